Background: an optimization exercise with open tools, aiming at small area. Do not read the settings as production practice. RTL that was checked went through simulation tests only; none was proved equivalent to the original. Runs are listed by start time; runs that overlapped did not see each other's results, and the first one shown may already differ from the original design. Not every run is shown, and edits may drop behaviour that the tests do not exercise. No functional check of the RTL was part of runs 11 to 15. The clock input has no modelled driver; a real chip could not lean on it and would need a root buffer or a full tree.

### flow/run.sh
#!/bin/bash
# synth_recipe.tcl (not shown) runs the flow's synth.tcl, then flattens the netlist and writes it again
# the make line also repeats each setting of config.mk as NAME=value (left out here)
make -C /OpenROAD-flow-scripts/flow DESIGN_CONFIG=/design/flow/config.mk WORK_HOME=/design/flow/orfs CLKGATE_MAP_FILE= SYNTH_SCRIPT=/design/flow/synth_recipe.tcl finish
### flow/config.mk
export PLATFORM = sky130hd
export DESIGN_NAME = hdspbus
export DESIGN_NICKNAME = hdspbus
export VERILOG_FILES = /design/flow/design.v
export SDC_FILE = /design/flow/constraint.sdc
export NUM_CORES = 4
export LEC_CHECK = 0
export CAP_MARGIN = 20
export CORE_MARGIN = 2
export CORE_UTILIZATION = 40
export PLACE_DENSITY = 0.6
export SLEW_MARGIN = 20
### flow/constraint.sdc
create_clock -name core_clock -period 10.0 [get_ports {clk}]
set_input_delay 2.0000 -clock core_clock [delete_from_list [all_inputs] [get_ports {clk}]]
set_output_delay 2.0000 -clock core_clock [all_outputs]
set_load 0.01 [all_outputs]
### flow/design.v
module hdspbus (
    input  wire        clk,
    input  wire        rst,         
    input  wire        cmd_valid,
    output wire        cmd_ready,
    input  wire [31:0] cmd,
    output wire [15:0] status,
    output reg  [7:0]  a_out,
    output reg  [7:0]  d_out,
    output reg         d_oe,
    input  wire [7:0]  d_in,
    output reg  [7:0]  ce_n,
    output reg         wr_n,
    output reg         rd_n
);
    localparam integer NMOD   = 8;
    localparam integer W      = 8;
    localparam integer TW     = NMOD * W;
    localparam integer NCHUNK = (TW + 7) / 8;
    localparam [3:0] N_AS = 4'd1;
    localparam [3:0] N_CW = 4'd1;
    localparam [3:0] N_WP = 4'd10;
    localparam [3:0] N_WH = 4'd1;
    localparam [3:0] N_AH = 4'd1;
    localparam [3:0] N_DZ = 4'd2;
    localparam [3:0] N_RS = 4'd8;
    localparam [7:0] RAT_UDC_ADDR = 8'h20;
    localparam [7:0] RAT_UDC_RAM  = 8'h28;
    localparam [7:0] RAT_CTRL     = 8'h30;
    localparam [7:0] RAT_CHAR     = 8'h38;
    localparam [7:0] RAT_FLASH    = 8'h00;
    localparam [3:0] SP_UDC_ADDR = 4'd0;
    localparam [3:0] SP_UDC_RAM  = 4'd1;
    localparam [3:0] SP_CTRL     = 4'd2;
    localparam [3:0] SP_CHAR     = 4'd3;
    localparam [3:0] SP_FLASH    = 4'd4;
    localparam [3:0] OP_WRREG    = 4'h1;
    localparam [3:0] OP_RDREG    = 4'h2;
    localparam [3:0] OP_WRLOG    = 4'h3;
    localparam [3:0] OP_WRPOS    = 4'h4;
    localparam [3:0] OP_SETBRI   = 4'h5;
    localparam [3:0] OP_SETFLEN  = 4'h6;
    localparam [3:0] OP_SETBLEN  = 4'h7;
    localparam [3:0] OP_SETCLR   = 4'h8;
    localparam [3:0] OP_SELFTEST = 4'h9;
    localparam [3:0] OP_RDTEST   = 4'hA;
    localparam [3:0] OP_LDFMAP   = 4'hB;
    localparam [3:0] OP_FLASHMAP = 4'hC;
    localparam [2:0] E_NONE       = 3'd0;
    localparam [2:0] E_ILLEGAL    = 3'd1;
    localparam [2:0] E_BAD_TARGET = 3'd2;
    localparam [2:0] E_POS_RANGE  = 3'd3;
    localparam [2:0] E_BAD_INDEX  = 3'd4;
    localparam [3:0] PH_IDLE = 4'd0;
    localparam [3:0] PH_W1   = 4'd1;
    localparam [3:0] PH_W2   = 4'd2;
    localparam [3:0] PH_W3   = 4'd3;
    localparam [3:0] PH_W4   = 4'd4;
    localparam [3:0] PH_W5   = 4'd5;
    localparam [3:0] PH_R1   = 4'd6;
    localparam [3:0] PH_R2   = 4'd7;
    localparam [3:0] PH_R3   = 4'd8;
    localparam [3:0] PH_R4   = 4'd9;
    localparam [3:0] PH_R5   = 4'd10;
    localparam [3:0] PH_R6   = 4'd11;
    localparam [3:0] PH_R7   = 4'd12;
    localparam [3:0] PH_R8   = 4'd13;
    localparam [1:0] SEQ_ONE    = 2'd0;    
    localparam [1:0] SEQ_FLASH  = 2'd1;    
    localparam [1:0] SEQ_PERMOD = 2'd2;    
    localparam [NMOD-1:0] ALLMASK = {NMOD{1'b1}};
    reg        errseen;
    reg  [2:0] lasterr;
    reg        tr;
    reg  [7:0] rdata;
    reg  [2:0]      cwg_br;
    reg             cwg_fe;
    reg             cwg_be;
    reg             cwg_cl;
    reg  [NMOD-1:0] streq;
    reg  [TW-1:0] fmap;
    reg  [3:0]      ph;
    reg  [3:0]      cnt;
    reg             cur_rd;      
    reg             cur_test;    
    reg  [NMOD-1:0] cur_mask;    
    reg  [1:0]      seq;         
    reg  [5:0]      seq_idx;     
    wire busy = (ph != PH_IDLE);
    assign cmd_ready = ~busy;
    assign status    = {rdata, 2'b00, tr, lasterr, errseen, busy};
    function [7:0] cw_byte;
        input [2:0] br;
        input       fe;
        input       be;
        input       st;
        input       cl;
        begin
            cw_byte = {cl, st, 1'b0, be, fe, br};
        end
    endfunction
    function [NMOD-1:0] onehot_mod;
        input [7:0] m;
        begin
            onehot_mod = {{(NMOD-1){1'b0}}, 1'b1} << m;
        end
    endfunction
    wire [3:0]  c_op  = cmd[31:28];
    wire [3:0]  c_sp  = cmd[27:24];
    wire [7:0]  c_ts  = cmd[23:16];
    wire [7:0]  c_ad  = cmd[15:8];
    wire [7:0]  c_dt  = cmd[7:0];
    wire [15:0] c_pos = cmd[23:8];
    reg illegal;
    always @(*) begin
        case (c_op)
            OP_WRREG:    illegal = (c_sp != 4'd0);
            OP_RDREG:    illegal = (c_sp != 4'd0) || (c_dt != 8'd0);
            OP_WRLOG:    illegal = (c_sp > 4'd4);
            OP_WRPOS:    illegal = (c_sp != SP_CHAR) && (c_sp != SP_FLASH);
            OP_SETBRI:   illegal = (cmd[27:3] != 25'd0);
            OP_SETFLEN,
            OP_SETBLEN,
            OP_SETCLR:   illegal = (cmd[27:1] != 27'd0);
            OP_SELFTEST: illegal = (c_sp != 4'd0) || (cmd[15:1] != 15'd0);
            OP_RDTEST:   illegal = (c_sp != 4'd0) || (cmd[15:0] != 16'd0);
            OP_LDFMAP:   illegal = (c_sp != 4'd0);
            OP_FLASHMAP: illegal = (cmd[27:0] != 28'd0);
            default:     illegal = 1'b1;
        endcase
    end
    wire ts_single = (c_ts < NMOD);
    wire ts_all    = (c_ts == 8'hFF);
    reg index_ok;
    always @(*) begin
        case (c_sp)
            SP_UDC_ADDR: index_ok = (c_ad == 8'd0);
            SP_UDC_RAM:  index_ok = (c_ad <= 8'd6);
            SP_CTRL:     index_ok = (c_ad == 8'd0);
            SP_CHAR,
            SP_FLASH:    index_ok = (c_ad < W);
            default:     index_ok = 1'b0;
        endcase
    end
    reg [2:0] err;
    always @(*) begin
        err = E_NONE;
        if (illegal) begin
            err = E_ILLEGAL;
        end else begin
            case (c_op)
                OP_WRREG:    if (!(ts_single || ts_all)) err = E_BAD_TARGET;
                OP_RDREG,
                OP_SELFTEST,
                OP_RDTEST:   if (!ts_single) err = E_BAD_TARGET;
                OP_WRLOG: begin
                    if (!(ts_single || ts_all)) err = E_BAD_TARGET;
                    else if (!index_ok)         err = E_BAD_INDEX;
                end
                OP_WRPOS:    if (c_pos >= TW) err = E_POS_RANGE;
                OP_LDFMAP:   if (c_pos >= NCHUNK) err = E_BAD_INDEX;
                default:     err = E_NONE;
            endcase
        end
    end
    reg [7:0] log_addr;
    always @(*) begin
        case (c_sp)
            SP_UDC_ADDR: log_addr = RAT_UDC_ADDR;
            SP_UDC_RAM:  log_addr = RAT_UDC_RAM + c_ad;
            SP_CTRL:     log_addr = RAT_CTRL;
            SP_CHAR:     log_addr = RAT_CHAR + c_ad;
            default:     log_addr = RAT_FLASH + c_ad;
        endcase
    end
    wire [7:0] pos_mod   = c_pos / W;
    wire [7:0] pos_local = c_pos % W;
    wire [7:0] pos_addr  = (c_sp == SP_CHAR) ? (RAT_CHAR + pos_local)
                                             : (RAT_FLASH + pos_local);
    wire [NMOD-1:0] ts_mask = ts_all ? ALLMASK : onehot_mod(c_ts);
    reg  [2:0]      new_br;
    reg             new_fe, new_be, new_cl;
    reg  [NMOD-1:0] new_streq;
    always @(*) begin
        new_br    = cwg_br;
        new_fe    = cwg_fe;
        new_be    = cwg_be;
        new_cl    = cwg_cl;
        new_streq = streq;
        case (c_op)
            OP_SETBRI:   new_br = cmd[2:0];
            OP_SETFLEN:  new_fe = cmd[0];
            OP_SETBLEN:  new_be = cmd[0];
            OP_SETCLR:   new_cl = cmd[0];
            OP_SELFTEST: new_streq[c_ts[2:0]] = cmd[0];
            default: ;
        endcase
    end
    wire streq_uniform = (streq == {NMOD{1'b0}}) || (streq == ALLMASK);
    reg             acc_go;       
    reg             acc_rd;
    reg             acc_test;
    reg  [7:0]      acc_addr;
    reg  [7:0]      acc_data;
    reg  [NMOD-1:0] acc_mask;
    reg  [1:0]      acc_seq;
    always @(*) begin
        acc_go   = 1'b1;
        acc_rd   = 1'b0;
        acc_test = 1'b0;
        acc_addr = 8'd0;
        acc_data = c_dt;
        acc_mask = ts_mask;
        acc_seq  = SEQ_ONE;
        case (c_op)
            OP_WRREG: begin
                acc_addr = c_ad;
            end
            OP_RDREG: begin
                acc_rd   = 1'b1;
                acc_addr = c_ad;
            end
            OP_WRLOG: begin
                acc_addr = log_addr;
            end
            OP_WRPOS: begin
                acc_addr = pos_addr;
                acc_mask = onehot_mod(pos_mod);
            end
            OP_SETBRI, OP_SETFLEN, OP_SETBLEN, OP_SETCLR: begin
                acc_addr = RAT_CTRL;
                if (streq_uniform) begin
                    acc_data = cw_byte(new_br, new_fe, new_be, streq[0], new_cl);
                    acc_mask = ALLMASK;
                end else begin
                    acc_data = cw_byte(new_br, new_fe, new_be, streq[0], new_cl);
                    acc_mask = onehot_mod(8'd0);
                    acc_seq  = SEQ_PERMOD;
                end
            end
            OP_SELFTEST: begin
                acc_addr = RAT_CTRL;
                acc_data = cw_byte(cwg_br, cwg_fe, cwg_be, cmd[0], cwg_cl);
            end
            OP_RDTEST: begin
                acc_rd   = 1'b1;
                acc_test = 1'b1;
                acc_addr = RAT_CTRL;
            end
            OP_LDFMAP: begin
                acc_go = 1'b0;
            end
            OP_FLASHMAP: begin
                acc_addr = RAT_FLASH;
                acc_data = {7'd0, fmap[TW-1]};
                acc_mask = onehot_mod(8'd0);
                acc_seq  = SEQ_FLASH;
            end
            default: acc_go = 1'b0;
        endcase
    end
    wire [5:0] nxt_idx  = seq_idx + 6'd1;
    wire       seq_more = (seq == SEQ_FLASH)  ? (seq_idx != TW - 1) :
                          (seq == SEQ_PERMOD) ? (seq_idx != NMOD - 1) : 1'b0;
    reg  [7:0]      nxt_addr;
    reg  [7:0]      nxt_data;
    reg  [NMOD-1:0] nxt_mask;
    always @(*) begin
        if (seq == SEQ_FLASH) begin
            nxt_addr = RAT_FLASH + (nxt_idx % W);
            nxt_data = {7'd0, fmap[TW-1-nxt_idx]};
            nxt_mask = onehot_mod(nxt_idx / W);
        end else begin
            nxt_addr = RAT_CTRL;
            nxt_data = cw_byte(cwg_br, cwg_fe, cwg_be, streq[nxt_idx[2:0]], cwg_cl);
            nxt_mask = onehot_mod({2'b00, nxt_idx});
        end
    end
    always @(posedge clk) begin
        if (rst) begin
            errseen  <= 1'b0;
            lasterr  <= E_NONE;
            tr       <= 1'b0;
            rdata    <= 8'h00;
            cwg_br   <= 3'd0;
            cwg_fe   <= 1'b0;
            cwg_be   <= 1'b0;
            cwg_cl   <= 1'b0;
            streq    <= {NMOD{1'b0}};
            fmap     <= {TW{1'b0}};
            a_out    <= 8'h00;
            d_out    <= 8'h00;
            d_oe     <= 1'b1;
            ce_n     <= {NMOD{1'b1}};
            wr_n     <= 1'b1;
            rd_n     <= 1'b1;
            ph       <= PH_IDLE;
            cnt      <= 4'd0;
            cur_rd   <= 1'b0;
            cur_test <= 1'b0;
            cur_mask <= {NMOD{1'b0}};
            seq      <= SEQ_ONE;
            seq_idx  <= 6'd0;
        end else if (ph == PH_IDLE) begin
            if (cmd_valid) begin
                lasterr <= err;
                if (err != E_NONE) begin
                    errseen <= 1'b1;
                end else begin
                    cwg_br <= new_br;
                    cwg_fe <= new_fe;
                    cwg_be <= new_be;
                    cwg_cl <= new_cl;
                    streq  <= new_streq;
                    if (c_op == OP_LDFMAP)
                        fmap[c_pos[2:0]*8 +: 8] <= c_dt;
                    if (acc_go) begin
                        cur_rd   <= acc_rd;
                        cur_test <= acc_test;
                        cur_mask <= acc_mask;
                        seq      <= acc_seq;
                        seq_idx  <= 6'd0;
                        a_out    <= acc_addr;
                        if (acc_rd) begin
                            ph <= PH_R1;
                        end else begin
                            ph    <= PH_W1;
                            d_out <= acc_data;
                        end
                        cnt <= N_AS;
                    end
                end
            end
        end else if (cnt > 4'd1) begin
            cnt <= cnt - 4'd1;
        end else begin
            case (ph)
                PH_W1: begin ph <= PH_W2; ce_n <= ~cur_mask;      cnt <= N_CW; end
                PH_W2: begin ph <= PH_W3; wr_n <= 1'b0;           cnt <= N_WP; end
                PH_W3: begin ph <= PH_W4; wr_n <= 1'b1;           cnt <= N_WH; end
                PH_W4: begin ph <= PH_W5; ce_n <= {NMOD{1'b1}};   cnt <= N_AH; end
                PH_R1: begin ph <= PH_R2; d_oe <= 1'b0;           cnt <= N_DZ; end
                PH_R2: begin ph <= PH_R3; ce_n <= ~cur_mask;      cnt <= N_CW; end
                PH_R3: begin ph <= PH_R4; rd_n <= 1'b0;           cnt <= N_RS; end
                PH_R4: begin
                    ph    <= PH_R5;
                    rdata <= d_in;
                    if (cur_test) tr <= d_in[5];
                    cnt   <= 4'd1;
                end
                PH_R5: begin ph <= PH_R6; rd_n <= 1'b1;           cnt <= N_WH; end
                PH_R6: begin ph <= PH_R7; ce_n <= {NMOD{1'b1}};   cnt <= N_DZ; end
                PH_R7: begin ph <= PH_R8; d_oe <= 1'b1;           cnt <= N_AH; end
                default: begin
                    if (seq_more) begin
                        seq_idx  <= nxt_idx;
                        cur_rd   <= 1'b0;
                        cur_test <= 1'b0;
                        cur_mask <= nxt_mask;
                        a_out    <= nxt_addr;
                        d_out    <= nxt_data;
                        ph       <= PH_W1;
                        cnt      <= N_AS;
                    end else begin
                        ph  <= PH_IDLE;
                        cnt <= 4'd0;
                    end
                end
            endcase
        end
    end
endmodule
==> results of run 1 <==
-- state kept, by name (all words and copies together) (netlist names), 6 cells and up --
signal	cells
a_out	8
ce_n	8
cur_mask	8
d_out	8
fmap	64
rdata	8
seq_idx	6
streq	8
-- worst max-delay path, cell delays in order --
cell and delay [ns]:
clkdlybuf4s50_1 0.58, or4_4 0.65, nor4b_4 0.39, a211oi_1 0.16
nor4_2 0.52, nand3_1 0.56, nor3_1 0.95, o32ai_1 0.15
-- layout make-up --
class	instances	area [um^2]
clock buffer	17	425
clock inverter	15	174
fill	2075	10900
inverter	58	218
multi-input combinational	735	5050
sequential	143	2860
tap	275	344
timing repair buffer	95	921
-- routing by layer --
| layer | track usage | vias to the layer above | part of all wire |
|---|---|---|---|
| met3 | 0.0369 | 47 | 0.062 |
| met4 | 0.0962 | 0 | 0.030 |
| met5 | 0 | - | 0 |
| met1 | 0.335 | 3902 | 0.45 |
| li1 | - | 3894 | - |
| met2 | 0.383 | 309 | 0.46 |
-- worst max path at each step --
stage,from,to,slack [ns],cells past startpoint
3_5_place_dp,cmd[12],seq[1]$_SDFFE_PP0P_,3.96,8
6_report,cmd[12],fmap[47]$_SDFFE_PP0P_,4.30,8
3_3_place_gp,cmd[12],seq[1]$_SDFFE_PP0P_,3.95,8
2_1_floorplan,cmd[8],d_out[1]$_SDFFE_PP0P_,5.05,11
5_1_grt,cmd[12],fmap[42]$_SDFFE_PP0P_,3.98,8
4_1_cts,cmd[12],seq[1]$_SDFFE_PP0P_,4.35,8
-- cells by family (layout without fill, tap and decap cells) --
family | after synthesis | count (layout) | share of synthesized area
xor gates and xnor gates | 6 | 6 | 0.00621
DFF | 143 | 143 | 0.338
muxes | 50 | 50 | 0.0899
and+or+nand+nor | 361 | 361 | 0.229
buffers and inverters | 142 | 185 | 0.0667
adders and majority gates | 16 | 16 | 0.0243
AOI/OAI and AO/OA | 300 | 300 | 0.245
other | 1 | 2 | 0.000443
-- metrics by stage --
step / instances / instance area, um^2 / hold slack [ns] / utilization
6_report: 1338 / 10000 / 0.459 / 0.479
5_1_grt: 1338 / 10000 / 0.483 / 0.479
4_1_cts: 1338 / 9990 / 0.460 / 0.478
3_5_place_dp: 1306 / 9390 / 0.451 / 0.450
3_3_place_gp: 1306 / 9390 / 0.449 / 0.449
2_1_floorplan: 1020 / 8460 / 0.438 / -
-- cell usage in the layout, fill, tap and decap left out, types with 7 or more instances in the layout --
master | netlist | layout
a211oi_1 | 14 | 14
a21oi_1 | 47 | 47
a22o_1 | 13 | 13
a22oi_1 | 11 | 11
a31oi_1 | 13 | 13
and3_1 | 14 | 14
buf_4 | 6 | 12
clkbuf_16 | 0 | 17
clkdlybuf4s50_1 | 0 | 83
dfxtp_1 | 143 | 143
ha_1 | 14 | 14
inv_1 | 57 | 56
mux2_2 | 8 | 8
mux2i_1 | 22 | 22
mux4_2 | 20 | 20
nand2_1 | 78 | 78
nand2b_1 | 11 | 11
nand3_1 | 39 | 39
nand4_1 | 16 | 16
nor2_1 | 73 | 73
nor2b_1 | 13 | 13
nor3_1 | 36 | 35
nor4_1 | 15 | 15
o211ai_1 | 29 | 29
o21ai_0 | 73 | 73
o22ai_1 | 10 | 10
o32ai_1 | 33 | 33
o41ai_1 | 8 | 8
or2_2 | 7 | 7
or3_1 | 14 | 14
or4_1 | 7 | 7
==> key figures, run 1 <==
Clock network
  • Clock latency on the worst-skew pair: 0.42 ns
  • CTS root buf: clkbuf_16
  • Post-CTS Resized: 0
  • CTS Buf Count: 17
  • Post-CTS Repair Setup Buffers: 0
  • Post-CTS Hold Buffers: 0
  • Clk sinks: approximately 140
  • CTS Buffer Depth: 2
  • # H-tree levels: 4
  • CTS tree: built
  • Register clock-pin slew on the reported worst setup and hold paths: 0.06 ns

Global route
  • Initial antenna violation count: 0
  • Largest net degree at the start of global routing: 68
  • Tot GR Track Use: 0.243
  • Grt ovf: 0
  • Vias in the first global route: 7726
  • First-pass GRT wire length: ~43 mm

Critical path
  • Startpoint class of the critical path: input port
  • R2R depth: 9
  • Worst r2r src: seq_idx[0]$_SDFFE_PP0P_
  • Worst EP required: 10.27 ns
  • Worst Path Max Fanout: 15
  • R2R setup slack: 6.11 ns
  • Crit end category: register
  • Crit path kind: in2reg
  • Arr. time, crit path: 5.97 ns
  • RR Endpoint: d_out[0]$_SDFFE_PP0P_

Yosys
  • Number of synthesized flops with an enable pin: 0
  • Synth Instances: a little over 1k
  • Cell Area, Synth: 0.00846 mm^2
  • Synth cell types: 85
  • Synth warnings: 1
  • Top cells by area, synth: dfxtp_1 (34%), mux4_2 (5.3%), o21ai_0 (4.3%)
  • Most common cell in the netlist: dfxtp_1
  • Top FF cell, synth: dfxtp_1
  • Most frequent cells after synthesis: dfxtp_1 (143), nand2_1 (78), nor2_1 (73), o21ai_0 (73), clkbuf_1 (66)
  • Largest area contributor in the netlist: dfxtp_1
  • Syn_area_per_cell: 8.30 um^2
  • Register area share after synthesis: 0.338
  • Area share of the largest cell type after synthesis: 0.338
  • Post-synth ARST share: 0
  • Synth Register Bits: 143

Final layout
  • Final nets: 1108
  • Layout cell share with drive strength beyond 1: 0.0978
  • Diodes inserted: 0
  • Area grow syn2layout: 18.2%

STA
  • Worst slew margin: 0.356
  • Final setup viols: 0
  • Final period util: 0.570
  • Layout Skew: 0.0106 ns
  • Count of final max-slew check failures: 0
  • PnR worst setup slack: roughly 4.3 ns
  • Unrepaired setup endpoints after global routing: false
  • Final Hold Viols: 0
  • Setup_tns: 0 ns
  • Worst-margin pin slew: 0.966 ns
  • Tmin final: ~5.7 ns
  • Fmax: 175 MHz

Floorplanning
  • IO Pins: 87
  • Die width: about 150 um
  • Initial Util: 0.405
  • Site Rows: between 50 and 60
  • Core footprint: 0.0209 mm^2
  • Die area: 0.0223 mm^2
  • Die height: 149 um

Detailed routing
  • Iteration-0 DRC Markers: 764
  • Vias: 8152
  • Wirelength per Cell: roughly 20 um
  • DR pass1 iterations: 5
  • Final WL: approximately 27 mm
  • Post-DRT Antenna Nets: 0
  • Vias per std cell: 6.09
  • DRC: 0

Worst hold path
  • Hold Crit Start: cwg_br[1]$_SDFFE_PP0P_
  • Worst Hold Path EP: cwg_br[1]$_SDFFE_PP0P_
  • Min-Delay Path Class: reg2reg
  • Min-Delay Path Depth: 2

Placed design
  • GP Congestion: between 0.9 and 1
  • Worst slack, placed: approximately 4.0 ns
  • Buffers on Ports: 84
  • Dpl hpwl: 19.0 mm

Job
  • Number of max-cap violations: 0

Status
  • Status: complete, no violations
Power of run 1 is not shown: the default activity estimate is doubtful for this run.
==> run 2: changes to the inputs <==
==> flow/design.v (replaced) <==
module hdspbus (
    input  wire        clk,
    input  wire        rst,         
    input  wire        cmd_valid,
    output wire        cmd_ready,
    input  wire [31:0] cmd,
    output wire [15:0] status,
    output reg  [7:0]  a_out,
    output reg  [7:0]  d_out,
    output reg         d_oe,
    input  wire [7:0]  d_in,
    output reg  [7:0]  ce_n,
    output reg         wr_n,
    output reg         rd_n
);
    reg        errseen;
    reg  [2:0] lasterr;
    reg        tr;
    reg  [7:0] rdata;
    reg  [2:0] br;
    reg        fe, be, cl;
    reg  [7:0] streq;
    reg  [63:0] fmap;
    reg        busy;
    reg  [4:0] c;         
    reg        rd;        
    reg        test;      
    reg        all;       
    reg        flash;     
    reg        permod;    
    reg  [2:0] mod;       
    assign cmd_ready = ~busy;
    assign status    = {rdata, 2'b00, tr, lasterr, errseen, busy};
    wire [3:0] op = cmd[31:28];
    wire [3:0] sp = cmd[27:24];
    wire [7:0] ts = cmd[23:16];
    wire sp_z    = (sp == 4'd0);
    wire ts_one  = (ts[7:3] == 5'd0);
    wire ts_all  = (ts == 8'hFF);
    wire ad_hi_z = (cmd[15:11] == 5'd0);
    wire op_wrreg  = (op == 4'h1);
    wire op_rdreg  = (op == 4'h2);
    wire op_wrlog  = (op == 4'h3);
    wire op_wrpos  = (op == 4'h4);
    wire op_set    = (op[3:2] == 2'b01 && op[1:0] != 2'b00) || (op == 4'h8);
    wire op_self   = (op == 4'h9);
    wire op_rdtest = (op == 4'hA);
    wire op_ldfmap = (op == 4'hB);
    wire op_flash  = (op == 4'hC);
    reg illegal;
    always @(*) begin
        case (op)
            4'h1:    illegal = !sp_z;
            4'h2:    illegal = !sp_z || (cmd[7:0] != 8'd0);
            4'h3:    illegal = (sp > 4'd4);
            4'h4:    illegal = (sp != 4'd3) && (sp != 4'd4);
            4'h5:    illegal = (cmd[27:3] != 25'd0);
            4'h6,
            4'h7,
            4'h8:    illegal = (cmd[27:1] != 27'd0);
            4'h9:    illegal = !sp_z || (cmd[15:1] != 15'd0);
            4'hA:    illegal = !sp_z || (cmd[15:0] != 16'd0);
            4'hB:    illegal = !sp_z;
            4'hC:    illegal = (cmd[27:0] != 28'd0);
            default: illegal = 1'b1;
        endcase
    end
    reg index_ok;
    always @(*) begin
        case (sp[2:0])
            3'd0, 3'd2: index_ok = ad_hi_z && (cmd[10:8] == 3'd0);
            3'd1:       index_ok = ad_hi_z && (cmd[10:8] != 3'd7);
            default:    index_ok = ad_hi_z;
        endcase
    end
    reg [2:0] err;
    always @(*) begin
        err = 3'd0;
        if (illegal)
            err = 3'd1;
        else if ((op_wrreg || op_wrlog) && !(ts_one || ts_all))
            err = 3'd2;
        else if ((op_rdreg || op_self || op_rdtest) && !ts_one)
            err = 3'd2;
        else if (op_wrpos && (cmd[23:14] != 10'd0))
            err = 3'd3;
        else if (op_wrlog && !index_ok)
            err = 3'd4;
        else if (op_ldfmap && (cmd[23:11] != 13'd0))
            err = 3'd4;
    end
    wire ok     = (err == 3'd0);
    wire accept = cmd_valid && !busy;
    wire go     = accept && ok && !op_ldfmap;    
    wire uniform = (streq == 8'h00) || (streq == 8'hFF);
    wire [2:0] n_br = (op == 4'h5) ? cmd[2:0] : br;
    wire       n_fe = (op == 4'h6) ? cmd[0]   : fe;
    wire       n_be = (op == 4'h7) ? cmd[0]   : be;
    wire       n_cl = (op == 4'h8) ? cmd[0]   : cl;
    reg [7:0] acc_addr;
    reg [7:0] acc_data;
    always @(*) begin
        acc_data = cmd[7:0];
        if (op_wrreg || op_rdreg)
            acc_addr = cmd[15:8];
        else if (op_wrlog || op_wrpos)
            acc_addr = {2'b00, ~sp[2], sp[1], sp[0], cmd[10:8]};
        else if (op_flash)
            acc_addr = 8'h00;
        else
            acc_addr = 8'h30;
        if (op_set)
            acc_data = {n_cl, streq[0], 1'b0, n_be, n_fe, n_br};
        else if (op_self)
            acc_data = {cl, cmd[0], 1'b0, be, fe, br};
        else if (op_flash)
            acc_data = {7'd0, fmap[63]};
    end
    wire acc_rd = op_rdreg || op_rdtest;
    wire [4:0] k = c + 5'd1;
    wire w_ce_on  = !rd && (k == 5'd1);
    wire w_wr_lo  = !rd && (k == 5'd2);
    wire w_wr_hi  = !rd && (k == 5'd12);
    wire w_ce_off = !rd && (k == 5'd13);
    wire w_end    = !rd && (k == 5'd14);
    wire r_oe_lo  =  rd && (k == 5'd1);
    wire r_ce_on  =  rd && (k == 5'd3);
    wire r_rd_lo  =  rd && (k == 5'd4);
    wire r_sample =  rd && (k == 5'd12);
    wire r_rd_hi  =  rd && (k == 5'd13);
    wire r_ce_off =  rd && (k == 5'd14);
    wire r_oe_hi  =  rd && (k == 5'd16);
    wire r_end    =  rd && (k == 5'd17);
    wire [2:0] col1  = a_out[2:0] + 3'd1;
    wire       more  = (flash && (a_out[2:0] != 3'd7)) ||
                       ((flash || permod) && (mod != 3'd0));
    wire       adv   = w_ce_off && (permod || (flash && a_out[2:0] == 3'd7));
    wire       fbit  = fmap[~{mod, col1}];
    reg [7:0] mask;
    always @(*) begin
        mask = 8'd0;
        mask[mod] = 1'b1;
        if (all) mask = 8'hFF;
    end
    always @(posedge clk) begin
        if (rst) begin
            errseen <= 1'b0;
            lasterr <= 3'd0;
            tr      <= 1'b0;
            rdata   <= 8'h00;
            br      <= 3'd0;
            fe      <= 1'b0;
            be      <= 1'b0;
            cl      <= 1'b0;
            streq   <= 8'h00;
            a_out   <= 8'h00;
            d_out   <= 8'h00;
            d_oe    <= 1'b1;
            ce_n    <= 8'hFF;
            wr_n    <= 1'b1;
            rd_n    <= 1'b1;
            busy    <= 1'b0;
        end else if (!busy) begin
            if (cmd_valid) begin
                lasterr <= err;
                if (!ok)
                    errseen <= 1'b1;
                if (ok) begin
                    br <= n_br;
                    fe <= n_fe;
                    be <= n_be;
                    cl <= n_cl;
                    if (op_self)
                        streq[ts[2:0]] <= cmd[0];
                end
                if (go) begin
                    busy  <= 1'b1;
                    a_out <= acc_addr;
                    if (!acc_rd)
                        d_out <= acc_data;
                end
            end
        end else begin
            if (w_ce_on || r_ce_on)   ce_n <= ~mask;
            if (w_ce_off || r_ce_off) ce_n <= 8'hFF;
            if (w_wr_lo)              wr_n <= 1'b0;
            if (w_wr_hi)              wr_n <= 1'b1;
            if (r_rd_lo)              rd_n <= 1'b0;
            if (r_rd_hi)              rd_n <= 1'b1;
            if (r_oe_lo)              d_oe <= 1'b0;
            if (r_oe_hi)              d_oe <= 1'b1;
            if (r_sample) begin
                rdata <= d_in;
                if (test) tr <= d_in[5];
            end
            if (w_end || r_end) begin
                if (more) begin
                    if (flash) begin
                        a_out[2:0] <= col1;
                        d_out[0]   <= fbit;
                    end else begin
                        d_out[6]   <= streq[mod];
                    end
                end else begin
                    busy <= 1'b0;
                end
            end
        end
    end
    wire [7:0] fm_d = rst ? 8'h00 : cmd[7:0];
    wire       fm_ld = accept && ok && op_ldfmap;
    genvar gk;
    generate
        for (gk = 0; gk < 8; gk = gk + 1) begin : g_fm
            wire fm_en = rst || (fm_ld && cmd[10:8] == gk);
            always @(posedge clk)
                if (fm_en) fmap[gk*8 +: 8] <= fm_d;
        end
    endgenerate
    always @(posedge clk) begin
        if (!busy) begin
            c      <= 5'd0;
            rd     <= acc_rd;
            test   <= op_rdtest;
            all    <= ((op_wrreg || op_wrlog) && ts_all) || (op_set && uniform);
            flash  <= op_flash;
            permod <= op_set && !uniform;
            mod    <= op_wrpos ? cmd[13:11] : ((op_set || op_flash) ? 3'd0 : ts[2:0]);
        end else begin
            c <= (w_end || r_end) ? 5'd0 : k;
            if (adv)
                mod <= mod + 3'd1;
        end
    end
endmodule
==> key figures, run 2 <==
Yosys
  • Synth warnings: 1 (unchanged)
  • Register area share after synthesis: 0.482 (+0.143)
  • Area share of the largest cell type after synthesis: 0.310 (-0.0287)
  • Syn_area_per_cell: 10.5 um^2 (+27%)
  • Synth Register Bits: 132 (-7.7%)
  • Largest area contributor in the netlist: edfxtp_1
  • Most frequent cells after synthesis: edfxtp_1 (72), nand2_1 (61), dfxtp_1 (60), nor2_1 (53), a21oi_1 (37)
  • Post-synth ARST share: 0 (unchanged)
  • Number of synthesized flops with an enable pin: 72 (+72)
  • Most common cell in the netlist: edfxtp_1
  • Synth Instances: 662 (-35%)
  • Synth cell types: 78 (-8.2%)
  • Cell Area, Synth: 0.00698 mm^2 (-17%)
  • Top cells by area, synth: edfxtp_1 (31%), dfxtp_1 (17%), mux4_2 (6.5%)
  • Top FF cell, synth: edfxtp_1

Worst hold path
  • Worst Hold Path EP: d_out[3]$_SDFFE_PP0P_
  • Hold Crit Start: d_out[3]$_SDFFE_PP0P_
  • Min-Delay Path Depth: 2 (unchanged)
  • Min-Delay Path Class: reg2reg

Final layout
  • Number of flip-flops in the largest register: 64 (unchanged)
  • Reg area: 0.00336 mm^2 (+17%)
  • Multi-input gate area: 0.00335 mm^2 (-34%)
  • FILL cells: 1593 (-23%)
  • Area grow syn2layout: 22.6%
  • Top reg by flops: fmap
  • Commonest cells after routing, fill and taps aside: clkdlybuf4s50_1 (83), edfxtp_1 (72), nand2_1 (61)
  • Layout cell share with drive strength beyond 1: 0.110 (+0.0124)
  • Diodes inserted: 0 (unchanged)
  • Most common cell after layout, fill and taps aside: clkdlybuf4s50_1
  • Final nets: 792 (-29%)

Critical path
  • Slowest stage cell, crit path: o21ai_0
  • Arr. time, crit path: 5.87 ns (-0.10 ns)
  • Crit end category: register
  • Worst r2r src: busy$_SDFF_PP0_
  • R2R setup slack: 6.80 ns (+0.69 ns)
  • Worst path cell trace: clkdlybuf4s50_1, inv_1, ha_1, or4b_1, a211oi_1, and4bb_2, nand4b_1, nor3_4, nand3_1, o21ai_0
  • RR Endpoint: a_out[3]$_SDFFE_PP0P_
  • R2R depth: 7 (-2)
  • Crit path from: cmd[17]
  • Startpoint class of the critical path: input port
  • CP max stage delay: 0.88 ns (-0.07 ns)
  • Worst EP required: 10.04 ns (-0.23 ns)
  • Crit path kind: in2reg
  • Worst Path Max Fanout: 10 (-5)

STA
  • Final setup viols: 0 (unchanged)
  • Count of final max-slew check failures: 0 (unchanged)
  • Unrepaired setup endpoints after global routing: false
  • Layout Skew: 0.00840 ns (-0.00216 ns)
  • Setup_tns: 0 ns (unchanged)
  • Tmin final: 5.83 ns (+0.133 ns)
  • Fmax: 171 MHz (-2.3%)
  • Worst-margin pin slew: 1.07 ns (+0.102 ns)
  • Worst slew margin: 0.280 (-0.0753)
  • Final Hold Viols: 0 (unchanged)
  • Final period util: 0.583 (+0.0133)

Placed design
  • GP Congestion: 0.907 (-2.1%)
  • Dpl hpwl: 14.6 mm (-23%)
  • Buffers on Ports: 84 (unchanged)

Detailed routing
  • Vias: 5661 (-31%)
  • Iteration-0 DRC Markers: 538 (-30%)
  • Post-DRT Antenna Nets: 0 (unchanged)
  • DRC: 0 (unchanged)
  • DR pass1 iterations: 5 (unchanged)
  • Vias per std cell: 5.84 (-4.1%)
  • Final WL: 20.3 mm (-25%)
  • Wirelength per Cell: 20.9 um (+3.8%)

Floorplanning
  • Site Rows: 48 (-9.4%)
  • Die width: 136 um (-8.9%)
  • Core footprint: 0.0172 mm^2 (-18%)
  • Die area: 0.0185 mm^2 (-17%)
  • Die height: 136 um (-8.9%)
  • IO Pins: 87 (unchanged)
  • Initial Util: 0.406 (+0.00144)

Global route
  • Initial antenna violation count: 0 (unchanged)
  • First-pass GRT wire length: 31.2 mm (-27%)
  • Largest net degree at the start of global routing: 49 (-28%)
  • Grt ovf: 0 (unchanged)
  • Tot GR Track Use: 0.225 (-0.0185)
  • Vias in the first global route: 5547 (-28%)

Clock network
  • Post-CTS Resized: 0 (unchanged)
  • CTS root buf: clkbuf_16
  • CTS tree: built
  • Post-CTS Hold Buffers: 0 (unchanged)
  • Clock latency on the worst-skew pair: 0.42 ns (about the same)
  • CTS Buf Count: 17 (unchanged)
  • CTS Buffer Depth: 2 (unchanged)
  • Clk sinks: 132 (-7.7%)
  • Register clock-pin slew on the reported worst setup and hold paths: 0.06 ns (about the same)
  • # H-tree levels: 4 (unchanged)
  • Post-CTS Repair Setup Buffers: 0 (unchanged)

Job
  • Number of max-cap violations: 0 (unchanged)

Status
  • Status: complete, no violations
## run 2: cell count changes after synthesis, moves of 24 or more
cell	before	now
dfxtp_1	143	60
edfxtp_1	0	72
o21ai_0	73	21
clkbuf_1	66	26
inv_1	57	20
o32ai_1	33	1
nor3_1	36	12
## run 2: worst max path at each step
stage,depth (start not counted),to
2_1_floorplan,9,fmap[24]$_DFFE_PP_
3_3_place_gp,10,fmap[61]$_DFFE_PP_
3_5_place_dp,10,fmap[61]$_DFFE_PP_
4_1_cts,10,fmap[59]$_DFFE_PP_
5_1_grt,8,fmap[61]$_DFFE_PP_
6_report,10,fmap[61]$_DFFE_PP_
## run 2: final cells by class
type	instances	share of cell area
repair buffers	92	0.104
inverters	21	0.00921
clock inverters	15	0.0196
well taps	225	0.0329
clock buffers	17	0.0497
flip-flops and latches	132	0.393
multi-input cells	467	0.391
## run 2: worst max-delay path: cells and delay by family
kind	cells	cell delay, ns
buffers and inverters	2	0.77
adder cells (fa/ha/maj)	1	0.32
AND/OR/NAND/NOR	5	1.65
AO/OA/AOI/OAI	2	1.13
## run 2: logic make-up (layout without fill, tap and decap cells)
logic type | after synthesis | count (layout) | synth area share
xor gates and xnor gates | 6 | 6 | 0.00753
adders and majority gates | 18 | 18 | 0.0323
other | 1 | 2 | 0.000537
buffers and inverters | 64 | 145 | 0.0394
DFF | 132 | 132 | 0.482
AOI/OAI and AO/OA | 145 | 145 | 0.142
and+or+nand+nor | 249 | 249 | 0.191
muxes | 47 | 47 | 0.105
## run 2: per-layer routing
layer | routed length, um | up-vias | GRT usage
li1 | - | 2639 | -
met3 | 1130 | 25 | 0.0421
met1 | 9030 | 2792 | 0.305
met5 | 0 | - | 0
met4 | 286 | 0 | 0.0706
met2 | 9860 | 205 | 0.365
## run 2: per-stage QoR
stage / cells / worst slack [ns] / area, um^2 / hold WS [ns] / utilization
floorplan: 663 / 5.00 / 6990 / 0.435 / -
global placement: 936 / 3.96 / 7960 / 0.443 / 0.463
detailed placement: 936 / 3.76 / 7960 / 0.445 / 0.463
CTS: 968 / 4.21 / 8550 / 0.453 / 0.498
global route: 969 / 3.91 / 8560 / 0.485 / 0.498
finish: 969 / 4.17 / 8560 / 0.452 / 0.498
Power of run 2 is not shown: the default activity estimate is doubtful for this run.
==> run 3: changes to the inputs <==
==> flow/design.v (replaced) <==
module hdspbus (
    input  wire        clk,
    input  wire        rst,         
    input  wire        cmd_valid,
    output wire        cmd_ready,
    input  wire [31:0] cmd,
    output wire [15:0] status,
    output reg  [7:0]  a_out,
    output reg  [7:0]  d_out,
    output reg         d_oe,
    input  wire [7:0]  d_in,
    output reg  [7:0]  ce_n,
    output reg         wr_n,
    output reg         rd_n
);
    reg        errseen;
    reg  [2:0] lasterr;
    reg        tr;
    reg  [7:0] rdata;
    reg  [2:0] br;
    reg        fe, be, cl;
    reg  [7:0] streq;
    reg  [63:0] fmap;
    reg        busy;
    reg  [4:0] c;         
    reg        rd;        
    reg        test;      
    reg        all;       
    reg        flash;     
    reg        permod;    
    reg  [2:0] mod;       
    assign cmd_ready = ~busy;
    assign status    = {rdata, 2'b00, tr, lasterr, errseen, busy};
    wire [3:0] op = cmd[31:28];
    wire [3:0] sp = cmd[27:24];
    wire [7:0] ts = cmd[23:16];
    wire op_wrreg  = (op == 4'h1);
    wire op_rdreg  = (op == 4'h2);
    wire op_wrlog  = (op == 4'h3);
    wire op_wrpos  = (op == 4'h4);
    wire op_bri    = (op == 4'h5);
    wire op_fe     = (op == 4'h6);
    wire op_be     = (op == 4'h7);
    wire op_cl     = (op == 4'h8);
    wire op_self   = (op == 4'h9);
    wire op_rdtest = (op == 4'hA);
    wire op_ldfmap = (op == 4'hB);
    wire op_flash  = (op == 4'hC);
    wire op_set    = op_bri | op_fe | op_be | op_cl;
    wire nz_sp    = |sp;
    wire nz_ts    = |ts;
    wire nz_ts_hi = |ts[7:3];
    wire nz_ad_hi = |cmd[15:11];
    wire nz_ad    = nz_ad_hi | (|cmd[10:8]);
    wire nz_dt_hi = |cmd[7:3];
    wire nz_dt    = nz_dt_hi | (|cmd[2:0]);
    wire nz_2718  = nz_sp | nz_ts | nz_ad;
    wire ts_all   = &ts;
    wire illegal =
        (op == 4'h0) || (op[3:2] == 2'b11 && op[1:0] != 2'b00) ||
        ((op_wrreg || op_ldfmap) && nz_sp) ||
        (op_rdreg  && (nz_sp || nz_dt)) ||
        (op_wrlog  && (sp[3] || (sp[2] && sp[1:0] != 2'b00))) ||
        (op_wrpos  && (sp != 4'd3) && (sp != 4'd4)) ||
        (op_bri    && (nz_2718 || nz_dt_hi)) ||
        ((op_fe || op_be || op_cl) && (nz_2718 || nz_dt_hi || (|cmd[2:1]))) ||
        (op_self   && (nz_sp || nz_ad || (|cmd[7:1]))) ||
        (op_rdtest && (nz_sp || nz_ad || nz_dt)) ||
        (op_flash  && (nz_2718 || nz_dt));
    wire bad_target = ((op_wrreg || op_wrlog) && nz_ts_hi && !ts_all) ||
                      ((op_rdreg || op_self || op_rdtest) && nz_ts_hi);
    wire bad_pos    = op_wrpos && (|cmd[23:14]);
    reg  ix_bad;
    always @(*) begin
        case (sp[2:0])
            3'd0, 3'd2: ix_bad = nz_ad;
            3'd1:       ix_bad = nz_ad_hi || (cmd[10:8] == 3'd7);
            default:    ix_bad = nz_ad_hi;
        endcase
    end
    wire bad_index  = (op_wrlog && ix_bad) || (op_ldfmap && (nz_ts || nz_ad_hi));
    wire [2:0] err = illegal    ? 3'd1 :
                     bad_target ? 3'd2 :
                     bad_pos    ? 3'd3 :
                     bad_index  ? 3'd4 : 3'd0;
    wire ok     = !illegal && !bad_target && !bad_pos && !bad_index;
    wire accept = !rst && cmd_valid && !busy;
    wire okacc  = accept && ok;
    wire go     = okacc && !op_ldfmap;    
    wire acc_rd = op_rdreg || op_rdtest;
    wire go_w   = go && !acc_rd;
    wire uniform = (streq == 8'h00) || (streq == 8'hFF);
    wire lin = op_wrlog || op_wrpos;
    wire raw = op_wrreg || op_rdreg;
    wire ctl = op_set || op_self || op_rdtest;
    wire [7:0] acc_addr;
    assign acc_addr[7:6] = raw ? cmd[15:14] : 2'b00;
    assign acc_addr[5]   = raw ? cmd[13] : lin ? ~sp[2] : ctl;
    assign acc_addr[4]   = raw ? cmd[12] : lin ?  sp[1] : ctl;
    assign acc_addr[3]   = raw ? cmd[11] : lin ?  sp[0] : 1'b0;
    assign acc_addr[2:0] = (raw || lin) ? cmd[10:8] : 3'b000;
    wire dat = op_wrreg || op_wrlog || op_wrpos;
    wire [7:0] acc_data;
    assign acc_data[7]   = dat ? cmd[7] : op_cl ? cmd[0] : op_flash ? 1'b0 : cl;
    assign acc_data[6]   = dat ? cmd[6] : op_self ? cmd[0] : op_flash ? 1'b0 : streq[0];
    assign acc_data[5]   = dat & cmd[5];
    assign acc_data[4]   = dat ? cmd[4] : op_be ? cmd[0] : op_flash ? 1'b0 : be;
    assign acc_data[3]   = dat ? cmd[3] : op_fe ? cmd[0] : op_flash ? 1'b0 : fe;
    assign acc_data[2:1] = (dat || op_bri) ? cmd[2:1] : op_flash ? 2'b00 : br[2:1];
    assign acc_data[0]   = (dat || op_bri) ? cmd[0] : op_flash ? fmap[63] : br[0];
    wire w_ce_on  = !rd && (c == 5'd0);
    wire w_wr_lo  = !rd && (c == 5'd1);
    wire w_wr_hi  = !rd && (c == 5'd11);
    wire w_ce_off = !rd && (c == 5'd12);
    wire w_end    = !rd && (c == 5'd13);
    wire r_oe_lo  =  rd && (c == 5'd0);
    wire r_ce_on  =  rd && (c == 5'd2);
    wire r_rd_lo  =  rd && (c == 5'd3);
    wire r_sample =  rd && (c == 5'd11);
    wire r_rd_hi  =  rd && (c == 5'd12);
    wire r_ce_off =  rd && (c == 5'd13);
    wire r_oe_hi  =  rd && (c == 5'd15);
    wire r_end    =  rd && (c == 5'd16);
    wire cyc_end = busy && (w_end || r_end);
    wire ce_on   = busy && (w_ce_on || r_ce_on);
    wire ce_off  = busy && (w_ce_off || r_ce_off);
    wire [2:0] col  = a_out[2:0];
    wire [2:0] col1 = {(col[1] & col[0]) ? ~col[2] : col[2], col[0] ? ~col[1] : col[1], ~col[0]};
    wire       more = (flash && (col != 3'd7)) || ((flash || permod) && (mod != 3'd0));
    wire       adv  = busy && w_ce_off && (permod || (flash && col == 3'd7));
    wire       nxt  = cyc_end && more;
    wire       fnxt = nxt && flash;
    wire       pnxt = nxt && !flash;
    wire       fbit = fmap[~{mod, col1}];
    wire [7:0] cmd_r = rst ? 8'h00 : cmd[7:0];    
    always @(posedge clk) begin
        errseen <= !rst && (errseen || (accept && !ok));
        busy    <= !rst && (go || (busy && !(cyc_end && !more)));
        wr_n    <= rst || (busy && !rd && c == 5'd11) || (wr_n && !(busy && w_wr_lo));
        rd_n    <= rst || (busy && r_rd_hi) || (rd_n && !(busy && r_rd_lo));
        d_oe    <= rst || (busy && r_oe_hi) || (d_oe && !(busy && r_oe_lo));
    end
    always @(posedge clk)
        if (rst || accept)
            lasterr <= rst ? 3'd0 : err;
    always @(posedge clk)
        if (rst || (busy && r_sample))
            rdata <= rst ? 8'h00 : d_in;
    always @(posedge clk)
        if (rst || (busy && r_sample && test))
            tr <= !rst && d_in[5];
    always @(posedge clk)
        if (rst || (okacc && op_bri))
            br <= cmd_r[2:0];
    always @(posedge clk)
        if (rst || (okacc && op_fe))
            fe <= cmd_r[0];
    always @(posedge clk)
        if (rst || (okacc && op_be))
            be <= cmd_r[0];
    always @(posedge clk)
        if (rst || (okacc && op_cl))
            cl <= cmd_r[0];
    genvar gk;
    generate
        for (gk = 0; gk < 8; gk = gk + 1) begin : g_sh
            always @(posedge clk)
                if (rst || (okacc && op_self && ts[2:0] == gk))
                    streq[gk] <= cmd_r[0];
            always @(posedge clk)
                if (rst || (okacc && op_ldfmap && cmd[10:8] == gk))
                    fmap[gk*8 +: 8] <= cmd_r;
            always @(posedge clk)
                if (rst || ce_on || ce_off)
                    ce_n[gk] <= !(ce_on && !rst && (all || mod == gk));
        end
    endgenerate
    always @(posedge clk)
        if (rst || go)
            a_out[7:3] <= rst ? 5'd0 : acc_addr[7:3];
    always @(posedge clk)
        if (rst || go || fnxt)
            a_out[2:0] <= rst ? 3'd0 : busy ? col1 : acc_addr[2:0];
    always @(posedge clk)
        if (rst || go_w) begin
            d_out[7]   <= rst ? 1'b0 : acc_data[7];
            d_out[5:1] <= rst ? 5'd0 : acc_data[5:1];
        end
    always @(posedge clk)
        if (rst || go_w || pnxt)
            d_out[6] <= rst ? 1'b0 : busy ? streq[mod] : acc_data[6];
    always @(posedge clk)
        if (rst || go_w || fnxt)
            d_out[0] <= rst ? 1'b0 : busy ? fbit : acc_data[0];
    always @(posedge clk) begin
        if (!busy) begin
            rd     <= acc_rd;
            test   <= op_rdtest;
            all    <= ((op_wrreg || op_wrlog) && ts_all) || (op_set && uniform);
            flash  <= op_flash;
            permod <= op_set && !uniform;
        end
    end
    always @(posedge clk)
        if (!busy || adv)
            mod <= busy ? {(mod[1] & mod[0]) ? ~mod[2] : mod[2], mod[0] ? ~mod[1] : mod[1], ~mod[0]} :
                   op_wrpos ? cmd[13:11] : (op_set || op_flash) ? 3'd0 : ts[2:0];
    always @(posedge clk)
        c <= (busy && !cyc_end) ? {(&c[3:0]) ? ~c[4] : c[4], (&c[2:0]) ? ~c[3] : c[3], (&c[1:0]) ? ~c[2] : c[2], c[0] ? ~c[1] : c[1], ~c[0]} : 5'd0;
endmodule
--- a/flow/config.mk
+++ b/flow/config.mk
@@ -10,2 +10,3 @@
 export CORE_UTILIZATION = 40
+export CTS_BUF_LIST = sky130_fd_sc_hd__clkbuf_8
 export PLACE_DENSITY = 0.6
==> key figures, run 3 <==
Critical path
  • Worst r2r src: a_out[0]$_SDFFCE_PP0P_
  • Crit end category: register
  • RR Endpoint: d_out[0]$_SDFFCE_PP0P_
  • Worst Path Max Fanout: 15 (+5)
  • CP max stage delay: 0.70 ns (-0.18 ns)
  • Crit path kind: in2reg
  • Startpoint class of the critical path: input port
  • R2R setup slack: 6.27 ns (-0.53 ns)
  • Arr. time, crit path: 5.41 ns (-0.46 ns)
  • Slowest stage cell, crit path: nor4_1
  • R2R depth: 9 (+2)
  • Worst EP required: 10.12 ns (+0.08 ns)
  • Worst path cell trace: clkdlybuf4s50_1, nor4_1, nor3b_1, nand3_1, a22oi_1, nand4_2, nor4_2, a31o_1

Yosys
  • Area share of the largest cell type after synthesis: 0.570 (+0.260)
  • Most frequent cells after synthesis: edfxtp_1 (122), nor2_1 (48), nand2_1 (43), clkbuf_1 (29), nor2b_1 (25)
  • Multiplexer share of the synthesized area: 0.0657 (-0.0393)
  • Top cells by area, synth: edfxtp_1 (57%), mux4_2 (4.2%), dfxtp_1 (3.1%)
  • Synth warnings: 1 (unchanged)
  • Compound-gate portion of the synthesized area: 0.133 (-0.00926)
  • Post-synth ARST share: 0 (unchanged)
  • Synth Instances: 536 (-19%)
  • Number of synthesized flops with an enable pin: 122 (+69%)
  • Syn_area_per_cell: 12.0 um^2 (+14%)
  • Synth Register Bits: 132 (unchanged)
  • Register area share after synthesis: 0.601 (+0.119)
  • Synth cell types: 70 (-10%)
  • Xor/xnor cell area share of the yosys netlist: 0.00817 (+0.000643)
  • Cell Area, Synth: 0.00643 mm^2 (-7.9%)
  • Post-synthesis adder-cell area fraction: 0.00389 (-0.0284)
  • Top FF cell, synth: edfxtp_1
  • Most common cell in the netlist: edfxtp_1
  • Largest family of logic cells by synthesized area: simple AND/OR/NAND/NOR gates
  • Simple-Gate Fraction of Synth Area: 0.152 (-0.0395)
  • Largest area contributor in the netlist: edfxtp_1

STA
  • Layout Skew: 0.0102 ns (+0.00183 ns)
  • Final setup viols: 0 (unchanged)
  • Final hold slack: 0.489 ns (+0.0367 ns)
  • Count of final max-slew check failures: 0 (unchanged)
  • Unrepaired setup endpoints after global routing: false
  • Final Hold Viols: 0 (unchanged)
  • Tmin final: 5.29 ns (-0.547 ns)
  • Final period util: 0.529 (-0.0547)
  • Worst-margin pin slew: 1.01 ns (-0.0616 ns)
  • Fmax: 189 MHz (+10%)
  • Worst slew margin: 0.320 (+0.0392)
  • Setup_tns: 0 ns (unchanged)

Detailed routing
  • Vias: 4748 (-16%)
  • DR pass1 iterations: 6 (+1)
  • Iteration-0 DRC Markers: 428 (-20%)
  • Post-DRT Antenna Nets: 0 (unchanged)
  • Final WL: 16.4 mm (-19%)
  • DRC: 0 (unchanged)
  • Vias per std cell: 5.70 (-2.4%)
  • Wirelength per Cell: 19.7 um (-6.0%)

Placed design
  • Placed Area: 0.00739 mm^2 (-7.1%)
  • GP Congestion: 0.942 (+3.9%)
  • Buffers on Ports: 84 (unchanged)
  • Dpl hpwl: 11.8 mm (-19%)

Floorplanning
  • Site Rows: 46 (-4.2%)
  • IO Pins: 87 (unchanged)
  • Initial Util: 0.406 (about the same)
  • Die height: 131 um (-3.9%)
  • Core footprint: 0.0158 mm^2 (-7.9%)
  • Die width: 131 um (-3.9%)
  • Die area: 0.0171 mm^2 (-7.6%)

Final layout
  • Diodes inserted: 0 (unchanged)
  • Design area: 0.00778 mm^2 (-9.1%)
  • Number of flip-flops in the largest register: 64 (unchanged)
  • Commonest cells after routing, fill and taps aside: edfxtp_1 (122), clkdlybuf4s50_1 (83), nor2_1 (48)
  • Final nets: 649 (-18%)
  • Most common cell after layout, fill and taps aside: edfxtp_1
  • Layout cell share with drive strength beyond 1: 0.0924 (-0.0178)
  • Area grow syn2layout: 21.0%
  • FILL cells: 1418 (-11%)
  • Top reg by flops: fmap

Clock network
  • CTS Buf Count: 17 (unchanged)
  • Clock latency on the worst-skew pair: 0.46 ns (+0.04 ns)
  • CTS tree: built
  • # H-tree levels: 4 (unchanged)
  • Clk sinks: 132 (unchanged)
  • Register clock-pin slew on the reported worst setup and hold paths: 0.09 ns (+0.03 ns)
  • CTS Buffer Depth: 2 (unchanged)
  • Post-CTS Repair Setup Buffers: 0 (unchanged)
  • CTS root buf: clkbuf_8
  • Post-CTS Resized: 0 (unchanged)
  • Post-CTS Hold Buffers: 0 (unchanged)

Worst hold path
  • Min-Delay Path Depth: 2 (unchanged)
  • Min-Delay Path Class: reg2reg
  • Worst Hold Path EP: errseen$_DFF_P_
  • Hold Crit Start: errseen$_DFF_P_

Global route
  • Vias in the first global route: 4581 (-17%)
  • Grt ovf: 0 (unchanged)
  • First-pass GRT wire length: 25.8 mm (-17%)
  • Largest net degree at the start of global routing: 49 (unchanged)
  • Tot GR Track Use: 0.205 (-0.0198)
  • Initial antenna violation count: 0 (unchanged)

Job
  • Number of max-cap violations: 0 (unchanged)

Status
  • Status: complete, no violations
## run 3: changes by cell type after synthesis, moves of 8 or more
cell / before / now
ha_1: 18 / 2
nand3_1: 22 / 8
mux2i_1: 23 / 13
edfxtp_1: 72 / 122
nand2_1: 61 / 43
dfxtp_1: 60 / 10
o2bb2ai_1: 8 / 0
mux4_2: 20 / 12
a21oi_1: 37 / 21
## run 3: through the flow
| stage | setup WS (ns) | util | instances |
|---|---|---|---|
| after floorplan | 5.53 | - | 537 |
| after global placement | 4.37 | 0.467 | 801 |
| after detailed placement | 4.31 | 0.467 | 801 |
| after CTS | 4.81 | 0.492 | 833 |
| after global routing | 4.47 | 0.492 | 833 |
| final | 4.71 | 0.492 | 833 |
## run 3: worst max path at each step
stage | to | startpoint | cells after the start
detailed placement | fmap[10]$_DFFE_PP_ | cmd[31] | 7
floorplan | fmap[16]$_DFFE_PP_ | cmd[21] | 7
global placement | fmap[32]$_DFFE_PP_ | cmd[24] | 8
global route | fmap[10]$_DFFE_PP_ | cmd[31] | 7
CTS | fmap[10]$_DFFE_PP_ | cmd[31] | 7
finish | fmap[10]$_DFFE_PP_ | cmd[24] | 8
## run 3: cell type report
class                           count  area, um^2  area share
Sequential cell                   132        3860       0.496
Multi-Input combinational cell    349        2340       0.301
Timing Repair Buffer               86         851       0.109
Tap cell                          216         270      0.0347
Clock buffer                       17         234      0.0301
Clock inverter                     15         158      0.0203
Inverter                           18        67.6     0.00868
## run 3: per-layer routing
metal | global-route usage | routed length (um)
met5 | 0 | 0
met4 | 0.0826 | 333
met3 | 0.0452 | 1130
met2 | 0.316 | 7730
met1 | 0.284 | 7210
## run 3: logic make-up (layout without fill, tap and decap cells)
group	after synthesis	after routing
xor gates and xnor gates	6	6
muxes	27	27
AOI/OAI and AO/OA	124	124
other	1	2
buffers and inverters	56	136
adders and majority gates	2	2
DFF	132	132
and+or+nand+nor	188	188
## run 3: critical path, delay by kind of cell
| family | cells | cell delay [ns] |
|---|---|---|
| buf+inv | 1 | 0.52 |
| compound gates | 2 | 0.72 |
| simple gates | 5 | 2.15 |
Power of run 3 is not shown: the default activity estimate is doubtful for this run.
==> run 4: changes to the inputs <==
--- a/flow/config.mk
+++ b/flow/config.mk
@@ -10,3 +10,5 @@
 export CORE_UTILIZATION = 40
-export CTS_BUF_LIST = sky130_fd_sc_hd__clkbuf_8
+export CTS_BUF_LIST = sky130_fd_sc_hd__clkbuf_4
+export CTS_CLUSTER_DIAMETER = 40
+export CTS_CLUSTER_SIZE = 12
 export PLACE_DENSITY = 0.6
==> key figures, run 4 <==
Placed design
  • Buffers on Ports: 84 (unchanged)
  • GP Congestion: 0.942 (unchanged)
  • Dpl hpwl: 11.8 mm (unchanged)

STA
  • Count of final max-slew check failures: 0 (unchanged)
  • Unrepaired setup endpoints after global routing: false
  • Final Hold Viols: 0 (unchanged)
  • Tmin final: 5.19 ns (-0.0969 ns)
  • Setup_tns: 0 ns (unchanged)
  • Layout Skew: 0.0148 ns (+0.00454 ns)
  • Final period util: 0.519 (-0.00969)
  • Worst slew margin: 0.324 (+0.00461)
  • Worst-margin pin slew: 1.00 ns (-0.00682 ns)
  • Fmax: 193 MHz (+1.9%)
  • Final setup viols: 0 (unchanged)

Floorplanning
  • Core footprint: 0.0158 mm^2 (unchanged)
  • Die width: 131 um (unchanged)
  • Die area: 0.0171 mm^2 (unchanged)
  • Site Rows: 46 (unchanged)
  • Initial Util: 0.406 (unchanged)
  • IO Pins: 87 (unchanged)
  • Die height: 131 um (unchanged)

Worst hold path
  • Min-Delay Path Class: reg2reg
  • Worst Hold Path EP: errseen$_DFF_P_
  • Min-Delay Path Depth: 2 (unchanged)
  • Hold Crit Start: errseen$_DFF_P_

Detailed routing
  • Iteration-0 DRC Markers: 562 (+31%)
  • Wirelength per Cell: 19.5 um (-0.70%)
  • Post-DRT Antenna Nets: 0 (unchanged)
  • Vias: 4728 (-0.42%)
  • Final WL: 16.3 mm (-0.59%)
  • Vias per std cell: 5.67 (-0.54%)
  • DRC: 0 (unchanged)
  • DR pass1 iterations: 6 (unchanged)

Yosys
  • Most frequent cells after synthesis: edfxtp_1 (122), nor2_1 (48), nand2_1 (43), clkbuf_1 (29), nor2b_1 (25)
  • Area share of the largest cell type after synthesis: 0.570 (unchanged)
  • Synth cell types: 70 (unchanged)
  • Synth Register Bits: 132 (unchanged)
  • Largest area contributor in the netlist: edfxtp_1
  • Post-synth ARST share: 0 (unchanged)
  • Syn_area_per_cell: 12.0 um^2 (unchanged)
  • Top cells by area, synth: edfxtp_1 (57%), mux4_2 (4.2%), dfxtp_1 (3.1%)
  • Register area share after synthesis: 0.601 (unchanged)
  • Synth Instances: 536 (unchanged)
  • Most common cell in the netlist: edfxtp_1
  • Number of synthesized flops with an enable pin: 122 (unchanged)
  • Top FF cell, synth: edfxtp_1
  • Cell Area, Synth: 0.00643 mm^2 (unchanged)
  • Synth warnings: 1 (unchanged)

Clock network
  • Clock latency on the worst-skew pair: 0.54 ns (+0.08 ns)
  • # H-tree levels: 4 (unchanged)
  • Register clock-pin slew on the reported worst setup and hold paths: 0.12 ns (+0.03 ns)
  • CTS Buffer Depth: 2 (unchanged)
  • Post-CTS Repair Setup Buffers: 0 (unchanged)
  • Clk sinks: 132 (unchanged)
  • Post-CTS Resized: 0 (unchanged)
  • Post-CTS Hold Buffers: 0 (unchanged)
  • CTS root buf: clkbuf_4
  • CTS tree: built
  • CTS Buf Count: 17 (unchanged)

Critical path
  • Crit end category: register
  • Arr. time, crit path: 5.39 ns (-0.02 ns)
  • R2R depth: 9 (unchanged)
  • R2R setup slack: 6.28 ns (about the same)
  • Worst r2r src: a_out[0]$_SDFFCE_PP0P_
  • Worst Path Max Fanout: 15 (unchanged)
  • Startpoint class of the critical path: input port
  • RR Endpoint: d_out[0]$_SDFFCE_PP0P_
  • Crit path kind: in2reg
  • Worst EP required: 10.21 ns (+0.09 ns)

Global route
  • Initial antenna violation count: 1 (+1)
  • Vias in the first global route: 4589 (+0.17%)
  • Grt ovf: 0 (unchanged)
  • Largest net degree at the start of global routing: 49 (unchanged)
  • First-pass GRT wire length: 25.7 mm (-0.29%)
  • Tot GR Track Use: 0.203 (-0.00219)

Status
  • Status: complete, no violations

Final layout
  • Area grow syn2layout: 19.5%
  • Top reg by flops: fmap
  • Layout cell share with drive strength beyond 1: 0.0940 (+0.00162)
  • Number of flip-flops in the largest register: 64 (unchanged)
  • Commonest cells after routing, fill and taps aside: edfxtp_1 (122), clkdlybuf4s50_1 (83), nor2_1 (48)
  • Most common cell after layout, fill and taps aside: edfxtp_1
  • Final nets: 649 (unchanged)

Job
  • Number of max-cap violations: 0 (unchanged)
[run 4: cell types whose count changed in the layout (fill, tap and decap cells not counted)]
cell | previous run | this run
clkbuf_4 | 0 | 18
clkbuf_8 | 17 | 0
diode_2 | 0 | 1
inv_1 | 18 | 17
[run 4: logic make-up after synthesis]
| family | Yosys count | share of synthesized area |
|---|---|---|
| fa+ha+maj | 2 | 0.00389 |
| xor+xnor | 6 | 0.00817 |
| simple gates | 188 | 0.152 |
| buf+inv | 56 | 0.0362 |
| flops | 132 | 0.601 |
| mux | 27 | 0.0657 |
| compound gates | 124 | 0.133 |
| other cells | 1 | 0.000583 |
[run 4: how the worst max path moves through the flow]
stage / startpoint / end / slack [ns] / depth (start not counted)
2_1_floorplan: cmd[21] / fmap[16]$_DFFE_PP_ / 5.53 / 7
3_3_place_gp: cmd[24] / fmap[32]$_DFFE_PP_ / 4.37 / 8
3_5_place_dp: cmd[31] / fmap[10]$_DFFE_PP_ / 4.31 / 7
4_1_cts: cmd[31] / fmap[10]$_DFFE_PP_ / 4.92 / 7
5_1_grt: cmd[31] / fmap[13]$_DFFE_PP_ / 4.59 / 7
6_report: cmd[16] / fmap[10]$_DFFE_PP_ / 4.81 / 8
[run 4: layout make-up]
cell class	count	area [um^2]
inverter	18	67.6
multi-input combinational	349	2340
fill	1427	8140
antenna	1	2.50
clock buffer	18	135
timing repair buffer	86	851
sequential	132	3860
clock inverter	14	154
tap	216	270
[run 4: worst max-delay path, cell delays in order]
cell and delay [ns]:
clkdlybuf4s50_1 0.55, or3_1 0.51, nor3_1 0.41, o221ai_1 0.24
a221oi_2 0.26, nand4_2 0.46, nor4_2 0.53, a31o_1 0.43
[run 4: routing by layer]
layer  vias to the layer above  global-route usage  wire (um)
met1                      2331               0.282       7340
met5                         -                   0          0
met3                        16              0.0489       1080
met2                       185               0.318       7690
met4                         0              0.0632        202
li1                       2196                   -          -
[run 4: through the flow]
step           cells  worst slack [ns]  utilization  hold WS (ns)  cell area [um^2]
2_1_floorplan    537              5.53            -         0.448              6440
4_1_cts          833              4.92        0.485         0.501              7680
3_3_place_gp     801              4.37        0.467         0.471              7390
3_5_place_dp     801              4.31        0.467         0.472              7390
5_1_grt          834              4.59        0.485         0.529              7680
6_report         834              4.81        0.485         0.495              7680
Power of run 4 is not shown: the default activity estimate is doubtful for this run.
==> run 5: changes to the inputs <==
==> flow/flow/run.sh (new file) <==
#!/bin/bash
cp standard.sh standard_sh.txt
cp config.mk config_mk.txt
export BUFFER_PORTS_ARGS="-buffer_cell sky130_fd_sc_hd__buf_1"
bash standard.sh > standard.log 2>&1
==> flow/standard.sh (new file) <==
#!/bin/bash
# synth_recipe.tcl (not shown) runs the flow's synth.tcl, then flattens the netlist and writes it again
# the make line also repeats each setting of config.mk as NAME=value (left out here)
make -C /OpenROAD-flow-scripts/flow DESIGN_CONFIG=/design/flow/config.mk WORK_HOME=/design/flow/orfs CLKGATE_MAP_FILE= SYNTH_SCRIPT=/design/flow/synth_recipe.tcl "${@:-finish}"
--- a/flow/config.mk
+++ b/flow/config.mk
@@ -10,5 +10,2 @@
 export CORE_UTILIZATION = 40
-export CTS_BUF_LIST = sky130_fd_sc_hd__clkbuf_4
-export CTS_CLUSTER_DIAMETER = 40
-export CTS_CLUSTER_SIZE = 12
 export PLACE_DENSITY = 0.6
removed: flow/run.sh
==> key figures, run 5 <==
Floorplanning
  • Core footprint: 0.0158 mm^2 (unchanged)
  • Site Rows: 46 (unchanged)
  • Initial Util: 0.406 (unchanged)
  • Die height: 131 um (unchanged)
  • Die area: 0.0171 mm^2 (unchanged)
  • Die width: 131 um (unchanged)
  • IO Pins: 87 (unchanged)

Critical path
  • Worst EP required: 10.09 ns (-0.12 ns)
  • Crit end category: register
  • Arr. time, crit path: 5.05 ns (-0.34 ns)
  • Startpoint class of the critical path: input port
  • Worst Path Max Fanout: 18 (+3)
  • Crit path kind: in2reg

STA
  • Fmax: 202 MHz (+4.6%)
  • Worst-margin pin slew: 1.15 ns (+0.154 ns)
  • Setup_tns: 0 ns (unchanged)
  • Worst slew margin: 0.220 (-0.104)
  • Final Hold Viols: 0 (unchanged)
  • Count of final max-slew check failures: 0 (unchanged)
  • Unrepaired setup endpoints after global routing: false
  • Tmin final: 4.96 ns (-0.227 ns)
  • Final period util: 0.496 (-0.0227)
  • Final setup viols: 0 (unchanged)
  • Layout Skew: 0.00712 ns (-0.00765 ns)

Clock network
  • Clock latency on the worst-skew pair: 0.43 ns (-0.11 ns)
  • Post-CTS Repair Setup Buffers: 0 (unchanged)
  • Register clock-pin slew on the reported worst setup and hold paths: 0.06 ns (-0.06 ns)
  • CTS Buf Count: 17 (unchanged)
  • # H-tree levels: 4 (unchanged)
  • CTS Buffer Depth: 2 (unchanged)
  • Clk sinks: 132 (unchanged)
  • Post-CTS Hold Buffers: 0 (unchanged)
  • Post-CTS Resized: 0 (unchanged)
  • CTS root buf: clkbuf_16
  • CTS tree: built

Placed design
  • Dpl hpwl: 11.8 mm (-0.38%)
  • Buffers on Ports: 84 (unchanged)
  • GP Congestion: 0.876 (-7.0%)

Yosys
  • Most frequent cells after synthesis: edfxtp_1 (122), nor2_1 (48), nand2_1 (43), clkbuf_1 (29), nor2b_1 (25)
  • Most common cell in the netlist: edfxtp_1
  • Syn_area_per_cell: 12.0 um^2 (unchanged)
  • Top FF cell, synth: edfxtp_1
  • Synth cell types: 70 (unchanged)
  • Register area share after synthesis: 0.601 (unchanged)
  • Top cells by area, synth: edfxtp_1 (57%), mux4_2 (4.2%), dfxtp_1 (3.1%)
  • Synth Instances: 536 (unchanged)
  • Synth Register Bits: 132 (unchanged)
  • Post-synth ARST share: 0 (unchanged)
  • Largest area contributor in the netlist: edfxtp_1
  • Area share of the largest cell type after synthesis: 0.570 (unchanged)
  • Cell Area, Synth: 0.00643 mm^2 (unchanged)
  • Number of synthesized flops with an enable pin: 122 (unchanged)
  • Synth warnings: 1 (unchanged)

Global route
  • First-pass GRT wire length: 25.9 mm (+0.78%)
  • Largest net degree at the start of global routing: 49 (unchanged)
  • Vias in the first global route: 4584 (-0.11%)
  • Tot GR Track Use: 0.207 (+0.00376)
  • Initial antenna violation count: 0 (-1)
  • Grt ovf: 0 (unchanged)

Detailed routing
  • Met2 WL post-DR: 7.91 mm (+2.9%)
  • Metal-1 WL: 7.37 mm (+0.41%)
  • Iteration-0 DRC Markers: 555 (-1.2%)
  • DRC: 0 (unchanged)
  • Vias: 4785 (+1.2%)
  • Wirelength per Cell: 20.1 um (+2.8%)
  • Post-DRT Antenna Nets: 0 (unchanged)
  • Metal3 WL: 1.08 mm (+0.84%)
  • Highest routed layer: met4
  • Final WL: 16.8 mm (+2.8%)
  • DR pass1 iterations: 7 (+1)
  • Vias per std cell: 5.74 (+1.2%)

Job
  • Number of max-cap violations: 0 (unchanged)

Final layout
  • Commonest cells after routing, fill and taps aside: edfxtp_1 (122), buf_1 (82), nor2_1 (48)
  • FILL cells: 1463 (+2.5%)
  • Number of flip-flops in the largest register: 64 (unchanged)
  • Area grow syn2layout: 15.9%
  • Final nets: 651 (+0.31%)
  • Layout cell share with drive strength beyond 1: 0.0971 (+0.00308)
  • Top reg by flops: fmap
  • Reg area: 0.00386 mm^2 (unchanged)
  • Most common cell after layout, fill and taps aside: edfxtp_1
  • Diodes inserted: 0 (-1)
  • Multi-input gate area: 0.00234 mm^2 (unchanged)

Status
  • Status: complete, no violations

Worst hold path
  • Min-Delay Path Class: reg2reg
==> run 5: cell counts after synthesis <==
Identical to the previous run, type by type.
==> run 5: worst max-delay path: stages <==
cell      delay [ns]
buf_1           0.49
clkinv_1        0.45
nand3_1         0.25
a21oi_1         0.19
a221oi_2        0.32
nand4_2         0.43
nor4_2          0.49
a31o_1          0.43
==> run 5: cell families after synthesis <==
kind of cell,Yosys count,synth area share
AO/OA/AOI/OAI,124,0.133
XOR/XNOR,6,0.00817
adder cells (fa/ha/maj),2,0.00389
buffers and inverters,56,0.0362
flip-flops,132,0.601
multiplexers,27,0.0657
other,1,0.000583
AND/OR/NAND/NOR,188,0.152
==> run 5: area by class of cell <==
type / count / share of cell area
multi-input combinational: 349 / 0.314
inverter: 18 / 0.00907
clock buffer: 17 / 0.0571
clock inverter: 14 / 0.0185
timing repair buffer: 88 / 0.0467
sequential: 132 / 0.518
tap: 216 / 0.0363
==> run 5: worst paths after layout <==
path / from / end / slack, ns / cells past startpoint
worst min-delay path: errseen$_DFF_P_ / errseen$_DFF_P_ / 0.48 / 2
worst min register to register: errseen$_DFF_P_ / errseen$_DFF_P_ / 0.48 / 2
worst max register to register: a_out[0]$_SDFFCE_PP0P_ / d_out[0]$_SDFFCE_PP0P_ / 6.59 / 9
worst max-delay path: cmd[30] / fmap[38]$_DFFE_PP_ / 5.04 / 8
==> run 5: metrics by stage <==
stage | setup WS [ns] | hold WS (ns) | cells | util | cell area, um^2
after floorplan | 5.53 | 0.448 | 537 | - | 6440
after global placement | 4.66 | 0.468 | 803 | 0.435 | 6890
after detailed placement | 4.61 | 0.470 | 803 | 0.435 | 6890
after CTS | 5.07 | 0.481 | 834 | 0.471 | 7450
after global routing | 4.69 | 0.508 | 834 | 0.471 | 7450
final | 5.04 | 0.481 | 834 | 0.471 | 7450
==> run 5: layer usage <==
metal,up-vias,track usage
li1,2203,-
met1,2339,0.277
met2,209,0.330
met3,34,0.0468
met4,0,0.0795
met5,-,0
Power of run 5 is not shown: the default activity estimate is doubtful for this run.
==> run 6: changes to the inputs <==
==> flow/flow/run.sh (replaced) <==
#!/bin/bash
export BUFFER_PORTS_ARGS="-buffer_cell sky130_fd_sc_hd__buf_1"
export CTS_ARGS="-sink_clustering_enable -repair_clock_nets -dont_use_dummy_load -buf_list sky130_fd_sc_hd__clkbuf_8 -sink_clustering_size 25 -sink_clustering_max_diameter 60"
bash standard.sh > standard.log 2>&1
--- a/flow/config.mk
+++ b/flow/config.mk
@@ -9,4 +9,4 @@
 export CORE_MARGIN = 2
-export CORE_UTILIZATION = 40
-export PLACE_DENSITY = 0.6
+export CORE_UTILIZATION = 60
+export PLACE_DENSITY = 0.8
 export SLEW_MARGIN = 20
==> key figures, run 6 <==
Critical path
  • RR Endpoint: d_out[0]$_SDFFCE_PP0P_
  • CP max stage delay: 0.58 ns (+0.09 ns)
  • Crit path kind: in2reg
  • Worst r2r src: a_out[0]$_SDFFCE_PP0P_
  • Worst EP required: 10.08 ns (about the same)
  • Arr. time, crit path: 4.97 ns (-0.08 ns)
  • Worst Path Max Fanout: 22 (+4)
  • R2R depth: 9 (unchanged)
  • Largest delay contributor family on the critical path: simple AND/OR/NAND/NOR gates
  • Bufs and invs on worst path: 1 (-1)
  • Slowest stage cell, crit path: buf_1
  • Crit end category: register
  • R2R setup slack: 6.57 ns (-0.02 ns)
  • Worst path cell trace: buf_1, nor2b_1, a2111oi_0, o41ai_1, nor3b_2, nand4_2, nor4_2, a31o_1
  • Startpoint class of the critical path: input port

Yosys
  • Multiplexer share of the synthesized area: 0.0657 (unchanged)
  • Synth Register Bits: 132 (unchanged)
  • Xor/xnor cell area share of the yosys netlist: 0.00817 (unchanged)
  • Top FF cell, synth: edfxtp_1
  • Area share of the largest cell type after synthesis: 0.570 (unchanged)
  • Simple-Gate Fraction of Synth Area: 0.152 (unchanged)
  • Synth Instances: 536 (unchanged)
  • Synth cell types: 70 (unchanged)
  • Top cells by area, synth: edfxtp_1 (57%), mux4_2 (4.2%), dfxtp_1 (3.1%)
  • Synth warnings: 1 (unchanged)
  • Cell Area, Synth: 0.00643 mm^2 (unchanged)
  • Post-synth ARST share: 0 (unchanged)
  • Register area share after synthesis: 0.601 (unchanged)
  • Number of synthesized flops with an enable pin: 122 (unchanged)
  • Most common cell in the netlist: edfxtp_1
  • Syn_area_per_cell: 12.0 um^2 (unchanged)
  • Most frequent cells after synthesis: edfxtp_1 (122), nor2_1 (48), nand2_1 (43), clkbuf_1 (29), nor2b_1 (25)
  • Largest area contributor in the netlist: edfxtp_1
  • Largest family of logic cells by synthesized area: simple AND/OR/NAND/NOR gates
  • Compound-gate portion of the synthesized area: 0.133 (unchanged)
  • Post-synthesis adder-cell area fraction: 0.00389 (unchanged)

Detailed routing
  • Vias: 4844 (+1.2%)
  • Final WL: 15.9 mm (-5.3%)
  • Wirelength per Cell: 21.5 um (+7.0%)
  • Vias per std cell: 6.56 (+14%)
  • Iteration-0 DRC Markers: 602 (+8.5%)
  • Post-DRT Antenna Nets: 0 (unchanged)
  • DR pass1 iterations: 5 (-2)
  • DRC: 0 (unchanged)

Clock network
  • # H-tree levels: 4 (unchanged)
  • Clk sinks: 132 (unchanged)
  • Clock latency on the worst-skew pair: 0.43 ns (about the same)
  • CTS Buffer Depth: 2 (unchanged)
  • CTS root buf: clkbuf_8
  • Register clock-pin slew on the reported worst setup and hold paths: 0.07 ns (about the same)
  • Post-CTS Resized: 0 (unchanged)
  • Post-CTS Repair Setup Buffers: 0 (unchanged)
  • Post-CTS Hold Buffers: 0 (unchanged)
  • CTS tree: built
  • CTS Buf Count: 17 (unchanged)

Global route
  • Initial antenna violation count: 0 (unchanged)
  • Largest net degree at the start of global routing: 49 (unchanged)
  • Vias in the first global route: 4697 (+2.5%)
  • First-pass GRT wire length: 24.8 mm (-4.4%)
  • Tot GR Track Use: 0.288 (+0.0817)
  • Grt ovf: 0 (unchanged)

Status
  • Status: complete, no violations

Final layout
  • Layout cell share with drive strength beyond 1: 0.0748 (-0.0223)
  • Final nets: 649 (-0.31%)
  • Top reg by flops: fmap
  • Diodes inserted: 0 (unchanged)
  • FILL cells: 778 (-47%)
  • Commonest cells after routing, fill and taps aside: edfxtp_1 (122), buf_1 (82), nor2_1 (48)
  • Design area: 0.00701 mm^2 (-6.0%)
  • Most common cell after layout, fill and taps aside: edfxtp_1
  • Area grow syn2layout: 8.95%
  • Number of flip-flops in the largest register: 64 (unchanged)

Floorplanning
  • Die width: 108 um (-18%)
  • Initial Util: 0.620 (+0.214)
  • Core footprint: 0.0104 mm^2 (-34%)
  • IO Pins: 87 (unchanged)
  • Die area: 0.0116 mm^2 (-32%)
  • Die height: 108 um (-18%)
  • Site Rows: 37 (-20%)

Placed design
  • Dpl hpwl: 11.2 mm (-5.1%)
  • Buffers on Ports: 84 (unchanged)
  • Worst slack, placed: 4.71 ns (+0.0999 ns)
  • GP Congestion: 0.924 (+5.5%)
  • Placed Area: 0.00677 mm^2 (-1.7%)

STA
  • Worst-margin pin slew: 1.05 ns (-0.103 ns)
  • Final period util: 0.489 (-0.00730)
  • Final Hold Viols: 0 (unchanged)
  • Tmin final: 4.89 ns (-0.0730 ns)
  • Count of final max-slew check failures: 0 (unchanged)
  • Final setup viols: 0 (unchanged)
  • Fmax: 205 MHz (+1.5%)
  • Setup_tns: 0 ns (unchanged)
  • PnR worst setup slack: 5.11 ns (+0.0730 ns)
  • Worst slew margin: 0.299 (+0.0794)
  • Final hold slack: 0.487 ns (+0.00652 ns)
  • Layout Skew: 0.0238 ns (+0.0167 ns)
  • Unrepaired setup endpoints after global routing: false

Worst hold path
  • Min-Delay Path Depth: 2 (unchanged)
  • Worst Hold Path EP: errseen$_DFF_P_
  • Min-Delay Path Class: reg2reg
  • Hold Crit Start: errseen$_DFF_P_

Job
  • Number of max-cap violations: 0 (unchanged)
-- run 6: worst register-to-register path, delay by kind of cell (launching register included) --
kind,cells,cell delay [ns]
fa+ha+maj,2,0.89
compound gates,3,1.29
simple gates,3,0.38
flops,1,0.35
buf+inv,1,0.28
-- run 6: cells by family (layout without fill, tap and decap cells) --
logic type / after synthesis / in the layout
simple gates: 188 / 188
flops: 132 / 132
compound gates: 124 / 124
buf+inv: 56 / 121
mux: 27 / 27
xor+xnor: 6 / 6
fa+ha+maj: 2 / 2
other cells: 1 / 2
-- run 6: through the flow --
stage / std cells / util
floorplan: 537 / -
global placement: 721 / 0.653
detailed placement: 721 / 0.653
CTS: 738 / 0.676
global route: 738 / 0.676
finish: 738 / 0.676
-- run 6: worst max path at each step --
stage,start,to,slack (ns),cells past startpoint
6_report,cmd[28],fmap[8]$_DFFE_PP_,5.11,8
3_3_place_gp,cmd[28],fmap[32]$_DFFE_PP_,4.85,8
3_5_place_dp,cmd[31],fmap[9]$_DFFE_PP_,4.71,8
4_1_cts,cmd[31],fmap[10]$_DFFE_PP_,5.17,8
5_1_grt,cmd[28],fmap[14]$_DFFE_PP_,4.79,8
2_1_floorplan,cmd[21],fmap[16]$_DFFE_PP_,5.53,7
-- run 6: per-layer routing --
layer | vias to the layer above | track usage | share of wire
met5 | - | 0 | 0
met4 | 0 | 0.136 | 0.037
met3 | 52 | 0.0720 | 0.11
met2 | 311 | 0.450 | 0.47
met1 | 2313 | 0.382 | 0.39
li1 | 2168 | - | -
-- run 6: layout make-up --
cell class	instances	area (um^2)	share of cell area
multi-input cells	349	2340	0.334
repair buffers	86	333	0.0475
inverters	18	67.6	0.00964
clock buffers	17	234	0.0334
flip-flops and latches	132	3860	0.551
well taps	136	170	0.0243
Power of run 6 is not shown: the default activity estimate is doubtful for this run.
==> run 7: changes to the inputs <==
==> flow/flow/run.sh (replaced) <==
#!/bin/bash
export BUFFER_PORTS_ARGS="-buffer_cell sky130_fd_sc_hd__buf_1"
export CTS_ARGS="-sink_clustering_enable -repair_clock_nets -dont_use_dummy_load -buf_list sky130_fd_sc_hd__clkbuf_4 -sink_clustering_size 12 -sink_clustering_max_diameter 40"
bash standard.sh > standard.log 2>&1
--- a/flow/config.mk
+++ b/flow/config.mk
@@ -9,4 +9,4 @@
 export CORE_MARGIN = 2
-export CORE_UTILIZATION = 60
-export PLACE_DENSITY = 0.8
+export CORE_UTILIZATION = 40
+export PLACE_DENSITY = 0.6
 export SLEW_MARGIN = 20
==> key figures, run 7 <==
Critical path
  • Crit path kind: in2reg
  • CP max stage delay: 0.50 ns (-0.08 ns)
  • Crit end category: register
  • Worst path cell trace: buf_1, clkinv_1, nand3_1, a21oi_1, a221oi_2, nand4_2, nor4_2, a31o_1
  • Startpoint class of the critical path: input port
  • Slowest stage cell, crit path: buf_1
  • Arr. time, crit path: 5.05 ns (+0.08 ns)
  • Worst EP required: 10.19 ns (+0.11 ns)
  • R2R setup slack: 6.62 ns (+0.05 ns)
  • Worst Path Max Fanout: 18 (-18%)

Clock network
  • Clock latency on the worst-skew pair: 0.52 ns (+0.09 ns)
  • Post-CTS Resized: 0 (unchanged)
  • Post-CTS Hold Buffers: 0 (unchanged)
  • Post-CTS Repair Setup Buffers: 0 (unchanged)
  • CTS tree: built
  • Clk sinks: 132 (unchanged)
  • CTS Buf Count: 17 (unchanged)
  • CTS Buffer Depth: 2 (unchanged)
  • Register clock-pin slew on the reported worst setup and hold paths: 0.08 ns (about the same)
  • CTS root buf: clkbuf_4
  • # H-tree levels: 4 (unchanged)

Global route
  • Largest net degree at the start of global routing: 49 (unchanged)
  • Vias in the first global route: 4503 (-4.1%)
  • Initial antenna violation count: 1 (+1)
  • Tot GR Track Use: 0.204 (-0.0847)
  • Grt ovf: 0 (unchanged)
  • First-pass GRT wire length: 25.5 mm (+3.1%)

Detailed routing
  • Post-DRT Antenna Nets: 0 (unchanged)
  • DRC: 0 (unchanged)
  • Final WL: 16.6 mm (+4.5%)
  • Wirelength per Cell: 20.2 um (-6.1%)
  • DR pass1 iterations: 7 (+2)
  • Vias: 4702 (-2.9%)
  • Vias per std cell: 5.73 (-13%)
  • Iteration-0 DRC Markers: 469 (-22%)

Yosys
  • Register area share after synthesis: 0.601 (unchanged)
  • Area share of the largest cell type after synthesis: 0.570 (unchanged)
  • Top cells by area, synth: edfxtp_1 (57%), mux4_2 (4.2%), dfxtp_1 (3.1%)
  • Synth cell types: 70 (unchanged)
  • Cell Area, Synth: 0.00643 mm^2 (unchanged)
  • Number of synthesized flops with an enable pin: 122 (unchanged)
  • Most frequent cells after synthesis: edfxtp_1 (122), nor2_1 (48), nand2_1 (43), clkbuf_1 (29), nor2b_1 (25)
  • Synth warnings: 1 (unchanged)
  • Most common cell in the netlist: edfxtp_1
  • Top FF cell, synth: edfxtp_1
  • Syn_area_per_cell: 12.0 um^2 (unchanged)
  • Post-synth ARST share: 0 (unchanged)
  • Synth Instances: 536 (unchanged)
  • Largest area contributor in the netlist: edfxtp_1
  • Synth Register Bits: 132 (unchanged)

Floorplanning
  • Initial Util: 0.406 (-0.214)
  • IO Pins: 87 (unchanged)
  • Die width: 131 um (+22%)
  • Core footprint: 0.0158 mm^2 (+53%)
  • Die height: 131 um (+22%)
  • Site Rows: 46 (+24%)
  • Die area: 0.0171 mm^2 (+48%)

Final layout
  • Design area: 0.00702 mm^2 (+0.16%)
  • FILL cells: 1513 (+94%)
  • Top reg by flops: fmap
  • Layout cell share with drive strength beyond 1: 0.0778 (+0.00306)
  • Number of flip-flops in the largest register: 64 (unchanged)
  • Commonest cells after routing, fill and taps aside: edfxtp_1 (122), buf_1 (82), nor2_1 (48)
  • Area grow syn2layout: 9.12%
  • Most common cell after layout, fill and taps aside: edfxtp_1
  • Final nets: 651 (+0.31%)

Worst hold path
  • Min-Delay Path Class: reg2reg

STA
  • Unrepaired setup endpoints after global routing: false
  • Final setup viols: 0 (unchanged)
  • Layout Skew: 0.0328 ns (+0.00897 ns)
  • Fmax: 206 MHz (+0.58%)
  • Worst slew margin: 0.220 (-0.0799)
  • Setup_tns: 0 ns (unchanged)
  • Final period util: 0.486 (-0.00281)
  • Count of final max-slew check failures: 0 (unchanged)
  • Final Hold Viols: 0 (unchanged)
  • Worst-margin pin slew: 1.15 ns (+0.104 ns)
  • Tmin final: 4.86 ns (-0.0281 ns)

Placed design
  • Buffers on Ports: 84 (unchanged)
  • Dpl hpwl: 11.8 mm (+5.4%)
  • Placed Area: 0.00689 mm^2 (+1.7%)
  • GP Congestion: 0.876 (-5.2%)

Status
  • Status: complete, no violations

Job
  • Number of max-cap violations: 0 (unchanged)
[run 7: worst paths after layout]
path                       endpoint                    from  cells after the start
max              fmap[46]$_DFFE_PP_                 cmd[30]                      8
min reg2reg         errseen$_DFF_P_         errseen$_DFF_P_                      2
max reg2reg  d_out[0]$_SDFFCE_PP0P_  a_out[0]$_SDFFCE_PP0P_                      9
min                 errseen$_DFF_P_         errseen$_DFF_P_                      2
[run 7: final cells by class]
| cell class | count | area [um^2] | share of cell area |
|---|---|---|---|
| antenna | 1 | 2.50 | 0.000357 |
| tap | 216 | 270 | 0.0385 |
| multi-input combinational | 349 | 2340 | 0.333 |
| sequential | 132 | 3860 | 0.550 |
| clock buffer | 17 | 128 | 0.0182 |
| inverter | 18 | 67.6 | 0.00963 |
| timing repair buffer | 88 | 348 | 0.0496 |
[run 7: cell families (layout without fill, tap and decap cells)]
kind of cell,Yosys count,count (layout),share of synthesized area
other,1,3,0.000583
flip-flops,132,132,0.601
buffers and inverters,56,123,0.0362
AND/OR/NAND/NOR,188,188,0.152
AO/OA/AOI/OAI,124,124,0.133
adder cells (fa/ha/maj),2,2,0.00389
XOR/XNOR,6,6,0.00817
multiplexers,27,27,0.0657
[run 7: metal layers]
metal  track usage  wire length (um)  vias to the layer above
met2         0.322              7790                      193
li1              -                 -                     2184
met5             0                 0                        -
met3        0.0485              1060                       26
met1         0.277              7410                     2299
met4        0.0701               321                        0
[run 7: critical path, delay by kind of cell]
family / cells / cell delay (ns)
and+or+nand+nor: 3 / 1.17
buffers and inverters: 2 / 0.95
AOI/OAI and AO/OA: 3 / 0.93
[run 7: metrics by stage]
stage | worst slack (ns) | hold slack, ns | utilization | instances
finish | 5.14 | 0.481 | 0.443 | 821
CTS | 5.21 | 0.483 | 0.443 | 820
detailed placement | 4.61 | 0.470 | 0.435 | 803
floorplan | 5.53 | 0.448 | - | 537
global placement | 4.66 | 0.468 | 0.435 | 803
global route | 4.87 | 0.510 | 0.443 | 821
Power of run 7 is not shown: the default activity estimate is doubtful for this run.
==> run 8: changes to the inputs <==
==> flow/flow/run.sh (replaced) <==
#!/bin/bash
export BUFFER_PORTS_ARGS="-buffer_cell sky130_fd_sc_hd__buf_1"
export RECOVER_POWER=100
export CTS_ARGS="-sink_clustering_enable -repair_clock_nets -dont_use_dummy_load -buf_list sky130_fd_sc_hd__clkbuf_4 -sink_clustering_size 12 -sink_clustering_max_diameter 40"
bash standard.sh > standard.log 2>&1
==> key figures, run 8 <==
Status
  • Status: complete, but fails checks
  • Layout Check Fail Reasons: capacitance limit, slew limit

Worst hold path
  • Min-Delay Path Class: reg2reg
  • Hold Crit Start: errseen$_DFF_P_

Floorplanning
  • IO Pins: 87 (unchanged)
  • Die width: 131 um (unchanged)
  • Core footprint: 0.0158 mm^2 (unchanged)
  • Die height: 131 um (unchanged)
  • Die area: 0.0171 mm^2 (unchanged)
  • Site Rows: 46 (unchanged)
  • Initial Util: 0.406 (unchanged)

Final layout
  • Final nets: 651 (unchanged)
  • Number of flip-flops in the largest register: 64 (unchanged)
  • FILL cells: 1518 (+0.33%)
  • Most common cell after layout, fill and taps aside: edfxtp_1
  • Top reg by flops: fmap
  • Commonest cells after routing, fill and taps aside: edfxtp_1 (122), buf_1 (80), nor2_1 (48)
  • Design area: 0.00698 mm^2 (-0.55%)
  • Layout cell share with drive strength beyond 1: 0.0646 (-0.0132)
  • Reg area: 0.00386 mm^2 (unchanged)
  • Multi-input gate area: 0.00232 mm^2 (-1.0%)
  • Area grow syn2layout: 8.52%

STA
  • Worst-margin pin slew: 2.18 ns (+1.02 ns)
  • Layout Skew: 0.0296 ns (-0.00322 ns)
  • Unrepaired setup endpoints after global routing: false
  • Worst slew margin: -0.452 (-0.672)
  • Final hold slack: 0.482 ns (+0.000483 ns)
  • Final Hold Viols: 0 (unchanged)
  • Count of final max-slew check failures: 76 (+76)
  • Final period util: 0.541 (+0.0547)
  • Final setup viols: 0 (unchanged)
  • Fmax: 185 MHz (-10%)
  • Setup_tns: 0 ns (unchanged)
  • Tmin final: 5.41 ns (+0.547 ns)

Clock network
  • Register clock-pin slew on the reported worst setup and hold paths: 0.08 ns (about the same)
  • Post-CTS Repair Setup Buffers: 0 (unchanged)
  • Clk sinks: 132 (unchanged)
  • CTS Buffer Depth: 2 (unchanged)
  • # H-tree levels: 4 (unchanged)
  • CTS Buf Count: 17 (unchanged)
  • Post-CTS Resized: 0 (unchanged)
  • Post-CTS Hold Buffers: 0 (unchanged)
  • CTS tree: built
  • Clock latency on the worst-skew pair: 0.52 ns (about the same)
  • CTS root buf: clkbuf_4

Global route
  • Tot GR Track Use: 0.204 (unchanged)
  • Initial antenna violation count: 1 (unchanged)
  • First-pass GRT wire length: 25.5 mm (unchanged)
  • Grt ovf: 0 (unchanged)
  • Vias in the first global route: 4503 (unchanged)
  • Largest net degree at the start of global routing: 49 (unchanged)

Detailed routing
  • Wirelength per Cell: 20.3 um (+0.31%)
  • DR pass1 iterations: 5 (-2)
  • DRC: 0 (unchanged)
  • Vias per std cell: 5.73 (+0.11%)
  • Iteration-0 DRC Markers: 517 (+10%)
  • Vias: 4707 (+0.11%)
  • Final WL: 16.6 mm (+0.31%)
  • Post-DRT Antenna Nets: 0 (unchanged)

Critical path
  • Worst Path Max Fanout: 48 (+30)
  • R2R setup slack: 5.59 ns (-1.03 ns)
  • Worst EP required: 10.24 ns (+0.05 ns)
  • Arr. time, crit path: 5.64 ns (+0.59 ns)
  • Worst path cell trace: clkbuf_2, clkbuf_1, inv_1, o21ai_0, o21a_1
  • Worst r2r src: a_out[0]$_SDFFCE_PP0P_
  • Crit path from: rst
  • Slowest stage cell, crit path: clkbuf_1
  • Crit end category: register
  • CP max stage delay: 1.54 ns (+1.04 ns)
  • Bufs and invs on worst path: 3 (+1)
  • Largest delay contributor family on the critical path: buffers and inverters
  • Startpoint class of the critical path: input port
  • Crit path kind: in2reg

Yosys
  • Number of synthesized flops with an enable pin: 122 (unchanged)
  • Synth Instances: 536 (unchanged)
  • Most common cell in the netlist: edfxtp_1
  • Synth cell types: 70 (unchanged)
  • Area share of the largest cell type after synthesis: 0.570 (unchanged)
  • Synth Register Bits: 132 (unchanged)
  • Synth warnings: 1 (unchanged)
  • Most frequent cells after synthesis: edfxtp_1 (122), nor2_1 (48), nand2_1 (43), clkbuf_1 (29), nor2b_1 (25)
  • Register area share after synthesis: 0.601 (unchanged)
  • Cell Area, Synth: 0.00643 mm^2 (unchanged)
  • Post-synth ARST share: 0 (unchanged)
  • Top cells by area, synth: edfxtp_1 (57%), mux4_2 (4.2%), dfxtp_1 (3.1%)
  • Top FF cell, synth: edfxtp_1
  • Syn_area_per_cell: 12.0 um^2 (unchanged)
  • Largest area contributor in the netlist: edfxtp_1

Placed design
  • Buffers on Ports: 84 (unchanged)
  • GP Congestion: 0.876 (unchanged)
  • Placed Area: 0.00689 mm^2 (unchanged)
  • Dpl hpwl: 11.8 mm (unchanged)

Job
  • Number of max-cap violations: 2 (+2)
-- run 8: worst reg2reg max path: cells and delay by family, from the launching register on --
family          cells  cell delay [ns]
buf+inv             2             1.59
compound gates      3             1.25
fa+ha+maj           1             0.64
flops               1             0.32
simple gates        3             0.32
-- run 8: worst paths after layout --
kind	end	cells past startpoint
worst min-delay path	errseen$_DFF_P_	2
worst max-delay path	tr$_DFFE_PP_	5
worst min register to register	errseen$_DFF_P_	2
worst max register to register	d_out[0]$_SDFFCE_PP0P_	9
-- run 8: logic make-up (layout without fill, tap and decap cells) --
group                      count (synthesis)  count (layout)  synth area share
and+or+nand+nor                          188             188             0.152
AOI/OAI and AO/OA                        124             124             0.133
DFF                                      132             132             0.601
muxes                                     27              27            0.0657
xor gates and xnor gates                   6               6           0.00817
buffers and inverters                     56             123            0.0362
other                                      1               3          0.000583
adders and majority gates                  2               2           0.00389
-- run 8: cell type report --
| class | instances | area share |
|---|---|---|
| Clock buffer | 17 | 0.0183 |
| Antenna cell | 1 | 0.000358 |
| Timing Repair Buffer | 88 | 0.0477 |
| Tap cell | 216 | 0.0387 |
| Sequential cell | 132 | 0.554 |
| Inverter | 18 | 0.00968 |
| Multi-Input combinational cell | 349 | 0.332 |
-- run 8: stage by stage --
| stage | setup slack, ns | instances | util |
|---|---|---|---|
| finish | 4.59 | 821 | 0.441 |
| global route | 4.24 | 821 | 0.441 |
| CTS | 5.21 | 820 | 0.443 |
| detailed placement | 4.61 | 803 | 0.435 |
| global placement | 4.66 | 803 | 0.435 |
| floorplan | 5.53 | 537 | - |
-- run 8: metal layers --
| layer | vias up | GRT usage | part of all wire |
|---|---|---|---|
| met5 | - | 0 | 0 |
| met4 | 0 | 0.0701 | 0.017 |
| met3 | 21 | 0.0485 | 0.071 |
| met2 | 207 | 0.322 | 0.47 |
| met1 | 2293 | 0.277 | 0.44 |
| li1 | 2186 | - | - |
Power of run 8 is not shown: the default activity estimate is doubtful for this run.
==> run 9: changes to the inputs <==
==> flow/flow/run.sh (replaced) <==
#!/bin/bash
export BUFFER_PORTS_ARGS="-buffer_cell sky130_fd_sc_hd__buf_1"
export CTS_ARGS="-sink_clustering_enable -repair_clock_nets -dont_use_dummy_load -root_buf sky130_fd_sc_hd__clkbuf_8 -buf_list sky130_fd_sc_hd__clkbuf_4 -sink_clustering_size 12 -sink_clustering_max_diameter 40"
bash standard.sh > standard.log 2>&1
==> key figures, run 9 <==
Worst hold path
  • Min-Delay Path Class: reg2reg
  • Hold Crit Start: errseen$_DFF_P_

Clock network
  • CTS root buf: clkbuf_8
  • Register clock-pin slew on the reported worst setup and hold paths: 0.08 ns (about the same)
  • # H-tree levels: 4 (unchanged)
  • CTS Buffer Depth: 2 (unchanged)
  • CTS Buf Count: 17 (unchanged)
  • Clock latency on the worst-skew pair: 0.41 ns (-0.11 ns)
  • Post-CTS Repair Setup Buffers: 0 (unchanged)
  • Post-CTS Resized: 0 (unchanged)
  • Clk sinks: 132 (unchanged)
  • CTS tree: built
  • Post-CTS Hold Buffers: 0 (unchanged)

Final layout
  • Layout cell share with drive strength beyond 1: 0.0778 (+0.0132)
  • Most common cell after layout, fill and taps aside: edfxtp_1
  • Commonest cells after routing, fill and taps aside: edfxtp_1 (122), buf_1 (82), nor2_1 (48)
  • Multi-input gate area: 0.00234 mm^2 (+1.0%)
  • FILL cells: 1509 (-0.59%)
  • Final nets: 651 (unchanged)
  • Area grow syn2layout: 9.18%
  • Diodes inserted: 0 (-1)
  • Top reg by flops: fmap
  • Number of flip-flops in the largest register: 64 (unchanged)
  • Reg area: 0.00386 mm^2 (unchanged)

Placed design
  • Buffers on Ports: 84 (unchanged)
  • Dpl hpwl: 11.8 mm (unchanged)
  • GP Congestion: 0.876 (unchanged)

Yosys
  • Number of synthesized flops with an enable pin: 122 (unchanged)
  • Cell Area, Synth: 0.00643 mm^2 (unchanged)
  • Synth Register Bits: 132 (unchanged)
  • Most common cell in the netlist: edfxtp_1
  • Top FF cell, synth: edfxtp_1
  • Post-synth ARST share: 0 (unchanged)
  • Synth cell types: 70 (unchanged)
  • Most frequent cells after synthesis: edfxtp_1 (122), nor2_1 (48), nand2_1 (43), clkbuf_1 (29), nor2b_1 (25)
  • Top cells by area, synth: edfxtp_1 (57%), mux4_2 (4.2%), dfxtp_1 (3.1%)
  • Largest area contributor in the netlist: edfxtp_1
  • Synth Instances: 536 (unchanged)
  • Synth warnings: 1 (unchanged)
  • Register area share after synthesis: 0.601 (unchanged)
  • Syn_area_per_cell: 12.0 um^2 (unchanged)
  • Area share of the largest cell type after synthesis: 0.570 (unchanged)

Floorplanning
  • Die area: 0.0171 mm^2 (unchanged)
  • Initial Util: 0.406 (unchanged)
  • Die height: 131 um (unchanged)
  • Core footprint: 0.0158 mm^2 (unchanged)
  • Site Rows: 46 (unchanged)
  • Die width: 131 um (unchanged)
  • IO Pins: 87 (unchanged)

Global route
  • Initial antenna violation count: 0 (-1)
  • Tot GR Track Use: 0.203 (-0.000525)
  • First-pass GRT wire length: 25.5 mm (unchanged)
  • Grt ovf: 0 (unchanged)
  • Largest net degree at the start of global routing: 49 (unchanged)
  • Vias in the first global route: 4514 (+0.24%)

Critical path
  • CP max stage delay: 0.61 ns (-0.93 ns)
  • Slowest stage cell, crit path: a2111oi_0
  • Crit path kind: in2reg
  • Worst r2r src: a_out[0]$_SDFFCE_PP0P_
  • Crit path from: cmd[28]
  • Worst path cell trace: buf_1, nor2b_1, a2111oi_0, o41ai_1, nor3b_2, nand4_2, nor4_2, a31o_1
  • Arr. time, crit path: 5.09 ns (-0.55 ns)
  • Worst Path Max Fanout: 22 (-54%)
  • Crit end category: register
  • Worst EP required: 10.07 ns (-0.17 ns)
  • Startpoint class of the critical path: input port

Job
  • Number of max-cap violations: 0 (-2)

STA
  • Worst-margin pin slew: 1.17 ns (-1.01 ns)
  • Unrepaired setup endpoints after global routing: false
  • Fmax: 199 MHz (+7.8%)
  • Final setup viols: 0 (unchanged)
  • Count of final max-slew check failures: 0 (-100%)
  • Worst slew margin: 0.210 (+0.663)
  • Layout Skew: 0.0282 ns (-0.00139 ns)
  • Tmin final: 5.02 ns (-0.391 ns)
  • Setup_tns: 0 ns (unchanged)
  • Final period util: 0.502 (-0.0391)
  • Final Hold Viols: 0 (unchanged)

Detailed routing
  • Post-DRT Antenna Nets: 0 (unchanged)
  • Iteration-0 DRC Markers: 519 (+0.39%)
  • DR pass1 iterations: 6 (+1)
  • Wirelength per Cell: 20.3 um (+0.11%)
  • Final WL: 16.6 mm (about the same)
  • Vias: 4737 (+0.64%)
  • DRC: 0 (unchanged)
  • Vias per std cell: 5.78 (+0.76%)

Status
  • Status: complete, no violations
[run 9: cell counts after synthesis]
No cell type changed its count.
[run 9: logic make-up (layout without fill, tap and decap cells)]
family / after synthesis / after routing / synth area share
mux: 27 / 27 / 0.0657
buf+inv: 56 / 123 / 0.0362
fa+ha+maj: 2 / 2 / 0.00389
compound gates: 124 / 124 / 0.133
flops: 132 / 132 / 0.601
other cells: 1 / 2 / 0.000583
simple gates: 188 / 188 / 0.152
xor+xnor: 6 / 6 / 0.00817
[run 9: per-stage QoR]
step | area [um^2] | hold slack [ns] | instances | util | setup slack (ns)
2_1_floorplan | 6440 | 0.448 | 537 | - | 5.53
3_3_place_gp | 6890 | 0.468 | 803 | 0.435 | 4.66
3_5_place_dp | 6890 | 0.470 | 803 | 0.435 | 4.61
4_1_cts | 7020 | 0.483 | 820 | 0.444 | 5.08
5_1_grt | 7020 | 0.510 | 820 | 0.444 | 4.73
6_report | 7020 | 0.482 | 820 | 0.444 | 4.98
[run 9: layout make-up]
type | instances | area share
well taps | 216 | 0.0385
inverters | 18 | 0.00962
repair buffers | 88 | 0.0495
clock buffers | 17 | 0.0191
flip-flops and latches | 132 | 0.550
multi-input cells | 349 | 0.333
[run 9: routing by layer]
metal  routed length [um]  up-vias  GRT usage
li1                     -     2184          -
met1                 7370     2319      0.276
met2                 7830      205      0.322
met3                 1090       29     0.0480
met4                  332        0     0.0707
met5                    0        -          0
[run 9: final timing paths]
path	end	slack [ns]	cells after the start
worst min register to register	errseen$_DFF_P_	0.48	2
worst max-delay path	fmap[46]$_DFFE_PP_	4.98	8
worst min-delay path	errseen$_DFF_P_	0.48	2
worst max register to register	d_out[0]$_SDFFCE_PP0P_	6.57	9
[run 9: worst max-delay path, delay by kind of cell]
family	cells	cell delay, ns
compound gates	3	1.26
buf+inv	1	0.58
simple gates	4	1.24
Power of run 9 is not shown: the default activity estimate is doubtful for this run.
==> run 10: changes to the inputs <==
==> flow/flow/run.sh (replaced) <==
#!/bin/bash
export BUFFER_PORTS_ARGS="-buffer_cell sky130_fd_sc_hd__buf_1"
export CTS_ARGS="-sink_clustering_enable -repair_clock_nets -dont_use_dummy_load -root_buf sky130_fd_sc_hd__clkbuf_16 -buf_list sky130_fd_sc_hd__clkbuf_4 -sink_clustering_size 10 -sink_clustering_max_diameter 30"
bash standard.sh > standard.log 2>&1
==> key figures, run 10 <==
Status
  • Status: complete, no violations

Critical path
  • Worst Path Max Fanout: 18 (-18%)
  • Worst EP required: 10.02 ns (-0.05 ns)
  • Crit path kind: in2reg
  • Crit end category: register
  • Slowest stage cell, crit path: buf_1
  • Startpoint class of the critical path: input port
  • Arr. time, crit path: 5.07 ns (-0.02 ns)
  • Worst path cell trace: buf_1, clkinv_1, nand3_1, a21oi_1, a221oi_2, nand4_2, nor4_2, a31o_1
  • CP max stage delay: 0.50 ns (-0.11 ns)

Final layout
  • Final nets: 651 (unchanged)
  • Layout Cells excl Fill: 820 (unchanged)
  • Most common cell after layout, fill and taps aside: edfxtp_1
  • Top reg by flops: fmap
  • Diodes inserted: 0 (unchanged)
  • Commonest cells after routing, fill and taps aside: edfxtp_1 (122), buf_1 (82), nor2_1 (48)
  • Area grow syn2layout: 9.36%
  • Layout cell share with drive strength beyond 1: 0.0778 (unchanged)
  • Number of flip-flops in the largest register: 64 (unchanged)

Detailed routing
  • Vias: 4734 (-0.063%)
  • Post-DRT Antenna Nets: 0 (unchanged)
  • Iteration-0 DRC Markers: 520 (+0.19%)
  • Wirelength per Cell: 20.3 um (about the same)
  • DR pass1 iterations: 5 (-1)
  • Vias per std cell: 5.77 (about the same)
  • DRC: 0 (unchanged)
  • Final WL: 16.6 mm (about the same)

Clock network
  • CTS root buf: clkbuf_16
  • CTS Buffer Depth: 2 (unchanged)
  • # H-tree levels: 4 (unchanged)
  • CTS tree: built
  • Post-CTS Resized: 0 (unchanged)
  • Clock latency on the worst-skew pair: 0.36 ns (-0.05 ns)
  • Post-CTS Repair Setup Buffers: 0 (unchanged)
  • Clk sinks: 132 (unchanged)
  • CTS Buf Count: 17 (unchanged)
  • Register clock-pin slew on the reported worst setup and hold paths: 0.08 ns (about the same)
  • Post-CTS Hold Buffers: 0 (unchanged)

Global route
  • First-pass GRT wire length: 25.5 mm (unchanged)
  • Grt ovf: 0 (unchanged)
  • Vias in the first global route: 4514 (unchanged)
  • Tot GR Track Use: 0.203 (unchanged)
  • Largest net degree at the start of global routing: 49 (unchanged)
  • Initial antenna violation count: 0 (unchanged)

Yosys
  • Largest area contributor in the netlist: edfxtp_1
  • Synth Register Bits: 132 (unchanged)
  • Top FF cell, synth: edfxtp_1
  • Synth Instances: 536 (unchanged)
  • Synth warnings: 1 (unchanged)
  • Most common cell in the netlist: edfxtp_1
  • Number of synthesized flops with an enable pin: 122 (unchanged)
  • Most frequent cells after synthesis: edfxtp_1 (122), nor2_1 (48), nand2_1 (43), clkbuf_1 (29), nor2b_1 (25)
  • Synth cell types: 70 (unchanged)
  • Top cells by area, synth: edfxtp_1 (57%), mux4_2 (4.2%), dfxtp_1 (3.1%)
  • Cell Area, Synth: 0.00643 mm^2 (unchanged)
  • Syn_area_per_cell: 12.0 um^2 (unchanged)
  • Register area share after synthesis: 0.601 (unchanged)
  • Post-synth ARST share: 0 (unchanged)
  • Area share of the largest cell type after synthesis: 0.570 (unchanged)

STA
  • Fmax: 198 MHz (-0.64%)
  • Worst slew margin: 0.221 (+0.0105)
  • Layout Skew: 0.0304 ns (+0.00226 ns)
  • Setup_tns: 0 ns (unchanged)
  • Tmin final: 5.05 ns (+0.0324 ns)
  • Final period util: 0.505 (+0.00323)
  • Final setup viols: 0 (unchanged)
  • Worst-margin pin slew: 1.15 ns (-0.0155 ns)
  • Final Hold Viols: 0 (unchanged)
  • Unrepaired setup endpoints after global routing: false
  • Count of final max-slew check failures: 0 (unchanged)

Floorplanning
  • IO Pins: 87 (unchanged)
  • Site Rows: 46 (unchanged)
  • Initial Util: 0.406 (unchanged)
  • Die width: 131 um (unchanged)
  • Core footprint: 0.0158 mm^2 (unchanged)
  • Die height: 131 um (unchanged)
  • Die area: 0.0171 mm^2 (unchanged)

Placed design
  • Buffers on Ports: 84 (unchanged)
  • Dpl hpwl: 11.8 mm (unchanged)
  • Placed insts: 803 (unchanged)
  • GP Congestion: 0.876 (unchanged)

Worst hold path
  • Min-Delay Path Class: reg2reg

Job
  • Number of max-cap violations: 0 (unchanged)
[run 10: cell counts after synthesis]
No cell type changed its count.
[run 10: worst max-delay path: cells and delay by family]
family	cells	cell delay [ns]
AOI/OAI and AO/OA	3	0.92
buffers and inverters	2	0.94
and+or+nand+nor	3	1.19
[run 10: layer usage]
layer	vias up	track usage	wire [um]
met4	0	0.0707	330
li1	2184	-	-
met2	190	0.322	7800
met3	29	0.0480	1010
met1	2331	0.276	7490
met5	-	0	0
[run 10: cells by family (layout without fill, tap and decap cells)]
kind of cell,Yosys count,count (layout),synth area share
other,1,2,0.000583
xor gates and xnor gates,6,6,0.00817
DFF,132,132,0.601
and+or+nand+nor,188,188,0.152
AOI/OAI and AO/OA,124,124,0.133
muxes,27,27,0.0657
buffers and inverters,56,123,0.0362
adders and majority gates,2,2,0.00389
[run 10: cell type report]
class / instances / area, um^2
timing repair buffer: 88 / 348
sequential: 132 / 3860
tap: 216 / 270
fill: 1509 / 8790
inverter: 18 / 67.6
clock buffer: 17 / 145
multi-input combinational: 349 / 2340
[run 10: final timing paths]
| path | startpoint | to | slack, ns | depth (start not counted) |
|---|---|---|---|---|
| setup / recovery | cmd[30] | fmap[46]$_DFFE_PP_ | 4.95 | 8 |
| hold / removal | errseen$_DFF_P_ | errseen$_DFF_P_ | 0.48 | 2 |
| setup reg to reg | a_out[0]$_SDFFCE_PP0P_ | d_out[0]$_SDFFCE_PP0P_ | 6.58 | 9 |
| hold reg to reg | errseen$_DFF_P_ | errseen$_DFF_P_ | 0.48 | 2 |
[run 10: stage by stage]
| stage | utilization | hold WS (ns) | setup WS, ns | area, um^2 |
|---|---|---|---|---|
| after floorplan | - | 0.448 | 5.53 | 6440 |
| after global placement | 0.435 | 0.468 | 4.66 | 6890 |
| after detailed placement | 0.435 | 0.470 | 4.61 | 6890 |
| after CTS | 0.444 | 0.482 | 5.02 | 7030 |
| after global routing | 0.444 | 0.510 | 4.66 | 7030 |
| final | 0.444 | 0.482 | 4.95 | 7030 |
Power of run 10 is not shown: the default activity estimate is doubtful for this run.
==> run 11: changes to the inputs <==
--- a/flow/design.v
+++ b/flow/design.v
@@ -25,7 +25,3 @@
     reg  [4:0] c;         
-    reg        rd;        
-    reg        test;      
-    reg        all;       
-    reg        flash;     
-    reg        permod;    
+    reg  [1:0] kind;      
     reg  [2:0] mod;       
@@ -110,15 +106,19 @@
     assign acc_data[0]   = (dat || op_bri) ? cmd[0] : op_flash ? fmap[63] : br[0];
-    wire w_ce_on  = !rd && (c == 5'd0);
-    wire w_wr_lo  = !rd && (c == 5'd1);
-    wire w_wr_hi  = !rd && (c == 5'd11);
-    wire w_ce_off = !rd && (c == 5'd12);
-    wire w_end    = !rd && (c == 5'd13);
-    wire r_oe_lo  =  rd && (c == 5'd0);
-    wire r_ce_on  =  rd && (c == 5'd2);
-    wire r_rd_lo  =  rd && (c == 5'd3);
-    wire r_sample =  rd && (c == 5'd11);
-    wire r_rd_hi  =  rd && (c == 5'd12);
-    wire r_ce_off =  rd && (c == 5'd13);
-    wire r_oe_hi  =  rd && (c == 5'd15);
-    wire r_end    =  rd && (c == 5'd16);
+    wire w_ce_on  = (c == 5'd0);
+    wire w_wr_lo  = (c == 5'd1);
+    wire w_wr_hi  = (c == 5'd11);
+    wire w_ce_off = (c == 5'd12);
+    wire w_end    = (c == 5'd13);
+    wire r_oe_lo  = (c == 5'd14);
+    wire r_ce_on  = (c == 5'd16);
+    wire r_rd_lo  = (c == 5'd17);
+    wire r_sample = (c == 5'd25);
+    wire r_rd_hi  = (c == 5'd26);
+    wire r_ce_off = (c == 5'd27);
+    wire r_oe_hi  = (c == 5'd29);
+    wire r_end    = (c == 5'd30);
+    wire flash  = kind[1] & ~kind[0];
+    wire permod = kind[1] &  kind[0];
+    wire all    = ~kind[1] & kind[0] & ~c[4];    
+    wire test   = kind[0];
     wire cyc_end = busy && (w_end || r_end);
@@ -138,3 +138,3 @@
         busy    <= !rst && (go || (busy && !(cyc_end && !more)));
-        wr_n    <= rst || (busy && !rd && c == 5'd11) || (wr_n && !(busy && w_wr_lo));
+        wr_n    <= rst || (busy && w_wr_hi) || (wr_n && !(busy && w_wr_lo));
         rd_n    <= rst || (busy && r_rd_hi) || (rd_n && !(busy && r_rd_lo));
@@ -196,7 +196,4 @@
         if (!busy) begin
-            rd     <= acc_rd;
-            test   <= op_rdtest;
-            all    <= ((op_wrreg || op_wrlog) && ts_all) || (op_set && uniform);
-            flash  <= op_flash;
-            permod <= op_set && !uniform;
+            kind[1] <= op_flash || (op_set && !uniform);
+            kind[0] <= op_rdtest || ((op_wrreg || op_wrlog) && ts_all) || op_set;
         end
@@ -208,3 +205,3 @@
     always @(posedge clk)
-        c <= (busy && !cyc_end) ? {(&c[3:0]) ? ~c[4] : c[4], (&c[2:0]) ? ~c[3] : c[3], (&c[1:0]) ? ~c[2] : c[2], c[0] ? ~c[1] : c[1], ~c[0]} : 5'd0;
+        c <= (busy && !cyc_end) ? c + 5'd1 : {1'b0, {3{!busy && acc_rd}}, 1'b0};
 endmodule
==> flow/flow/run.sh (replaced) <==
#!/bin/bash
# Layout flow: the standard synthesis, then an area-oriented re-mapping
# of the combinational logic only (every flip-flop instance is kept as the
# standard synthesis made it), then the standard layout steps.
# Port buffers use the smallest buffer; the clock tree uses clkbuf_4.
# Logs: synth.log, reopt_yosys.log, reopt_check.log, standard.log (make),
# and the ORFS logs under orfs/logs.
set -u
export BUFFER_PORTS_ARGS="-buffer_cell sky130_fd_sc_hd__buf_1"
export CTS_ARGS="-sink_clustering_enable -repair_clock_nets -dont_use_dummy_load -buf_list sky130_fd_sc_hd__clkbuf_4 -sink_clustering_size 12 -sink_clustering_max_diameter 40"

bash standard.sh synth > synth.log 2>&1 || exit 1

R=orfs/results/${FLOW_PLATFORM}/hdspbus/base
LIB=${FLOW_HOME}/platforms/sky130hd/lib/sky130_fd_sc_hd__tt_025C_1v80.lib
YOSYS=yosys
command -v yosys > /dev/null || YOSYS=${FLOW_HOME}/../tools/install/yosys/bin/yosys
DU=""
for c in sky130_fd_sc_hd__probe_p_8 sky130_fd_sc_hd__probec_p_8 sky130_fd_sc_hd__lpflow_bleeder_1 \
    sky130_fd_sc_hd__lpflow_clkbufkapwr_1 sky130_fd_sc_hd__lpflow_clkbufkapwr_16 sky130_fd_sc_hd__lpflow_clkbufkapwr_2 \
    sky130_fd_sc_hd__lpflow_clkbufkapwr_4 sky130_fd_sc_hd__lpflow_clkbufkapwr_8 sky130_fd_sc_hd__lpflow_clkinvkapwr_1 \
    sky130_fd_sc_hd__lpflow_clkinvkapwr_16 sky130_fd_sc_hd__lpflow_clkinvkapwr_2 sky130_fd_sc_hd__lpflow_clkinvkapwr_4 \
    sky130_fd_sc_hd__lpflow_clkinvkapwr_8 sky130_fd_sc_hd__lpflow_decapkapwr_12 sky130_fd_sc_hd__lpflow_decapkapwr_3 \
    sky130_fd_sc_hd__lpflow_decapkapwr_4 sky130_fd_sc_hd__lpflow_decapkapwr_6 sky130_fd_sc_hd__lpflow_decapkapwr_8 \
    sky130_fd_sc_hd__lpflow_inputiso0n_1 sky130_fd_sc_hd__lpflow_inputiso0p_1 sky130_fd_sc_hd__lpflow_inputiso1n_1 \
    sky130_fd_sc_hd__lpflow_inputiso1p_1 sky130_fd_sc_hd__lpflow_inputisolatch_1 sky130_fd_sc_hd__lpflow_isobufsrc_1 \
    sky130_fd_sc_hd__lpflow_isobufsrc_16 sky130_fd_sc_hd__lpflow_isobufsrc_2 sky130_fd_sc_hd__lpflow_isobufsrc_4 \
    sky130_fd_sc_hd__lpflow_isobufsrc_8 sky130_fd_sc_hd__lpflow_isobufsrckapwr_16 \
    sky130_fd_sc_hd__lpflow_lsbuf_lh_hl_isowell_tap_1 sky130_fd_sc_hd__lpflow_lsbuf_lh_hl_isowell_tap_2 \
    sky130_fd_sc_hd__lpflow_lsbuf_lh_hl_isowell_tap_4 sky130_fd_sc_hd__lpflow_lsbuf_lh_isowell_4 \
    sky130_fd_sc_hd__lpflow_lsbuf_lh_isowell_tap_1 sky130_fd_sc_hd__lpflow_lsbuf_lh_isowell_tap_2 \
    sky130_fd_sc_hd__lpflow_lsbuf_lh_isowell_tap_4; do DU="$DU -dont_use $c"; done

cp $R/1_2_yosys.v std_1_2_yosys.v
mkdir -p reopt
cat > reopt/reopt.ys <<Y
read_liberty -ignore_miss_func $LIB
blackbox sky130_fd_sc_hd__dfxtp_1 sky130_fd_sc_hd__edfxtp_1
read_verilog std_1_2_yosys.v
hierarchy -top ${FLOW_TOP}
flatten
opt -purge
abc -liberty $LIB $DU -script flow/area.abc
opt_clean -purge
setundef -zero
hilomap -singleton -hicell sky130_fd_sc_hd__conb_1 HI -locell sky130_fd_sc_hd__conb_1 LO
splitnets
opt_clean -purge
stat -liberty $LIB
write_verilog -noexpr -nohex -nodec -noattr reopt/new.v
Y
# combinational equivalence of the re-mapped logic: flip-flops cut into
# inputs (Q) and outputs (D, DE), matched by instance name
cat > reopt/check.ys <<Y
read_liberty -ignore_miss_func $LIB
read_verilog reopt/g.v
rename ${FLOW_TOP} gold
read_verilog reopt/n.v
rename ${FLOW_TOP} gate
flatten gold gate
miter -equiv -flatten -make_assert gold gate miter
hierarchy -top miter
sat -verify -prove-asserts miter
Y
ok=0
if $YOSYS -s reopt/reopt.ys > reopt_yosys.log 2>&1 \
   && python3 flow/cut.py std_1_2_yosys.v reopt/g.v && python3 flow/cut.py reopt/new.v reopt/n.v \
   && $YOSYS -s reopt/check.ys > reopt_check.log 2>&1; then
  ok=1
fi
if [[ $ok == 1 ]]; then
  echo "re-mapped netlist proven equivalent; using it" >> reopt_check.log
  cp reopt/new.v $R/1_2_yosys.v
  rm -f $R/1_synth.odb $R/1_synth.sdc
else
  echo "re-mapping not used" >> reopt_check.log
fi

bash standard.sh > standard.log 2>&1
==> flow/flow/area.abc (new file) <==
strash
&get -n
&st
&deepsyn -T 60
&put
strash
&get -n
&dch -f
&nf -R 1000
&put
mfs2 -a
strash
&get -n
&dch -f
&nf -R 1000
&put
==> flow/flow/cut.py (new file) <==
# Turn every flip-flop instance of a flat sky130 netlist into cut points:
# Q becomes a module input, D (and DE) module outputs, named after the instance.
import re,sys
src=open(sys.argv[1]).read()
m=re.search(r'module\s+hdspbus\s*\((.*?)\);',src,re.S)
ports=m.group(1)
newports=[];decls=[];assigns=[]
def repl(mm):
    typ,name,body=mm.group(1),mm.group(2),mm.group(3)
    pins=dict((p,(lambda t: t+' ' if t.startswith('\\') else t)(re.sub(r'\s','',n))) for p,n in re.findall(r'\.(\w+)\(([^()]*)\)',body))
    key=re.sub(r'[^A-Za-z0-9]','_',name.strip('\\ '))
    newports.extend(['q_'+key,'d_'+key]); decls.append('input q_%s; output d_%s;'%(key,key))
    assigns.append('assign %s = q_%s; assign d_%s = %s;'%(pins['Q'],key,key,pins['D']))
    if 'DE' in pins:
        newports.append('e_'+key); decls.append('output e_%s;'%key); assigns.append('assign e_%s = %s;'%(key,pins['DE']))
    return ''
src=re.sub(r'\n\s*(sky130_fd_sc_hd__e?dfxtp_\d)\s+(\S+)\s*\((.*?)\);',repl,src,flags=re.S)
src=src.replace(m.group(0),'module hdspbus(%s, %s);'%(ports,', '.join(newports)),1)
src=src.replace('endmodule','\n'.join(decls)+'\n'+'\n'.join(assigns)+'\nendmodule',1)
open(sys.argv[2],'w').write(src)
==> key figures, run 11 <==
Global route
  • Initial antenna violation count: 1 (+1)
  • Largest net degree at the start of global routing: 32 (-35%)
  • First-pass GRT wire length: 23.3 mm (-8.5%)
  • Vias in the first global route: 4201 (-6.9%)
  • Tot GR Track Use: 0.207 (+0.00357)
  • Grt ovf: 0 (unchanged)

Critical path
  • Worst path cell trace: buf_1, nor2_1, and2_0, a21oi_1, nor2_1, a31oi_1, nor2_1, nand3_1, nor2_1, nand2_1, clkinv_1, nand2_1, o21ai_1
  • Slowest stage cell, crit path: o21ai_1
  • Crit path kind: in2reg
  • Worst Path Max Fanout: 15 (-3)
  • Worst EP required: 10.11 ns (+0.09 ns)
  • Bufs and invs on worst path: 2 (unchanged)
  • Most Frequent Cell on Critical Path: nor2_1
  • R2R depth: 5 (-4)
  • R2R setup slack: 7.04 ns (+0.46 ns)
  • Arr. time, crit path: 5.36 ns (+0.29 ns)
  • Startpoint class of the critical path: input port
  • Largest delay contributor family on the critical path: simple AND/OR/NAND/NOR gates
  • CP max stage delay: 0.66 ns (+0.16 ns)
  • RR Endpoint: ce_n[3]$_DFFE_PP_
  • Worst r2r src: busy$_DFF_P_
  • Crit end category: register

Detailed routing
  • Wirelength per Cell: 20.4 um (+0.42%)
  • Vias per std cell: 5.86 (+1.5%)
  • Post-DRT Antenna Nets: 0 (unchanged)
  • DR pass1 iterations: 5 (unchanged)
  • Vias: 4436 (-6.3%)
  • DRC: 0 (unchanged)
  • Final WL: 15.4 mm (-7.3%)
  • Iteration-0 DRC Markers: 417 (-20%)

Placed design
  • Placed Area: 0.00628 mm^2 (-8.8%)
  • Buffers on Ports: 84 (unchanged)
  • Worst slack, placed: 4.18 ns (-0.434 ns)
  • GP Congestion: 0.900 (+2.8%)
  • Dpl hpwl: 10.7 mm (-8.9%)

Yosys
  • Cell Area, Synth: 0.00570 mm^2 (-11%)
  • Synth Instances: 470 (-12%)
  • Syn_area_per_cell: 12.1 um^2 (+1.1%)
  • Synth warnings: 1 (unchanged)

Final layout
  • Layout cell share with drive strength beyond 1: 0.0451 (-0.0327)
  • Core Util, Final: 0.463 (+0.0187)
  • Top reg by flops: fmap
  • Area grow syn2layout: 12.7%
  • Design area: 0.00643 mm^2 (-8.6%)
  • Number of flip-flops in the largest register: 64 (unchanged)
  • FILL cells: 1330 (-12%)
  • Commonest cells after routing, fill and taps aside: edfxtp_1 (119), buf_1 (84), nand2_1 (48)
  • Final nets: 621 (-4.6%)
  • Most common cell after layout, fill and taps aside: edfxtp_1

Clock network
  • Register clock-pin slew on the reported worst setup and hold paths: 0.10 ns (+0.02 ns)
  • Clock latency on the worst-skew pair: 0.51 ns (+0.15 ns)
  • Post-CTS Hold Buffers: 0 (unchanged)
  • CTS Buf Count: 17 (unchanged)
  • # H-tree levels: 4 (unchanged)
  • CTS tree: built
  • CTS Buffer Depth: 2 (unchanged)
  • Post-CTS Repair Setup Buffers: 0 (unchanged)
  • CTS root buf: clkbuf_4
  • Clk sinks: 129 (-2.3%)
  • Post-CTS Resized: 0 (unchanged)

Floorplanning
  • Die height: 123 um (-5.7%)
  • Die area: 0.0152 mm^2 (-11%)
  • Die width: 123 um (-5.7%)
  • Initial Util: 0.411 (+0.00436)
  • IO Pins: 87 (unchanged)
  • Site Rows: 43 (-6.5%)
  • Core footprint: 0.0139 mm^2 (-12%)

Worst hold path
  • Min-Delay Path Depth: 2 (unchanged)
  • Hold Crit Start: errseen$_DFF_P_
  • Min-Delay Path Class: reg2reg
  • Worst Hold Path EP: errseen$_DFF_P_

Status
  • Status: complete, no violations

STA
  • Worst slew margin: 0.342 (+0.121)
  • Unrepaired setup endpoints after global routing: false
  • PnR worst setup slack: 4.76 ns (-0.193 ns)
  • Count of final max-slew check failures: 0 (unchanged)
  • Final Hold Viols: 0 (unchanged)
  • Final period util: 0.524 (+0.0193)
  • Layout Skew: 0.0269 ns (-0.00354 ns)
  • Fmax: 191 MHz (-3.7%)
  • Tmin final: 5.24 ns (+0.193 ns)
  • Setup_tns: 0 ns (unchanged)
  • Final setup viols: 0 (unchanged)
  • Worst-margin pin slew: 0.983 ns (-0.170 ns)

Job
  • Number of max-cap violations: 0 (unchanged)
## run 11: worst max-delay path by stage
stage	to	from	depth (start not counted)	slack, ns
2_1_floorplan	fmap[10]$_DFFE_PP_	cmd[28]	12	5.15
3_3_place_gp	fmap[24]$_DFFE_PP_	cmd[29]	15	4.30
3_5_place_dp	fmap[53]$_DFFE_PP_	cmd[29]	13	4.18
4_1_cts	fmap[53]$_DFFE_PP_	cmd[29]	13	4.69
5_1_grt	fmap[55]$_DFFE_PP_	cmd[29]	13	4.49
6_report	fmap[50]$_DFFE_PP_	cmd[29]	13	4.76
## run 11: layer usage
metal  share of wire  wire length [um]  vias to the layer above  global-route usage
li1                -                 -                     2063                   -
met1            0.45              6870                     2186               0.295
met2            0.48              7370                      170               0.318
met3           0.068              1050                       17              0.0480
met4          0.0092               142                        0              0.0575
met5               0                 0                        -                   0
## run 11: through the flow
stage / cells / hold slack [ns]
after global routing: 757 / 0.533
after global placement: 739 / 0.459
after floorplan: 471 / 0.474
final: 757 / 0.496
after detailed placement: 739 / 0.467
after CTS: 756 / 0.503
## run 11: final cells by class
class | count | area (um^2) | area share
Antenna cell | 1 | 2.50 | 0.000389
Clock buffer | 17 | 128 | 0.0199
Inverter | 17 | 63.8 | 0.00993
Multi-Input combinational cell | 325 | 1890 | 0.294
Sequential cell | 129 | 3770 | 0.587
Tap cell | 180 | 225 | 0.0350
Timing Repair Buffer | 88 | 345 | 0.0537
## run 11: worst register-to-register path: stages (launching register included)
cell      delay (ns)
dfxtp_1         0.86
clkinv_1        0.49
nor2_1          0.55
and3_1          0.35
and3_1          0.34
a21oi_1         0.09
Power of run 11 is not shown: the default activity estimate is doubtful for this run.
==> run 12: changes to the inputs <==
--- a/flow/flow/run.sh
+++ b/flow/flow/run.sh
@@ -9,3 +9,3 @@
 export BUFFER_PORTS_ARGS="-buffer_cell sky130_fd_sc_hd__buf_1"
-export CTS_ARGS="-sink_clustering_enable -repair_clock_nets -dont_use_dummy_load -buf_list sky130_fd_sc_hd__clkbuf_4 -sink_clustering_size 12 -sink_clustering_max_diameter 40"
+export CTS_ARGS="-sink_clustering_enable -repair_clock_nets -dont_use_dummy_load -buf_list \"sky130_fd_sc_hd__clkbuf_4 sky130_fd_sc_hd__clkbuf_8\" -sink_clustering_size 12 -sink_clustering_max_diameter 40"
 
==> key figures, run 12 <==
Placed design
  • GP Congestion: 0.900 (unchanged)
  • Placed insts: 739 (unchanged)
  • Buffers on Ports: 84 (unchanged)
  • Placed Area: 0.00628 mm^2 (unchanged)
  • Dpl hpwl: 10.7 mm (unchanged)

Critical path
  • Most Frequent Cell on Critical Path: nor2_1
  • Slowest stage cell, crit path: o21ai_1
  • Worst EP required: 10.04 ns (-0.07 ns)
  • Worst Path Max Fanout: 15 (unchanged)
  • Startpoint class of the critical path: input port
  • Worst path cell trace: buf_1, nor2_1, and2_0, a21oi_1, nor2_1, a31oi_1, nor2_1, nand3_1, nor2_1, nand2_1, clkinv_1, nand2_1, o21ai_1
  • Crit end category: register
  • Crit path kind: in2reg
  • CP max stage delay: 0.64 ns (-0.02 ns)
  • Arr. time, crit path: 5.29 ns (-0.07 ns)

Detailed routing
  • Final WL: 15.3 mm (-0.73%)
  • DRC: 0 (unchanged)
  • Vias per std cell: 5.85 (-0.25%)
  • DR pass1 iterations: 5 (unchanged)
  • Iteration-0 DRC Markers: 402 (-3.6%)
  • Vias: 4419 (-0.38%)
  • Post-DRT Antenna Nets: 0 (unchanged)
  • Wirelength per Cell: 20.3 um (-0.59%)

Final layout
  • Number of flip-flops in the largest register: 64 (unchanged)
  • Final nets: 621 (unchanged)
  • Area grow syn2layout: 14.6%
  • Top reg by flops: fmap
  • Layout cell share with drive strength beyond 1: 0.0451 (unchanged)
  • Design area: 0.00653 mm^2 (+1.6%)
  • Diodes inserted: 0 (-1)
  • Core Util, Final: 0.471 (+0.00748)
  • Most common cell after layout, fill and taps aside: edfxtp_1
  • Commonest cells after routing, fill and taps aside: edfxtp_1 (119), buf_1 (84), nand2_1 (48)
  • Layout Cells excl Fill: 756 (-0.13%)

Yosys
  • Cell Area, Synth: 0.00570 mm^2 (unchanged)
  • Synth Instances: 470 (unchanged)
  • Syn_area_per_cell: 12.1 um^2 (unchanged)
  • Synth warnings: 1 (unchanged)

STA
  • Worst-margin pin slew: 0.953 ns (-0.0299 ns)
  • Final Hold Viols: 0 (unchanged)
  • Setup_tns: 0 ns (unchanged)
  • Final setup viols: 0 (unchanged)
  • Worst slew margin: 0.362 (+0.0200)
  • Unrepaired setup endpoints after global routing: false
  • Fmax: 190 MHz (-0.21%)
  • Tmin final: 5.25 ns (+0.0108 ns)
  • Layout Skew: 0.0199 ns (-0.00702 ns)
  • Count of final max-slew check failures: 0 (unchanged)
  • Final period util: 0.525 (+0.00108)

Global route
  • Grt peak-use layer: met2
  • Initial antenna violation count: 0 (-1)
  • GR Util met2: 0.318 (+0.000343)
  • Vias in the first global route: 4211 (+0.24%)
  • M1 GR Usage: 0.295 (unchanged)
  • First-pass GRT wire length: 23.4 mm (+0.18%)
  • Tot GR Track Use: 0.207 (+0.000397)
  • Grt ovf: 0 (unchanged)
  • Largest net degree at the start of global routing: 32 (unchanged)
  • GR Util met3: 0.0466 (-0.00138)

Clock network
  • Post-CTS Repair Setup Buffers: 0 (unchanged)
  • Clock latency on the worst-skew pair: 0.43 ns (-0.08 ns)
  • CTS root buf: clkbuf_8
  • Post-CTS Resized: 0 (unchanged)
  • Clk sinks: 129 (unchanged)
  • Register clock-pin slew on the reported worst setup and hold paths: 0.07 ns (-0.03 ns)
  • CTS tree: built
  • CTS Buffer Depth: 2 (unchanged)
  • CTS Buf Count: 17 (unchanged)
  • Post-CTS Hold Buffers: 0 (unchanged)
  • # H-tree levels: 4 (unchanged)

Floorplanning
  • Die height: 123 um (unchanged)
  • IO Pins: 87 (unchanged)
  • Site Rows: 43 (unchanged)
  • Die area: 0.0152 mm^2 (unchanged)
  • Initial Util: 0.411 (unchanged)
  • Core footprint: 0.0139 mm^2 (unchanged)
  • Die width: 123 um (unchanged)

Worst hold path
  • Min-Delay Path Class: reg2reg

Job
  • Number of max-cap violations: 0 (unchanged)

Status
  • Status: complete, no violations
## run 12: layout make-up
type                    instances  area, um^2
multi-input cells             325        1890
fillers                      1310        7350
flip-flops and latches        129        3770
inverters                      17        63.8
well taps                     180         225
clock buffers                  17         234
repair buffers                 88         345
## run 12: per-layer routing
layer  wire length, um  vias to the layer above
met5                 0                        -
met4               188                        0
met3               994                       21
met2              7290                      175
met1              6840                     2162
li1                  -                     2061
## run 12: path summary, 6_finish.rpt
| kind | from | endpoint | slack (ns) | depth (start not counted) |
|---|---|---|---|---|
| setup reg to reg | busy$_DFF_P_ | ce_n[3]$_DFFE_PP_ | 7.04 | 5 |
| hold / removal | errseen$_DFF_P_ | errseen$_DFF_P_ | 0.48 | 2 |
| hold reg to reg | errseen$_DFF_P_ | errseen$_DFF_P_ | 0.48 | 2 |
| setup / recovery | cmd[29] | fmap[50]$_DFFE_PP_ | 4.75 | 13 |
## run 12: worst max-delay path: cells and delay by family
family,cells,cell delay [ns]
AO/OA/AOI/OAI,3,0.84
AND/OR/NAND/NOR,8,2.05
buffers and inverters,2,0.39
## run 12: per-stage QoR
step	setup WS [ns]	hold WS, ns
3_5_place_dp	4.18	0.467
2_1_floorplan	5.15	0.474
5_1_grt	4.38	0.523
3_3_place_gp	4.30	0.459
6_report	4.75	0.485
4_1_cts	4.60	0.495
Power of run 12 is not shown: the default activity estimate is doubtful for this run.
==> run 13: changes to the inputs <==
--- a/flow/flow/run.sh
+++ b/flow/flow/run.sh
@@ -9,3 +9,3 @@
 export BUFFER_PORTS_ARGS="-buffer_cell sky130_fd_sc_hd__buf_1"
-export CTS_ARGS="-sink_clustering_enable -repair_clock_nets -dont_use_dummy_load -buf_list \"sky130_fd_sc_hd__clkbuf_4 sky130_fd_sc_hd__clkbuf_8\" -sink_clustering_size 12 -sink_clustering_max_diameter 40"
+export CTS_ARGS="-sink_clustering_enable -repair_clock_nets -dont_use_dummy_load -buf_list sky130_fd_sc_hd__clkbuf_8 -sink_clustering_size 12 -sink_clustering_max_diameter 40"
 
==> key figures, run 13 <==
Clock network
  • CTS Buf Count: 17 (unchanged)
  • Clk sinks: 129 (unchanged)
  • Register clock-pin slew on the reported worst setup and hold paths: 0.07 ns (about the same)
  • Post-CTS Resized: 0 (unchanged)
  • CTS Buffer Depth: 2 (unchanged)
  • # H-tree levels: 4 (unchanged)
  • Post-CTS Repair Setup Buffers: 0 (unchanged)
  • CTS root buf: clkbuf_8
  • Post-CTS Hold Buffers: 0 (unchanged)
  • CTS tree: built
  • Clock latency on the worst-skew pair: 0.43 ns (about the same)

STA
  • Setup_tns: 0 ns (unchanged)
  • Final setup viols: 0 (unchanged)
  • Count of final max-slew check failures: 0 (unchanged)
  • Worst-margin pin slew: 0.953 ns (unchanged)
  • Worst slew margin: 0.362 (unchanged)
  • Fmax: 190 MHz (unchanged)
  • Layout Skew: 0.0199 ns (unchanged)
  • Unrepaired setup endpoints after global routing: false
  • Final period util: 0.525 (unchanged)
  • Final Hold Viols: 0 (unchanged)
  • Tmin final: 5.25 ns (unchanged)

Detailed routing
  • Final WL: 15.3 mm (unchanged)
  • Post-DRT Antenna Nets: 0 (unchanged)
  • Vias per std cell: 5.85 (unchanged)
  • Vias: 4419 (unchanged)
  • DR pass1 iterations: 5 (unchanged)
  • Wirelength per Cell: 20.3 um (unchanged)
  • DRC: 0 (unchanged)
  • Iteration-0 DRC Markers: 402 (unchanged)

Final layout
  • Area grow syn2layout: 14.6% (unchanged)
  • Commonest cells after routing, fill and taps aside: edfxtp_1 (119), buf_1 (84), nand2_1 (48)
  • Layout cell share with drive strength beyond 1: 0.0451 (unchanged)
  • Top reg by flops: fmap
  • Number of flip-flops in the largest register: 64 (unchanged)
  • Final nets: 621 (unchanged)
  • Most common cell after layout, fill and taps aside: edfxtp_1
  • Diodes inserted: 0 (unchanged)

Global route
  • Tot GR Track Use: 0.207 (unchanged)
  • First-pass GRT wire length: 23.4 mm (unchanged)
  • Largest net degree at the start of global routing: 32 (unchanged)
  • Vias in the first global route: 4211 (unchanged)
  • Grt ovf: 0 (unchanged)
  • Initial antenna violation count: 0 (unchanged)

Status
  • Status: complete, no violations

Critical path
  • Worst Path Max Fanout: 15 (unchanged)
  • Arr. time, crit path: 5.29 ns (about the same)
  • Crit end category: register
  • Startpoint class of the critical path: input port
  • Worst EP required: 10.04 ns (about the same)
  • Crit path kind: in2reg

Worst hold path
  • Min-Delay Path Class: reg2reg

Floorplanning
  • Core footprint: 0.0139 mm^2 (unchanged)
  • Die width: 123 um (unchanged)
  • Site Rows: 43 (unchanged)
  • Initial Util: 0.411 (unchanged)
  • Die height: 123 um (unchanged)
  • Die area: 0.0152 mm^2 (unchanged)
  • IO Pins: 87 (unchanged)

Placed design
  • Buffers on Ports: 84 (unchanged)
  • Dpl hpwl: 10.7 mm (unchanged)
  • GP Congestion: 0.900 (unchanged)

Yosys
  • Synth warnings: 1 (unchanged)
  • Cell Area, Synth: 0.00570 mm^2 (unchanged)
  • Syn_area_per_cell: 12.1 um^2 (unchanged)
  • Synth Instances: 470 (unchanged)

Job
  • Number of max-cap violations: 0 (unchanged)
## run 13: area by class of cell
type                            count  area [um^2]
Sequential cell                   129         3770
Multi-Input combinational cell    325         1890
Timing Repair Buffer               88          345
Tap cell                          180          225
Clock buffer                       17          234
Fill cell                        1310         7350
Inverter                           17         63.8
## run 13: path summary, 6_finish.rpt
check	from	to	slack, ns	cells past startpoint
min reg2reg	errseen$_DFF_P_	errseen$_DFF_P_	0.48	2
max	cmd[29]	fmap[50]$_DFFE_PP_	4.75	13
min	errseen$_DFF_P_	errseen$_DFF_P_	0.48	2
max reg2reg	busy$_DFF_P_	ce_n[3]$_DFFE_PP_	7.04	5
## run 13: metal layers
layer  GRT usage  vias to the layer above  wire, um  part of all wire
met5           0                        -         0                 0
met4      0.0618                        0       188             0.012
met3      0.0466                       21       994             0.065
met2       0.318                      175      7290              0.48
met1       0.295                     2162      6840              0.45
li1            -                     2061         -                 -
## run 13: worst max-delay path, cell delays in order
cell	delay, ns
buf_1	0.26
nor2_1	0.48
and2_0	0.22
a21oi_1	0.08
nor2_1	0.43
a31oi_1	0.12
nor2_1	0.17
nand3_1	0.10
nor2_1	0.23
nand2_1	0.27
clkinv_1	0.13
nand2_1	0.15
o21ai_1	0.64
## run 13: through the flow
step	setup WS, ns	hold slack (ns)	cell area (um^2)	util	std cells
final	4.75	0.485	6530	0.471	756
after global routing	4.38	0.523	6530	0.471	756
after CTS	4.60	0.495	6510	0.469	756
after detailed placement	4.18	0.467	6280	0.452	739
after global placement	4.30	0.459	6280	0.452	739
after floorplan	5.15	0.474	5710	-	471
Power of run 13 is not shown: the default activity estimate is doubtful for this run.
==> run 14: changes to the inputs <==
--- a/flow/flow/run.sh
+++ b/flow/flow/run.sh
@@ -2,10 +2,15 @@
 # Layout flow: the standard synthesis, then an area-oriented re-mapping
-# of the combinational logic only (every flip-flop instance is kept as the
-# standard synthesis made it), then the standard layout steps.
-# Port buffers use the smallest buffer; the clock tree uses clkbuf_4.
-# Logs: synth.log, reopt_yosys.log, reopt_check.log, standard.log (make),
-# and the ORFS logs under orfs/logs.
+# of the combinational logic only (every flip-flop instance is kept exactly
+# as the standard synthesis made it), then the standard layout steps.
+# The re-mapping runs ABC's &deepsyn with four seeds in parallel; each result
+# is checked for combinational equivalence with the standard netlist (the
+# flip-flops cut into inputs and outputs and matched by instance name) and
+# the smallest proven one is used; if none is proven the standard netlist
+# is kept.  Port buffers use the smallest buffer; the clock tree uses
+# clkbuf_8 without dummy loads.
+# Logs: synth.log, reopt_yosys_<seed>.log, reopt_check_<seed>.log,
+# reopt.log, standard.log (make), and the ORFS logs under orfs/logs.
 set -u
 export BUFFER_PORTS_ARGS="-buffer_cell sky130_fd_sc_hd__buf_1"
-export CTS_ARGS="-sink_clustering_enable -repair_clock_nets -dont_use_dummy_load -buf_list sky130_fd_sc_hd__clkbuf_8 -sink_clustering_size 12 -sink_clustering_max_diameter 40"
+export CTS_ARGS="-sink_clustering_enable -repair_clock_nets -dont_use_dummy_load -buf_list sky130_fd_sc_hd__clkbuf_4 -sink_clustering_size 8 -sink_clustering_max_diameter 40"
 
@@ -35,3 +40,8 @@
 mkdir -p reopt
-cat > reopt/reopt.ys <<Y
+python3 flow/cut.py std_1_2_yosys.v reopt/g.v
+
+remap() {  # seed
+  local s=$1
+  sed "s/@SEED@/$s/" flow/area.abc.in > reopt/area_$s.abc
+  cat > reopt/reopt_$s.ys <<Y
 read_liberty -ignore_miss_func $LIB
@@ -42,3 +52,3 @@
 opt -purge
-abc -liberty $LIB $DU -script flow/area.abc
+abc -liberty $LIB $DU -script reopt/area_$s.abc
 opt_clean -purge
@@ -49,7 +59,5 @@
 stat -liberty $LIB
-write_verilog -noexpr -nohex -nodec -noattr reopt/new.v
+write_verilog -noexpr -nohex -nodec -noattr reopt/new_$s.v
 Y
-# combinational equivalence of the re-mapped logic: flip-flops cut into
-# inputs (Q) and outputs (D, DE), matched by instance name
-cat > reopt/check.ys <<Y
+  cat > reopt/check_$s.ys <<Y
 read_liberty -ignore_miss_func $LIB
@@ -57,3 +65,3 @@
 rename ${FLOW_TOP} gold
-read_verilog reopt/n.v
+read_verilog reopt/n_$s.v
 rename ${FLOW_TOP} gate
@@ -64,14 +72,26 @@
 Y
-ok=0
-if $YOSYS -s reopt/reopt.ys > reopt_yosys.log 2>&1 \
-   && python3 flow/cut.py std_1_2_yosys.v reopt/g.v && python3 flow/cut.py reopt/new.v reopt/n.v \
-   && $YOSYS -s reopt/check.ys > reopt_check.log 2>&1; then
-  ok=1
-fi
-if [[ $ok == 1 ]]; then
-  echo "re-mapped netlist proven equivalent; using it" >> reopt_check.log
-  cp reopt/new.v $R/1_2_yosys.v
+  $YOSYS -s reopt/reopt_$s.ys > reopt_yosys_$s.log 2>&1 \
+    && python3 flow/cut.py reopt/new_$s.v reopt/n_$s.v \
+    && $YOSYS -s reopt/check_$s.ys > reopt_check_$s.log 2>&1 \
+    && grep 'Chip area' reopt_yosys_$s.log | tail -1 | awk '{print $NF}' > reopt/area_$s.txt
+}
+for s in 1 2 3 4; do remap $s & done
+wait
+
+best=""; barea=""
+for s in 1 2 3 4; do
+  if [[ -s reopt/area_$s.txt ]]; then
+    a=$(cat reopt/area_$s.txt)
+    echo "seed $s: $a um2, proven equivalent" >> reopt.log
+    if [[ -z "$best" ]] || awk "BEGIN{exit !($a < $barea)}"; then best=$s; barea=$a; fi
+  else
+    echo "seed $s: no proven result" >> reopt.log
+  fi
+done
+if [[ -n "$best" ]]; then
+  echo "using seed $best ($barea um2)" >> reopt.log
+  cp reopt/new_$best.v $R/1_2_yosys.v
   rm -f $R/1_synth.odb $R/1_synth.sdc
 else
-  echo "re-mapping not used" >> reopt_check.log
+  echo "re-mapping not used" >> reopt.log
 fi
==> flow/flow/area.abc.in (new file) <==
strash
&get -n
&st
&deepsyn -T 60 -S @SEED@
&put
strash
&get -n
&dch -f
&nf -R 1000
&put
mfs2 -a
strash
&get -n
&dch -f
&nf -R 1000
&put
removed: flow/flow/area.abc
==> key figures, run 14 <==
Final layout
  • Number of flip-flops in the largest register: 64 (unchanged)
  • Most common cell after layout, fill and taps aside: edfxtp_1
  • Final nets: 619 (-0.32%)
  • Core Util, Final: 0.459 (-0.0115)
  • Commonest cells after routing, fill and taps aside: edfxtp_1 (119), buf_1 (84), nor2_1 (46)
  • Layout Cells excl Fill: 755 (-0.13%)
  • Area grow syn2layout: 12.4%
  • Layout cell share with drive strength beyond 1: 0.0383 (-0.00681)
  • Top reg by flops: fmap

STA
  • Worst-margin pin slew: 1.04 ns (+0.0858 ns)
  • Layout Skew: 0.0315 ns (+0.0116 ns)
  • Final hold slack: 0.464 ns (-0.0202 ns)
  • Count of final max-slew check failures: 0 (unchanged)
  • Final Hold Viols: 0 (unchanged)
  • Final setup viols: 0 (unchanged)
  • Setup_tns: 0 ns (unchanged)
  • Worst slew margin: 0.306 (-0.0558)
  • Final period util: 0.549 (+0.0237)
  • Tmin final: 5.49 ns (+0.237 ns)
  • Fmax: 182 MHz (-4.3%)
  • Unrepaired setup endpoints after global routing: false

Critical path
  • R2R depth: 5 (unchanged)
  • R2R setup slack: 6.75 ns (-0.29 ns)
  • Crit path kind: in2reg
  • CP max stage delay: 0.81 ns (+0.17 ns)
  • Most Frequent Cell on Critical Path: o21ai_0
  • Slowest stage cell, crit path: o21ai_0
  • Largest delay contributor family on the critical path: simple AND/OR/NAND/NOR gates
  • Arr. time, crit path: 5.68 ns (+0.39 ns)
  • Worst Path Max Fanout: 16 (+1)
  • RR Endpoint: ce_n[6]$_DFFE_PP_
  • Worst path cell trace: buf_1, o21ai_0, nand2_1, o21ai_0, a31oi_1, nor3_1, nand3_1, nor2_1, nand2_1, or2_0, o21ai_0
  • Startpoint class of the critical path: input port
  • Worst r2r src: busy$_DFF_P_
  • Bufs and invs on worst path: 1 (-1)
  • Crit end category: register
  • Worst EP required: 10.19 ns (+0.15 ns)

Detailed routing
  • Vias: 4478 (+1.3%)
  • Iteration-0 DRC Markers: 506 (+26%)
  • Wirelength per Cell: 20.5 um (+1.3%)
  • Vias per std cell: 5.93 (+1.5%)
  • Final WL: 15.5 mm (+1.2%)
  • DR pass1 iterations: 5 (unchanged)
  • DRC: 0 (unchanged)
  • Post-DRT Antenna Nets: 0 (unchanged)

Floorplanning
  • Die height: 123 um (-0.28%)
  • Core footprint: 0.0139 mm^2 (unchanged)
  • Site Rows: 43 (unchanged)
  • Initial Util: 0.408 (-0.00234)
  • Die area: 0.0151 mm^2 (-0.55%)
  • IO Pins: 87 (unchanged)
  • Die width: 123 um (-0.28%)

Global route
  • Grt ovf: 0 (unchanged)
  • Largest net degree at the start of global routing: 35 (+9.4%)
  • Initial antenna violation count: 1 (+1)
  • Tot GR Track Use: 0.220 (+0.0126)
  • Vias in the first global route: 4338 (+3.0%)
  • First-pass GRT wire length: 24.2 mm (+3.3%)

Clock network
  • Post-CTS Repair Setup Buffers: 0 (unchanged)
  • CTS Buffer Depth: 2 (unchanged)
  • Post-CTS Hold Buffers: 0 (unchanged)
  • Clk sinks: 129 (unchanged)
  • Clock latency on the worst-skew pair: 0.55 ns (+0.12 ns)
  • CTS Buf Count: 17 (unchanged)
  • CTS tree: built
  • # H-tree levels: 4 (unchanged)
  • Register clock-pin slew on the reported worst setup and hold paths: 0.12 ns (+0.05 ns)
  • Post-CTS Resized: 0 (unchanged)
  • CTS root buf: clkbuf_4

Placed design
  • Buffers on Ports: 84 (unchanged)
  • Dpl hpwl: 10.9 mm (+1.9%)
  • GP Congestion: 0.936 (+4.0%)
  • Placed insts: 737 (-0.27%)

Worst hold path
  • Min-Delay Path Class: reg2reg
  • Min-Delay Path Depth: 2 (unchanged)
  • Hold Crit Start: d_oe$_DFF_P_
  • Worst Hold Path EP: d_oe$_DFF_P_

Yosys
  • Synth warnings: 1 (unchanged)
  • Cell Area, Synth: 0.00567 mm^2 (-0.57%)
  • Syn_area_per_cell: 12.1 um^2 (-0.57%)
  • Synth Instances: 470 (unchanged)

Job
  • Number of max-cap violations: 0 (unchanged)

Status
  • Status: complete, no violations
-- run 14: changes by cell type in the layout (fill, tap and decap cells not counted), sizes merged, moves of 4 or more --
cell,before,now
clkinv,17,10
nand2,48,44
nor2,38,46
nor2b,22,17
o21ai,35,41
o221ai,10,3
or3,2,6
-- run 14: worst max-delay path by stage --
stage / end / start / depth (start not counted)
6_report: fmap[8]$_DFFE_PP_ / cmd[29] / 11
5_1_grt: fmap[11]$_DFFE_PP_ / cmd[29] / 11
4_1_cts: fmap[43]$_DFFE_PP_ / cmd[29] / 11
3_5_place_dp: fmap[45]$_DFFE_PP_ / cmd[29] / 11
3_3_place_gp: fmap[32]$_DFFE_PP_ / cmd[26] / 11
2_1_floorplan: fmap[32]$_DFFE_PP_ / cmd[26] / 10
-- run 14: metal layers --
metal / vias to the layer above / GRT usage / share of wire
met1: 2179 / 0.303 / 0.43
met2: 210 / 0.333 / 0.47
met4: 0 / 0.0966 / 0.026
met3: 34 / 0.0517 / 0.076
li1: 2055 / - / -
met5: - / 0 / 0
-- run 14: area by class of cell --
class	count	area (um^2)
antenna	1	2.50
fill	1336	7510
tap	180	225
timing repair buffer	86	330
clock buffer	17	128
multi-input combinational	332	1880
inverter	10	37.5
sequential	129	3770
-- run 14: worst min-delay path: cells and delay by family (launching register included) --
kind,cells,cell delay (ns)
AO/OA/AOI/OAI,1,0.06
AND/OR/NAND/NOR,1,0.05
flip-flops,1,0.32
-- run 14: through the flow --
stage	instance area, um^2	setup WS (ns)
2_1_floorplan	5670	4.89
3_3_place_gp	6230	4.24
3_5_place_dp	6230	3.92
4_1_cts	6360	4.50
5_1_grt	6370	4.14
6_report	6370	4.51
Power of run 14 is not shown: the default activity estimate is doubtful for this run.
==> run 15: changes to the inputs <==
--- a/flow/flow/run.sh
+++ b/flow/flow/run.sh
@@ -14,3 +14,3 @@
 export BUFFER_PORTS_ARGS="-buffer_cell sky130_fd_sc_hd__buf_1"
-export CTS_ARGS="-sink_clustering_enable -repair_clock_nets -dont_use_dummy_load -buf_list sky130_fd_sc_hd__clkbuf_4 -sink_clustering_size 8 -sink_clustering_max_diameter 40"
+export CTS_ARGS="-sink_clustering_enable -repair_clock_nets -dont_use_dummy_load -buf_list sky130_fd_sc_hd__clkbuf_4 -sink_clustering_size 10 -sink_clustering_max_diameter 30"
 
==> key figures, run 15 <==
Clock network
  • Post-CTS Hold Buffers: 0 (unchanged)
  • # H-tree levels: 4 (unchanged)
  • CTS root buf: clkbuf_4
  • CTS Buffer Depth: 2 (unchanged)
  • Post-CTS Repair Setup Buffers: 0 (unchanged)
  • CTS Buf Count: 17 (unchanged)
  • Clock latency on the worst-skew pair: 0.54 ns (about the same)
  • Post-CTS Resized: 0 (unchanged)
  • Register clock-pin slew on the reported worst setup and hold paths: 0.09 ns (-0.03 ns)
  • CTS tree: built
  • Clk sinks: 129 (unchanged)

Yosys
  • Synth Instances: 469 (-0.21%)
  • Cell Area, Synth: 0.00567 mm^2 (about the same)
  • Syn_area_per_cell: 12.1 um^2 (+0.15%)
  • Synth warnings: 1 (unchanged)

Critical path
  • R2R depth: 6 (+1)
  • Startpoint class of the critical path: input port
  • Crit end category: register
  • Critical path depth in cells: 14 (+3)
  • R2R setup slack: 7.15 ns (+0.40 ns)
  • Worst r2r src: busy$_DFF_P_
  • Worst setup path end: fmap[61]$_DFFE_PP_
  • Bufs and invs on worst path: 1 (unchanged)
  • RR Endpoint: d_out[4]$_SDFFCE_PP0P_
  • CP max stage delay: 0.91 ns (+0.10 ns)
  • Worst Path Max Fanout: 8 (-8)
  • Slowest stage cell, crit path: o21ai_0
  • Arr. time, crit path: 5.55 ns (-0.13 ns)
  • Worst path cell trace: buf_1, or3_1, nor3_1, nand2_1, o21ai_0, nand4_1, nor3_1, nor3_1, nor2_1, o21ai_0, or3_1, nor2_1, nand3_1, o21ai_0
  • Worst EP required: 10.13 ns (-0.06 ns)
  • Largest delay contributor family on the critical path: simple AND/OR/NAND/NOR gates
  • Crit path kind: in2reg
  • Crit path from: cmd[19]

Detailed routing
  • Post-DRT Antenna Nets: 0 (unchanged)
  • Vias: 4413 (-1.5%)
  • DR pass1 iterations: 5 (unchanged)
  • Vias per std cell: 5.85 (-1.5%)
  • Iteration-0 DRC Markers: 405 (-20%)
  • Wirelength per Cell: 20.0 um (-2.4%)
  • Final WL: 15.1 mm (-2.4%)
  • DRC: 0 (unchanged)

STA
  • Worst slew margin: 0.272 (-0.0340)
  • Setup_tns: 0 ns (unchanged)
  • Final Hold Viols: 0 (unchanged)
  • Worst-margin pin slew: 1.09 ns (+0.0482 ns)
  • Unrepaired setup endpoints after global routing: false
  • Fmax: 185 MHz (+1.4%)
  • Final setup viols: 0 (unchanged)
  • Count of final max-slew check failures: 0 (unchanged)
  • Tmin final: 5.42 ns (-0.0747 ns)
  • Final period util: 0.542 (-0.00747)
  • Layout Skew: 0.0342 ns (+0.00268 ns)

Final layout
  • Area grow syn2layout: 12.7%
  • Layout cell share with drive strength beyond 1: 0.0436 (+0.00523)
  • Final nets: 619 (unchanged)
  • Top reg by flops: fmap
  • Most common cell after layout, fill and taps aside: edfxtp_1
  • Number of flip-flops in the largest register: 64 (unchanged)
  • Commonest cells after routing, fill and taps aside: edfxtp_1 (119), buf_1 (83), nor2_1 (49)

Floorplanning
  • Core footprint: 0.0139 mm^2 (unchanged)
  • Initial Util: 0.408 (about the same)
  • Die width: 123 um (about the same)
  • Site Rows: 43 (unchanged)
  • IO Pins: 87 (unchanged)
  • Die height: 123 um (about the same)
  • Die area: 0.0151 mm^2 (about the same)

Global route
  • Grt ovf: 0 (unchanged)
  • First-pass GRT wire length: 22.9 mm (-5.2%)
  • Vias in the first global route: 4166 (-4.0%)
  • Initial antenna violation count: 1 (unchanged)
  • Largest net degree at the start of global routing: 39 (+11%)
  • Tot GR Track Use: 0.205 (-0.0143)

Status
  • Status: complete, no violations

Placed design
  • Buffers on Ports: 84 (unchanged)
  • GP Congestion: 0.927 (-0.93%)
  • Dpl hpwl: 10.5 mm (-4.1%)

Worst hold path
  • Min-Delay Path Class: reg2reg

Job
  • Number of max-cap violations: 0 (unchanged)
[run 15: how the worst min path moves through the flow]
stage,startpoint,end,slack [ns],cells past startpoint
after floorplan,d_oe$_DFF_P_,d_oe$_DFF_P_,0.48,2
final,d_oe$_DFF_P_,d_oe$_DFF_P_,0.47,2
after global placement,wr_n$_DFF_P_,wr_n$_DFF_P_,0.45,2
after CTS,d_oe$_DFF_P_,d_oe$_DFF_P_,0.47,2
after global routing,wr_n$_DFF_P_,wr_n$_DFF_P_,0.50,2
after detailed placement,d_oe$_DFF_P_,d_oe$_DFF_P_,0.46,2
[run 15: layout make-up]
class | instances | area (um^2)
Timing Repair Buffer | 87 | 339
Fill cell | 1301 | 7500
Multi-Input combinational cell | 334 | 1890
Antenna cell | 1 | 2.50
Clock buffer | 17 | 128
Sequential cell | 129 | 3770
Tap cell | 180 | 225
Inverter | 7 | 26.3
[run 15: metrics by stage]
step	instances	instance area, um^2	hold slack, ns	worst slack (ns)	utilization
after floorplan	470	5670	0.481	4.93	-
after global placement	737	6240	0.453	4.14	0.449
after detailed placement	737	6240	0.457	3.97	0.449
after CTS	754	6360	0.471	4.53	0.458
after global routing	755	6380	0.499	4.22	0.460
final	755	6380	0.466	4.58	0.460
[run 15: worst reg2reg max path, stage by stage (launching register included)]
cell and delay [ns]:
dfxtp_1 0.72, clkinv_1 0.43, nand2_1 0.24, or3_1 0.24, nand2_1 0.21, o21ai_0 0.29, clkinv_1 0.39
[run 15: routing by layer]
metal,vias up,GRT usage,part of all wire
met5,-,0,0
met4,0,0.0739,0.016
met3,25,0.0447,0.079
met2,196,0.326,0.47
met1,2133,0.280,0.43
li1,2059,-,-
Power of run 15 is not shown: the default activity estimate is doubtful for this run.
==> run 16: changes to the inputs <==
--- a/flow/design.v
+++ b/flow/design.v
@@ -23,3 +23,3 @@
     reg  [63:0] fmap;
-    reg        busy;
+    wire       busy;
     reg  [4:0] c;         
@@ -27,2 +27,3 @@
     reg  [2:0] mod;       
+    assign busy      = ~&c;       
     assign cmd_ready = ~busy;
@@ -126,2 +127,4 @@
     wire ce_off  = busy && (w_ce_off || r_ce_off);
+    wire ce_win  = !rst && busy && (c[4] ? !(c[3] && (c[2] || (c[1] && c[0])))
+                                         : !(c[3] && c[2]));
     wire [2:0] col  = a_out[2:0];
@@ -137,6 +140,5 @@
         errseen <= !rst && (errseen || (accept && !ok));
-        busy    <= !rst && (go || (busy && !(cyc_end && !more)));
-        wr_n    <= rst || (busy && w_wr_hi) || (wr_n && !(busy && w_wr_lo));
-        rd_n    <= rst || (busy && r_rd_hi) || (rd_n && !(busy && r_rd_lo));
-        d_oe    <= rst || (busy && r_oe_hi) || (d_oe && !(busy && r_oe_lo));
+        wr_n    <= !(!rst && busy && c >= 5'd1  && c <= 5'd10);
+        rd_n    <= !(!rst && busy && c >= 5'd17 && c <= 5'd25);
+        d_oe    <= !(!rst && busy && c >= 5'd14 && c <= 5'd28);
     end
@@ -173,4 +175,3 @@
             always @(posedge clk)
-                if (rst || ce_on || ce_off)
-                    ce_n[gk] <= !(ce_on && !rst && (all || mod == gk));
+                ce_n[gk] <= !(ce_win && (all || mod == gk));
         end
@@ -205,3 +206,5 @@
     always @(posedge clk)
-        c <= (busy && !cyc_end) ? c + 5'd1 : {1'b0, {3{!busy && acc_rd}}, 1'b0};
+        c <= rst ? 5'd31 :
+             busy ? ((cyc_end && !more) ? 5'd31 : cyc_end ? 5'd0 : c + 5'd1) :
+             go ? {1'b0, {3{acc_rd}}, 1'b0} : 5'd31;
 endmodule
--- a/flow/flow/run.sh
+++ b/flow/flow/run.sh
@@ -8,4 +8,5 @@
 # the smallest proven one is used; if none is proven the standard netlist
-# is kept.  Port buffers use the smallest buffer; the clock tree uses
-# clkbuf_8 without dummy loads.
+# is kept.  Port buffers use the smallest buffer; the clock tree is built
+# from clkbuf_4 without dummy loads, and flow/post_cts.tcl then upsizes the
+# clock buffers whose output slew is high.
 # Logs: synth.log, reopt_yosys_<seed>.log, reopt_check_<seed>.log,
@@ -14,2 +15,3 @@
 export BUFFER_PORTS_ARGS="-buffer_cell sky130_fd_sc_hd__buf_1"
+export POST_CTS_TCL="$(pwd)/flow/post_cts.tcl"
 export CTS_ARGS="-sink_clustering_enable -repair_clock_nets -dont_use_dummy_load -buf_list sky130_fd_sc_hd__clkbuf_4 -sink_clustering_size 10 -sink_clustering_max_diameter 30"
==> flow/flow/post_cts.tcl (new file) <==
set upsized 0
for {set pass 0} {$pass < 3} {incr pass} {
  estimate_parasitics -placement
  set n 0
  foreach inst [get_cells *] {
    if { [get_property $inst ref_name] eq "sky130_fd_sc_hd__clkbuf_4" } {
      set p [get_pins -of_objects $inst -filter "direction==output"]
      if { [get_property $p slew_max] > 0.095 } {
        replace_cell $inst sky130_fd_sc_hd__clkbuf_8
        incr n
      }
    }
  }
  incr upsized $n
  if { $n == 0 } { break }
}
puts "post-CTS: upsized $upsized clock buffers to clkbuf_8"
if { $upsized > 0 } {
  detailed_placement
  check_placement -verbose
}
==> key figures, run 16 <==
Final layout
  • Layout cell share with drive strength beyond 1: 0.0402 (-0.00334)
  • Number of flip-flops in the largest register: 64 (unchanged)
  • Final nets: 617 (-0.32%)
  • Area grow syn2layout: 13.1%
  • Multi-input gate area: 0.00188 mm^2 (-0.33%)
  • Top reg by flops: fmap
  • Reg area: 0.00367 mm^2 (-2.7%)
  • Most common cell after layout, fill and taps aside: edfxtp_1
  • Commonest cells after routing, fill and taps aside: edfxtp_1 (111), buf_1 (84), nand2_1 (56)
  • FILL cells: 1316 (+1.2%)
  • Diodes inserted: 0 (-1)

Clock network
  • Register clock-pin slew on the reported worst setup and hold paths: 0.08 ns (about the same)
  • CTS tree: built
  • Clock latency on the worst-skew pair: 0.43 ns (-0.11 ns)
  • Clk sinks: 128 (-0.78%)

Critical path
  • Crit path kind: in2reg
  • Startpoint class of the critical path: input port
  • Crit end category: register
  • Arr. time, crit path: 5.93 ns (+0.38 ns)
  • Worst Path Max Fanout: 15 (+7)
  • Worst EP required: 10.02 ns (-0.11 ns)

Floorplanning
  • Die height: 122 um (-0.91%)
  • Die area: 0.0149 mm^2 (-1.8%)
  • Core footprint: 0.0137 mm^2 (-1.2%)
  • Site Rows: 43 (unchanged)
  • Die width: 122 um (-0.91%)
  • Initial Util: 0.405 (-0.00295)
  • IO Pins: 87 (unchanged)

STA
  • Worst slew margin: 0.301 (+0.0296)
  • Worst-margin pin slew: 1.04 ns (-0.0484 ns)
  • Final period util: 0.591 (+0.0490)
  • Final setup viols: 0 (unchanged)
  • Unrepaired setup endpoints after global routing: false
  • Count of final max-slew check failures: 0 (unchanged)
  • Tmin final: 5.91 ns (+0.490 ns)
  • Setup_tns: 0 ns (unchanged)
  • Fmax: 169 MHz (-8.3%)
  • PnR worst setup slack: 4.09 ns (-0.490 ns)
  • Layout Skew: 0.0300 ns (-0.00420 ns)
  • Final Hold Viols: 0 (unchanged)

Placed design
  • Buffers on Ports: 84 (unchanged)
  • Worst slack, placed: 3.56 ns (-0.408 ns)
  • GP Congestion: 0.933 (+0.66%)
  • Dpl hpwl: 10.7 mm (+2.5%)

Yosys
  • Cell Area, Synth: 0.00556 mm^2 (-1.9%)
  • Syn_area_per_cell: 11.9 um^2 (-1.9%)
  • Synth warnings: 1 (unchanged)
  • Synth Instances: 469 (unchanged)

Detailed routing
  • Vias: 4419 (+0.14%)
  • Post-DRT Antenna Nets: 0 (unchanged)
  • Iteration-0 DRC Markers: 398 (-1.7%)
  • Vias per std cell: 5.88 (+0.54%)
  • DRC: 0 (unchanged)
  • Wirelength per Cell: 20.1 um (+0.45%)
  • Final WL: 15.1 mm (about the same)
  • DR pass1 iterations: 6 (+1)

Worst hold path
  • Min-Delay Path Class: reg2reg

Global route
  • First-pass GRT wire length: 23.2 mm (+1.2%)
  • Grt ovf: 0 (unchanged)
  • Vias in the first global route: 4191 (+0.60%)
  • Largest net degree at the start of global routing: 34 (-13%)
  • Tot GR Track Use: 0.211 (+0.00566)
  • Initial antenna violation count: 0 (-1)

Status
  • Status: complete, no violations

Job
  • Number of max-cap violations: 0 (unchanged)
run 16: metrics by stage:
stage	cell area, um^2	util	hold WS [ns]	cells
after floorplan	5560	-	0.500	470
after global placement	6110	0.446	0.512	735
after detailed placement	6110	0.446	0.517	735
after global routing	6290	0.458	0.578	752
final	6290	0.458	0.534	752
run 16: area by class of cell:
class | instances | share of cell area
Clock buffer | 17 | 0.0243
Sequential cell | 128 | 0.584
Tap cell | 180 | 0.0358
Inverter | 8 | 0.00478
Timing Repair Buffer | 85 | 0.0514
Multi-Input combinational cell | 334 | 0.299
run 16: final timing paths:
path | startpoint | to | slack [ns] | cells after the start
setup / recovery | cmd[28] | fmap[15]$_DFFE_PP_ | 4.09 | 12
hold / removal | errseen$_DFF_P_ | errseen$_DFF_P_ | 0.53 | 1
setup reg to reg | c[0]$_SDFF_PP1_ | fmap[15]$_DFFE_PP_ | 6.49 | 6
hold reg to reg | errseen$_DFF_P_ | errseen$_DFF_P_ | 0.53 | 1
run 16: worst max-delay path, cell delays in order:
cell	delay, ns
buf_1	0.47
xnor2_1	0.21
nor2_1	0.22
nand2_1	0.23
o21ai_0	0.29
o21ai_0	0.18
nor3_1	0.21
a21boi_0	0.35
nand3_1	0.15
nor2_1	0.40
nand3_1	0.29
o31ai_1	0.92
run 16: routing by layer:
| layer | track usage | share of wire |
|---|---|---|
| met5 | 0 | 0 |
| met4 | 0.0848 | 0.018 |
| met3 | 0.0651 | 0.083 |
| met2 | 0.313 | 0.46 |
| met1 | 0.290 | 0.44 |
Power of run 16 is not shown: the default activity estimate is doubtful for this run.
==> run 17: changes to the inputs <==
--- a/flow/flow/run.sh
+++ b/flow/flow/run.sh
@@ -55,2 +55,3 @@
 abc -liberty $LIB $DU -script reopt/area_$s.abc
+rename -hide w:*.*
 opt_clean -purge
==> key figures, run 17 <==
Yosys
  • Cell Area, Synth: 0.00556 mm^2 (unchanged)
  • Synth warnings: 1 (unchanged)
  • Syn_area_per_cell: 11.9 um^2 (unchanged)
  • Synth Instances: 469 (unchanged)

Detailed routing
  • DR pass1 iterations: 5 (-1)
  • Post-DRT Antenna Nets: 0 (unchanged)
  • DRC: 0 (unchanged)
  • Vias per std cell: 5.84 (-0.61%)
  • Iteration-0 DRC Markers: 412 (+3.5%)
  • Vias: 4398 (-0.48%)
  • Final WL: 15.0 mm (-0.85%)
  • Wirelength per Cell: 19.9 um (-0.98%)

Critical path
  • Crit path kind: in2reg
  • R2R depth: 6 (unchanged)
  • Largest delay contributor family on the critical path: compound AO/OA/AOI/OAI gates
  • Worst setup path end: fmap[23]$_DFFE_PP_
  • Arr. time, crit path: 6.03 ns (+0.10 ns)
  • RR Endpoint: fmap[23]$_DFFE_PP_
  • R2R setup slack: 6.35 ns (-0.14 ns)
  • CP max stage delay: 0.98 ns (+0.06 ns)
  • Worst Path Max Fanout: 15 (unchanged)
  • Crit end category: register
  • Worst path cell trace: buf_1, xnor2_1, nor2_1, nand2_1, o21ai_0, o21ai_0, nor3_1, a21boi_0, nand3_1, nor2_1, nand2_1, o31ai_1
  • Bufs and invs on worst path: 1 (unchanged)
  • Slowest stage cell, crit path: o31ai_1
  • Crit path from: cmd[28]
  • Worst r2r src: c[0]$_SDFF_PP1_
  • Critical path depth in cells: 12 (unchanged)
  • Worst EP required: 10.02 ns (about the same)
  • Startpoint class of the critical path: input port

Final layout
  • Diodes inserted: 0 (unchanged)
  • Core Util, Final: 0.458 (unchanged)
  • Area grow syn2layout: 13.1% (unchanged)
  • Layout cell share with drive strength beyond 1: 0.0384 (-0.00182)
  • Final nets: 618 (+0.16%)
  • Most common cell after layout, fill and taps aside: edfxtp_1
  • Top reg by flops: fmap
  • Number of flip-flops in the largest register: 64 (unchanged)
  • Commonest cells after routing, fill and taps aside: edfxtp_1 (111), buf_1 (84), nand2_1 (56)

Floorplanning
  • Die height: 122 um (unchanged)
  • Die area: 0.0149 mm^2 (unchanged)
  • Core footprint: 0.0137 mm^2 (unchanged)
  • Die width: 122 um (unchanged)
  • Site Rows: 43 (unchanged)
  • IO Pins: 87 (unchanged)
  • Initial Util: 0.405 (unchanged)

STA
  • Layout Skew: 0.0281 ns (-0.00188 ns)
  • Tmin final: 6.01 ns (+0.104 ns)
  • Final setup viols: 0 (unchanged)
  • Final period util: 0.601 (+0.0104)
  • Fmax: 166 MHz (-1.7%)
  • Setup_tns: 0 ns (unchanged)
  • Worst slew margin: 0.259 (-0.0426)
  • Final Hold Viols: 0 (unchanged)
  • Worst-margin pin slew: 1.10 ns (+0.0633 ns)
  • Count of final max-slew check failures: 0 (unchanged)
  • Unrepaired setup endpoints after global routing: false
  • Final hold slack: 0.546 ns (+0.0116 ns)

Global route
  • Vias in the first global route: 4034 (-3.7%)
  • First-pass GRT wire length: 22.7 mm (-2.0%)
  • GR Util met2: 0.302 (-0.0105)
  • Grt peak-use layer: met2
  • M1 GR Usage: 0.293 (+0.00229)
  • Largest net degree at the start of global routing: 34 (unchanged)
  • Tot GR Track Use: 0.209 (-0.00241)
  • Grt ovf: 0 (unchanged)
  • Initial antenna violation count: 0 (unchanged)
  • GR Util met3: 0.0726 (+0.00749)

Clock network
  • Clk sinks: 128 (unchanged)
  • Clock latency on the worst-skew pair: 0.43 ns (about the same)
  • Register clock-pin slew on the reported worst setup and hold paths: 0.09 ns (about the same)
  • CTS tree: built

Worst hold path
  • Min-Delay Path Depth: 1 (unchanged)
  • Min-Delay Path Class: reg2reg

Placed design
  • GP Congestion: 0.922 (-1.2%)
  • Dpl hpwl: 10.6 mm (-0.99%)
  • Buffers on Ports: 84 (unchanged)

Job
  • Number of max-cap violations: 0 (unchanged)

Status
  • Status: complete, no violations
[run 17: final cells by class]
type	count	area, um^2
timing repair buffer	86	330
inverter	8	30.0
multi-input combinational	334	1870
fill	1279	7430
sequential	128	3670
clock buffer	17	153
tap	180	225
[run 17: worst min path at each step]
stage	from	to	slack, ns
2_1_floorplan	c[0]$_SDFF_PP1_	c[0]$_SDFF_PP1_	0.50
3_3_place_gp	errseen$_DFF_P_	errseen$_DFF_P_	0.51
3_5_place_dp	errseen$_DFF_P_	errseen$_DFF_P_	0.52
5_1_grt	errseen$_DFF_P_	errseen$_DFF_P_	0.60
6_report	errseen$_DFF_P_	errseen$_DFF_P_	0.55
[run 17: through the flow]
step,area [um^2],setup WS [ns],instances
floorplan,5560,4.89,470
global placement,6120,3.91,736
detailed placement,6120,3.56,736
global route,6290,3.63,753
finish,6290,3.99,753
[run 17: per-layer routing]
metal / vias up / wire length, um
met5: - / 0
li1: 2038 / -
met1: 2126 / 6590
met3: 37 / 1230
met2: 197 / 6820
met4: 0 / 355
Power of run 17 is not shown: the default activity estimate is doubtful for this run.
==> run 18: changes to the inputs <==
--- a/flow/design.v
+++ b/flow/design.v
@@ -93,16 +93,16 @@
     wire [7:0] acc_addr;
-    assign acc_addr[7:6] = raw ? cmd[15:14] : 2'b00;
-    assign acc_addr[5]   = raw ? cmd[13] : lin ? ~sp[2] : ctl;
-    assign acc_addr[4]   = raw ? cmd[12] : lin ?  sp[1] : ctl;
-    assign acc_addr[3]   = raw ? cmd[11] : lin ?  sp[0] : 1'b0;
-    assign acc_addr[2:0] = (raw || lin) ? cmd[10:8] : 3'b000;
-    wire dat = op_wrreg || op_wrlog || op_wrpos;
+    assign acc_addr[7:6] = cmd[15:14];
+    assign acc_addr[5]   = (lin || ctl) ? ~sp[2] : cmd[13];
+    assign acc_addr[4]   = raw ? cmd[12] : lin ? sp[1] : ctl;
+    assign acc_addr[3]   = raw ? cmd[11] : sp[0];
+    assign acc_addr[2:0] = cmd[10:8];
+    wire setx = op_bri || op_fe || op_be || op_cl || op_self;    
     wire [7:0] acc_data;
-    assign acc_data[7]   = dat ? cmd[7] : op_cl ? cmd[0] : op_flash ? 1'b0 : cl;
-    assign acc_data[6]   = dat ? cmd[6] : op_self ? cmd[0] : op_flash ? 1'b0 : streq[0];
-    assign acc_data[5]   = dat & cmd[5];
-    assign acc_data[4]   = dat ? cmd[4] : op_be ? cmd[0] : op_flash ? 1'b0 : be;
-    assign acc_data[3]   = dat ? cmd[3] : op_fe ? cmd[0] : op_flash ? 1'b0 : fe;
-    assign acc_data[2:1] = (dat || op_bri) ? cmd[2:1] : op_flash ? 2'b00 : br[2:1];
-    assign acc_data[0]   = (dat || op_bri) ? cmd[0] : op_flash ? fmap[63] : br[0];
+    assign acc_data[7]   = op_cl ? cmd[0] : setx ? cl : cmd[7];
+    assign acc_data[6]   = op_self ? cmd[0] : op_set ? streq[0] : cmd[6];
+    assign acc_data[5]   = cmd[5];
+    assign acc_data[4]   = op_be ? cmd[0] : setx ? be : cmd[4];
+    assign acc_data[3]   = op_fe ? cmd[0] : setx ? fe : cmd[3];
+    assign acc_data[2:1] = (setx && !op_bri) ? br[2:1] : cmd[2:1];
+    assign acc_data[0]   = op_flash ? fmap[63] : (setx && !op_bri) ? br[0] : cmd[0];
     wire w_ce_on  = (c == 5'd0);
@@ -198,3 +198,3 @@
             kind[1] <= op_flash || (op_set && !uniform);
-            kind[0] <= op_rdtest || ((op_wrreg || op_wrlog) && ts_all) || op_set;
+            kind[0] <= op_rdtest || ts_all || op_set;    
         end
@@ -204,3 +204,3 @@
             mod <= busy ? {(mod[1] & mod[0]) ? ~mod[2] : mod[2], mod[0] ? ~mod[1] : mod[1], ~mod[0]} :
-                   op_wrpos ? cmd[13:11] : (op_set || op_flash) ? 3'd0 : ts[2:0];
+                   op_wrpos ? cmd[13:11] : ts[2:0];    
     always @(posedge clk)
--- a/flow/flow/run.sh
+++ b/flow/flow/run.sh
@@ -4,3 +4,3 @@
 # as the standard synthesis made it), then the standard layout steps.
-# The re-mapping runs ABC's &deepsyn with four seeds in parallel; each result
+# The re-mapping runs ABC's &deepsyn with eight seeds, four at a time; each result
 # is checked for combinational equivalence with the standard netlist (the
@@ -82,5 +82,7 @@
 wait
+for s in 5 6 7 8; do remap $s & done
+wait
 
 best=""; barea=""
-for s in 1 2 3 4; do
+for s in 1 2 3 4 5 6 7 8; do
   if [[ -s reopt/area_$s.txt ]]; then
==> key figures, run 18 <==
Status
  • Status: complete, no violations

Clock network
  • CTS tree: built
  • Clock latency on the worst-skew pair: 0.41 ns (-0.02 ns)
  • Clk sinks: 128 (unchanged)
  • Register clock-pin slew on the reported worst setup and hold paths: 0.09 ns (about the same)

Final layout
  • Layout Cells excl Fill: 729 (-3.2%)
  • Number of flip-flops in the largest register: 64 (unchanged)
  • Final nets: 598 (-3.2%)
  • Design area: 0.00618 mm^2 (-1.6%)
  • Diodes inserted: 0 (unchanged)
  • Multi-input gate area: 0.00176 mm^2 (-6.2%)
  • Layout cell share with drive strength beyond 1: 0.0488 (+0.0104)
  • Most common cell after layout, fill and taps aside: edfxtp_1
  • Reg area: 0.00367 mm^2 (unchanged)
  • FILL cells: 1246 (-2.6%)
  • Area grow syn2layout: 13.6%
  • Top reg by flops: fmap
  • Commonest cells after routing, fill and taps aside: edfxtp_1 (111), buf_1 (84), nand2_1 (63)
  • Core Util, Final: 0.465 (+0.00699)

Detailed routing
  • Metal-1 WL: 6.28 mm (-4.7%)
  • DR pass1 iterations: 5 (unchanged)
  • Metal3 WL: 1.20 mm (-2.4%)
  • Iteration-0 DRC Markers: 479 (+16%)
  • Post-DRT Antenna Nets: 0 (unchanged)
  • Final WL: 14.4 mm (-4.1%)
  • Met2 WL post-DR: 6.67 mm (-2.3%)
  • Wirelength per Cell: 19.7 um (-0.96%)
  • DRC: 0 (unchanged)
  • Highest routed layer: met4
  • Vias: 4211 (-4.3%)
  • Vias per std cell: 5.78 (-1.1%)

STA
  • Final Hold Viols: 0 (unchanged)
  • Worst slew margin: 0.288 (+0.0295)
  • Setup_tns: 0 ns (unchanged)
  • Unrepaired setup endpoints after global routing: false
  • Worst-margin pin slew: 1.07 ns (-0.0370 ns)
  • Final setup viols: 0 (unchanged)
  • Count of final max-slew check failures: 0 (unchanged)
  • Final period util: 0.588 (-0.0133)
  • Tmin final: 5.88 ns (-0.133 ns)
  • Fmax: 170 MHz (+2.3%)
  • Layout Skew: 0.0258 ns (-0.00232 ns)

Floorplanning
  • Core footprint: 0.0133 mm^2 (-3.1%)
  • Die width: 121 um (-0.98%)
  • Site Rows: 42 (-2.3%)
  • Die height: 121 um (-0.98%)
  • Initial Util: 0.410 (+0.00446)
  • IO Pins: 87 (unchanged)
  • Die area: 0.0146 mm^2 (-2.0%)

Global route
  • Grt ovf: 0 (unchanged)
  • First-pass GRT wire length: 22.1 mm (-2.9%)
  • Largest net degree at the start of global routing: 36 (+5.9%)
  • Vias in the first global route: 3979 (-1.4%)
  • Tot GR Track Use: 0.204 (-0.00489)
  • Initial antenna violation count: 0 (unchanged)

Critical path
  • R2R depth: 7 (+1)
  • Slowest stage cell, crit path: o31ai_2
  • Arr. time, crit path: 5.90 ns (-0.13 ns)
  • Worst path cell trace: buf_1, nor2_1, nor4_1, a21oi_1, o41ai_1, nand2_1, a21oi_1, a21boi_0, and4_1, clkinv_1, or3_1, o31ai_2
  • Crit end category: register
  • Crit path kind: in2reg
  • Bufs and invs on worst path: 2 (+1)
  • R2R setup slack: 6.55 ns (+0.20 ns)
  • Worst r2r src: c[1]$_SDFF_PP1_
  • Most Frequent Cell on Critical Path: a21oi_1
  • Startpoint class of the critical path: input port
  • Worst EP required: 10.02 ns (about the same)
  • RR Endpoint: fmap[25]$_DFFE_PP_
  • CP max stage delay: 0.66 ns (-0.32 ns)
  • Largest delay contributor family on the critical path: simple AND/OR/NAND/NOR gates
  • Worst Path Max Fanout: 12 (-3)

Job
  • Number of max-cap violations: 0 (unchanged)

Worst hold path
  • Min-Delay Path Class: reg2reg
  • Hold Crit Start: errseen$_DFF_P_
  • Worst Hold Path EP: errseen$_DFF_P_
  • Min-Delay Path Depth: 2 (+1)

Placed design
  • Placed insts: 712 (-3.3%)
  • Buffers on Ports: 84 (unchanged)
  • Placed Area: 0.00601 mm^2 (-1.7%)
  • Dpl hpwl: 9.96 mm (-6.3%)
  • GP Congestion: 0.920 (-0.21%)

Yosys
  • Syn_area_per_cell: 12.2 um^2 (+2.6%)
  • Synth warnings: 1 (unchanged)
  • Synth Instances: 448 (-4.5%)
  • Cell Area, Synth: 0.00545 mm^2 (-2.0%)
[run 18: changes by cell type in the layout (fill, tap and decap cells not counted), moves of 5 or more]
cell,previous run,this run
o221ai_1,5,0
o21ai_0,37,30
nand3_1,18,8
nor2_1,34,29
nand2_1,56,63
nor2b_1,22,17
clkinv_1,8,13
nor3_1,15,10
[run 18: stage by stage]
step | setup WS [ns] | hold WS, ns
floorplan | 4.60 | 0.496
global placement | 3.77 | 0.490
detailed placement | 3.53 | 0.473
global route | 3.80 | 0.563
finish | 4.12 | 0.496
[run 18: cell type report]
class                           instances  area share
Multi-Input combinational cell        308       0.284
Inverter                               13     0.00789
Tap cell                              176      0.0356
Clock buffer                           17      0.0237
Timing Repair Buffer                   87      0.0546
Sequential cell                       128       0.594
[run 18: worst reg2reg max path, stage by stage, from the launching register on]
cell	delay (ns)
dfxtp_1	0.49
and4_1	0.31
nand2_1	0.22
clkinv_1	0.33
and4_1	0.36
clkinv_1	0.19
or3_1	0.50
o31ai_2	0.66
[run 18: layer usage]
| layer | vias to the layer above | track usage |
|---|---|---|
| li1 | 1951 | - |
| met1 | 2034 | 0.283 |
| met2 | 203 | 0.309 |
| met3 | 23 | 0.0580 |
| met4 | 0 | 0.0676 |
| met5 | - | 0 |
[run 18: worst max path at each step]
stage | to | cells after the start | slack (ns) | from
final | fmap[25]$_DFFE_PP_ | 12 | 4.12 | cmd[29]
after global routing | fmap[29]$_DFFE_PP_ | 15 | 3.80 | cmd[31]
after detailed placement | fmap[29]$_DFFE_PP_ | 13 | 3.53 | cmd[29]
after global placement | fmap[24]$_DFFE_PP_ | 12 | 3.77 | cmd[29]
after floorplan | fmap[10]$_DFFE_PP_ | 13 | 4.60 | cmd[15]
Power of run 18 is not shown: the default activity estimate is doubtful for this run.
==> run 19: changes to the inputs <==
--- a/flow/flow/run.sh
+++ b/flow/flow/run.sh
@@ -9,4 +9,4 @@
 # is kept.  Port buffers use the smallest buffer; the clock tree is built
-# from clkbuf_4 without dummy loads, and flow/post_cts.tcl then upsizes the
-# clock buffers whose output slew is high.
+# from clkbuf_4 without dummy loads; flow/post_cts.tcl then merges pairs of
+# nearby leaf buffers and upsizes the clock buffers whose output slew is high.
 # Logs: synth.log, reopt_yosys_<seed>.log, reopt_check_<seed>.log,
--- a/flow/flow/post_cts.tcl
+++ b/flow/flow/post_cts.tcl
@@ -1 +1,64 @@
+# Sourced by ORFS at the end of CTS (POST_CTS_TCL).
+# 1. Merges pairs of nearby clock-tree leaf buffers (buffers that drive only
+#    flip-flop clock pins), so that about half as many, larger leaves drive
+#    the flip-flops; the tree keeps its root and its depth.
+proc leaf_info { block } {
+  set leaves {}
+  foreach inst [$block getInsts] {
+    set m [[$inst getMaster] getName]
+    if { ![string match "sky130_fd_sc_hd__clkbuf_*" $m] } { continue }
+    set out ""
+    foreach it [$inst getITerms] {
+      if { [$it isOutputSignal] } { set out [$it getNet] }
+    }
+    if { $out eq "" || $out eq "NULL" } { continue }
+    set sinks {}
+    set ok 1
+    foreach it [$out getITerms] {
+      if { [$it isInputSignal] } {
+        set mm [[[$it getInst] getMaster] getName]
+        if { [string match "*dfxtp*" $mm] } { lappend sinks $it } else { set ok 0 }
+      }
+    }
+    if { $ok && [llength $sinks] > 0 } { lappend leaves [list $inst $out $sinks] }
+  }
+  return $leaves
+}
+set block [ord::get_db_block]
+set maxs 22
+set maxd [expr 70 * [$block getDbUnitsPerMicron]]
+set merged 0
+set leaves [leaf_info $block]
+set used {}
+foreach a $leaves {
+  lassign $a ia na sa
+  if { [lsearch -exact $used [$ia getName]] >= 0 } { continue }
+  lassign [$ia getLocation] ax ay
+  set best ""; set bd 1e18
+  foreach b $leaves {
+    lassign $b ib nb sb
+    if { $ib eq $ia || [lsearch -exact $used [$ib getName]] >= 0 } { continue }
+    if { [llength $sa] + [llength $sb] > $maxs } { continue }
+    lassign [$ib getLocation] bx by
+    set d [expr abs($ax-$bx) + abs($ay-$by)]
+    if { $d < $bd && $d <= $maxd } { set bd $d; set best $b }
+  }
+  if { $best eq "" } { continue }
+  lassign $best ib nb sb
+  foreach it $sb { $it disconnect; $it connect $na }
+  foreach it [$ib getITerms] { if { [$it getNet] ne "NULL" } { $it disconnect } }
+  lappend used [$ia getName] [$ib getName]
+  odb::dbInst_destroy $ib
+  odb::dbNet_destroy $nb
+  incr merged
+}
+puts "clock leaves merged: $merged"
+# the merged leaves drive up to twice the flip-flops: make them clkbuf_8
+foreach a [leaf_info $block] {
+  lassign $a ia na sa
+  if { [llength $sa] > 11 && [[$ia getMaster] getName] eq "sky130_fd_sc_hd__clkbuf_4" } {
+    replace_cell [get_cells [$ia getName]] sky130_fd_sc_hd__clkbuf_8
+  }
+}
+
 set upsized 0
@@ -17,3 +80,3 @@
 puts "post-CTS: upsized $upsized clock buffers to clkbuf_8"
-if { $upsized > 0 } {
+if { $upsized > 0 || $merged > 0 } {
   detailed_placement
==> key figures, run 19 <==
Status
  • Status: complete, no violations

Critical path
  • Worst Path Max Fanout: 12 (unchanged)
  • R2R setup slack: 6.56 ns (about the same)
  • Bufs and invs on worst path: 2 (unchanged)
  • Largest delay contributor family on the critical path: simple AND/OR/NAND/NOR gates
  • Most Frequent Cell on Critical Path: a21oi_1
  • Startpoint class of the critical path: input port
  • Worst EP required: 10.03 ns (about the same)
  • Crit end category: register
  • Crit path kind: in2reg
  • CP max stage delay: 0.68 ns (+0.02 ns)
  • Worst path cell trace: buf_1, nor2_1, nor4_1, a21oi_1, o41ai_1, nand2_1, a21oi_1, a21boi_0, and4_1, clkinv_1, or3_1, o31ai_2
  • Slowest stage cell, crit path: o31ai_2
  • Arr. time, crit path: 5.90 ns (about the same)

Floorplanning
  • Site Rows: 42 (unchanged)
  • Initial Util: 0.410 (unchanged)
  • Die width: 121 um (unchanged)
  • Core footprint: 0.0133 mm^2 (unchanged)
  • IO Pins: 87 (unchanged)
  • Die height: 121 um (unchanged)
  • Die area: 0.0146 mm^2 (unchanged)

Detailed routing
  • Wirelength per Cell: 20.0 um (+1.4%)
  • Iteration-0 DRC Markers: 460 (-4.0%)
  • Post-DRT Antenna Nets: 0 (unchanged)
  • Final WL: 14.4 mm (+0.26%)
  • DR pass1 iterations: 5 (unchanged)
  • Vias: 4152 (-1.4%)
  • DRC: 0 (unchanged)
  • Vias per std cell: 5.76 (-0.31%)

Global route
  • Tot GR Track Use: 0.201 (-0.00316)
  • Initial antenna violation count: 0 (unchanged)
  • First-pass GRT wire length: 21.9 mm (-0.75%)
  • Grt ovf: 0 (unchanged)
  • Largest net degree at the start of global routing: 36 (unchanged)
  • Vias in the first global route: 3908 (-1.8%)

Final layout
  • Diodes inserted: 0 (unchanged)
  • Commonest cells after routing, fill and taps aside: edfxtp_1 (111), buf_1 (84), nand2_1 (63)
  • Area grow syn2layout: 13.1%
  • Final nets: 590 (-1.3%)
  • Layout cell share with drive strength beyond 1: 0.0349 (-0.0140)
  • Top reg by flops: fmap
  • Most common cell after layout, fill and taps aside: edfxtp_1
  • Number of flip-flops in the largest register: 64 (unchanged)

STA
  • Fmax: 170 MHz (about the same)
  • Tmin final: 5.87 ns (-0.00282 ns)
  • Final setup viols: 0 (unchanged)
  • Layout Skew: 0.0140 ns (-0.0118 ns)
  • PnR worst setup slack: 4.13 ns (+0.00282 ns)
  • Final period util: 0.587 (about the same)
  • Worst-margin pin slew: 1.07 ns (+0.00254 ns)
  • Setup_tns: 0 ns (unchanged)
  • Final Hold Viols: 0 (unchanged)
  • Unrepaired setup endpoints after global routing: false
  • Worst slew margin: 0.287 (-0.00169)
  • Final hold slack: 0.496 ns (-0.000639 ns)
  • Count of final max-slew check failures: 0 (unchanged)

Yosys
  • Synth Instances: 448 (unchanged)
  • Syn_area_per_cell: 12.2 um^2 (unchanged)
  • Synth warnings: 1 (unchanged)
  • Cell Area, Synth: 0.00545 mm^2 (unchanged)

Worst hold path
  • Min-Delay Path Class: reg2reg

Placed design
  • Worst slack, placed: 3.53 ns (unchanged)
  • Dpl hpwl: 9.96 mm (unchanged)
  • Buffers on Ports: 84 (unchanged)
  • GP Congestion: 0.920 (unchanged)

Clock network
  • Clk sinks: 128 (unchanged)
  • Clock latency on the worst-skew pair: 0.40 ns (about the same)
  • Register clock-pin slew on the reported worst setup and hold paths: 0.10 ns (about the same)

Job
  • Number of max-cap violations: 0 (unchanged)
## run 19: routing by layer
| metal | track usage | up-vias | wire length, um |
|---|---|---|---|
| li1 | - | 1934 | - |
| met1 | 0.280 | 2014 | 6470 |
| met2 | 0.309 | 185 | 6670 |
| met3 | 0.0571 | 19 | 1070 |
| met4 | 0.0531 | 0 | 212 |
| met5 | 0 | - | 0 |
## run 19: cell type report
type                            count  area [um^2]
Tap cell                          176          220
Timing Repair Buffer               87          338
Sequential cell                   128         3670
Multi-Input combinational cell    308         1760
Clock buffer                        9          124
Inverter                           13         48.8
Fill cell                        1239         7130
## run 19: final timing paths
check / start / depth (start not counted) / end
max: cmd[29] / 12 / fmap[30]$_DFFE_PP_
min: errseen$_DFF_P_ / 2 / errseen$_DFF_P_
max reg2reg: c[1]$_SDFF_PP1_ / 7 / fmap[30]$_DFFE_PP_
min reg2reg: errseen$_DFF_P_ / 2 / errseen$_DFF_P_
## run 19: worst register-to-register path: stages, from the launching register on
cell	delay [ns]
dfxtp_1	0.49
and4_1	0.31
nand2_1	0.22
clkinv_1	0.34
and4_1	0.36
clkinv_1	0.19
or3_1	0.50
o31ai_2	0.68
## run 19: per-stage QoR
stage | cells | instance area, um^2 | util
finish | 721 | 6160 | 0.463
global placement | 712 | 6010 | 0.452
detailed placement | 712 | 6010 | 0.452
floorplan | 449 | 5450 | -
global route | 721 | 6160 | 0.463
Power of run 19 is not shown: the default activity estimate is doubtful for this run.
==> run 20: changes to the inputs <==
--- a/flow/flow/run.sh
+++ b/flow/flow/run.sh
@@ -4,3 +4,4 @@
 # as the standard synthesis made it), then the standard layout steps.
-# The re-mapping runs ABC's &deepsyn with eight seeds, four at a time; each result
+# The re-mapping runs ABC's &deepsyn with four seeds in parallel, then four
+# more seeds starting from the best of those; each result
 # is checked for combinational equivalence with the standard netlist (the
@@ -44,4 +45,4 @@
 
-remap() {  # seed
-  local s=$1
+remap() {  # seed input-netlist
+  local s=$1 in=$2
   sed "s/@SEED@/$s/" flow/area.abc.in > reopt/area_$s.abc
@@ -50,3 +51,3 @@
 blackbox sky130_fd_sc_hd__dfxtp_1 sky130_fd_sc_hd__edfxtp_1
-read_verilog std_1_2_yosys.v
+read_verilog $in
 hierarchy -top ${FLOW_TOP}
@@ -80,17 +81,26 @@
 }
-for s in 1 2 3 4; do remap $s & done
-wait
-for s in 5 6 7 8; do remap $s & done
-wait
 
 best=""; barea=""
-for s in 1 2 3 4 5 6 7 8; do
-  if [[ -s reopt/area_$s.txt ]]; then
-    a=$(cat reopt/area_$s.txt)
-    echo "seed $s: $a um2, proven equivalent" >> reopt.log
-    if [[ -z "$best" ]] || awk "BEGIN{exit !($a < $barea)}"; then best=$s; barea=$a; fi
-  else
-    echo "seed $s: no proven result" >> reopt.log
-  fi
-done
+pick() {  # seeds...: keep the smallest proven result in best/barea
+  local s a
+  for s in "$@"; do
+    if [[ -s reopt/area_$s.txt ]]; then
+      a=$(cat reopt/area_$s.txt)
+      echo "seed $s: $a um2, proven equivalent" >> reopt.log
+      if [[ -z "$best" ]] || awk "BEGIN{exit !($a < $barea)}"; then best=$s; barea=$a; fi
+    else
+      echo "seed $s: no proven result" >> reopt.log
+    fi
+  done
+}
+# round 1 from the standard netlist, round 2 from round 1's best
+for s in 1 2 3 4; do remap $s std_1_2_yosys.v & done
+wait
+pick 1 2 3 4
+if [[ -n "$best" ]]; then
+  cp reopt/new_$best.v reopt/round1.v
+  for s in 5 6 7 8; do remap $s reopt/round1.v & done
+  wait
+  pick 5 6 7 8
+fi
 if [[ -n "$best" ]]; then
==> key figures, run 20 <==
Global route
  • First-pass GRT wire length: 21.9 mm (unchanged)
  • Vias in the first global route: 3908 (unchanged)
  • Initial antenna violation count: 0 (unchanged)
  • Tot GR Track Use: 0.201 (unchanged)
  • Grt ovf: 0 (unchanged)
  • Largest net degree at the start of global routing: 36 (unchanged)

STA
  • Worst slew margin: 0.287 (unchanged)
  • Final period util: 0.587 (unchanged)
  • Unrepaired setup endpoints after global routing: false
  • Final setup viols: 0 (unchanged)
  • Setup_tns: 0 ns (unchanged)
  • Worst-margin pin slew: 1.07 ns (unchanged)
  • PnR worst setup slack: 4.13 ns (unchanged)
  • Final hold slack: 0.496 ns (unchanged)
  • Tmin final: 5.87 ns (unchanged)
  • Fmax: 170 MHz (unchanged)
  • Count of final max-slew check failures: 0 (unchanged)
  • Layout Skew: 0.0140 ns (unchanged)
  • Final Hold Viols: 0 (unchanged)

Yosys
  • Synth warnings: 1 (unchanged)
  • Cell Area, Synth: 0.00545 mm^2 (unchanged)
  • Syn_area_per_cell: 12.2 um^2 (unchanged)
  • Synth Instances: 448 (unchanged)

Final layout
  • Multi-input gate area: 0.00176 mm^2 (unchanged)
  • Area grow syn2layout: 13.1% (unchanged)
  • Reg area: 0.00367 mm^2 (unchanged)
  • Layout cell share with drive strength beyond 1: 0.0349 (unchanged)
  • Most common cell after layout, fill and taps aside: edfxtp_1
  • Diodes inserted: 0 (unchanged)
  • Final nets: 590 (unchanged)
  • Commonest cells after routing, fill and taps aside: edfxtp_1 (111), buf_1 (84), nand2_1 (63)
  • FILL cells: 1239 (unchanged)
  • Number of flip-flops in the largest register: 64 (unchanged)
  • Top reg by flops: fmap

Critical path
  • Worst EP required: 10.03 ns (about the same)
  • Arr. time, crit path: 5.90 ns (about the same)
  • CP max stage delay: 0.68 ns (about the same)
  • Worst path cell trace: buf_1, nor2_1, nor4_1, a21oi_1, o41ai_1, nand2_1, a21oi_1, a21boi_0, and4_1, clkinv_1, or3_1, o31ai_2
  • Crit end category: register
  • Crit path kind: in2reg
  • Slowest stage cell, crit path: o31ai_2
  • Most Frequent Cell on Critical Path: a21oi_1
  • Startpoint class of the critical path: input port
  • Worst Path Max Fanout: 12 (unchanged)
  • R2R setup slack: 6.56 ns (about the same)

Placed design
  • Dpl hpwl: 9.96 mm (unchanged)
  • Worst slack, placed: 3.53 ns (unchanged)
  • Buffers on Ports: 84 (unchanged)
  • GP Congestion: 0.920 (unchanged)

Floorplanning
  • IO Pins: 87 (unchanged)
  • Die area: 0.0146 mm^2 (unchanged)
  • Die height: 121 um (unchanged)
  • Die width: 121 um (unchanged)
  • Core footprint: 0.0133 mm^2 (unchanged)
  • Site Rows: 42 (unchanged)
  • Initial Util: 0.410 (unchanged)

Job
  • Number of max-cap violations: 0 (unchanged)

Detailed routing
  • DR pass1 iterations: 5 (unchanged)
  • Vias: 4152 (unchanged)
  • Vias per std cell: 5.76 (unchanged)
  • Wirelength per Cell: 20.0 um (unchanged)
  • Iteration-0 DRC Markers: 460 (unchanged)
  • Post-DRT Antenna Nets: 0 (unchanged)
  • Final WL: 14.4 mm (unchanged)
  • DRC: 0 (unchanged)

Status
  • Status: complete, no violations

Clock network
  • Clk sinks: 128 (unchanged)
  • Clock latency on the worst-skew pair: 0.40 ns (about the same)
  • Register clock-pin slew on the reported worst setup and hold paths: 0.10 ns (about the same)

Worst hold path
  • Min-Delay Path Class: reg2reg
==> run 20: stage by stage <==
stage / util / instance area [um^2] / cells
floorplan: - / 5450 / 449
global placement: 0.452 / 6010 / 712
detailed placement: 0.452 / 6010 / 712
global route: 0.463 / 6160 / 721
finish: 0.463 / 6160 / 721
==> run 20: area by class of cell <==
type / count / area share
multi-input cells: 308 / 0.285
inverters: 13 / 0.00792
clock buffers: 9 / 0.0201
flip-flops and latches: 128 / 0.596
repair buffers: 87 / 0.0548
well taps: 176 / 0.0357
==> run 20: worst paths after layout <==
path                        start            endpoint  depth (start not counted)
hold reg to reg   errseen$_DFF_P_     errseen$_DFF_P_                          2
hold / removal    errseen$_DFF_P_     errseen$_DFF_P_                          2
setup / recovery          cmd[29]  fmap[30]$_DFFE_PP_                         12
setup reg to reg  c[1]$_SDFF_PP1_  fmap[30]$_DFFE_PP_                          7
==> run 20: per-layer routing <==
metal	share of wire	vias up	track usage
li1	-	1934	-
met1	0.45	2014	0.280
met3	0.074	19	0.0571
met2	0.46	185	0.309
met5	0	-	0
met4	0.015	0	0.0531
==> run 20: worst max-delay path: cells and delay by family <==
kind,cells,cell delay [ns]
AO/OA/AOI/OAI,5,1.57
buffers and inverters,2,0.54
AND/OR/NAND/NOR,5,1.79
Power of run 20 is not shown: the default activity estimate is doubtful for this run.
==> run 21: changes to the inputs <==
--- a/flow/config.mk
+++ b/flow/config.mk
@@ -7,3 +7,3 @@
 export LEC_CHECK = 0
-export CAP_MARGIN = 20
+export CAP_MARGIN = 5
 export CORE_MARGIN = 2
@@ -11,2 +11,2 @@
 export PLACE_DENSITY = 0.6
-export SLEW_MARGIN = 20
+export SLEW_MARGIN = 5
==> key figures, run 21 <==
Status
  • Status: complete, no violations

Critical path
  • Arr. time, crit path: 6.23 ns (+0.33 ns)
  • Worst path cell trace: buf_1, o21ai_0, a21oi_1, o32ai_1, o211ai_1, o41ai_1, nand2_1, a21oi_1, a21boi_0, and4_1, clkinv_1, or3_1, o31ai_1
  • Bufs and invs on worst path: 2 (unchanged)
  • CP max stage delay: 1.00 ns (+0.32 ns)
  • Crit end category: register
  • Most Frequent Cell on Critical Path: a21oi_1
  • Slowest stage cell, crit path: o31ai_1
  • Crit path kind: in2reg
  • Largest delay contributor family on the critical path: compound AO/OA/AOI/OAI gates
  • Worst EP required: 10.01 ns (-0.02 ns)
  • Startpoint class of the critical path: input port
  • Worst Path Max Fanout: 12 (unchanged)

STA
  • Fmax: 161 MHz (-5.5%)
  • Setup_tns: 0 ns (unchanged)
  • Layout Skew: 0.0175 ns (+0.00345 ns)
  • Count of final max-slew check failures: 0 (unchanged)
  • Final period util: 0.622 (+0.0342)
  • Worst slew margin: 0.154 (-0.132)
  • Unrepaired setup endpoints after global routing: false
  • Tmin final: 6.22 ns (+0.342 ns)
  • Worst-margin pin slew: 1.26 ns (+0.190 ns)
  • Final setup viols: 0 (unchanged)
  • Final hold slack: 0.495 ns (-0.000547 ns)
  • PnR worst setup slack: 3.78 ns (-0.342 ns)
  • Final Hold Viols: 0 (unchanged)

Floorplanning
  • Initial Util: 0.410 (unchanged)
  • Site Rows: 42 (unchanged)
  • Die height: 121 um (unchanged)
  • Die width: 121 um (unchanged)
  • Die area: 0.0146 mm^2 (unchanged)
  • Core footprint: 0.0133 mm^2 (unchanged)
  • IO Pins: 87 (unchanged)

Final layout
  • Most common cell after layout, fill and taps aside: edfxtp_1
  • Final nets: 590 (unchanged)
  • Core Util, Final: 0.462 (-0.00188)
  • Layout cell share with drive strength beyond 1: 0.0239 (-0.0110)
  • Diodes inserted: 0 (unchanged)
  • Top reg by flops: fmap
  • FILL cells: 1246 (+0.56%)
  • Number of flip-flops in the largest register: 64 (unchanged)
  • Commonest cells after routing, fill and taps aside: edfxtp_1 (111), buf_1 (84), nand2_1 (63)
  • Area grow syn2layout: 12.7%

Global route
  • Largest net degree at the start of global routing: 36 (unchanged)
  • First-pass GRT wire length: 21.9 mm (unchanged)
  • Initial antenna violation count: 0 (unchanged)
  • Grt ovf: 0 (unchanged)
  • Vias in the first global route: 3908 (unchanged)
  • Tot GR Track Use: 0.201 (unchanged)

Detailed routing
  • Iteration-0 DRC Markers: 486 (+5.7%)
  • Final WL: 14.3 mm (-0.54%)
  • DRC: 0 (unchanged)
  • Vias: 4133 (-0.46%)
  • DR pass1 iterations: 7 (+2)
  • Vias per std cell: 5.73 (-0.46%)
  • Wirelength per Cell: 19.9 um (-0.54%)
  • Post-DRT Antenna Nets: 0 (unchanged)

Placed design
  • Buffers on Ports: 84 (unchanged)
  • Worst slack, placed: 3.53 ns (unchanged)
  • GP Congestion: 0.920 (unchanged)
  • Dpl hpwl: 9.96 mm (unchanged)

Yosys
  • Cell Area, Synth: 0.00545 mm^2 (unchanged)
  • Synth warnings: 1 (unchanged)
  • Synth Instances: 448 (unchanged)
  • Syn_area_per_cell: 12.2 um^2 (unchanged)

Job
  • Number of max-cap violations: 0 (unchanged)

Clock network
  • Clk sinks: 128 (unchanged)
  • Register clock-pin slew on the reported worst setup and hold paths: 0.09 ns (about the same)
  • Clock latency on the worst-skew pair: 0.40 ns (about the same)

Worst hold path
  • Min-Delay Path Class: reg2reg
## run 21: metal layers
metal	track usage	vias to the layer above	wire length, um
li1	-	1933	-
met1	0.280	1985	6330
met2	0.309	197	6720
met3	0.0571	18	1090
met4	0.0531	0	197
met5	0	-	0
## run 21: tightest hold or removal path, delay by kind of cell, from the launching register on
| kind | cells | cell delay [ns] |
|---|---|---|
| flip-flops | 1 | 0.34 |
| AO/OA/AOI/OAI | 1 | 0.05 |
| AND/OR/NAND/NOR | 1 | 0.08 |
## run 21: final cells by class
type | count | area, um^2 | area share
Sequential cell | 128 | 3670 | 0.599
Multi-Input combinational cell | 308 | 1730 | 0.282
Timing Repair Buffer | 87 | 338 | 0.0550
Tap cell | 176 | 220 | 0.0359
Clock buffer | 9 | 124 | 0.0202
Inverter | 13 | 48.8 | 0.00795
## run 21: path summary, 6_finish.rpt
| kind | startpoint | to | slack, ns | depth (start not counted) |
|---|---|---|---|---|
| worst max register to register | c[1]$_SDFF_PP1_ | fmap[30]$_DFFE_PP_ | 6.24 | 7 |
| worst max-delay path | cmd[29] | fmap[30]$_DFFE_PP_ | 3.78 | 13 |
| worst min-delay path | errseen$_DFF_P_ | errseen$_DFF_P_ | 0.50 | 2 |
| worst min register to register | errseen$_DFF_P_ | errseen$_DFF_P_ | 0.50 | 2 |
## run 21: through the flow
| stage | cells | instance area (um^2) |
|---|---|---|
| after floorplan | 449 | 5450 |
| after global placement | 712 | 6010 |
| after detailed placement | 712 | 6010 |
| after global routing | 721 | 6140 |
| final | 721 | 6140 |
Power of run 21 is not shown: the default activity estimate is doubtful for this run.
==> run 22: changes to the inputs <==
--- a/flow/design.v
+++ b/flow/design.v
@@ -107,15 +107,6 @@
     assign acc_data[0]   = op_flash ? fmap[63] : (setx && !op_bri) ? br[0] : cmd[0];
-    wire w_ce_on  = (c == 5'd0);
-    wire w_wr_lo  = (c == 5'd1);
-    wire w_wr_hi  = (c == 5'd11);
-    wire w_ce_off = (c == 5'd12);
-    wire w_end    = (c == 5'd13);
-    wire r_oe_lo  = (c == 5'd14);
-    wire r_ce_on  = (c == 5'd16);
-    wire r_rd_lo  = (c == 5'd17);
-    wire r_sample = (c == 5'd25);
-    wire r_rd_hi  = (c == 5'd26);
-    wire r_ce_off = (c == 5'd27);
-    wire r_oe_hi  = (c == 5'd29);
-    wire r_end    = (c == 5'd30);
+    wire w_ce_off = (c == 5'd12);    
+    wire w_end    = (c == 5'd13);    
+    wire r_sample = (c == 5'd25);    
+    wire r_end    = (c == 5'd30);    
     wire flash  = kind[1] & ~kind[0];
@@ -125,4 +116,2 @@
     wire cyc_end = busy && (w_end || r_end);
-    wire ce_on   = busy && (w_ce_on || r_ce_on);
-    wire ce_off  = busy && (w_ce_off || r_ce_off);
     wire ce_win  = !rst && busy && (c[4] ? !(c[3] && (c[2] || (c[1] && c[0])))
@@ -137,3 +126,2 @@
     wire       fbit = fmap[~{mod, col1}];
-    wire [7:0] cmd_r = rst ? 8'h00 : cmd[7:0];    
     always @(posedge clk) begin
@@ -144,23 +132,13 @@
     end
-    always @(posedge clk)
-        if (rst || accept)
-            lasterr <= rst ? 3'd0 : err;
-    always @(posedge clk)
-        if (rst || (busy && r_sample))
-            rdata <= rst ? 8'h00 : d_in;
-    always @(posedge clk)
-        if (rst || (busy && r_sample && test))
-            tr <= !rst && d_in[5];
-    always @(posedge clk)
-        if (rst || (okacc && op_bri))
-            br <= cmd_r[2:0];
-    always @(posedge clk)
-        if (rst || (okacc && op_fe))
-            fe <= cmd_r[0];
-    always @(posedge clk)
-        if (rst || (okacc && op_be))
-            be <= cmd_r[0];
-    always @(posedge clk)
-        if (rst || (okacc && op_cl))
-            cl <= cmd_r[0];
+    always @(posedge clk) begin
+        lasterr <= rst ? 3'd0 : accept ? err : lasterr;
+        rdata   <= rst ? 8'h00 : (busy && r_sample) ? d_in : rdata;
+        tr      <= !rst && ((busy && r_sample && test) ? d_in[5] : tr);
+    end
+    always @(posedge clk) begin
+        br <= rst ? 3'd0 : (okacc && op_bri) ? cmd[2:0] : br;
+        fe <= !rst && ((okacc && op_fe) ? cmd[0] : fe);
+        be <= !rst && ((okacc && op_be) ? cmd[0] : be);
+        cl <= !rst && ((okacc && op_cl) ? cmd[0] : cl);
+    end
     genvar gk;
@@ -169,7 +147,5 @@
             always @(posedge clk)
-                if (rst || (okacc && op_self && ts[2:0] == gk))
-                    streq[gk] <= cmd_r[0];
+                streq[gk] <= !rst && ((okacc && op_self && ts[2:0] == gk) ? cmd[0] : streq[gk]);
             always @(posedge clk)
-                if (rst || (okacc && op_ldfmap && cmd[10:8] == gk))
-                    fmap[gk*8 +: 8] <= cmd_r;
+                fmap[gk*8 +: 8] <= rst ? 8'h00 : (okacc && op_ldfmap && cmd[10:8] == gk) ? cmd[7:0] : fmap[gk*8 +: 8];
             always @(posedge clk)
@@ -178,19 +154,10 @@
     endgenerate
-    always @(posedge clk)
-        if (rst || go)
-            a_out[7:3] <= rst ? 5'd0 : acc_addr[7:3];
-    always @(posedge clk)
-        if (rst || go || fnxt)
-            a_out[2:0] <= rst ? 3'd0 : busy ? col1 : acc_addr[2:0];
-    always @(posedge clk)
-        if (rst || go_w) begin
-            d_out[7]   <= rst ? 1'b0 : acc_data[7];
-            d_out[5:1] <= rst ? 5'd0 : acc_data[5:1];
-        end
-    always @(posedge clk)
-        if (rst || go_w || pnxt)
-            d_out[6] <= rst ? 1'b0 : busy ? streq[mod] : acc_data[6];
-    always @(posedge clk)
-        if (rst || go_w || fnxt)
-            d_out[0] <= rst ? 1'b0 : busy ? fbit : acc_data[0];
+    always @(posedge clk) begin
+        a_out[7:3] <= rst ? 5'd0 : go ? acc_addr[7:3] : a_out[7:3];
+        a_out[2:0] <= rst ? 3'd0 : go ? acc_addr[2:0] : fnxt ? col1 : a_out[2:0];
+        d_out[7]   <= rst ? 1'b0 : go_w ? acc_data[7] : d_out[7];
+        d_out[5:1] <= rst ? 5'd0 : go_w ? acc_data[5:1] : d_out[5:1];
+        d_out[6]   <= rst ? 1'b0 : go_w ? acc_data[6] : pnxt ? streq[mod] : d_out[6];
+        d_out[0]   <= rst ? 1'b0 : go_w ? acc_data[0] : fnxt ? fbit : d_out[0];
+    end
     always @(posedge clk) begin
==> key figures, run 22 <==
Status
  • Status: complete, no violations

Global route
  • Largest net degree at the start of global routing: 37 (+2.8%)
  • Vias in the first global route: 4690 (+20%)
  • First-pass GRT wire length: 25.2 mm (+15%)
  • Grt ovf: 0 (unchanged)
  • Tot GR Track Use: 0.226 (+0.0254)
  • Initial antenna violation count: 0 (unchanged)

Critical path
  • Worst EP required: 10.28 ns (+0.27 ns)
  • Crit end category: register
  • Arr. time, crit path: 6.48 ns (+0.25 ns)
  • Crit path kind: in2reg
  • Worst Path Max Fanout: 14 (+2)
  • Slowest stage cell, crit path: nor3_1
  • Worst path cell trace: buf_1, clkinv_1, nor2_1, a2bb2oi_1, nand2b_1, o2111ai_1, o21ai_0, and4_1, nand2_1, nor2_1, o21ai_0, nor2_1, nand3_1, nor3_1, nor2_1, a22o_1
  • Startpoint class of the critical path: input port
  • Critical path depth in cells: 16 (+3)
  • R2R depth: 15 (+8)
  • Bufs and invs on worst path: 2 (unchanged)
  • Largest delay contributor family on the critical path: simple AND/OR/NAND/NOR gates
  • CP max stage delay: 0.77 ns (-0.23 ns)
  • Most Frequent Cell on Critical Path: nor2_1

Detailed routing
  • Vias per std cell: 6.02 (+5.0%)
  • Post-DRT Antenna Nets: 0 (unchanged)
  • Iteration-0 DRC Markers: 421 (-13%)
  • DR pass1 iterations: 6 (-1)
  • Vias: 5019 (+21%)
  • Wirelength per Cell: 19.0 um (-4.6%)
  • DRC: 0 (unchanged)
  • Final WL: 15.8 mm (+10%)

Final layout
  • Multi-input gate area: 0.00253 mm^2 (+46%)
  • Area grow syn2layout: 14.3%
  • Commonest cells after routing, fill and taps aside: dfxtp_1 (123), buf_1 (84), a22o_1 (82)
  • Layout cell share with drive strength beyond 1: 0.0302 (+0.00636)
  • Final nets: 707 (+20%)
  • Reg area: 0.00261 mm^2 (-29%)
  • FILL cells: 1257 (+0.88%)
  • Number of flip-flops in the largest register: 64 (unchanged)
  • Top reg by flops: fmap
  • Diodes inserted: 0 (unchanged)
  • Most common cell after layout, fill and taps aside: dfxtp_1

STA
  • Worst slew margin: 0.377 (+0.223)
  • Count of final max-slew check failures: 0 (unchanged)
  • Fmax: 161 MHz (+0.21%)
  • Final setup viols: 0 (unchanged)
  • Final period util: 0.620 (-0.00132)
  • Final Hold Viols: 0 (unchanged)
  • Worst-margin pin slew: 0.934 ns (-0.324 ns)
  • Setup_tns: 0 ns (unchanged)
  • Layout Skew: 0.0193 ns (+0.00184 ns)
  • Tmin final: 6.20 ns (-0.0132 ns)
  • Unrepaired setup endpoints after global routing: false

Floorplanning
  • Initial Util: 0.410 (about the same)
  • Die area: 0.0138 mm^2 (-4.9%)
  • Core footprint: 0.0126 mm^2 (-5.1%)
  • Die width: 118 um (-2.5%)
  • Site Rows: 41 (-2.4%)
  • Die height: 118 um (-2.5%)
  • IO Pins: 87 (unchanged)

Yosys
  • Cell Area, Synth: 0.00517 mm^2 (-5.1%)
  • Synth warnings: 1 (unchanged)
  • Synth Instances: 557 (+24%)
  • Syn_area_per_cell: 9.28 um^2 (-24%)

Placed design
  • Buffers on Ports: 84 (unchanged)
  • Dpl hpwl: 11.0 mm (+11%)
  • GP Congestion: 0.952 (+3.5%)

Clock network
  • Clk sinks: 128 (unchanged)
  • Register clock-pin slew on the reported worst setup and hold paths: 0.10 ns (about the same)
  • Clock latency on the worst-skew pair: 0.38 ns (-0.02 ns)

Job
  • Number of max-cap violations: 0 (unchanged)

Worst hold path
  • Min-Delay Path Class: reg2reg
  • Min-Delay Path Depth: 1 (-1)
## run 22: layout make-up
cell class | count | area share
multi-input cells | 422 | 0.428
flip-flops and latches | 128 | 0.442
inverters | 8 | 0.00508
repair buffers | 95 | 0.0673
well taps | 172 | 0.0364
clock buffers | 9 | 0.0210
## run 22: path summary, 6_finish.rpt
| check | startpoint | end | slack (ns) |
|---|---|---|---|
| max | cmd[31] | fmap[34]$_SDFFE_PP0P_ | 3.80 |
| min | rdata[2]$_SDFFE_PP0P_ | rdata[2]$_SDFFE_PP0P_ | 0.48 |
| max reg2reg | c[3]$_SDFF_PP1_ | fmap[34]$_SDFFE_PP0P_ | 5.83 |
| min reg2reg | rdata[2]$_SDFFE_PP0P_ | rdata[2]$_SDFFE_PP0P_ | 0.48 |
## run 22: per-layer routing
| layer | GRT usage | vias up | part of all wire |
|---|---|---|---|
| met5 | 0 | - | 0 |
| met3 | 0.0417 | 29 | 0.077 |
| met1 | 0.316 | 2394 | 0.46 |
| met2 | 0.341 | 247 | 0.44 |
| met4 | 0.0971 | 0 | 0.022 |
| li1 | - | 2349 | - |
## run 22: worst register-to-register path, stage by stage, from the launching register on
cell and delay (ns):
dfxtp_1 0.49, nand2_1 0.11, nor2_1 0.14, and2_0 0.14, buf_4 0.23, nand2_1 0.14
nor3_1 0.19, and4_1 0.31, nand2_1 0.11, nor2_1 0.18, o21ai_0 0.16, nor2_1 0.30
nand3_1 0.23, nor3_1 0.77, nor2_1 0.31, a22o_1 0.27
## run 22: stage by stage
step | std cells | worst slack [ns] | hold WS [ns] | util | area [um^2]
after global routing | 834 | 3.36 | 0.493 | 0.468 | 5910
final | 834 | 3.80 | 0.482 | 0.468 | 5910
after global placement | 825 | 3.79 | 0.453 | 0.459 | 5790
after detailed placement | 825 | 3.52 | 0.452 | 0.459 | 5790
after floorplan | 558 | 4.76 | 0.437 | - | 5170
Power of run 22 is not shown: the default activity estimate is doubtful for this run.
==> run 23: changes to the inputs <==
--- a/flow/config.mk
+++ b/flow/config.mk
@@ -7,3 +7,3 @@
 export LEC_CHECK = 0
-export CAP_MARGIN = 5
+export CAP_MARGIN = 20
 export CORE_MARGIN = 2
@@ -11,2 +11,2 @@
 export PLACE_DENSITY = 0.6
-export SLEW_MARGIN = 5
+export SLEW_MARGIN = 20
==> key figures, run 23 <==
STA
  • Fmax: 161 MHz (unchanged)
  • Final hold slack: 0.482 ns (unchanged)
  • Final period util: 0.620 (unchanged)
  • Layout Skew: 0.0193 ns (unchanged)
  • Tmin final: 6.20 ns (unchanged)
  • Count of final max-slew check failures: 0 (unchanged)
  • Final setup viols: 0 (unchanged)
  • Unrepaired setup endpoints after global routing: false
  • Worst-margin pin slew: 0.934 ns (unchanged)
  • Setup_tns: 0 ns (unchanged)
  • Worst slew margin: 0.377 (unchanged)
  • Final Hold Viols: 0 (unchanged)

Yosys
  • Synth Instances: 557 (unchanged)
  • Synth warnings: 1 (unchanged)
  • Cell Area, Synth: 0.00517 mm^2 (unchanged)
  • Syn_area_per_cell: 9.28 um^2 (unchanged)

Critical path
  • Crit path kind: in2reg
  • Worst EP required: 10.28 ns (about the same)
  • Most Frequent Cell on Critical Path: nor2_1
  • Worst path cell trace: buf_1, clkinv_1, nor2_1, a2bb2oi_1, nand2b_1, o2111ai_1, o21ai_0, and4_1, nand2_1, nor2_1, o21ai_0, nor2_1, nand3_1, nor3_1, nor2_1, a22o_1
  • CP max stage delay: 0.77 ns (about the same)
  • Crit path from: cmd[31]
  • Startpoint class of the critical path: input port
  • Worst r2r src: c[3]$_SDFF_PP1_
  • Crit end category: register
  • Arr. time, crit path: 6.48 ns (about the same)
  • Slowest stage cell, crit path: nor3_1
  • R2R depth: 15 (unchanged)
  • Worst Path Max Fanout: 14 (unchanged)

Detailed routing
  • Iteration-0 DRC Markers: 421 (unchanged)
  • DRC: 0 (unchanged)
  • Vias: 5019 (unchanged)
  • DR pass1 iterations: 6 (unchanged)
  • Wirelength per Cell: 19.0 um (unchanged)
  • Final WL: 15.8 mm (unchanged)
  • Post-DRT Antenna Nets: 0 (unchanged)
  • Vias per std cell: 6.02 (unchanged)

Floorplanning
  • Die width: 118 um (unchanged)
  • Core footprint: 0.0126 mm^2 (unchanged)
  • Initial Util: 0.410 (unchanged)
  • Die height: 118 um (unchanged)
  • Site Rows: 41 (unchanged)
  • IO Pins: 87 (unchanged)
  • Die area: 0.0138 mm^2 (unchanged)

Clock network
  • Clk sinks: 128 (unchanged)
  • Register clock-pin slew on the reported worst setup and hold paths: 0.10 ns (about the same)
  • Clock latency on the worst-skew pair: 0.38 ns (about the same)

Placed design
  • Placed insts: 825 (unchanged)
  • Dpl hpwl: 11.0 mm (unchanged)
  • Buffers on Ports: 84 (unchanged)
  • GP Congestion: 0.952 (unchanged)

Final layout
  • Layout cell share with drive strength beyond 1: 0.0302 (unchanged)
  • Final nets: 707 (unchanged)
  • Layout Cells excl Fill: 834 (unchanged)
  • Area grow syn2layout: 14.3% (unchanged)
  • Most common cell after layout, fill and taps aside: dfxtp_1
  • Number of flip-flops in the largest register: 64 (unchanged)
  • Commonest cells after routing, fill and taps aside: dfxtp_1 (123), buf_1 (84), a22o_1 (82)
  • Diodes inserted: 0 (unchanged)
  • Top reg by flops: fmap

Global route
  • Grt ovf: 0 (unchanged)
  • Initial antenna violation count: 0 (unchanged)
  • Largest net degree at the start of global routing: 37 (unchanged)
  • Vias in the first global route: 4690 (unchanged)
  • Tot GR Track Use: 0.226 (unchanged)
  • First-pass GRT wire length: 25.2 mm (unchanged)

Status
  • Status: complete, no violations

Worst hold path
  • Hold Crit Start: rdata[2]$_SDFFE_PP0P_
  • Min-Delay Path Depth: 1 (unchanged)
  • Min-Delay Path Class: reg2reg

Job
  • Number of max-cap violations: 0 (unchanged)
[run 23: worst paths after layout]
kind	endpoint	slack, ns
worst max-delay path	fmap[34]$_SDFFE_PP0P_	3.80
worst min-delay path	rdata[2]$_SDFFE_PP0P_	0.48
worst max register to register	fmap[34]$_SDFFE_PP0P_	5.83
worst min register to register	rdata[2]$_SDFFE_PP0P_	0.48
[run 23: layer usage]
metal	GRT usage	share of wire	vias up
li1	-	-	2349
met1	0.316	0.46	2394
met2	0.341	0.44	247
met3	0.0417	0.077	29
met4	0.0971	0.022	0
met5	0	0	-
[run 23: stage by stage]
step | instance area, um^2 | utilization | setup WS, ns
after floorplan | 5170 | - | 4.76
after global placement | 5790 | 0.459 | 3.79
after detailed placement | 5790 | 0.459 | 3.52
after global routing | 5910 | 0.468 | 3.36
final | 5910 | 0.468 | 3.80
[run 23: area by class of cell]
type	instances	area (um^2)
clock buffers	9	124
fillers	1257	6710
inverters	8	30.0
multi-input cells	422	2530
flip-flops and latches	128	2610
well taps	172	215
repair buffers	95	398
[run 23: worst max-delay path: cells and delay by family]
kind	cells	cell delay [ns]
AOI/OAI and AO/OA	5	1.05
buffers and inverters	2	0.80
and+or+nand+nor	9	2.62
Power of run 23 is not shown: the default activity estimate is doubtful for this run.
==> run 24: changes to the inputs <==
--- a/flow/design.v
+++ b/flow/design.v
@@ -163,11 +163,8 @@
     always @(posedge clk) begin
-        if (!busy) begin
-            kind[1] <= op_flash || (op_set && !uniform);
-            kind[0] <= op_rdtest || ts_all || op_set;    
-        end
+        kind <= rst ? 2'd0 : busy ? kind :
+                {op_flash || (op_set && !uniform),
+                 op_rdtest || ts_all || op_set};    
+        mod  <= rst ? 3'd0 : !busy ? (op_wrpos ? cmd[13:11] : ts[2:0]) :    
+                adv ? {(mod[1] & mod[0]) ? ~mod[2] : mod[2], mod[0] ? ~mod[1] : mod[1], ~mod[0]} : mod;
     end
-    always @(posedge clk)
-        if (!busy || adv)
-            mod <= busy ? {(mod[1] & mod[0]) ? ~mod[2] : mod[2], mod[0] ? ~mod[1] : mod[1], ~mod[0]} :
-                   op_wrpos ? cmd[13:11] : ts[2:0];    
     always @(posedge clk)
==> key figures, run 24 <==
Status
  • Status: complete, no violations

STA
  • Setup_tns: 0 ns (unchanged)
  • Final period util: 0.664 (+0.0433)
  • Final Hold Viols: 0 (unchanged)
  • Count of final max-slew check failures: 0 (unchanged)
  • Final setup viols: 0 (unchanged)
  • Unrepaired setup endpoints after global routing: false
  • Final hold slack: 0.453 ns (-0.0288 ns)
  • Layout Skew: 0.0239 ns (+0.00457 ns)
  • Fmax: 151 MHz (-6.5%)
  • Worst slew margin: 0.296 (-0.0815)
  • Worst-margin pin slew: 1.05 ns (+0.115 ns)
  • Tmin final: 6.64 ns (+0.433 ns)

Global route
  • Tot GR Track Use: 0.221 (-0.00509)
  • Grt ovf: 0 (unchanged)
  • First-pass GRT wire length: 24.6 mm (-2.5%)
  • Initial antenna violation count: 0 (unchanged)
  • Largest net degree at the start of global routing: 34 (-8.1%)
  • Vias in the first global route: 4573 (-2.5%)

Critical path
  • Worst Path Max Fanout: 9 (-5)
  • Startpoint class of the critical path: input port
  • Slowest stage cell, crit path: nor3_1
  • R2R depth: 14 (-1)
  • Critical path depth in cells: 17 (+1)
  • CP max stage delay: 0.83 ns (+0.06 ns)
  • Arr. time, crit path: 6.94 ns (+0.46 ns)
  • Worst path cell trace: buf_1, or2_0, or4_1, o32ai_1, o2111ai_1, o221ai_1, o311ai_0, a311oi_1, and4_1, a21boi_0, nor2b_1, nand2_1, clkinv_1, nand2_1, nor3_1, nor2_1, a22o_1
  • Bufs and invs on worst path: 2 (unchanged)
  • Crit end category: register
  • Most Frequent Cell on Critical Path: nand2_1
  • Worst EP required: 10.30 ns (+0.02 ns)
  • Crit path kind: in2reg
  • Largest delay contributor family on the critical path: simple AND/OR/NAND/NOR gates

Detailed routing
  • Wirelength per Cell: 17.9 um (-5.5%)
  • DRC: 0 (unchanged)
  • Vias per std cell: 5.80 (-3.6%)
  • DR pass1 iterations: 5 (-1)
  • Final WL: 15.3 mm (-3.6%)
  • Vias: 4929 (-1.8%)
  • Post-DRT Antenna Nets: 0 (unchanged)
  • Iteration-0 DRC Markers: 425 (+0.95%)

Yosys
  • Syn_area_per_cell: 8.95 um^2 (-3.6%)
  • Cell Area, Synth: 0.00521 mm^2 (+0.73%)
  • Synth Instances: 582 (+4.5%)
  • Synth warnings: 1 (unchanged)

Placed design
  • GP Congestion: 0.863 (-9.4%)
  • Dpl hpwl: 10.6 mm (-3.7%)
  • Placed Area: 0.00577 mm^2 (-0.30%)
  • Buffers on Ports: 84 (unchanged)

Final layout
  • Design area: 0.00589 mm^2 (-0.30%)
  • Number of flip-flops in the largest register: 64 (unchanged)
  • Multi-input gate area: 0.00263 mm^2 (+4.0%)
  • Final nets: 723 (+2.3%)
  • Layout cell share with drive strength beyond 1: 0.0192 (-0.0110)
  • Diodes inserted: 0 (unchanged)
  • Core Util, Final: 0.465 (-0.00328)
  • Most common cell after layout, fill and taps aside: dfxtp_1
  • FILL cells: 1285 (+2.2%)
  • Top reg by flops: fmap
  • Area grow syn2layout: 13.2%
  • Commonest cells after routing, fill and taps aside: dfxtp_1 (128), buf_1 (84), nand2_1 (76)
  • Reg area: 0.00256 mm^2 (-1.9%)

Clock network
  • Clock latency on the worst-skew pair: 0.39 ns (about the same)
  • Register clock-pin slew on the reported worst setup and hold paths: 0.12 ns (+0.02 ns)
  • Clk sinks: 128 (unchanged)

Floorplanning
  • Die height: 118 um (+0.35%)
  • Die width: 118 um (+0.35%)
  • Initial Util: 0.411 (+0.00130)
  • IO Pins: 87 (unchanged)
  • Die area: 0.0139 mm^2 (+0.71%)
  • Core footprint: 0.0127 mm^2 (+0.41%)
  • Site Rows: 41 (unchanged)

Worst hold path
  • Min-Delay Path Class: reg2reg
  • Min-Delay Path Depth: 2 (+1)

Job
  • Number of max-cap violations: 0 (unchanged)
## run 24: cell type report
| type | instances | share of cell area |
|---|---|---|
| tap | 172 | 0.0365 |
| clock buffer | 9 | 0.0210 |
| timing repair buffer | 86 | 0.0561 |
| sequential | 128 | 0.435 |
| inverter | 8 | 0.00510 |
| multi-input combinational | 447 | 0.446 |
## run 24: metrics by stage
| stage | setup slack (ns) | cells |
|---|---|---|
| after global routing | 2.88 | 850 |
| final | 3.36 | 850 |
| after floorplan | 4.01 | 583 |
| after global placement | 3.19 | 841 |
| after detailed placement | 3.01 | 841 |
## run 24: path summary, 6_finish.rpt
path,start,endpoint,slack (ns)
setup / recovery,cmd[14],fmap[34]$_SDFFE_PP0P_,3.36
hold / removal,a_out[4]$_SDFFE_PP0P_,a_out[4]$_SDFFE_PP0P_,0.45
setup reg to reg,c[3]$_SDFF_PP1_,fmap[34]$_SDFFE_PP0P_,5.25
hold reg to reg,a_out[4]$_SDFFE_PP0P_,a_out[4]$_SDFFE_PP0P_,0.45
## run 24: routing by layer
layer	up-vias	share of wire	wire (um)	GRT usage
met5	-	0	0	0
met4	0	0.022	332	0.0949
met3	26	0.054	819	0.0325
met2	165	0.45	6820	0.339
met1	2343	0.48	7290	0.309
li1	2395	-	-	-
## run 24: worst register-to-register path: stages (launching register included)
cell and delay, ns:
dfxtp_1 0.46, and2_0 0.35, nand2_1 0.11, nor2_1 0.35
clkinv_1 0.18, nor2_1 0.18, and4_1 0.26, a21boi_0 0.37
nor2b_1 0.39, nand2_1 0.29, clkinv_1 0.14, nand2_1 0.11
nor3_1 0.83, nor2_1 0.36, a22o_1 0.28
Power of run 24 is not shown: the default activity estimate is doubtful for this run.

## separate check: timing with driven ports
The flow's constraints put no driver on any port. The routed layouts listed below were extracted and timed again, unchanged, in two steps. Step 1 (the two cells are an assumption about what drives the block):
set clk [get_ports {clk}]
set_driving_cell -lib_cell sky130_fd_sc_hd__clkbuf_16 $clk
set_driving_cell -lib_cell sky130_fd_sc_hd__buf_2 [delete_from_list [all_inputs] $clk]
Step 2 moves the port delays by t, midway between the first and last clock arrival at a register: inputs arrive t later, outputs are due t later. That takes back most of the time a late clock gives input paths. Three values: ideal, step 1, step 2; two values: the first two.
run	t, ns	slack for setup (ns)	worst slew at a driven data input, ns
run 1	0.467	4.300 / 4.321 / 3.854	0.05
run 2	0.459	4.168 / 4.189 / 3.731	0.04
run 3	0.492	4.714 / 4.729 / 4.237	0.04
run 4	0.568	4.811 / 4.827 / 4.260	0.04
run 5	0.463	5.038 / 5.055 / 4.592	0.04
run 6	0.451	5.111 / 5.121 / 4.670	0.04
run 7	0.548	5.139 / 5.152 / 4.603	0.04
run 8	0.553	4.592 / 4.604 / 4.051	0.04
run 9	0.441	4.982 / 4.994 / 4.553	0.04
run 10	0.393	4.950 / 4.969 / 4.576	0.04
run 11	0.526	4.757 / 4.772 / 4.246	0.04
run 12	0.453	4.746 / 4.763 / 4.310	0.04
run 13	0.453	4.746 / 4.763 / 4.310	0.04
run 14	0.565	4.509 / 4.519 / 3.954	0.04
run 15	0.559	4.584 / 4.598 / 4.038	0.04
run 16	0.449	4.094 / 4.100 / 3.651	0.04
run 17	0.449	3.990 / 3.998 / 3.549	0.04
run 18	0.436	4.123 / 4.133 / 3.697	0.04
run 19	0.422	4.126 / 4.138 / 3.716	0.04
run 20	0.422	4.126 / 4.138 / 3.716	0.04
run 21	0.425	3.784 / 3.799 / 3.374	0.04
run 22	0.413	3.797 / 3.794 / 3.381	0.05
run 23	0.413	3.797 / 3.794 / 3.381	0.05
run 24	0.418	3.364 / 3.378 / 2.960	0.03
For run 14, which loses most, drivers alone change the setup slack by +0.010 ns; drivers and shift together by -0.555 ns.
